This design comes from an exercise in tuning for small area on the open sky130 flow, not from production work.
At most, simulation tests tie the RTL to the original design; equivalence was not proved.
The runs stand in the order in which they began. Some may have run side by side, so a run need not build on the results above it, and the first need not be the original design.
Some runs may be left out. An edit can pass the tests and still lose a function that they never use.
For runs 1, 3 and 9, only the layout was checked, not whether the RTL still works.

==> design.v <==
module hab360_validator (
    input  wire [8:0]       plen,      
    input  wire [19*8-1:0]  pbytes,    
    output reg  [15:0]      status,
    output reg              fwd,
    output wire [7:0]       opcode,
    output wire [31:0]      f_freq,
    output wire [31:0]      f_bw,
    output wire [7:0]       f_sf,
    output wire [7:0]       f_cr,
    output wire [7:0]       f_sync,
    output wire [7:0]       f_power,
    output wire [15:0]      f_preamble,
    output wire [31:0]      f_climit,
    output wire [31:0]      f_unix
);
    localparam [15:0] CMD_OK                   = 16'h0000;
    localparam [15:0] CMD_UNKNOWN_COMMAND      = 16'h0201;
    localparam [15:0] CMD_MALFORMED_PAYLOAD    = 16'h0202;
    localparam [15:0] INVALID_FREQUENCY        = 16'h0301;
    localparam [15:0] INVALID_BANDWIDTH        = 16'h0302;
    localparam [15:0] INVALID_SPREADING_FACTOR = 16'h0303;
    localparam [15:0] INVALID_CODING_RATE      = 16'h0304;
    localparam [15:0] INVALID_SYNC_WORD        = 16'h0305;
    localparam [15:0] INVALID_POWER            = 16'h0306;
    localparam [15:0] INVALID_PREAMBLE_LENGTH  = 16'h0307;
    localparam [15:0] INVALID_CURRENT_LIMIT    = 16'h0308;
    wire [7:0] pb [0:18];
    genvar k;
    generate
        for (k = 0; k < 19; k = k + 1) begin : g_pb
            assign pb[k] = pbytes[8*k +: 8];
        end
    endgenerate
    assign opcode     = pb[0];
    assign f_freq     = {pb[1], pb[2], pb[3], pb[4]};
    assign f_bw       = {pb[5], pb[6], pb[7], pb[8]};
    assign f_sf       = pb[9];
    assign f_cr       = pb[10];
    assign f_sync     = pb[11];
    assign f_power    = pb[12];
    assign f_preamble = {pb[13], pb[14]};
    assign f_climit   = {pb[15], pb[16], pb[17], pb[18]};
    assign f_unix     = {pb[1], pb[2], pb[3], pb[4]};
    reg       known;
    reg [8:0] exp_len;
    always @* begin
        known   = 1'b1;
        exp_len = 9'd1;
        case (opcode)
            8'h00: exp_len = 9'd19;
            8'h01: exp_len = 9'd5;
            8'h02: exp_len = 9'd257;
            8'h10, 8'h11, 8'h12, 8'h13, 8'h20, 8'h21: exp_len = 9'd1;
            default: known = 1'b0;
        endcase
    end
    wire ok_freq  = !f_freq[31] && f_freq >= 32'h4316_0000 && f_freq <= 32'h4470_0000;
    wire ok_bw    = (!f_bw[31] && f_bw <= 32'h43FF_0000) || f_bw == 32'h8000_0000;
    wire ok_sf    = (f_sf >= 8'd5) && (f_sf <= 8'd12);
    wire ok_cr    = (f_cr >= 8'd5) && (f_cr <= 8'd8);
    wire ok_sync  = (f_sync != 8'h34);
    wire ok_power = (f_power <= 8'h16) || (f_power >= 8'hEF);
    wire ok_pre   = (f_preamble >= 16'd6);
    wire ok_cl    = (!f_climit[31] && f_climit <= 32'h430C_0000) || f_climit == 32'h8000_0000;
    always @* begin
        status = CMD_OK;
        fwd    = 1'b0;
        if (plen == 9'd0 || !known)
            status = CMD_UNKNOWN_COMMAND;
        else if (plen != exp_len)
            status = CMD_MALFORMED_PAYLOAD;
        else if (opcode == 8'h00) begin
            if (!ok_freq)       status = INVALID_FREQUENCY;
            else if (!ok_bw)    status = INVALID_BANDWIDTH;
            else if (!ok_sf)    status = INVALID_SPREADING_FACTOR;
            else if (!ok_cr)    status = INVALID_CODING_RATE;
            else if (!ok_sync)  status = INVALID_SYNC_WORD;
            else if (!ok_power) status = INVALID_POWER;
            else if (!ok_pre)   status = INVALID_PREAMBLE_LENGTH;
            else if (!ok_cl)    status = INVALID_CURRENT_LIMIT;
            else                fwd    = 1'b1;
        end else
            fwd = 1'b1;
    end
endmodule
module hab360_rx (
    input  wire        clk,
    input  wire        rst,
    output wire        rx_poll,
    input  wire        rx_avail,
    input  wire [7:0]  rx_data,
    input  wire        tick,
    output reg  [2:0]  evt,
    output wire [1:0]  mal_cause,
    output wire        pkt_valid,
    output wire [15:0] rx_len,
    output wire [2:0]  rx_type,
    output wire [4:0]  rx_cid,
    output wire [31:0] rx_ts,
    input  wire [8:0]  rx_rd_addr,
    output wire [7:0]  rx_rd_data,
    output wire        val_valid,
    output wire [15:0] val_status,
    output wire        fwd_valid,
    output wire [7:0]  fwd_opcode,
    output wire [31:0] fwd_freq,
    output wire [31:0] fwd_bw,
    output wire [7:0]  fwd_sf,
    output wire [7:0]  fwd_cr,
    output wire [7:0]  fwd_sync,
    output wire [7:0]  fwd_power,
    output wire [15:0] fwd_preamble,
    output wire [31:0] fwd_climit,
    output wire [31:0] fwd_unix,
    input  wire        rsp_valid
);
    localparam [2:0] EVT_IDLE      = 3'd0;
    localparam [2:0] EVT_PARTIAL   = 3'd1;
    localparam [2:0] EVT_COMPLETE  = 3'd2;
    localparam [2:0] EVT_MALFORMED = 3'd3;
    localparam [2:0] EVT_TIMEOUT   = 3'd4;
    localparam [1:0] MAL_NONE      = 2'd0;
    localparam [1:0] MAL_BAD_END   = 2'd1;
    localparam [1:0] MAL_OVERFLOW  = 2'd2;
    localparam [1:0] MAL_SHORT     = 2'd3;
    localparam integer MAX_FRAME   = 274;
    localparam [8:0]   TIMEOUT     = 9'd500;
    reg        st_q;           
    reg [8:0]  idx_q;
    reg [15:0] len_q;
    reg [8:0]  tmr_q;
    reg        pkt_valid_q;
    reg [1:0]  mal_cause_q;
    reg        pending_q;
    wire [7:0] rxbuf [0:MAX_FRAME-1];
    assign rx_poll = !rst && !pending_q;
    wire   take    = rx_poll && rx_avail;      
    reg        st_d;
    reg [8:0]  idx_d;
    reg [15:0] len_d;
    reg [8:0]  tmr_d;
    reg        pkt_valid_d;
    reg [1:0]  mal_cause_d;
    reg        buf_clear;      
    reg        buf_write;      
    reg        complete;       
    reg [15:0] len_cur;        
    reg [8:0]  idx_inc;
    always @* begin
        st_d        = st_q;
        idx_d       = idx_q;
        len_d       = len_q;
        tmr_d       = tmr_q;
        pkt_valid_d = pkt_valid_q;
        mal_cause_d = mal_cause_q;
        buf_clear   = 1'b0;
        buf_write   = 1'b0;
        complete    = 1'b0;
        len_cur     = len_q;
        idx_inc     = idx_q + 9'd1;
        evt         = st_q ? EVT_PARTIAL : EVT_IDLE;
        if (rst) begin
            evt = EVT_IDLE;
        end else if (take) begin
            if (!st_q) begin
                if (rx_data == 8'h7E) begin
                    buf_clear   = 1'b1;
                    idx_d       = 9'd1;
                    len_d       = 16'd0;
                    tmr_d       = 9'd0;
                    pkt_valid_d = 1'b0;
                    mal_cause_d = MAL_NONE;
                    st_d        = 1'b1;
                    evt         = EVT_PARTIAL;
                end else begin
                    evt = EVT_IDLE;
                end
            end else begin
                buf_write = 1'b1;
                idx_d     = idx_inc;
                tmr_d     = 9'd0;
                evt       = EVT_PARTIAL;
                if (idx_inc == 9'd4) begin
                    len_cur = {rxbuf[2], rx_data};
                    len_d   = len_cur;
                end
                if (idx_inc == 9'd4 && len_cur < 16'd9) begin
                    st_d        = 1'b0;
                    mal_cause_d = MAL_SHORT;
                    evt         = EVT_MALFORMED;
                end else if (idx_inc >= 9'd4 && {7'd0, idx_inc} == len_cur) begin
                    st_d = 1'b0;
                    if (rx_data == 8'h7F) begin
                        pkt_valid_d = 1'b1;
                        complete    = 1'b1;
                        evt         = EVT_COMPLETE;
                    end else begin
                        mal_cause_d = MAL_BAD_END;
                        evt         = EVT_MALFORMED;
                    end
                end else if (idx_inc == MAX_FRAME) begin
                    st_d        = 1'b0;
                    mal_cause_d = MAL_OVERFLOW;
                    evt         = EVT_MALFORMED;
                end
            end
        end else if (tick && st_q) begin
            if (tmr_q == TIMEOUT) begin
                st_d  = 1'b0;
                tmr_d = 9'd0;
                evt   = EVT_TIMEOUT;
            end else begin
                tmr_d = tmr_q + 9'd1;
            end
        end
    end
    always @(posedge clk) begin
        if (rst) begin
            st_q        <= 1'b0;
            idx_q       <= 9'd0;
            len_q       <= 16'd0;
            tmr_q       <= 9'd0;
            pkt_valid_q <= 1'b0;
            mal_cause_q <= MAL_NONE;
        end else begin
            st_q        <= st_d;
            idx_q       <= idx_d;
            len_q       <= len_d;
            tmr_q       <= tmr_d;
            pkt_valid_q <= pkt_valid_d;
            mal_cause_q <= mal_cause_d;
        end
    end
    genvar k;
    generate
        for (k = 0; k < MAX_FRAME; k = k + 1) begin : g_buf
            reg [7:0] b;
            always @(posedge clk) begin
                if (buf_clear)
                    b <= (k == 0) ? 8'h7E : 8'h00;
                else if (buf_write && idx_q == k)
                    b <= rx_data;
            end
            assign rxbuf[k] = b;
        end
    endgenerate
    assign pkt_valid  = pkt_valid_q;
    assign mal_cause  = mal_cause_q;
    assign rx_len     = len_q;
    assign rx_type    = rxbuf[1][7:5];
    assign rx_cid     = rxbuf[1][4:0];
    assign rx_ts      = {rxbuf[4], rxbuf[5], rxbuf[6], rxbuf[7]};
    assign rx_rd_data = (rx_rd_addr < MAX_FRAME) ? rxbuf[rx_rd_addr] : 8'h00;
    wire [8:0]      plen = len_cur[8:0] - 9'd9;
    wire [19*8-1:0] pbytes;
    generate
        for (k = 0; k < 19; k = k + 1) begin : g_pay
            assign pbytes[8*k +: 8] = rxbuf[8 + k];
        end
    endgenerate
    wire [15:0] v_status;
    wire        v_fwd;
    wire [7:0]  v_opcode;
    wire [31:0] v_freq, v_bw, v_climit, v_unix;
    wire [7:0]  v_sf, v_cr, v_sync, v_power;
    wire [15:0] v_preamble;
    hab360_validator u_val (
        .plen       (plen),
        .pbytes     (pbytes),
        .status     (v_status),
        .fwd        (v_fwd),
        .opcode     (v_opcode),
        .f_freq     (v_freq),
        .f_bw       (v_bw),
        .f_sf       (v_sf),
        .f_cr       (v_cr),
        .f_sync     (v_sync),
        .f_power    (v_power),
        .f_preamble (v_preamble),
        .f_climit   (v_climit),
        .f_unix     (v_unix)
    );
    wire is_cmd  = (rxbuf[1][7:5] == 3'b001);
    wire is_lora = (v_opcode == 8'h00);
    wire is_unix = (v_opcode == 8'h01);
    assign val_valid    = complete && is_cmd;
    assign val_status   = v_status;
    assign fwd_valid    = val_valid && v_fwd;
    assign fwd_opcode   = v_opcode;
    assign fwd_freq     = is_lora ? v_freq     : 32'd0;
    assign fwd_bw       = is_lora ? v_bw       : 32'd0;
    assign fwd_sf       = is_lora ? v_sf       : 8'd0;
    assign fwd_cr       = is_lora ? v_cr       : 8'd0;
    assign fwd_sync     = is_lora ? v_sync     : 8'd0;
    assign fwd_power    = is_lora ? v_power    : 8'd0;
    assign fwd_preamble = is_lora ? v_preamble : 16'd0;
    assign fwd_climit   = is_lora ? v_climit   : 32'd0;
    assign fwd_unix     = is_unix ? v_unix     : 32'd0;
    always @(posedge clk) begin
        if (rst)
            pending_q <= 1'b0;
        else if (pending_q && rsp_valid)
            pending_q <= 1'b0;
        else if (fwd_valid)
            pending_q <= 1'b1;
    end
endmodule
==> run.sh <==
#!/bin/bash
# synth_recipe.tcl (not shown) runs the flow's synth.tcl, then flattens the netlist and writes it again
# the make line also repeats each setting of config.mk as NAME=value (left out here)
make -C /OpenROAD-flow-scripts/flow DESIGN_CONFIG=/design/flow/config.mk WORK_HOME=/design/flow/orfs CLKGATE_MAP_FILE= SYNTH_SCRIPT=/design/flow/synth_recipe.tcl finish
==> config.mk <==
export PLATFORM = sky130hd
export DESIGN_NAME = hab360_rx
export DESIGN_NICKNAME = hab360_rx
export VERILOG_FILES = /design/flow/design.v
export SDC_FILE = /design/flow/constraint.sdc
export NUM_CORES = 8
export LEC_CHECK = 0
export CAP_MARGIN = 40
export CORE_MARGIN = 2
export CORE_UTILIZATION = 22
export SLEW_MARGIN = 40
==> constraint.sdc <==
create_clock -name core_clock -period 15.0 [get_ports {clk}]
set_input_delay 3.0000 -clock core_clock [delete_from_list [all_inputs] [get_ports {clk}]]
set_output_delay 3.0000 -clock core_clock [all_outputs]
set_load 0.01 [all_outputs]
==> results of run 1 <==
==> registers in the layout (all words and copies together) (netlist names) <==
signal,count
idx_q,9
tmr_q,9
pkt_valid_q,1
len_q,16
mal_cause_q,2
pending_q,1
g_buf.b,2192
st_q,1
==> cells in the mapped netlist, types with 14 or more instances <==
| cell type | number | area [µm²] |
|---|---|---|
| dfxtp_1 | 2231 | 44700 |
| nand2_1 | 1935 | 7260 |
| a21oi_1 | 1785 | 8930 |
| clkbuf_1 | 1096 | 4110 |
| nor2_1 | 1004 | 3770 |
| nand3_1 | 959 | 4800 |
| o21ai_0 | 936 | 4680 |
| mux2i_1 | 599 | 6000 |
| a22oi_1 | 494 | 3710 |
| a32oi_1 | 201 | 1760 |
| nor3_1 | 183 | 916 |
| and2_1 | 182 | 1140 |
| o22ai_1 | 114 | 713 |
| nand4_1 | 110 | 688 |
| buf_1 | 100 | 375 |
| nor4_1 | 98 | 613 |
| a22o_1 | 92 | 806 |
| a222oi_1 | 60 | 601 |
| a221oi_1 | 44 | 385 |
| or4_1 | 43 | 323 |
| buf_2 | 40 | 200 |
| a32o_1 | 39 | 390 |
| nor2b_1 | 35 | 219 |
| a211oi_1 | 27 | 203 |
| a221o_1 | 24 | 240 |
| a31oi_1 | 24 | 150 |
| or3_1 | 22 | 138 |
| nand2b_1 | 20 | 125 |
| a2111oi_0 | 19 | 166 |
| nor4b_1 | 18 | 158 |
| o2111ai_1 | 18 | 158 |
| and3_1 | 17 | 106 |
| buf_4 | 16 | 120 |
| inv_1 | 15 | 56.3 |
| o211ai_1 | 15 | 113 |
| and4_1 | 14 | 123 |
==> how the worst max path moves through the flow <==
stage,to,slack [ns],cells past startpoint
after CTS,rx_rd_data[5],2.51,14
after floorplan,fwd_valid,5.36,16
after detailed placement,rx_rd_data[5],2.53,14
after global placement,rx_rd_data[7],1.50,13
after global routing,rx_rd_data[5],2.64,15
final,rx_rd_data[3],2.15,15
==> metrics by stage <==
stage | setup WS [ns] | instance area [µm²] | util | hold slack (ns) | std cells
3_3_place_gp | 1.50 | 116000 | 0.254 | 0.442 | 18900
3_5_place_dp | 2.53 | 118000 | 0.259 | 0.447 | 19000
6_report | 2.15 | 129000 | 0.283 | 0.454 | 19800
4_1_cts | 2.51 | 128000 | 0.281 | 0.455 | 19500
5_1_grt | 2.64 | 129000 | 0.282 | 0.466 | 19600
2_1_floorplan | 5.36 | 101000 | - | 0.433 | 12900
==> final cells by class <==
type,count,share of cell area
clock inverters,96,0.00933
well taps,6125,0.0593
clock buffers,439,0.0694
multi-input cells,9350,0.419
flip-flops and latches,2231,0.346
diodes,267,0.00517
repair buffers,1269,0.0914
inverters,18,0.000542
==> critical path, stage by stage <==
cell             delay, ns
clkdlybuf4s50_1       0.46
buf_4                 0.42
nand3b_1              0.83
buf_4                 0.47
nor2_4                0.68
buf_4                 0.39
buf_4                 0.24
a22oi_1               0.17
o22ai_1               0.88
nor4_1                0.19
o2111ai_1             0.44
nor4_1                0.18
a41oi_2               0.64
buf_4                 0.22
clkdlybuf4s50_1       0.53
==> metal layers <==
metal,GRT usage,routed length [µm],vias to the layer above
li1,-,-,47200
met1,0.632,486000,67000
met2,0.702,493000,11900
met3,0.211,154000,3260
met4,0.461,128000,102
met5,0.00198,1040,-
==> logic make-up after synthesis <==
group / Yosys count / synth area share
other cells: 1 / 0.0000372
simple gates: 4717 / 0.209
buf+inv: 1272 / 0.0486
compound gates: 3984 / 0.236
fa+ha+maj: 10 / 0.00124
mux: 607 / 0.0603
flops: 2231 / 0.443
xor+xnor: 22 / 0.00210
==> results by group, run 1 <==
Worst setup path
  – Crit path launch type: primary input
  – Worst Setup SP: rx_rd_addr[1]
  – Setup crit end kind: output port
  – R2r endpoint: pending_q$_SDFFE_PP0P_
  – Arr. time, crit path: 9.85 ns
  – Critical Path RT: 12.00 ns
  – Kind of critical path: in -> out
  – Reg-to-reg slack, setup: 9.21 ns
  – Reg2Reg Depth: 20
  – Critical Path Fanout Max: 32
  – Reg-to-reg critical path startpoint: idx_q[5]$_SDFFE_PP0P_

Clocking
  – Post-CTS setup buffers: 0
  – Clock buffer count from CTS: 303
  – Clock Sinks: 2231
  – CTS tree: done
  – Clock latency on the worst-skew pair: 1.01 ns
  – CTS Root Cell: clkbuf_16
  – Reg clk slew, reported paths: 0.06 ns
  – Hold buffers post-CTS: 0
  – CTS H-tree depth: 5
  – Clock buffer depth: 4
  – Post-cts resize count: 0

Floorplan
  – Die span in y: 681 µm
  – Boundary pin count: 295
  – Core area: 0.456 mm²
  – Num rows: 248
  – Width of the chip: 681 µm
  – Initial Util: 0.221
  – Die area: 0.464 mm²

GRT
  – Total grt overflow: 0
  – First-pass GRT wire length: 1510000 µm
  – Vias in the first global route: 109k
  – Gr usage total: 0.522
  – Initial antenna violation count: 357
  – Largest net degree at the start of global routing: 165

Min path
  – Hold endpoint: g_buf[46].b[7]$_SDFFE_PP0P_
  – Hold Crit Class: reg -> reg
  – Hold Path Origin: g_buf[46].b[7]$_SDFFE_PP0P_
  – Hold path cells: 2

Drt
  – Drt pass-1 iters: 9
  – Drt first-iter violations: 26.5k
  – Wire per inst: 63.7 µm
  – Post-DRT Antenna Nets: 0
  – Routed wire length: 1260000 µm
  – # DRC: 0
  – Via Count: 129k
  – Vias per Instance: 6.54

Placed design
  – Post-DP HPWL: 937000 µm
  – RePlAce Congestion: 1.14
  – IO buf count: 284

Final layout
  – Layout cell share with drive strength beyond 1: 0.150
  – Fill cells: 49.3k
  – Area Growth Syn to Fin: 28.1%
  – Commonest non-fill, non-tap cell in the layout: dfxtp_1
  – Total Nets Final: 13.2k
  – Register area: 0.0447 mm²
  – Multi-input gate area: 0.0542 mm²
  – Most frequent cells in the layout: dfxtp_1, nand2_1, a21oi_1, nand3_1, o21ai_0

Synth
  – Post-synth top flop: dfxtp_1
  – Synth async-reset ratio: 0
  – Syn Std Cell Area: 0.101 mm²
  – Post-Syn Instances: 12.8k
  – Yosys warnings: 2
  – Synth Register Bits: 2231
  – Count of cell types in the netlist: 90
  – Post-synth EDFFs: 0
  – Syn_area_per_cell: 7.86 µm²
  – Sequential area share after synthesis: 0.443

Flow run
  – Max cap viols: 0

STA
  – Slew @ Worst Pin: 1.12 ns
  – Clk_skew: 0.0502 ns
  – Final worst path period share: 0.856
  – Final setup vio count: 0
  – Final min period: 12.85 ns
  – Setup TNS: 0 ns
  – Endpoints failing hold: 0
  – Fmax: 77.9 MHz
  – Count of final max-slew check failures: 0
  – Slew HR: 0.247
  – Unrepaired setup endpoints after global routing: false

Status
  – Status: timing/DRC/antenna clean
Power of run 1 is not shown: the default activity estimate is doubtful for this run.
==> run 2, diff against run 1 <==
--- a/design.v
+++ b/design.v
@@ -125,49 +125,45 @@
     localparam [1:0] MAL_OVERFLOW  = 2'd2;
     localparam [1:0] MAL_SHORT     = 2'd3;
     localparam integer MAX_FRAME   = 274;
+    localparam integer LAST_STORED = 272;    
     localparam [8:0]   TIMEOUT     = 9'd500;
     reg        st_q;           
     reg [8:0]  idx_q;
-    reg [15:0] len_q;
+    reg [8:0]  len_q;          
+    reg        len_big;        
     reg [8:0]  tmr_q;
     reg        pkt_valid_q;
     reg [1:0]  mal_cause_q;
     reg        pending_q;
-    wire [7:0] rxbuf [0:MAX_FRAME-1];
+    wire [7:0] rxbuf [0:26];
     assign rx_poll = !rst && !pending_q;
-    wire   take    = rx_poll && rx_avail;      
+    wire   take    = !pending_q && rx_avail;   
     reg        st_d;
     reg [8:0]  idx_d;
-    reg [15:0] len_d;
     reg [8:0]  tmr_d;
     reg        pkt_valid_d;
     reg [1:0]  mal_cause_d;
-    reg        buf_clear;      
     reg        buf_write;      
     reg        complete;       
-    reg [15:0] len_cur;        
-    reg [8:0]  idx_inc;
+    wire [8:0] idx_inc = idx_q + 9'd1;
+    wire       at4     = (idx_q == 9'd3);
+    wire [8:0] len_cur = at4 ? {len_q[8], rx_data} : len_q;
+    wire       is_len  = !len_big && (idx_inc == len_cur);
     always @* begin
         st_d        = st_q;
         idx_d       = idx_q;
-        len_d       = len_q;
         tmr_d       = tmr_q;
         pkt_valid_d = pkt_valid_q;
         mal_cause_d = mal_cause_q;
-        buf_clear   = 1'b0;
         buf_write   = 1'b0;
         complete    = 1'b0;
-        len_cur     = len_q;
-        idx_inc     = idx_q + 9'd1;
         evt         = st_q ? EVT_PARTIAL : EVT_IDLE;
         if (rst) begin
             evt = EVT_IDLE;
         end else if (take) begin
             if (!st_q) begin
                 if (rx_data == 8'h7E) begin
-                    buf_clear   = 1'b1;
                     idx_d       = 9'd1;
-                    len_d       = 16'd0;
                     tmr_d       = 9'd0;
                     pkt_valid_d = 1'b0;
                     mal_cause_d = MAL_NONE;
@@ -181,15 +177,11 @@
                 idx_d     = idx_inc;
                 tmr_d     = 9'd0;
                 evt       = EVT_PARTIAL;
-                if (idx_inc == 9'd4) begin
-                    len_cur = {rxbuf[2], rx_data};
-                    len_d   = len_cur;
-                end
-                if (idx_inc == 9'd4 && len_cur < 16'd9) begin
+                if (at4 && !len_big && !len_q[8] && rx_data < 8'd9) begin
                     st_d        = 1'b0;
                     mal_cause_d = MAL_SHORT;
                     evt         = EVT_MALFORMED;
-                end else if (idx_inc >= 9'd4 && {7'd0, idx_inc} == len_cur) begin
+                end else if (idx_q >= 9'd3 && is_len) begin
                     st_d = 1'b0;
                     if (rx_data == 8'h7F) begin
                         pkt_valid_d = 1'b1;
@@ -219,40 +211,105 @@
         if (rst) begin
             st_q        <= 1'b0;
             idx_q       <= 9'd0;
-            len_q       <= 16'd0;
             tmr_q       <= 9'd0;
             pkt_valid_q <= 1'b0;
             mal_cause_q <= MAL_NONE;
         end else begin
             st_q        <= st_d;
             idx_q       <= idx_d;
-            len_q       <= len_d;
             tmr_q       <= tmr_d;
             pkt_valid_q <= pkt_valid_d;
             mal_cause_q <= mal_cause_d;
         end
     end
+    localparam integer FIRST_SH = 27;
+    localparam integer NSH      = LAST_STORED - FIRST_SH + 1;    
+    always @(posedge clk) begin
+        if (buf_write && idx_q == 9'd2) begin
+            len_big  <= |rx_data[7:1];
+            len_q[8] <= rx_data[0];
+        end
+        if (buf_write && idx_q == 9'd3)
+            len_q[7:0] <= rx_data;
+    end
+    assign rxbuf[0]   = 8'h7E;
+    assign rxbuf[2]   = {7'd0, idx_q[8]};
+    assign rxbuf[3]   = idx_q[7:0];
     genvar k;
     generate
-        for (k = 0; k < MAX_FRAME; k = k + 1) begin : g_buf
-            reg [7:0] b;
-            always @(posedge clk) begin
-                if (buf_clear)
-                    b <= (k == 0) ? 8'h7E : 8'h00;
-                else if (buf_write && idx_q == k)
-                    b <= rx_data;
+        for (k = 1; k < FIRST_SH; k = k + 1) begin : g_buf
+            if (k != 2 && k != 3) begin : g_b
+                reg [7:0] b;
+                always @(posedge clk)
+                    if (buf_write && idx_q == k)
+                        b <= rx_data;
+                assign rxbuf[k] = b;
             end
-            assign rxbuf[k] = b;
         end
     endgenerate
+    wire sh_en = buf_write && (idx_q >= FIRST_SH) && (idx_q <= LAST_STORED);
+    reg [7:0] sh [0:NSH-1];
+    always @(posedge clk)
+        if (sh_en) sh[0] <= rx_data;
+    generate
+        for (k = 1; k < NSH; k = k + 1) begin : g_sh
+            always @(posedge clk)
+                if (sh_en) sh[k] <= sh[k-1];
+        end
+    endgenerate
+    wire       is274  = (idx_q == 9'd274);
+    wire [8:0] top    = {idx_q[8:2], is274 ? 2'b01 : idx_q[1:0]};    
+    wire [8:0] sidx   = top + ~rx_rd_addr;                           
+    wire [7:0] lo_or [0:FIRST_SH];
+    assign lo_or[0] = 8'h00;
+    generate
+        for (k = 0; k < FIRST_SH; k = k + 1) begin : g_lo
+            assign lo_or[k+1] = lo_or[k] | (rxbuf[k] & {8{rx_rd_addr == k}});
+        end
+    endgenerate
+    wire [15:0] col_sel;
+    wire [15:0] row_sel;
+    generate
+        for (k = 0; k < 16; k = k + 1) begin : g_sel
+            assign col_sel[k] = (sidx[3:0] == k);
+            assign row_sel[k] = (sidx[8:4] == k);
+        end
+    endgenerate
+    wire [7:0] row_val [0:15];
+    generate
+        for (k = 0; k < 16; k = k + 1) begin : g_rv
+            genvar c;
+            wire [7:0] t [0:16];
+            assign t[0] = 8'h00;
+            for (c = 0; c < 16; c = c + 1) begin : g_c
+                if (16 * k + c < NSH) begin : g_in
+                    assign t[c+1] = t[c] | (sh[16*k + c] & {8{col_sel[c]}});
+                end else begin : g_out
+                    assign t[c+1] = t[c];
+                end
+            end
+            assign row_val[k] = t[16];
+        end
+    endgenerate
+    wire [7:0] sh_or [0:16];
+    assign sh_or[0] = 8'h00;
+    generate
+        for (k = 0; k < 16; k = k + 1) begin : g_ro
+            assign sh_or[k+1] = sh_or[k] | (row_val[k] & {8{row_sel[k]}});
+        end
+    endgenerate
+    wire in_frame = (rx_rd_addr < idx_q);
+    wire rd_lo    = (rx_rd_addr < FIRST_SH);
+    wire rd_end   = (rx_rd_addr == 9'd273);
+    wire [7:0] rd_any = rd_lo ? lo_or[FIRST_SH] : rd_end ? 8'h7F : sh_or[16];
     assign pkt_valid  = pkt_valid_q;
     assign mal_cause  = mal_cause_q;
-    assign rx_len     = len_q;
+    assign rx_len     = {7'd0, idx_q};
     assign rx_type    = rxbuf[1][7:5];
     assign rx_cid     = rxbuf[1][4:0];
     assign rx_ts      = {rxbuf[4], rxbuf[5], rxbuf[6], rxbuf[7]};
-    assign rx_rd_data = (rx_rd_addr < MAX_FRAME) ? rxbuf[rx_rd_addr] : 8'h00;
-    wire [8:0]      plen = len_cur[8:0] - 9'd9;
+    assign rx_rd_data = rd_any & {8{in_frame}};
+    wire [8:0]      plen = len_cur - 9'd9;
     wire [19*8-1:0] pbytes;
     generate
         for (k = 0; k < 19; k = k + 1) begin : g_pay
--- a/config.mk
+++ b/config.mk
@@ -5,7 +5,9 @@
 export SDC_FILE = /design/flow/constraint.sdc
 export NUM_CORES = 8
 export LEC_CHECK = 0
-export CAP_MARGIN = 40
+export CAP_MARGIN = 20
 export CORE_MARGIN = 2
-export CORE_UTILIZATION = 22
-export SLEW_MARGIN = 40
+export CORE_UTILIZATION = 55
+export CTS_BUF_LIST = sky130_fd_sc_hd__clkbuf_4 sky130_fd_sc_hd__clkbuf_8
+export GPL_TIMING_DRIVEN = 0
+export SLEW_MARGIN = 20
==> run 2 against run 1 <==
Against the previous run: now fails the layout checks on setup timing; flip-flop and latch count is 38 lower; register-to-register slack better by 0.04 ns; count of clock-buffer cells in the layout is 74 higher; critical path depth is 3 higher; setup slack worse by 2.2 ns; first-iteration DRC count is 36% lower; fmax is 14% lower; via count is 48% lower; worst hold slack worse by 0.049 ns; area after synthesis is 14% lower; critical path type unchanged; highest routed layer unchanged.
==> results by group, run 2 <==
Worst setup path
  – Arr. time, crit path: 12.01 ns (was 9.85 ns)
  – Reg2Reg Depth: 19 (was 20)
  – Reg-to-reg critical path startpoint: idx_q[1]$_SDFFE_PP0P_ (was idx_q[5]$_SDFFE_PP0P_)
  – R2r endpoint: sh[95][5]$_DFFE_PP_ (was pending_q$_SDFFE_PP0P_)
  – Kind of critical path: in -> out (unchanged)
  – Crit path launch type: primary input (unchanged)
  – Critical Path RT: 12.00 ns (about the same)
  – Crit path capture: rx_rd_data[7] (was rx_rd_data[3])
  – Critical Path Fanout Max: 11 (was 32)
  – Setup crit end kind: output port (unchanged)
  – Worst Setup SP: rx_rd_addr[1] (unchanged)
  – Reg-to-reg slack, setup: 9.25 ns (was 9.21 ns)

Final layout
  – Multi-input gate area: 0.0195 mm² (was 0.0542 mm²)
  – Non-Filler Instances: 8696 (was 19.8k)
  – Area Growth Syn to Fin: 19.1% (was 28.1%)
  – Top flop regs: sh (1968), g_buf.g_b.b (192) (was g_buf.b (2192), len_q (16))
  – Largest register by flop count: sh (was g_buf.b)
  – Total Nets Final: 6352 (was 13.2k)
  – Fill cells: 11.2k (was 49.3k)
  – Most frequent cells in the layout: edfxtp_1, a22oi_1, clkbuf_8, nand2_1, clkdlybuf4s50_1 (was dfxtp_1, nand2_1, a21oi_1, nand3_1, o21ai_0)
  – Register area: 0.0656 mm² (was 0.0447 mm²)
  – Commonest non-fill, non-tap cell in the layout: edfxtp_1 (was dfxtp_1)
  – Layout cell share with drive strength beyond 1: 0.175 (was 0.150)
  – Number of flip-flops in the largest register: 1968 (was 2192)

Synth
  – Adder-cell share of the synthesized area: 0.00370 (was 0.00124)
  – Yosys warnings: 3 (was 2)
  – Post-synth top flop: edfxtp_1 (was dfxtp_1)
  – Mux share of post-synthesis cell area: 0.0182 (was 0.0603)
  – Post-synth EDFFs: 2170 (was 0)
  – Largest family of logic cells by synthesized area: compound AO/OA/AOI/OAI gates (unchanged)
  – Top cell type's share of synthesized area: 0.753 (was 0.443)
  – Synth Register Bits: 2193 (was 2231)
  – Synth cell count leaders: edfxtp_1, a22oi_1, nand2_1, a21oi_1, and2_1 (was dfxtp_1, nand2_1, a21oi_1, clkbuf_1, nor2_1)
  – Syn_area_per_cell: 15.9 µm² (was 7.86 µm²)
  – Sequential area share after synthesis: 0.758 (was 0.443)
  – Synth async-reset ratio: 0 (unchanged)
  – Top post-synthesis cells by area: edfxtp_1, a22oi_1, nand2_1 (was dfxtp_1, a21oi_1, nand2_1)
  – Cell with the most instances after synthesis: edfxtp_1 (was dfxtp_1)
  – Area leader, netlist: edfxtp_1 (was dfxtp_1)
  – Simple-gate area share of the yosys netlist: 0.0751 (was 0.209)
  – Xor/xnor share of the synthesized area: 0.00434 (was 0.00210)
  – Syn Std Cell Area: 0.0865 mm² (was 0.101 mm²)
  – Compound-cell area share of the yosys netlist: 0.120 (was 0.236)
  – Post-Syn Instances: 5450 (was 12.8k)
  – Count of cell types in the netlist: 95 (was 90)

Floorplan
  – Die span in y: 401 µm (was 681 µm)
  – Core area: 0.156 mm² (was 0.456 mm²)
  – Boundary pin count: 295 (unchanged)
  – Die area: 0.161 mm² (was 0.464 mm²)
  – Width of the chip: 401 µm (was 681 µm)
  – Initial Util: 0.554 (was 0.221)
  – Num rows: 145 (was 248)

GRT
  – Gr usage total: 0.506 (was 0.522)
  – Vias in the first global route: 59.7k (was 109k)
  – Initial antenna violation count: 68 (was 357)
  – Total grt overflow: 0 (unchanged)
  – First-pass GRT wire length: 538000 µm (was 1510000 µm)
  – Largest net degree at the start of global routing: 32 (was 165)

Clocking
  – Post-CTS setup buffers: 0 (unchanged)
  – Clock Sinks: 2193 (was 2231)
  – Clock buffer depth: 4 (unchanged)
  – Clock latency on the worst-skew pair: 1.10 ns (was 1.01 ns)
  – Clock buffer count from CTS: 368 (was 303)
  – CTS Root Cell: clkbuf_8 (was clkbuf_16)
  – Hold buffers post-CTS: 0 (unchanged)
  – CTS H-tree depth: 5 (unchanged)
  – CTS tree: done (unchanged)
  – Post-cts resize count: 0 (unchanged)
  – Reg clk slew, reported paths: 0.06 ns (about the same)

Drt
  – Wire per inst: 47.8 µm (was 63.7 µm)
  – Routed wire length: 415000 µm (was 1260000 µm)
  – Post-DRT Antenna Nets: 0 (unchanged)
  – Via Count: 67.3k (was 129k)
  – Drt first-iter violations: 17.0k (was 26.5k)
  – # DRC: 0 (unchanged)
  – Drt pass-1 iters: 10 (was 9)
  – Vias per Instance: 7.74 (was 6.54)

Flow run
  – Max cap viols: 0 (unchanged)

Placed design
  – Pre-CTS WS: 0.696 ns (was 2.53 ns)
  – Post-DP HPWL: 284000 µm (was 937000 µm)
  – RePlAce Congestion: 1.04 (was 1.14)
  – Placed insts: 7992 (was 19.0k)
  – IO buf count: 277 (was 284)

STA
  – Endpoints failing hold: 0 (unchanged)
  – Slew @ Worst Pin: 1.39 ns (was 1.12 ns)
  – Final setup margin: -0.00544 ns (was 2.15 ns)
  – Final worst path period share: 1.00 (was 0.856)
  – Final setup vio count: 1 (was 0)
  – Slew HR: 0.0720 (was 0.247)
  – Fmax: 66.6 MHz (was 77.9 MHz)
  – Unrepaired setup endpoints after global routing: false (unchanged)
  – Clk_skew: 0.101 ns (was 0.0502 ns)
  – Final min period: 15.01 ns (was 12.85 ns)
  – Count of final max-slew check failures: 0 (unchanged)
  – Setup TNS: -0.00544 ns (was 0 ns)

Status
  – Layout Check Fails: setup timing
  – Status: failed layout checks (was timing/DRC/antenna clean)

Min path
  – Hold Path Origin: sh[42][4]$_DFFE_PP_ (was g_buf[46].b[7]$_SDFFE_PP0P_)
  – Hold Crit Class: reg -> reg (unchanged)
run 2: cell types whose count changed in the layout (fill, tap and decap cells not counted), moves of 160 or more:
cell       before   now
clkbuf_8       80   377
a21oi_1      1770   199
clkbuf_16     307     0
edfxtp_1        0  2170
nand3_1       932   167
dfxtp_1      2203    23
nor2_1        857   126
o21ai_0       928    95
mux2i_1       596   110
a32oi_1       195    29
buf_4         836    45
diode_2       267    79
nand2_1      1866   362
buf_2          14   174
run 2: worst min-delay path by stage:
stage / endpoint / slack [ns] / depth (start not counted)
2_1_floorplan: sh[43][4]$_DFFE_PP_ / 0.42 / 0
3_3_place_gp: sh[43][4]$_DFFE_PP_ / 0.42 / 0
3_5_place_dp: sh[201][6]$_DFFE_PP_ / 0.43 / 0
4_1_cts: sh[43][4]$_DFFE_PP_ / 0.40 / 0
5_1_grt: sh[43][4]$_DFFE_PP_ / 0.41 / 0
6_report: sh[43][4]$_DFFE_PP_ / 0.41 / 0
run 2: kinds of logic (layout without fill, tap and decap cells):
kind of cell | count (synthesis) | in the layout
flip-flops | 2193 | 2193
buffers and inverters | 385 | 1478
other | 1 | 96
AO/OA/AOI/OAI | 1395 | 1395
multiplexers | 150 | 150
AND/OR/NAND/NOR | 1259 | 1259
XOR/XNOR | 42 | 42
adder cells (fa/ha/maj) | 25 | 25
run 2: through the flow:
stage          cell area, µm²   util  hold slack (ns)
2_1_floorplan           86600      -            0.417
3_3_place_gp            92000  0.589            0.422
3_5_place_dp            96200  0.616            0.427
4_1_cts                103000  0.658            0.396
5_1_grt                103000  0.659            0.414
6_report               103000  0.660            0.405
run 2: area by class of cell:
class / count / share of cell area
clock buffers: 513 / 0.0602
well taps: 2058 / 0.0250
repair buffers: 469 / 0.0635
flip-flops and latches: 2193 / 0.637
clock inverters: 111 / 0.00473
multi-input cells: 2888 / 0.190
plain buffers: 351 / 0.0171
inverters: 34 / 0.00124
diodes: 79 / 0.00192
run 2: per-layer routing:
layer | GRT usage | share of wire | vias up
li1 | - | - | 24100
met1 | 0.639 | 0.32 | 33000
met2 | 0.676 | 0.40 | 8237
met3 | 0.238 | 0.19 | 1854
met4 | 0.374 | 0.095 | 54
met5 | 0.00803 | 0.0020 | -
run 2: worst max-delay path, stage by stage:
cell             delay, ns
clkdlybuf4s50_1       0.56
clkbuf_1              0.36
inv_1                 0.24
fa_1                  0.73
nand2b_1              0.09
clkbuf_2              0.39
buf_16                0.31
nor2_2                0.77
clkbuf_2              0.68
clkbuf_2              0.84
buf_1                 0.97
a22oi_1               0.17
a21oi_1               0.22
a211oi_1              0.07
a31oi_1               0.74
nor4b_1               0.18
a211oi_1              0.90
clkdlybuf4s50_1       0.70
Power of run 2 is not shown: the default activity estimate is doubtful for this run.
==> run 3, diff against run 2 <==
--- a/design.v
+++ b/design.v
@@ -135,7 +135,7 @@
     reg        pkt_valid_q;
     reg [1:0]  mal_cause_q;
     reg        pending_q;
-    wire [7:0] rxbuf [0:26];
+    wire [7:0] rxbuf [0:MAX_FRAME-1];
     assign rx_poll = !rst && !pending_q;
     wire   take    = !pending_q && rx_avail;   
     reg        st_d;
@@ -222,8 +222,6 @@
             mal_cause_q <= mal_cause_d;
         end
     end
-    localparam integer FIRST_SH = 27;
-    localparam integer NSH      = LAST_STORED - FIRST_SH + 1;    
     always @(posedge clk) begin
         if (buf_write && idx_q == 9'd2) begin
             len_big  <= |rx_data[7:1];
@@ -235,9 +233,10 @@
     assign rxbuf[0]   = 8'h7E;
     assign rxbuf[2]   = {7'd0, idx_q[8]};
     assign rxbuf[3]   = idx_q[7:0];
+    assign rxbuf[273] = 8'h7F;
     genvar k;
     generate
-        for (k = 1; k < FIRST_SH; k = k + 1) begin : g_buf
+        for (k = 1; k <= LAST_STORED; k = k + 1) begin : g_buf
             if (k != 2 && k != 3) begin : g_b
                 reg [7:0] b;
                 always @(posedge clk)
@@ -247,43 +246,26 @@
             end
         end
     endgenerate
-    wire sh_en = buf_write && (idx_q >= FIRST_SH) && (idx_q <= LAST_STORED);
-    reg [7:0] sh [0:NSH-1];
-    always @(posedge clk)
-        if (sh_en) sh[0] <= rx_data;
+    localparam integer NROW = 18;
+    wire [15:0]     col_sel;
+    wire [NROW-1:0] row_sel;
     generate
-        for (k = 1; k < NSH; k = k + 1) begin : g_sh
-            always @(posedge clk)
-                if (sh_en) sh[k] <= sh[k-1];
+        for (k = 0; k < 16; k = k + 1) begin : g_col
+            assign col_sel[k] = (rx_rd_addr[3:0] == k);
         end
-    endgenerate
-    wire       is274  = (idx_q == 9'd274);
-    wire [8:0] top    = {idx_q[8:2], is274 ? 2'b01 : idx_q[1:0]};    
-    wire [8:0] sidx   = top + ~rx_rd_addr;                           
-    wire [7:0] lo_or [0:FIRST_SH];
-    assign lo_or[0] = 8'h00;
-    generate
-        for (k = 0; k < FIRST_SH; k = k + 1) begin : g_lo
-            assign lo_or[k+1] = lo_or[k] | (rxbuf[k] & {8{rx_rd_addr == k}});
-        end
-    endgenerate
-    wire [15:0] col_sel;
-    wire [15:0] row_sel;
-    generate
-        for (k = 0; k < 16; k = k + 1) begin : g_sel
-            assign col_sel[k] = (sidx[3:0] == k);
-            assign row_sel[k] = (sidx[8:4] == k);
+        for (k = 0; k < NROW; k = k + 1) begin : g_row
+            assign row_sel[k] = (rx_rd_addr[8:4] == k);
         end
     endgenerate
-    wire [7:0] row_val [0:15];
+    wire [7:0] row_val [0:NROW-1];
     generate
-        for (k = 0; k < 16; k = k + 1) begin : g_rv
+        for (k = 0; k < NROW; k = k + 1) begin : g_rv
             genvar c;
             wire [7:0] t [0:16];
             assign t[0] = 8'h00;
             for (c = 0; c < 16; c = c + 1) begin : g_c
-                if (16 * k + c < NSH) begin : g_in
-                    assign t[c+1] = t[c] | (sh[16*k + c] & {8{col_sel[c]}});
+                if (16 * k + c < MAX_FRAME) begin : g_in
+                    assign t[c+1] = t[c] | (rxbuf[16*k + c] & {8{col_sel[c]}});
                 end else begin : g_out
                     assign t[c+1] = t[c];
                 end
@@ -291,24 +273,21 @@
             assign row_val[k] = t[16];
         end
     endgenerate
-    wire [7:0] sh_or [0:16];
-    assign sh_or[0] = 8'h00;
+    wire [7:0] rd_or [0:NROW];
+    assign rd_or[0] = 8'h00;
     generate
-        for (k = 0; k < 16; k = k + 1) begin : g_ro
-            assign sh_or[k+1] = sh_or[k] | (row_val[k] & {8{row_sel[k]}});
+        for (k = 0; k < NROW; k = k + 1) begin : g_ro
+            assign rd_or[k+1] = rd_or[k] | (row_val[k] & {8{row_sel[k]}});
         end
     endgenerate
     wire in_frame = (rx_rd_addr < idx_q);
-    wire rd_lo    = (rx_rd_addr < FIRST_SH);
-    wire rd_end   = (rx_rd_addr == 9'd273);
-    wire [7:0] rd_any = rd_lo ? lo_or[FIRST_SH] : rd_end ? 8'h7F : sh_or[16];
     assign pkt_valid  = pkt_valid_q;
     assign mal_cause  = mal_cause_q;
     assign rx_len     = {7'd0, idx_q};
     assign rx_type    = rxbuf[1][7:5];
     assign rx_cid     = rxbuf[1][4:0];
     assign rx_ts      = {rxbuf[4], rxbuf[5], rxbuf[6], rxbuf[7]};
-    assign rx_rd_data = rd_any & {8{in_frame}};
+    assign rx_rd_data = rd_or[NROW] & {8{in_frame}};
     wire [8:0]      plen = len_cur - 9'd9;
     wire [19*8-1:0] pbytes;
     generate
==> flow/run.sh (new file) <==
#!/bin/bash
# Own layout flow: the standard ORFS flow (standard.sh) with two changes:
#  - synthesis maps the logic with an area-oriented ABC script
#    (flow/abc_area.script) instead of ORFS's speed script; every other
#    synthesis step, and so every register, is the standard synthesis's;
#  - the port buffers that global placement inserts are the small
#    sky130_fd_sc_hd__buf_1 (the resizer may still upsize them).
# Each tool's output goes to a log file in this folder or under orfs/logs.
set -uo pipefail
W=$(pwd)
F=$W/flow
export OWN_ABC_SCRIPT=$F/abc_area.script
{ head -n 1 synth_recipe.tcl; cat "$F/abc_proc.tcl"; tail -n +2 synth_recipe.tcl; } > own_synth.tcl
sed "s#SYNTH_SCRIPT=[^ ]*synth_recipe.tcl#SYNTH_SCRIPT=$W/own_synth.tcl#" standard.sh > own_standard.sh
if ! grep -q "SYNTH_SCRIPT=$W/own_synth.tcl" own_standard.sh; then
  echo "could not point standard.sh at own_synth.tcl" >&2
  exit 1
fi
export BUFFER_PORTS_ARGS="-buffer_cell sky130_fd_sc_hd__buf_1"
bash own_standard.sh > own_standard.log 2>&1
status=$?
tail -n 20 own_standard.log
exit $status
==> flow/abc_area.script (new file) <==
&get -n
&st
&dch
&nf
&put
mfs3 -ae
&get -n
&st
&dch
&nf
&put
==> flow/abc_proc.tcl (new file) <==
# Map with an area-oriented ABC script instead of the speed script.
proc abc {args} {
  set i [lsearch -exact $args -script]
  if {$i >= 0} { lset args [expr {$i + 1}] $::env(OWN_ABC_SCRIPT) }
  yosys abc {*}$args
}
==> standard.sh (new file) <==
#!/bin/bash
# synth_recipe.tcl (not shown) runs the flow's synth.tcl, then flattens the netlist and writes it again
# the make line also repeats each setting of config.mk as NAME=value (left out here)
make -C /OpenROAD-flow-scripts/flow DESIGN_CONFIG=/design/flow/config.mk WORK_HOME=/design/flow/orfs CLKGATE_MAP_FILE= SYNTH_SCRIPT=/design/flow/synth_recipe.tcl "${@:-finish}"
==> config.mk (replaced) <==
export PLATFORM = sky130hd
export DESIGN_NAME = hab360_rx
export DESIGN_NICKNAME = hab360_rx
export VERILOG_FILES = /design/flow/design.v
export SDC_FILE = /design/flow/constraint.sdc
export NUM_CORES = 8
export LEC_CHECK = 0
export CAP_MARGIN = 10
export CORE_MARGIN = 2
export CORE_UTILIZATION = 40
export CTS_BUF_LIST = sky130_fd_sc_hd__clkbuf_8 sky130_fd_sc_hd__clkbuf_16
export CTS_CLUSTER_DIAMETER = 80
export CTS_CLUSTER_SIZE = 30
export GPL_TIMING_DRIVEN = 0
export SETUP_SLACK_MARGIN = 0.5
export SLEW_MARGIN = 10
removed: run.sh
==> run 3 against run 2 <==
Against the previous run: design area decreased by 11%; area after synthesis fell by 7.0%; register-to-register slack better by 0.48 ns; global-route usage is 26 points lower; final cell count is 11% lower; setup slack improved by 3.3 ns; utilization is 20 points lower; synthesized cell count is 19% lower; the run now finishes clean.
==> results by group, run 3 <==
Final layout
  – Total Nets Final: 5067 (was 6352)
  – Multi-input gate area: 0.0151 mm² (was 0.0195 mm²)
  – Most frequent cells in the layout: edfxtp_1, a222oi_1, nor2_1, buf_1, a22oi_1 (was edfxtp_1, a22oi_1, clkbuf_8, nand2_1, clkdlybuf4s50_1)
  – Register area: 0.0656 mm² (unchanged)
  – Fill cells: 17.0k (was 11.2k)
  – Commonest non-fill, non-tap cell in the layout: edfxtp_1 (unchanged)
  – Area Growth Syn to Fin: 14.2% (was 19.1%)
  – Largest register by flop count: g_buf.g_b.b (was sh)
  – Number of flip-flops in the largest register: 2160 (was 1968)
  – Layout cell share with drive strength beyond 1: 0.0898 (was 0.175)

GRT
  – Largest net degree at the start of global routing: 55 (was 32)
  – Initial antenna violation count: 5 (was 68)
  – Total grt overflow: 0 (unchanged)
  – First-pass GRT wire length: 361000 µm (was 538000 µm)
  – Vias in the first global route: 46.8k (was 59.7k)
  – Gr usage total: 0.245 (was 0.506)

Synth
  – Syn Std Cell Area: 0.0804 mm² (was 0.0865 mm²)
  – Top post-synthesis cells by area: edfxtp_1, a222oi_1, a22oi_1 (was edfxtp_1, a22oi_1, nand2_1)
  – Post-Syn Instances: 4390 (was 5450)
  – Yosys warnings: 2 (was 3)
  – Cell with the most instances after synthesis: edfxtp_1 (unchanged)
  – Post-synth EDFFs: 2170 (unchanged)
  – Synth cell count leaders: edfxtp_1, a222oi_1, nor2_1, a22oi_1, and2_0 (was edfxtp_1, a22oi_1, nand2_1, a21oi_1, and2_1)
  – Syn_area_per_cell: 18.3 µm² (was 15.9 µm²)
  – Synth Register Bits: 2193 (unchanged)
  – Count of cell types in the netlist: 57 (was 95)
  – Top cell type's share of synthesized area: 0.810 (was 0.753)
  – Post-synth top flop: edfxtp_1 (unchanged)
  – Sequential area share after synthesis: 0.816 (was 0.758)
  – Synth async-reset ratio: 0 (unchanged)
  – Area leader, netlist: edfxtp_1 (unchanged)

Clocking
  – Post-CTS setup buffers: 0 (unchanged)
  – Post-cts resize count: 0 (unchanged)
  – Reg clk slew, reported paths: 0.10 ns (was 0.06 ns)
  – Clock Sinks: 2193 (unchanged)
  – Hold buffers post-CTS: 0 (unchanged)
  – CTS tree: done (unchanged)
  – CTS H-tree depth: 3 (was 5)
  – Clock buffer depth: 3 (was 4)
  – Clock buffer count from CTS: 93 (was 368)
  – CTS Root Cell: clkbuf_16 (was clkbuf_8)
  – Clock latency on the worst-skew pair: 0.78 ns (was 1.10 ns)

Drt
  – Routed wire length: 258000 µm (was 415000 µm)
  – Drt first-iter violations: 9859 (was 17.0k)
  – Via Count: 49.9k (was 67.3k)
  – Post-DRT Antenna Nets: 0 (unchanged)
  – Wire per inst: 33.4 µm (was 47.8 µm)
  – Drt pass-1 iters: 12 (was 10)
  – # DRC: 0 (unchanged)
  – Vias per Instance: 6.45 (was 7.74)

Min path
  – Hold Crit Class: reg -> reg (unchanged)

STA
  – Final min period: 11.69 ns (was 15.01 ns)
  – Final setup margin: 3.31 ns (was -0.00544 ns)
  – Endpoints failing hold: 0 (unchanged)
  – Slew @ Worst Pin: 1.42 ns (was 1.39 ns)
  – Clk_skew: 0.0453 ns (was 0.101 ns)
  – Slew HR: 0.0454 (was 0.0720)
  – Fmax: 85.5 MHz (was 66.6 MHz)
  – Final worst path period share: 0.779 (was 1.00)
  – Setup TNS: 0 ns (was -0.00544 ns)
  – Final setup vio count: 0 (was 1)
  – Count of final max-slew check failures: 0 (unchanged)
  – Unrepaired setup endpoints after global routing: false (unchanged)

Floorplan
  – Initial Util: 0.402 (was 0.554)
  – Die span in y: 452 µm (was 401 µm)
  – Core area: 0.200 mm² (was 0.156 mm²)
  – Width of the chip: 452 µm (was 401 µm)
  – Num rows: 164 (was 145)
  – Die area: 0.205 mm² (was 0.161 mm²)
  – Boundary pin count: 295 (unchanged)

Worst setup path
  – Cells along the critical path: buf_1 > nor4b_4 > buf_8 > buf_6 > buf_8 > buf_6 > buf_6 > buf_6 > a222oi_1 > nand4_1 > a221oi_1 > nand2_1 > a221oi_1 > o22ai_1 > nor4_1 > a31oi_1 > buf_1 (was clkdlybuf4s50_1 > clkbuf_1 > inv_1 > fa_1 > nand2b_1 > clkbuf_2 > buf_16 > nor2_2 > clkbuf_2 > clkbuf_2 > buf_1 > a22oi_1 > a21oi_1 > a211oi_1 > a31oi_1 > nor4b_1 > a211oi_1 > clkdlybuf4s50_1)
  – Crit-path slowest cell: nor4_1 (was buf_1)
  – Crit path launch type: primary input (unchanged)
  – CP dominant cell by count: buf_6 (was clkbuf_2)
  – Reg-to-reg slack, setup: 9.73 ns (was 9.25 ns)
  – Largest stage delay on the critical path: 1.15 ns (was 0.97 ns)
  – Critical Path RT: 12.00 ns (about the same)
  – Critical Path Fanout Max: 17 (was 11)
  – Setup crit end kind: output port (unchanged)
  – Arr. time, crit path: 8.69 ns (was 12.01 ns)
  – Kind of critical path: in -> out (unchanged)

Status
  – Status: timing/DRC/antenna clean (was failed layout checks)

Placed design
  – Pre-CTS WS: 3.55 ns (was 0.696 ns)
  – IO buf count: 277 (unchanged)
  – RePlAce Congestion: 0.874 (was 1.04)
  – Post-DP HPWL: 171000 µm (was 284000 µm)

Flow run
  – Max cap viols: 0 (unchanged)
run 3: worst max-delay path, delay by kind of cell:
kind                   cells  cell delay (ns)
AOI/OAI and AO/OA          5             1.66
buffers and inverters      8             2.20
and+or+nand+nor            4             1.78
run 3: area by class of cell:
cell class              instances  area share
well taps                    2656      0.0362
inverters                      15    0.000613
multi-input cells            2180       0.165
clock inverters                48     0.00644
diodes                          4    0.000109
flip-flops and latches       2193       0.714
repair buffers                527      0.0503
plain buffers                  18     0.00147
clock buffers                  95      0.0259
run 3: per-layer routing:
layer,track usage,up-vias,wire [µm]
met4,0.0865,8,9940
met5,0,-,48
li1,-,20300,-
met3,0.0449,451,28200
met2,0.385,3389,119000
met1,0.344,25700,101000
run 3: cells by family (layout without fill, tap and decap cells):
group	Yosys count	after routing	share of synthesized area
compound gates	1052	1052	0.110
mux	10	10	0.00128
simple gates	1065	1065	0.0659
fa+ha+maj	17	17	0.00264
other cells	1	21	0.0000466
buf+inv	33	703	0.00238
flops	2193	2193	0.816
xor+xnor	19	19	0.00207
run 3: worst paths after layout:
kind,startpoint,depth (start not counted),to
worst min-delay path,pending_q$_SDFFE_PP0P_,2,pending_q$_SDFFE_PP0P_
worst max register to register,idx_q[6]$_SDFFE_PP0P_,10,pending_q$_SDFFE_PP0P_
worst min register to register,pending_q$_SDFFE_PP0P_,2,pending_q$_SDFFE_PP0P_
worst max-delay path,rx_rd_addr[3],17,rx_rd_data[6]
run 3: through the flow:
stage / instances / hold WS, ns / instance area [µm²] / util
after floorplan: 4406 / 0.458 / 80600 / -
after global placement: 7339 / 0.493 / 84900 / 0.425
after detailed placement: 7589 / 0.511 / 88900 / 0.445
after CTS: 7732 / 0.528 / 91800 / 0.460
after global routing: 7732 / 0.571 / 91800 / 0.460
final: 7736 / 0.525 / 91900 / 0.460
Power of run 3 is not shown: the default activity estimate is doubtful for this run.
==> run 4, diff against run 3 <==
==> design.v: back to that of run 2 <==
--- a/config.mk
+++ b/config.mk
@@ -7,7 +7,7 @@
 export LEC_CHECK = 0
 export CAP_MARGIN = 10
 export CORE_MARGIN = 2
-export CORE_UTILIZATION = 40
+export CORE_UTILIZATION = 45
 export CTS_BUF_LIST = sky130_fd_sc_hd__clkbuf_8 sky130_fd_sc_hd__clkbuf_16
 export CTS_CLUSTER_DIAMETER = 80
 export CTS_CLUSTER_SIZE = 30
==> run 4 against run 3 <==
Against the previous run: non-clock buffer count fell by 58; area after synthesis rose by 0.17%; final cell count fell by 5.0%; worst hold slack got worse by 0.090 ns; critical endpoint is now rx_rd_data[7]; clock skew fell by 0.0011 ns; still clean on timing, DRC and antenna.
==> results by group, run 4 <==
STA
  – Count of final max-slew check failures: 0 (unchanged)
  – Setup TNS: 0 ns (unchanged)
  – Clk_skew: 0.0442 ns (was 0.0453 ns)
  – Slew HR: 0.0998 (was 0.0454)
  – Final min period: 12.06 ns (was 11.69 ns)
  – Final worst path period share: 0.804 (was 0.779)
  – Endpoints failing hold: 0 (unchanged)
  – Unrepaired setup endpoints after global routing: false (unchanged)
  – Final setup vio count: 0 (unchanged)
  – Fmax: 82.9 MHz (was 85.5 MHz)
  – Slew @ Worst Pin: 1.34 ns (was 1.42 ns)

Clocking
  – Hold buffers post-CTS: 0 (unchanged)
  – Post-cts resize count: 0 (unchanged)
  – Clock buffer count from CTS: 104 (was 93)
  – Clock Sinks: 2193 (unchanged)
  – CTS Root Cell: clkbuf_16 (unchanged)
  – CTS tree: done (unchanged)
  – Clock buffer depth: 3 (unchanged)
  – Post-CTS setup buffers: 0 (unchanged)
  – CTS H-tree depth: 3 (unchanged)
  – Reg clk slew, reported paths: 0.11 ns (was 0.10 ns)
  – Clock latency on the worst-skew pair: 0.75 ns (was 0.78 ns)

Drt
  – Routed wire length: 227000 µm (was 258000 µm)
  – Wire per inst: 30.9 µm (was 33.4 µm)
  – Post-DRT Antenna Nets: 0 (unchanged)
  – Drt pass-1 iters: 10 (was 12)
  – Via Count: 48.6k (was 49.9k)
  – # DRC: 0 (unchanged)
  – Vias per Instance: 6.61 (was 6.45)
  – Drt first-iter violations: 7809 (was 9859)

Placed design
  – Post-DP HPWL: 142000 µm (was 171000 µm)
  – RePlAce Congestion: 0.934 (was 0.874)
  – IO buf count: 277 (unchanged)

Synth
  – Post-synth top flop: edfxtp_1 (unchanged)
  – Area leader, netlist: edfxtp_1 (unchanged)
  – Synth cell count leaders: edfxtp_1, a222oi_1, a22oi_1, nand2_1, and2_0 (was edfxtp_1, a222oi_1, nor2_1, a22oi_1, and2_0)
  – Post-Syn Instances: 4323 (was 4390)
  – Xor/xnor share of the synthesized area: 0.00337 (was 0.00207)
  – Top cell type's share of synthesized area: 0.809 (was 0.810)
  – Syn_area_per_cell: 18.6 µm² (was 18.3 µm²)
  – Syn Std Cell Area: 0.0806 mm² (was 0.0804 mm²)
  – Simple-gate area share of the yosys netlist: 0.0648 (was 0.0659)
  – Synth Register Bits: 2193 (unchanged)
  – Count of cell types in the netlist: 63 (was 57)
  – Top post-synthesis cells by area: edfxtp_1, a222oi_1, a22oi_1 (unchanged)
  – Sequential area share after synthesis: 0.814 (was 0.816)
  – Compound-cell area share of the yosys netlist: 0.109 (was 0.110)
  – Cell with the most instances after synthesis: edfxtp_1 (unchanged)
  – Post-synth EDFFs: 2170 (unchanged)
  – Synth async-reset ratio: 0 (unchanged)
  – Adder-cell share of the synthesized area: 0.00398 (was 0.00264)
  – Largest family of logic cells by synthesized area: compound AO/OA/AOI/OAI gates (unchanged)
  – Mux share of post-synthesis cell area: 0.00115 (was 0.00128)
  – Yosys warnings: 3 (was 2)

Worst setup path
  – Crit path max-delay family: compound AO/OA/AOI/OAI gates (was buffers and inverters)
  – Setup crit end kind: output port (unchanged)
  – Critical path depth: 17 (unchanged)
  – Reg-to-reg critical path startpoint: idx_q[2]$_SDFFE_PP0P_ (was idx_q[6]$_SDFFE_PP0P_)
  – Crit-path slowest cell: o31ai_1 (was nor4_1)
  – Reg2Reg Depth: 10 (unchanged)
  – Largest stage delay on the critical path: 1.05 ns (was 1.15 ns)
  – R2r endpoint: pending_q$_SDFFE_PP0P_ (unchanged)
  – Critical Path RT: 12.00 ns (about the same)
  – Worst Setup SP: rx_rd_addr[2] (was rx_rd_addr[3])
  – Crit path launch type: primary input (unchanged)
  – CP dominant cell by count: buf_16 (was buf_6)
  – Kind of critical path: in -> out (unchanged)
  – Worst Path Buf+Inv: 6 (was 8)
  – Crit path capture: rx_rd_data[7] (was rx_rd_data[6])
  – Reg-to-reg slack, setup: 9.95 ns (was 9.73 ns)
  – Critical Path Fanout Max: 38 (was 17)
  – Arr. time, crit path: 9.06 ns (was 8.69 ns)
  – Cells along the critical path: buf_1 > clkinv_1 > ha_1 > a21oi_1 > a31oi_1 > and3_4 > buf_16 > buf_16 > buf_16 > a222oi_1 > nand4_1 > a211o_1 > a22oi_1 > nand4_1 > o31ai_1 > a211oi_1 > buf_1 (was buf_1 > nor4b_4 > buf_8 > buf_6 > buf_8 > buf_6 > buf_6 > buf_6 > a222oi_1 > nand4_1 > a221oi_1 > nand2_1 > a221oi_1 > o22ai_1 > nor4_1 > a31oi_1 > buf_1)

Final layout
  – Commonest non-fill, non-tap cell in the layout: edfxtp_1 (unchanged)
  – Total Nets Final: 4961 (was 5067)
  – Fill cells: 14.2k (was 17.0k)
  – Layout cell share with drive strength beyond 1: 0.0900 (was 0.0898)
  – Number of flip-flops in the largest register: 1968 (was 2160)
  – Most frequent cells in the layout: edfxtp_1, a222oi_1, a22oi_1, buf_1, nand2_1 (was edfxtp_1, a222oi_1, nor2_1, buf_1, a22oi_1)
  – Largest register by flop count: sh (was g_buf.g_b.b)
  – Area Growth Syn to Fin: 14.5% (was 14.2%)
  – Top flop regs: sh (1968), g_buf.g_b.b (192)

Floorplan
  – Num rows: 155 (was 164)
  – Boundary pin count: 295 (unchanged)
  – Core area: 0.178 mm² (was 0.200 mm²)
  – Width of the chip: 427 µm (was 452 µm)
  – Initial Util: 0.452 (was 0.402)
  – Die span in y: 427 µm (was 452 µm)
  – Die area: 0.182 mm² (was 0.205 mm²)

GRT
  – First-pass GRT wire length: 328000 µm (was 361000 µm)
  – Vias in the first global route: 47.2k (was 46.8k)
  – Total grt overflow: 0 (unchanged)
  – Gr usage total: 0.243 (was 0.245)
  – Largest net degree at the start of global routing: 64 (was 55)
  – Initial antenna violation count: 11 (was 5)

Flow run
  – Max cap viols: 0 (unchanged)

Min path
  – Hold Crit Class: reg -> reg (unchanged)

Status
  – Status: timing/DRC/antenna clean (unchanged)
## run 4: cell count changes after synthesis, moves of 21 or more
| cell | change |
|---|---|
| a21oi_1 | -33 |
| a22oi_1 | +139 |
| nand3_1 | -37 |
| and3_1 | +58 |
| a211oi_1 | +21 |
| a222oi_1 | -51 |
| and4_1 | +22 |
| a31oi_1 | -26 |
| a221oi_1 | -60 |
| nand4_1 | +53 |
| nand2_1 | +21 |
| nor2_1 | -227 |
## run 4: logic make-up (layout without fill, tap and decap cells)
| family | Yosys count | count (layout) |
|---|---|---|
| other cells | 1 | 23 |
| xor+xnor | 31 | 31 |
| simple gates | 957 | 957 |
| fa+ha+maj | 25 | 25 |
| buf+inv | 52 | 703 |
| flops | 2193 | 2193 |
| compound gates | 1055 | 1055 |
| mux | 9 | 9 |
## run 4: metal layers
metal | vias to the layer above | routed length (µm) | global-route usage
met5 | - | 50 | 0
met4 | 8 | 8150 | 0.0882
met3 | 373 | 23500 | 0.0423
met2 | 3101 | 104000 | 0.375
met1 | 25000 | 91700 | 0.348
li1 | 20100 | - | -
## run 4: final cells by class
class                           instances  area, µm²  area share
Inverter                               34        129     0.00140
Clock buffer                          107       2680      0.0290
Multi-Input combinational cell       2094      15000       0.163
Timing Repair Buffer                  469       4760      0.0516
Buffer                                 18        135     0.00146
Tap cell                             2355       2950      0.0319
Antenna cell                            6       15.0    0.000163
Sequential cell                      2193      65600       0.711
Clock inverter                         75        941      0.0102
## run 4: worst min-delay path by stage
stage / from / to / depth (start not counted)
final: sh[167][2]$_DFFE_PP_ / sh[168][2]$_DFFE_PP_ / 0
after global placement: sh[122][1]$_DFFE_PP_ / sh[123][1]$_DFFE_PP_ / 0
after detailed placement: sh[122][1]$_DFFE_PP_ / sh[123][1]$_DFFE_PP_ / 0
after global routing: sh[9][4]$_DFFE_PP_ / sh[10][4]$_DFFE_PP_ / 0
after floorplan: sh[114][1]$_DFFE_PP_ / sh[115][1]$_DFFE_PP_ / 0
after CTS: sh[217][2]$_DFFE_PP_ / sh[218][2]$_DFFE_PP_ / 0
## run 4: metrics by stage
| stage | util | setup WS [ns] | instances | hold WS [ns] | cell area, µm² |
|---|---|---|---|---|---|
| 6_report | 0.518 | 2.94 | 7351 | 0.435 | 92300 |
| 5_1_grt | 0.518 | 2.66 | 7348 | 0.450 | 92200 |
| 4_1_cts | 0.517 | 2.98 | 7345 | 0.439 | 92200 |
| 3_5_place_dp | 0.497 | 2.95 | 7163 | 0.425 | 88600 |
| 3_3_place_gp | 0.475 | -51.34 | 6971 | 0.423 | 84700 |
| 2_1_floorplan | - | -35.57 | 4339 | 0.417 | 80700 |
Power of run 4 is not shown: the default activity estimate is doubtful for this run.
==> run 5, diff against run 4 <==
--- a/design.v
+++ b/design.v
@@ -1,5 +1,5 @@
 module hab360_validator (
-    input  wire [8:0]       plen,      
+    input  wire [8:0]       flen,      
     input  wire [19*8-1:0]  pbytes,    
     output reg  [15:0]      status,
     output reg              fwd,
@@ -46,12 +46,12 @@
     reg [8:0] exp_len;
     always @* begin
         known   = 1'b1;
-        exp_len = 9'd1;
+        exp_len = 9'd10;
         case (opcode)
-            8'h00: exp_len = 9'd19;
-            8'h01: exp_len = 9'd5;
-            8'h02: exp_len = 9'd257;
-            8'h10, 8'h11, 8'h12, 8'h13, 8'h20, 8'h21: exp_len = 9'd1;
+            8'h00: exp_len = 9'd28;
+            8'h01: exp_len = 9'd14;
+            8'h02: exp_len = 9'd266;
+            8'h10, 8'h11, 8'h12, 8'h13, 8'h20, 8'h21: exp_len = 9'd10;
             default: known = 1'b0;
         endcase
     end
@@ -66,9 +66,9 @@
     always @* begin
         status = CMD_OK;
         fwd    = 1'b0;
-        if (plen == 9'd0 || !known)
+        if (flen == 9'd9 || !known)
             status = CMD_UNKNOWN_COMMAND;
-        else if (plen != exp_len)
+        else if (flen != exp_len)
             status = CMD_MALFORMED_PAYLOAD;
         else if (opcode == 8'h00) begin
             if (!ok_freq)       status = INVALID_FREQUENCY;
@@ -126,12 +126,13 @@
     localparam [1:0] MAL_SHORT     = 2'd3;
     localparam integer MAX_FRAME   = 274;
     localparam integer LAST_STORED = 272;    
-    localparam [8:0]   TIMEOUT     = 9'd500;
+    localparam [8:0]   TMR_ZERO    = 9'h001;
+    localparam [8:0]   TMR_500     = 9'h0C4;
     reg        st_q;           
     reg [8:0]  idx_q;
     reg [8:0]  len_q;          
     reg        len_big;        
-    reg [8:0]  tmr_q;
+    reg [8:0]  tmr_q;          
     reg        pkt_valid_q;
     reg [1:0]  mal_cause_q;
     reg        pending_q;
@@ -164,7 +165,7 @@
             if (!st_q) begin
                 if (rx_data == 8'h7E) begin
                     idx_d       = 9'd1;
-                    tmr_d       = 9'd0;
+                    tmr_d       = TMR_ZERO;
                     pkt_valid_d = 1'b0;
                     mal_cause_d = MAL_NONE;
                     st_d        = 1'b1;
@@ -175,7 +176,7 @@
             end else begin
                 buf_write = 1'b1;
                 idx_d     = idx_inc;
-                tmr_d     = 9'd0;
+                tmr_d     = TMR_ZERO;
                 evt       = EVT_PARTIAL;
                 if (at4 && !len_big && !len_q[8] && rx_data < 8'd9) begin
                     st_d        = 1'b0;
@@ -198,12 +199,12 @@
                 end
             end
         end else if (tick && st_q) begin
-            if (tmr_q == TIMEOUT) begin
+            if (tmr_q == TMR_500) begin
                 st_d  = 1'b0;
-                tmr_d = 9'd0;
+                tmr_d = TMR_ZERO;
                 evt   = EVT_TIMEOUT;
             end else begin
-                tmr_d = tmr_q + 9'd1;
+                tmr_d = {tmr_q[7:0], tmr_q[8] ^ tmr_q[4]};
             end
         end
     end
@@ -211,7 +212,7 @@
         if (rst) begin
             st_q        <= 1'b0;
             idx_q       <= 9'd0;
-            tmr_q       <= 9'd0;
+            tmr_q       <= TMR_ZERO;
             pkt_valid_q <= 1'b0;
             mal_cause_q <= MAL_NONE;
         end else begin
@@ -239,11 +240,19 @@
     generate
         for (k = 1; k < FIRST_SH; k = k + 1) begin : g_buf
             if (k != 2 && k != 3) begin : g_b
-                reg [7:0] b;
-                always @(posedge clk)
-                    if (buf_write && idx_q == k)
-                        b <= rx_data;
-                assign rxbuf[k] = b;
+                if (k >= 9) begin : g_inv
+                    reg [7:0] bn;
+                    always @(posedge clk)
+                        if (buf_write && idx_q == k)
+                            bn <= ~rx_data;
+                    assign rxbuf[k] = ~bn;
+                end else begin : g_pos
+                    reg [7:0] b;
+                    always @(posedge clk)
+                        if (buf_write && idx_q == k)
+                            b <= rx_data;
+                    assign rxbuf[k] = b;
+                end
             end
         end
     endgenerate
@@ -309,7 +318,6 @@
     assign rx_cid     = rxbuf[1][4:0];
     assign rx_ts      = {rxbuf[4], rxbuf[5], rxbuf[6], rxbuf[7]};
     assign rx_rd_data = rd_any & {8{in_frame}};
-    wire [8:0]      plen = len_cur - 9'd9;
     wire [19*8-1:0] pbytes;
     generate
         for (k = 0; k < 19; k = k + 1) begin : g_pay
@@ -323,7 +331,7 @@
     wire [7:0]  v_sf, v_cr, v_sync, v_power;
     wire [15:0] v_preamble;
     hab360_validator u_val (
-        .plen       (plen),
+        .flen       (len_cur),
         .pbytes     (pbytes),
         .status     (v_status),
         .fwd        (v_fwd),
==> flow/run.sh (replaced) <==
#!/bin/bash
# Own layout flow: the standard ORFS flow (standard.sh), changed only in
# how the layout is made:
#  - synthesis maps the logic with an area-oriented ABC script
#    (abc_area.script; abc_area_fallback.script if ABC fails on it) instead
#    of ORFS's speed script; every other synthesis step, and so every
#    register, is the standard synthesis's;
#  - the port buffers that global placement inserts are sky130_fd_sc_hd__buf_1
#    (the resizer may still upsize them);
#  - repair_design (placement and global routing) builds its buffer trees
#    from the small buffers only (no_big_bufs.tcl);
#  - CTS clusters up to 16 sinks per clkbuf_8 and adds no dummy loads.
# Each tool's output goes to a log file in this folder or under orfs/logs.
set -uo pipefail
W=$(pwd)
F=$W/flow
{ head -n 1 synth_recipe.tcl; cat "$F/abc_proc.tcl"; tail -n +2 synth_recipe.tcl; } > own_synth.tcl
sed "s#SYNTH_SCRIPT=[^ ]*synth_recipe.tcl#SYNTH_SCRIPT=$W/own_synth.tcl#" standard.sh > own_standard.sh
if ! grep -q "SYNTH_SCRIPT=$W/own_synth.tcl" own_standard.sh; then
  echo "could not point standard.sh at own_synth.tcl" >&2
  exit 1
fi
export BUFFER_PORTS_ARGS="-buffer_cell sky130_fd_sc_hd__buf_1"
export PRE_RESIZE_TCL=$F/no_big_bufs.tcl
export PRE_GLOBAL_ROUTE_TCL=$F/no_big_bufs.tcl
export CTS_ARGS="-sink_clustering_enable -repair_clock_nets -dont_use_dummy_load -buf_list sky130_fd_sc_hd__clkbuf_8 -sink_clustering_size 16 -sink_clustering_max_diameter 60"

export OWN_ABC_SCRIPT=$F/abc_area.script
if ! bash own_standard.sh synth > own_synth.log 2>&1; then
  export OWN_ABC_SCRIPT=$F/abc_area_fallback.script
  bash own_standard.sh synth > own_synth_fallback.log 2>&1 || { tail -n 20 own_synth_fallback.log; exit 1; }
fi
bash own_standard.sh > own_standard.log 2>&1
status=$?
tail -n 20 own_standard.log
exit $status
==> flow/abc_area_fallback.script (new file) <==
&get -n
&st
&dch
&nf
&put
==> flow/no_big_bufs.tcl (new file) <==
set_dont_use {sky130_fd_sc_hd__buf_6 sky130_fd_sc_hd__buf_8 sky130_fd_sc_hd__buf_12 sky130_fd_sc_hd__buf_16 sky130_fd_sc_hd__bufbuf_8 sky130_fd_sc_hd__bufbuf_16}
--- a/config.mk
+++ b/config.mk
@@ -8,9 +8,6 @@
 export CAP_MARGIN = 10
 export CORE_MARGIN = 2
 export CORE_UTILIZATION = 45
-export CTS_BUF_LIST = sky130_fd_sc_hd__clkbuf_8 sky130_fd_sc_hd__clkbuf_16
-export CTS_CLUSTER_DIAMETER = 80
-export CTS_CLUSTER_SIZE = 30
 export GPL_TIMING_DRIVEN = 0
 export SETUP_SLACK_MARGIN = 0.5
 export SLEW_MARGIN = 10
==> run 5 against run 4 <==
Against the previous run: critical path depth rose by 4; clock skew rose by 0.065 ns; count of clock-buffer cells in the layout increased by 60; final cell count is 0.61% lower; sequential share of layout area increased by 3.3 points; utilization down 1.6 points; setup slack worse by 0.75 ns; synthesized cell count down 2.9%; first-iteration DRC count grew 10%; critical path type unchanged; register-to-register slack worse by 1.0 ns; die area shrank 1.4%; flip-flop and latch count stayed put.
==> results by group, run 5 <==
Synth
  – Syn_area_per_cell: 18.9 µm² (was 18.6 µm²)
  – Top post-synthesis cells by area: edfxtp_1, a222oi_1, a22oi_1 (unchanged)
  – Yosys warnings: 3 (unchanged)
  – Post-synth top flop: edfxtp_1 (unchanged)
  – Syn Std Cell Area: 0.0794 mm² (was 0.0806 mm²)
  – Synth cell count leaders: edfxtp_1, a222oi_1, a22oi_1, nor2_1, nand2_1 (was edfxtp_1, a222oi_1, a22oi_1, nand2_1, and2_0)
  – Count of cell types in the netlist: 58 (was 63)
  – Post-synth EDFFs: 2170 (unchanged)
  – Cell with the most instances after synthesis: edfxtp_1 (unchanged)
  – Sequential area share after synthesis: 0.826 (was 0.814)
  – Post-Syn Instances: 4198 (was 4323)
  – Area leader, netlist: edfxtp_1 (unchanged)
  – Top cell type's share of synthesized area: 0.820 (was 0.809)
  – Synth async-reset ratio: 0 (unchanged)
  – Synth Register Bits: 2193 (unchanged)

Placed design
  – RePlAce Congestion: 0.960 (was 0.934)
  – IO buf count: 277 (unchanged)
  – Pre-CTS WS: 2.26 ns (was 2.95 ns)
  – Placed insts: 7129 (was 7163)
  – Post-DP HPWL: 154000 µm (was 142000 µm)

Flow run
  – Max cap viols: 0 (unchanged)

Final layout
  – Area Growth Syn to Fin: 10.9% (was 14.5%)
  – Top flop regs: sh (1968), g_buf.g_b.g_inv.bn (144), g_buf.g_b.g_pos.b (48) (was sh (1968), g_buf.g_b.b (192))
  – Most frequent cells in the layout: edfxtp_1, a222oi_1, a22oi_1, nor2_1, buf_1 (was edfxtp_1, a222oi_1, a22oi_1, buf_1, nand2_1)
  – Total Nets Final: 5003 (was 4961)
  – Largest register by flop count: sh (unchanged)
  – Non-Filler Instances: 7306 (was 7351)
  – Commonest non-fill, non-tap cell in the layout: edfxtp_1 (unchanged)
  – Layout cell share with drive strength beyond 1: 0.109 (was 0.0900)
  – Number of flip-flops in the largest register: 1968 (unchanged)

Worst setup path
  – Kind of critical path: in -> out (unchanged)
  – Crit path launch type: primary input (unchanged)
  – Crit-path slowest cell: a21boi_1 (was o31ai_1)
  – Critical Path RT: 12.00 ns (about the same)
  – Setup crit end kind: output port (unchanged)
  – Largest stage delay on the critical path: 1.01 ns (was 1.05 ns)
  – CP dominant cell by count: buf_2 (was buf_16)
  – Critical Path Fanout Max: 10 (was 38)
  – Arr. time, crit path: 9.81 ns (was 9.06 ns)
  – Cells along the critical path: buf_1 > clkinv_1 > ha_1 > nand3_1 > a21boi_1 > nor4_2 > buf_2 > buf_2 > buf_2 > buf_2 > buf_2 > buf_2 > a222oi_1 > nand4_1 > a211oi_1 > a21oi_1 > or4_1 > nor4_1 > o221ai_1 > o21a_1 > buf_1 (was buf_1 > clkinv_1 > ha_1 > a21oi_1 > a31oi_1 > and3_4 > buf_16 > buf_16 > buf_16 > a222oi_1 > nand4_1 > a211o_1 > a22oi_1 > nand4_1 > o31ai_1 > a211oi_1 > buf_1)

GRT
  – Gr usage total: 0.248 (was 0.243)
  – Total grt overflow: 0 (unchanged)
  – Vias in the first global route: 46.9k (was 47.2k)
  – Initial antenna violation count: 10 (was 11)
  – First-pass GRT wire length: 329000 µm (was 328000 µm)
  – Largest net degree at the start of global routing: 87 (was 64)

Floorplan
  – Initial Util: 0.452 (about the same)
  – Die span in y: 424 µm (was 427 µm)
  – Die area: 0.180 mm² (was 0.182 mm²)
  – Width of the chip: 424 µm (was 427 µm)
  – Boundary pin count: 295 (unchanged)
  – Num rows: 154 (was 155)
  – Core area: 0.176 mm² (was 0.178 mm²)

Clocking
  – Post-CTS setup buffers: 0 (unchanged)
  – CTS H-tree depth: 4 (was 3)
  – Clock buffer depth: 3 (unchanged)
  – Reg clk slew, reported paths: 0.10 ns (was 0.11 ns)
  – Post-cts resize count: 0 (unchanged)
  – Clock buffer count from CTS: 167 (was 104)
  – Clock Sinks: 2193 (unchanged)
  – Hold buffers post-CTS: 0 (unchanged)
  – Clock latency on the worst-skew pair: 0.95 ns (was 0.75 ns)
  – CTS tree: done (unchanged)
  – CTS Root Cell: clkbuf_8 (was clkbuf_16)

STA
  – Count of final max-slew check failures: 0 (unchanged)
  – Final worst path period share: 0.854 (was 0.804)
  – Final setup vio count: 0 (unchanged)
  – Slew HR: 0.126 (was 0.0998)
  – Clk_skew: 0.109 ns (was 0.0442 ns)
  – Slew @ Worst Pin: 1.30 ns (was 1.34 ns)
  – Endpoints failing hold: 0 (unchanged)
  – Final min period: 12.81 ns (was 12.06 ns)
  – Final setup margin: 2.19 ns (was 2.94 ns)
  – Hold Worst Slack: 0.384 ns (was 0.435 ns)
  – Unrepaired setup endpoints after global routing: false (unchanged)
  – Fmax: 78.1 MHz (was 82.9 MHz)
  – Setup TNS: 0 ns (unchanged)

Drt
  – Wire per inst: 31.4 µm (was 30.9 µm)
  – Post-DRT Antenna Nets: 0 (unchanged)
  – # DRC: 0 (unchanged)
  – Via Count: 48.6k (about the same)
  – Routed wire length: 229000 µm (was 227000 µm)
  – Drt first-iter violations: 8591 (was 7809)
  – Drt pass-1 iters: 10 (unchanged)
  – Vias per Instance: 6.65 (was 6.61)

Min path
  – Hold Crit Class: reg -> reg (unchanged)

Status
  – Status: timing/DRC/antenna clean (unchanged)
==> run 5: changes by cell type after synthesis, moves of 20 or more <==
cell	previous run	this run
nor2_1	99	277
and2_0	184	8
nand2_1	198	110
a31oi_1	16	91
a22oi_1	338	278
o22ai_1	2	56
and3_1	71	20
o21ai_0	75	30
a21oi_1	48	79
a221oi_1	30	54
nand3_1	117	94
nand4_1	114	94
==> run 5: per-stage QoR <==
step	cell area, µm²	util
2_1_floorplan	79600	-
3_3_place_gp	83500	0.475
3_5_place_dp	85800	0.488
4_1_cts	88100	0.501
5_1_grt	88100	0.501
6_report	88100	0.502
==> run 5: cells by family after synthesis <==
| group | share of synthesized area |
|---|---|
| other cells | 0.0000472 |
| simple gates | 0.0487 |
| xor+xnor | 0.00320 |
| compound gates | 0.114 |
| flops | 0.826 |
| mux | 0.00102 |
| buf+inv | 0.00345 |
| fa+ha+maj | 0.00340 |
==> run 5: area by class of cell <==
| class | instances | area, µm² |
|---|---|---|
| Multi-Input combinational cell | 1966 | 14000 |
| Tap cell | 2340 | 2930 |
| Fill cell | 14500 | 87600 |
| Sequential cell | 2193 | 65600 |
| Timing Repair Buffer | 577 | 3000 |
| Clock buffer | 167 | 2300 |
| Inverter | 37 | 139 |
| Buffer | 18 | 135 |
| Antenna cell | 8 | 20.0 |
==> run 5: path summary, 6_finish.rpt <==
path | start | end | slack, ns | depth (start not counted)
setup / recovery | rx_rd_addr[1] | rx_rd_data[0] | 2.19 | 21
hold reg to reg | sh[22][6]$_DFFE_PP_ | sh[23][6]$_DFFE_PP_ | 0.38 | 0
hold / removal | sh[22][6]$_DFFE_PP_ | sh[23][6]$_DFFE_PP_ | 0.38 | 0
setup reg to reg | idx_q[2]$_SDFFE_PP0P_ | sh[202][4]$_DFFE_PP_ | 8.95 | 8
==> run 5: routing by layer <==
layer | part of all wire | global-route usage | vias to the layer above
met4 | 0.049 | 0.115 | 0
met2 | 0.45 | 0.376 | 3334
li1 | - | - | 19900
met5 | 0 | 0 | -
met3 | 0.11 | 0.0419 | 451
met1 | 0.39 | 0.354 | 24900
==> run 5: worst max-delay path: cells and delay by family <==
kind | cells | cell delay (ns)
buffers and inverters | 9 | 2.21
AO/OA/AOI/OAI | 6 | 2.26
adder cells (fa/ha/maj) | 1 | 0.39
AND/OR/NAND/NOR | 5 | 1.90
Power of run 5 is not shown: the default activity estimate is doubtful for this run.
==> run 6, diff against run 5 <==
--- a/config.mk
+++ b/config.mk
@@ -7,7 +7,7 @@
 export LEC_CHECK = 0
 export CAP_MARGIN = 10
 export CORE_MARGIN = 2
-export CORE_UTILIZATION = 45
+export CORE_UTILIZATION = 60
 export GPL_TIMING_DRIVEN = 0
 export SETUP_SLACK_MARGIN = 0.5
 export SLEW_MARGIN = 10
==> run 6 against run 5 <==
Against the previous run: fmax rose by 2.9%; clock skew decreased by 0.033 ns; die area shrank 25%; area after synthesis is the same; count of clock-buffer cells in the layout fell by 7; still clean; global-route usage up 6.3 points; worst hold slack improved by 0.0047 ns.
==> results by group, run 6 <==
Synth
  – Cell with the most instances after synthesis: edfxtp_1 (unchanged)
  – Syn_area_per_cell: 18.9 µm² (unchanged)
  – Post-synth EDFFs: 2170 (unchanged)
  – Syn Std Cell Area: 0.0794 mm² (unchanged)
  – Yosys warnings: 3 (unchanged)
  – Synth cell count leaders: edfxtp_1, a222oi_1, a22oi_1, nor2_1, nand2_1 (unchanged)
  – Top post-synthesis cells by area: edfxtp_1, a222oi_1, a22oi_1 (unchanged)
  – Synth async-reset ratio: 0 (unchanged)
  – Synth Register Bits: 2193 (unchanged)
  – Top cell type's share of synthesized area: 0.820 (unchanged)
  – Area leader, netlist: edfxtp_1 (unchanged)
  – Count of cell types in the netlist: 58 (unchanged)
  – Sequential area share after synthesis: 0.826 (unchanged)
  – Post-synth top flop: edfxtp_1 (unchanged)
  – Post-Syn Instances: 4198 (unchanged)

Worst setup path
  – Critical Path RT: 12.00 ns (about the same)
  – Setup crit end kind: output port (unchanged)
  – Arr. time, crit path: 9.46 ns (was 9.81 ns)
  – Cells along the critical path: buf_1 > clkinv_1 > ha_1 > fa_1 > a211o_1 > a41oi_1 > o21bai_1 > a21oi_1 > xor2_2 > nand3_1 > a31oi_1 > nor4_1 > nand2_1 > o21ai_0 > a211oi_1 > buf_1 (was buf_1 > clkinv_1 > ha_1 > nand3_1 > a21boi_1 > nor4_2 > buf_2 > buf_2 > buf_2 > buf_2 > buf_2 > buf_2 > a222oi_1 > nand4_1 > a211oi_1 > a21oi_1 > or4_1 > nor4_1 > o221ai_1 > o21a_1 > buf_1)
  – Worst Setup SP: rx_rd_addr[0] (was rx_rd_addr[1])
  – R2r endpoint: sh[98][1]$_DFFE_PP_ (was sh[202][4]$_DFFE_PP_)
  – Reg2Reg Depth: 12 (was 8)
  – Crit-path slowest cell: nand3_1 (was a21boi_1)
  – Crit path launch type: primary input (unchanged)
  – CP dominant cell by count: buf_1 (was buf_2)
  – Critical Path Fanout Max: 16 (was 10)
  – Reg-to-reg critical path startpoint: idx_q[0]$_SDFFE_PP0P_ (was idx_q[2]$_SDFFE_PP0P_)
  – Kind of critical path: in -> out (unchanged)
  – Largest stage delay on the critical path: 1.22 ns (was 1.01 ns)
  – Reg-to-reg slack, setup: 7.67 ns (was 8.95 ns)

Final layout
  – Top flop regs: sh (1968), g_buf.g_b.g_inv.bn (144), g_buf.g_b.g_pos.b (48) (unchanged)
  – Layout cell share with drive strength beyond 1: 0.106 (was 0.109)
  – Non-Filler Instances: 6707 (was 7306)
  – Commonest non-fill, non-tap cell in the layout: edfxtp_1 (unchanged)
  – Fill cells: 9078 (was 14.5k)
  – Number of flip-flops in the largest register: 1968 (unchanged)
  – Largest register by flop count: sh (unchanged)
  – Area Growth Syn to Fin: 9.83% (was 10.9%)
  – Most frequent cells in the layout: edfxtp_1, a222oi_1, a22oi_1, buf_1, nor2_1 (was edfxtp_1, a222oi_1, a22oi_1, nor2_1, buf_1)
  – Total Nets Final: 4992 (was 5003)

Clocking
  – Clock latency on the worst-skew pair: 0.91 ns (was 0.95 ns)
  – Post-cts resize count: 0 (unchanged)
  – Reg clk slew, reported paths: 0.08 ns (was 0.10 ns)
  – Clock buffer count from CTS: 160 (was 167)
  – Post-CTS setup buffers: 0 (unchanged)
  – CTS H-tree depth: 4 (unchanged)
  – Hold buffers post-CTS: 0 (unchanged)
  – CTS Root Cell: clkbuf_8 (unchanged)
  – CTS tree: done (unchanged)
  – Clock Sinks: 2193 (unchanged)
  – Clock buffer depth: 3 (unchanged)

Drt
  – Drt first-iter violations: 8883 (was 8591)
  – # DRC: 0 (unchanged)
  – Routed wire length: 214000 µm (was 229000 µm)
  – Via Count: 48.0k (was 48.6k)
  – Vias per Instance: 7.16 (was 6.65)
  – Post-DRT Antenna Nets: 0 (unchanged)
  – Drt pass-1 iters: 9 (was 10)
  – Wire per inst: 32.0 µm (was 31.4 µm)

Status
  – Status: timing/DRC/antenna clean (unchanged)

Floorplan
  – Boundary pin count: 295 (unchanged)
  – Die area: 0.135 mm² (was 0.180 mm²)
  – Initial Util: 0.604 (was 0.452)
  – Num rows: 133 (was 154)
  – Die span in y: 368 µm (was 424 µm)
  – Width of the chip: 368 µm (was 424 µm)
  – Core area: 0.131 mm² (was 0.176 mm²)

GRT
  – Vias in the first global route: 46.3k (was 46.9k)
  – Largest net degree at the start of global routing: 80 (was 87)
  – Initial antenna violation count: 12 (was 10)
  – Gr usage total: 0.311 (was 0.248)
  – Total grt overflow: 0 (unchanged)
  – First-pass GRT wire length: 313000 µm (was 329000 µm)

Placed design
  – RePlAce Congestion: 0.942 (was 0.960)
  – IO buf count: 277 (unchanged)
  – Post-DP HPWL: 144000 µm (was 154000 µm)
  – Placed insts: 6542 (was 7129)

Min path
  – Hold path cells: 0 (unchanged)
  – Hold endpoint: sh[121][3]$_DFFE_PP_ (was sh[23][6]$_DFFE_PP_)
  – Hold Crit Class: reg -> reg (unchanged)
  – Hold Path Origin: sh[120][3]$_DFFE_PP_ (was sh[22][6]$_DFFE_PP_)

STA
  – Final setup vio count: 0 (unchanged)
  – Endpoints failing hold: 0 (unchanged)
  – Fmax: 80.3 MHz (was 78.1 MHz)
  – Slew @ Worst Pin: 1.35 ns (was 1.30 ns)
  – Unrepaired setup endpoints after global routing: false (unchanged)
  – Count of final max-slew check failures: 0 (unchanged)
  – Final min period: 12.46 ns (was 12.81 ns)
  – Slew HR: 0.100 (was 0.126)
  – Clk_skew: 0.0768 ns (was 0.109 ns)
  – Final worst path period share: 0.830 (was 0.854)

Flow run
  – Max cap viols: 0 (unchanged)
run 6: stage by stage:
| stage | util | hold slack, ns | area [µm²] | setup TNS, ns | setup WS, ns |
|---|---|---|---|---|---|
| floorplan | - | 0.425 | 79600 | -5253.34 | -2.66 |
| global placement | 0.630 | 0.427 | 82800 | - | -23.97 |
| detailed placement | 0.647 | 0.432 | 85000 | 0 | 2.59 |
| CTS | 0.664 | 0.374 | 87200 | 0 | 2.58 |
| global route | 0.664 | 0.402 | 87200 | 0 | 2.36 |
| finish | 0.664 | 0.389 | 87300 | 0 | 2.54 |
run 6: worst max path at each step:
stage	slack, ns	end	cells past startpoint
floorplan	-2.66	sh[0][0]$_DFFE_PP_	4
global placement	-23.97	rx_rd_data[1]	15
detailed placement	2.59	rx_rd_data[1]	17
CTS	2.58	rx_rd_data[1]	17
global route	2.36	rx_rd_data[7]	16
finish	2.54	rx_rd_data[7]	16
run 6: logic make-up after synthesis:
| group | synth area share |
|---|---|
| AO/OA/AOI/OAI | 0.114 |
| XOR/XNOR | 0.00320 |
| adder cells (fa/ha/maj) | 0.00340 |
| buffers and inverters | 0.00345 |
| flip-flops | 0.826 |
| multiplexers | 0.00102 |
| other | 0.0000472 |
| AND/OR/NAND/NOR | 0.0487 |
run 6: critical path, delay by kind of cell:
kind / cells / cell delay, ns
fa+ha+maj: 2 / 0.83
simple gates: 3 / 1.60
compound gates: 7 / 2.33
xor+xnor: 1 / 0.76
buf+inv: 3 / 0.91
run 6: layout make-up:
class / instances / area [µm²] / area share
diodes: 5 / 12.5 / 0.000143
multi-input cells: 1966 / 14000 / 0.160
flip-flops and latches: 2193 / 65600 / 0.752
well taps: 1755 / 2200 / 0.0252
plain buffers: 18 / 135 / 0.00155
inverters: 37 / 139 / 0.00159
clock buffers: 160 / 2200 / 0.0252
repair buffers: 573 / 2980 / 0.0341
run 6: layer usage:
metal | GRT usage | vias up | wire length [µm]
met1 | 0.469 | 24600 | 86600
met2 | 0.480 | 3184 | 99400
li1 | - | 19900 | -
met4 | 0.0770 | 14 | 5310
met3 | 0.0555 | 339 | 23000
met5 | 0 | - | 99
Power of run 6 is not shown: the default activity estimate is doubtful for this run.
==> run 7, diff against run 6 <==
--- a/design.v
+++ b/design.v
@@ -276,35 +276,35 @@
             assign lo_or[k+1] = lo_or[k] | (rxbuf[k] & {8{rx_rd_addr == k}});
         end
     endgenerate
-    wire [15:0] col_sel;
-    wire [15:0] row_sel;
+    wire [15:0] grp_sel;
+    wire [15:0] low_sel;
     generate
         for (k = 0; k < 16; k = k + 1) begin : g_sel
-            assign col_sel[k] = (sidx[3:0] == k);
-            assign row_sel[k] = (sidx[8:4] == k);
+            assign grp_sel[k] = (sidx[8:4] == k);
+            assign low_sel[k] = (sidx[3:0] == k);
         end
     endgenerate
-    wire [7:0] row_val [0:15];
+    wire [7:0] low_val [0:15];
     generate
-        for (k = 0; k < 16; k = k + 1) begin : g_rv
-            genvar c;
+        for (k = 0; k < 16; k = k + 1) begin : g_lv
+            genvar g;
             wire [7:0] t [0:16];
             assign t[0] = 8'h00;
-            for (c = 0; c < 16; c = c + 1) begin : g_c
-                if (16 * k + c < NSH) begin : g_in
-                    assign t[c+1] = t[c] | (sh[16*k + c] & {8{col_sel[c]}});
+            for (g = 0; g < 16; g = g + 1) begin : g_g
+                if (16 * g + k < NSH) begin : g_in
+                    assign t[g+1] = t[g] | (sh[16*g + k] & {8{grp_sel[g]}});
                 end else begin : g_out
-                    assign t[c+1] = t[c];
+                    assign t[g+1] = t[g];
                 end
             end
-            assign row_val[k] = t[16];
+            assign low_val[k] = t[16];
         end
     endgenerate
     wire [7:0] sh_or [0:16];
     assign sh_or[0] = 8'h00;
     generate
-        for (k = 0; k < 16; k = k + 1) begin : g_ro
-            assign sh_or[k+1] = sh_or[k] | (row_val[k] & {8{row_sel[k]}});
+        for (k = 0; k < 16; k = k + 1) begin : g_lo_or
+            assign sh_or[k+1] = sh_or[k] | (low_val[k] & {8{low_sel[k]}});
         end
     endgenerate
     wire in_frame = (rx_rd_addr < idx_q);
--- a/flow/run.sh
+++ b/flow/run.sh
@@ -1,10 +1,11 @@
 #!/bin/bash
 # Own layout flow: the standard ORFS flow (standard.sh), changed only in
 # how the layout is made:
-#  - synthesis maps the logic with an area-oriented ABC script
-#    (abc_area.script; abc_area_fallback.script if ABC fails on it) instead
-#    of ORFS's speed script; every other synthesis step, and so every
-#    register, is the standard synthesis's;
+#  - synthesis maps the logic with area-oriented ABC scripts instead of
+#    ORFS's speed script: the synthesis runs once per script abc_[a-d].script
+#    (in syn_*/), and the one with the smallest cell area is rerun for the
+#    layout (abc_z.script if all of them fail).  Every other synthesis step,
+#    and so every register, is the standard synthesis's;
 #  - the port buffers that global placement inserts are sky130_fd_sc_hd__buf_1
 #    (the resizer may still upsize them);
 #  - repair_design (placement and global routing) builds its buffer trees
@@ -25,11 +26,24 @@
 export PRE_GLOBAL_ROUTE_TCL=$F/no_big_bufs.tcl
 export CTS_ARGS="-sink_clustering_enable -repair_clock_nets -dont_use_dummy_load -buf_list sky130_fd_sc_hd__clkbuf_8 -sink_clustering_size 16 -sink_clustering_max_diameter 60"
 
-export OWN_ABC_SCRIPT=$F/abc_area.script
-if ! bash own_standard.sh synth > own_synth.log 2>&1; then
-  export OWN_ABC_SCRIPT=$F/abc_area_fallback.script
-  bash own_standard.sh synth > own_synth_fallback.log 2>&1 || { tail -n 20 own_synth_fallback.log; exit 1; }
-fi
+# Trial synthesis with each ABC script, in parallel.
+for s in a b c d; do
+  sed "s#WORK_HOME=$W/orfs #WORK_HOME=$W/syn_$s #" own_standard.sh > own_standard_$s.sh
+  ( OWN_ABC_SCRIPT=$F/abc_$s.script bash own_standard_$s.sh synth > own_synth_$s.log 2>&1 ) &
+done
+wait
+best=z; best_area=
+for s in a b c d; do
+  st=$W/syn_$s/reports/$FLOW_PLATFORM/hab360_rx/base/synth_stat.txt
+  a=$(grep -s "Chip area for module" "$st" | awk '{print $NF}')
+  echo "abc_$s.script: ${a:-failed}" | tee -a own_synth_choice.log
+  if [[ -n "$a" ]] && { [[ -z "$best_area" ]] || awk -v x="$a" -v y="$best_area" 'BEGIN{exit !(x < y)}'; }; then
+    best=$s; best_area=$a
+  fi
+done
+echo "chosen: abc_$best.script" | tee -a own_synth_choice.log
+
+export OWN_ABC_SCRIPT=$F/abc_$best.script
 bash own_standard.sh > own_standard.log 2>&1
 status=$?
 tail -n 20 own_standard.log
==> flow/abc_a.script (new file) <==
&get -n
&st
&dch
&nf
&put
mfs3 -ae
&get -n
&st
&dch
&nf
&put
==> flow/abc_b.script (new file) <==
&get -n
&st
&dch
&nf
&put
topo
mfs3 -ae
&get -n
&st
&dch
&nf
&put
==> flow/abc_c.script (new file) <==
&get -n
&st
&dch
&nf
&put
mfs2 -a
&get -n
&st
&dch
&nf
&put
mfs2 -a
&get -n
&st
&dch
&nf
&put
==> flow/abc_d.script (new file) <==
&get -n
&st
&dch
&nf
&put
mfs3 -ae
&get -n
&st
&dch
&nf
&put
mfs3 -ae
&get -n
&st
&dch
&nf
&put
==> flow/abc_z.script (new file) <==
&get -n
&st
&dch
&nf
&put
removed: flow/abc_area.script
removed: flow/abc_area_fallback.script
==> run 7 against run 6 <==
Against the previous run: critical path depth up 5; setup slack worse by 0.26 ns; synthesized cell count up 1.9%.
==> results by group, run 7 <==
Status
  – Status: timing/DRC/antenna clean (unchanged)

Floorplan
  – Num rows: 133 (unchanged)
  – Die area: 0.135 mm² (about the same)
  – Core area: 0.131 mm² (unchanged)
  – Width of the chip: 368 µm (about the same)
  – Die span in y: 368 µm (about the same)
  – Initial Util: 0.604 (about the same)
  – Boundary pin count: 295 (unchanged)

Placed design
  – Cell Area, Placed: 0.0843 mm² (was 0.0850 mm²)
  – Post-DP HPWL: 155000 µm (was 144000 µm)
  – RePlAce Congestion: 0.979 (was 0.942)
  – IO buf count: 277 (unchanged)
  – Placed insts: 6513 (was 6542)

Min path
  – Hold Crit Class: reg -> reg (unchanged)
  – Hold Path Origin: sh[79][6]$_DFFE_PP_ (was sh[120][3]$_DFFE_PP_)

Drt
  – Vias per Instance: 7.24 (was 7.16)
  – Via Count: 48.5k (was 48.0k)
  – Drt pass-1 iters: 11 (was 9)
  – Met1 wire length: 86500 µm (was 86600 µm)
  – Top routing layer in use: met5 (unchanged)
  – Metal3 WL: 26100 µm (was 23000 µm)
  – Drt first-iter violations: 8782 (was 8883)
  – # DRC: 0 (unchanged)
  – Wire per inst: 34.2 µm (was 32.0 µm)
  – Met2 wire len: 106000 µm (was 99400 µm)
  – Post-DRT Antenna Nets: 0 (unchanged)
  – Routed wire length: 229000 µm (was 214000 µm)

Flow run
  – Max cap viols: 0 (unchanged)

Worst setup path
  – Setup crit end kind: output port (unchanged)
  – Reg-to-reg slack, setup: 8.00 ns (was 7.67 ns)
  – Reg-to-reg critical path startpoint: idx_q[0]$_SDFFE_PP0P_ (unchanged)
  – Arr. time, crit path: 9.71 ns (was 9.46 ns)
  – Kind of critical path: in -> out (unchanged)
  – Worst Setup SP: rx_rd_addr[4] (was rx_rd_addr[0])
  – Critical Path RT: 12.00 ns (about the same)
  – Crit path launch type: primary input (unchanged)
  – Crit path capture: rx_rd_data[7] (unchanged)
  – R2r endpoint: sh[155][3]$_DFFE_PP_ (was sh[98][1]$_DFFE_PP_)
  – Reg2Reg Depth: 11 (was 12)
  – Critical Path Fanout Max: 15 (was 16)

Clocking
  – Clock latency on the worst-skew pair: 0.93 ns (was 0.91 ns)
  – CTS tree: done (unchanged)
  – CTS H-tree depth: 4 (unchanged)
  – Clock Sinks: 2193 (unchanged)
  – Reg clk slew, reported paths: 0.09 ns (was 0.08 ns)
  – Post-CTS setup buffers: 0 (unchanged)
  – Clock buffer count from CTS: 162 (was 160)
  – Post-cts resize count: 0 (unchanged)
  – Clock buffer depth: 3 (unchanged)
  – CTS Root Cell: clkbuf_8 (unchanged)
  – Hold buffers post-CTS: 0 (unchanged)

Final layout
  – Area Growth Syn to Fin: 8.96% (was 9.83%)
  – Commonest non-fill, non-tap cell in the layout: edfxtp_1 (unchanged)
  – Fill cells: 9049 (was 9078)
  – Top flop regs: sh (1968), g_buf.g_b.g_inv.bn (144), g_buf.g_b.g_pos.b (48) (unchanged)
  – Largest register by flop count: sh (unchanged)
  – Layout cell share with drive strength beyond 1: 0.0839 (was 0.106)
  – Non-Filler Instances: 6694 (was 6707)
  – Most frequent cells in the layout: edfxtp_1, a222oi_1, a22oi_1, buf_1, nor2_1 (unchanged)
  – Number of flip-flops in the largest register: 1968 (unchanged)
  – Total Nets Final: 4967 (was 4992)
  – Fin area: 0.0866 mm² (was 0.0873 mm²)

Synth
  – Area leader, netlist: edfxtp_1 (unchanged)
  – Simple-gate area share of the yosys netlist: 0.0532 (was 0.0487)
  – Post-synth EDFFs: 2170 (unchanged)
  – Mux share of post-synthesis cell area: 0.00129 (was 0.00102)
  – Post-synth top flop: edfxtp_1 (unchanged)
  – Xor/xnor share of the synthesized area: 0.00287 (was 0.00320)
  – Cell with the most instances after synthesis: edfxtp_1 (unchanged)
  – Syn Std Cell Area: 0.0795 mm² (was 0.0794 mm²)
  – Count of cell types in the netlist: 55 (was 58)
  – Syn_area_per_cell: 18.6 µm² (was 18.9 µm²)
  – Synth cell count leaders: edfxtp_1, a222oi_1, a22oi_1, nor2_1, nand2_1 (unchanged)
  – Top post-synthesis cells by area: edfxtp_1, a222oi_1, a22oi_1 (unchanged)
  – Top cell type's share of synthesized area: 0.820 (about the same)
  – Adder-cell share of the synthesized area: 0.00340 (about the same)
  – Synth async-reset ratio: 0 (unchanged)
  – Compound-cell area share of the yosys netlist: 0.110 (was 0.114)
  – Synth Register Bits: 2193 (unchanged)
  – Yosys warnings: 3 (unchanged)
  – Sequential area share after synthesis: 0.826 (about the same)
  – Post-Syn Instances: 4276 (was 4198)
  – Largest family of logic cells by synthesized area: compound AO/OA/AOI/OAI gates (unchanged)

STA
  – Unrepaired setup endpoints after global routing: false (unchanged)
  – Final setup vio count: 0 (unchanged)
  – Hold Worst Slack: 0.418 ns (was 0.389 ns)
  – Endpoints failing hold: 0 (unchanged)
  – Slew HR: 0.151 (was 0.100)
  – Clk_skew: 0.0661 ns (was 0.0768 ns)
  – Final min period: 12.71 ns (was 12.46 ns)
  – Slew @ Worst Pin: 1.24 ns (was 1.35 ns)
  – Final worst path period share: 0.847 (was 0.830)
  – Count of final max-slew check failures: 0 (unchanged)
  – Fmax: 78.7 MHz (was 80.3 MHz)

GRT
  – Total grt overflow: 0 (unchanged)
  – Vias in the first global route: 46.4k (was 46.3k)
  – First-pass GRT wire length: 324000 µm (was 313000 µm)
  – Largest net degree at the start of global routing: 80 (unchanged)
  – Initial antenna violation count: 23 (was 12)
  – Gr usage total: 0.333 (was 0.311)
[run 7: cell types whose count changed in the layout (fill, tap and decap cells not counted), moves of 29 or more]
cell | before | now
buf_4 | 201 | 160
o21ai_0 | 29 | 128
a221oi_1 | 54 | 25
a21oi_1 | 79 | 43
nand4_1 | 94 | 126
a31oi_1 | 91 | 11
buf_2 | 113 | 48
nand2_1 | 109 | 175
a22oi_1 | 278 | 323
nand3_1 | 80 | 159
[run 7: metrics by stage]
| step | setup WS [ns] | util | TNS [ns] |
|---|---|---|---|
| after floorplan | -3.23 | - | -6359.68 |
| final | 2.29 | 0.659 | 0 |
| after global routing | 2.10 | 0.658 | 0 |
| after detailed placement | 2.51 | 0.641 | 0 |
| after global placement | -15.27 | 0.630 | - |
| after CTS | 2.49 | 0.658 | 0 |
[run 7: how the worst min path moves through the flow]
stage | to | slack [ns] | cells past startpoint
floorplan | sh[103][3]$_DFFE_PP_ | 0.43 | 0
global placement | sh[5][7]$_DFFE_PP_ | 0.43 | 0
detailed placement | sh[160][1]$_DFFE_PP_ | 0.43 | 0
CTS | sh[80][6]$_DFFE_PP_ | 0.41 | 0
global route | sh[80][6]$_DFFE_PP_ | 0.41 | 0
finish | sh[80][6]$_DFFE_PP_ | 0.42 | 0
[run 7: critical path, stage by stage]
cell      delay, ns
buf_1          0.57
clkinv_1       0.50
ha_1           0.38
a21o_1         0.18
a221oi_1       0.30
a21oi_1        0.17
or4_1          0.65
nor3_2         0.72
buf_2          0.40
buf_4          0.27
buf_2          0.27
buf_4          0.26
buf_2          0.28
a22oi_1        0.13
nand4_1        0.10
o21ai_0        0.17
nand4_1        0.16
or4_1          0.49
a21oi_1        0.14
nor3_1         0.22
buf_1          0.30
[run 7: kinds of logic after synthesis]
logic type / Yosys count
xor gates and xnor gates: 26
muxes: 10
buffers and inverters: 49
adders and majority gates: 21
and+or+nand+nor: 896
DFF: 2193
other: 1
AOI/OAI and AO/OA: 1080
[run 7: cell type report]
| type | instances | area [µm²] | area share |
|---|---|---|---|
| diodes | 17 | 42.5 | 0.000491 |
| plain buffers | 18 | 135 | 0.00156 |
| clock buffers | 162 | 2230 | 0.0258 |
| inverters | 31 | 129 | 0.00149 |
| multi-input cells | 2050 | 13900 | 0.160 |
| flip-flops and latches | 2193 | 65600 | 0.758 |
| well taps | 1755 | 2200 | 0.0254 |
| repair buffers | 468 | 2350 | 0.0272 |
[run 7: per-layer routing]
metal  global-route usage  up-vias
li1                     -    19800
met3               0.0720      490
met1                0.468    24700
met5                    0        -
met2                0.511     3485
met4                0.139       22
Power of run 7 is not shown: the default activity estimate is doubtful for this run.
==> run 8, diff against run 7 <==
--- a/config.mk
+++ b/config.mk
@@ -7,7 +7,8 @@
 export LEC_CHECK = 0
 export CAP_MARGIN = 10
 export CORE_MARGIN = 2
-export CORE_UTILIZATION = 60
+export CORE_UTILIZATION = 45
 export GPL_TIMING_DRIVEN = 0
+export PLACE_DENSITY = 0.85
 export SETUP_SLACK_MARGIN = 0.5
 export SLEW_MARGIN = 10
==> run 8 against run 7 <==
Against the previous run: the layout now fails its checks (capacitance limit, slew limit); flip-flop and latch count unchanged; count of clock-buffer cells in the layout fell by 2; via count increased by 2.8%; area after synthesis is the same; design area grew 0.61%; critical path depth fell by 1; synthesized cell count unchanged; worst hold slack worse by 0.0099 ns; register-to-register slack worse by 1.0 ns; critical endpoint is now rx_rd_data[5].
==> results by group, run 8 <==
Synth
  – Sequential area share after synthesis: 0.826 (unchanged)
  – Cell with the most instances after synthesis: edfxtp_1 (unchanged)
  – Synth Register Bits: 2193 (unchanged)
  – Post-synth EDFFs: 2170 (unchanged)
  – Count of cell types in the netlist: 55 (unchanged)
  – Top cell type's share of synthesized area: 0.820 (unchanged)
  – Yosys warnings: 3 (unchanged)
  – Top post-synthesis cells by area: edfxtp_1, a222oi_1, a22oi_1 (unchanged)
  – Synth cell count leaders: edfxtp_1, a222oi_1, a22oi_1, nor2_1, nand2_1 (unchanged)
  – Post-synth top flop: edfxtp_1 (unchanged)
  – Synth async-reset ratio: 0 (unchanged)
  – Syn Std Cell Area: 0.0795 mm² (unchanged)
  – Syn_area_per_cell: 18.6 µm² (unchanged)
  – Area leader, netlist: edfxtp_1 (unchanged)
  – Post-Syn Instances: 4276 (unchanged)

Clocking
  – CTS Root Cell: clkbuf_8 (unchanged)
  – Clock buffer count from CTS: 160 (was 162)
  – Hold buffers post-CTS: 0 (unchanged)
  – Post-cts resize count: 0 (unchanged)
  – Clock Sinks: 2193 (unchanged)
  – Reg clk slew, reported paths: 0.09 ns (about the same)
  – Clock buffer depth: 3 (unchanged)
  – Post-CTS setup buffers: 0 (unchanged)
  – Clock latency on the worst-skew pair: 0.94 ns (was 0.93 ns)
  – CTS tree: done (unchanged)
  – CTS H-tree depth: 4 (unchanged)

STA
  – Fmax: 76.6 MHz (was 78.7 MHz)
  – Slew HR: -0.00526 (was 0.151)
  – Setup TNS: 0 ns (unchanged)
  – Endpoints failing hold: 0 (unchanged)
  – Final worst path period share: 0.870 (was 0.847)
  – Clk_skew: 0.0686 ns (was 0.0661 ns)
  – Final setup vio count: 0 (unchanged)
  – Count of final max-slew check failures: 10 (was 0)
  – Slew @ Worst Pin: 1.51 ns (was 1.24 ns)
  – Final setup margin: 1.95 ns (was 2.29 ns)
  – Final min period: 13.05 ns (was 12.71 ns)
  – Unrepaired setup endpoints after global routing: false (unchanged)

Drt
  – Post-DRT Antenna Nets: 0 (unchanged)
  – # DRC: 0 (unchanged)
  – Via Count: 49.8k (was 48.5k)
  – Drt first-iter violations: 11.2k (was 8782)
  – Routed wire length: 228000 µm (was 229000 µm)
  – Drt pass-1 iters: 11 (unchanged)
  – Vias per Instance: 6.87 (was 7.24)
  – Wire per inst: 31.5 µm (was 34.2 µm)

Worst setup path
  – Reg2Reg Depth: 12 (was 11)
  – Kind of critical path: in -> out (unchanged)
  – Critical Path RT: 12.00 ns (about the same)
  – Critical Path Fanout Max: 15 (unchanged)
  – Arr. time, crit path: 10.05 ns (was 9.71 ns)
  – Reg-to-reg critical path startpoint: idx_q[0]$_SDFFE_PP0P_ (unchanged)
  – R2r endpoint: sh[24][1]$_DFFE_PP_ (was sh[155][3]$_DFFE_PP_)
  – Reg-to-reg slack, setup: 6.99 ns (was 8.00 ns)
  – Crit path launch type: primary input (unchanged)
  – Setup crit end kind: output port (unchanged)

Placed design
  – Placed insts: 7082 (was 6513)
  – Post-DP HPWL: 154000 µm (was 155000 µm)
  – IO buf count: 277 (unchanged)
  – RePlAce Congestion: 1.03 (was 0.979)
  – Pre-CTS WS: 2.18 ns (was 2.51 ns)

GRT
  – Largest net degree at the start of global routing: 94 (was 80)
  – First-pass GRT wire length: 324000 µm (about the same)
  – Initial antenna violation count: 21 (was 23)
  – Total grt overflow: 0 (unchanged)
  – Vias in the first global route: 48.3k (was 46.4k)
  – Gr usage total: 0.246 (was 0.333)

Final layout
  – Layout cell share with drive strength beyond 1: 0.0802 (was 0.0839)
  – Most frequent cells in the layout: edfxtp_1, a222oi_1, a22oi_1, buf_1, nor2_1 (unchanged)
  – Area Growth Syn to Fin: 9.63% (was 8.96%)
  – Fill cells: 13.7k (was 9049)
  – Number of flip-flops in the largest register: 1968 (unchanged)
  – Fin util: 0.496 (was 0.659)
  – Total Nets Final: 4948 (was 4967)
  – Non-Filler Instances: 7254 (was 6694)
  – Largest register by flop count: sh (unchanged)
  – Commonest non-fill, non-tap cell in the layout: edfxtp_1 (unchanged)
  – Top flop regs: sh (1968), g_buf.g_b.g_inv.bn (144), g_buf.g_b.g_pos.b (48) (unchanged)

Flow run
  – Max cap viols: 1 (was 0)

Floorplan
  – Core area: 0.176 mm² (was 0.131 mm²)
  – Initial Util: 0.452 (was 0.604)
  – Width of the chip: 424 µm (was 368 µm)
  – Die area: 0.180 mm² (was 0.135 mm²)
  – Die span in y: 424 µm (was 368 µm)
  – Num rows: 154 (was 133)
  – Boundary pin count: 295 (unchanged)

Status
  – Layout Check Fails: capacitance limit, slew limit
  – Status: failed layout checks (was timing/DRC/antenna clean)

Min path
  – Hold endpoint: sh[17][2]$_DFFE_PP_ (was sh[80][6]$_DFFE_PP_)
  – Hold Path Origin: sh[16][2]$_DFFE_PP_ (was sh[79][6]$_DFFE_PP_)
  – Hold Crit Class: reg -> reg (unchanged)
  – Hold path cells: 0 (unchanged)
-- run 8: cells by family (layout without fill, tap and decap cells) --
logic type / Yosys count / count (layout) / share of synthesized area
other: 1 / 28 / 0.0000472
XOR/XNOR: 26 / 26 / 0.00287
flip-flops: 2193 / 2193 / 0.826
AO/OA/AOI/OAI: 1080 / 1080 / 0.110
AND/OR/NAND/NOR: 896 / 896 / 0.0532
buffers and inverters: 49 / 660 / 0.00317
adder cells (fa/ha/maj): 21 / 21 / 0.00340
multiplexers: 10 / 10 / 0.00129
-- run 8: metrics by stage --
stage	instance area, µm²	hold WS [ns]
after floorplan	79600	0.425
after global placement	83500	0.427
after detailed placement	84900	0.432
after CTS	87100	0.421
after global routing	87100	0.438
final	87100	0.408
-- run 8: area by class of cell --
type                       instances  area (µm²)  share of cell area
antenna                           11        27.5            0.000316
buffer                            18         135             0.00155
clock buffer                     160        2200              0.0253
inverter                          31         129             0.00148
multi-input combinational       2050       13800               0.159
sequential                      2193       65600               0.753
tap                             2340        2930              0.0336
timing repair buffer             451        2230              0.0256
-- run 8: worst max-delay path, cell delays in order --
cell and delay, ns:
buf_1 0.65, clkinv_1 0.54, ha_1 0.37, a21o_1 0.18, a221oi_1 0.35, a21oi_1 0.18
or4_1 0.65, nor3_2 0.84, buf_2 0.46, buf_4 0.28, buf_4 0.26, buf_2 0.31
a22oi_1 0.12, nand2_1 0.11, o21ai_0 0.19, o2111ai_1 0.23, a21oi_1 0.10, and3_1 0.31
nor3_1 0.68, buf_1 0.22
-- run 8: per-layer routing --
layer,track usage,part of all wire
met1,0.303,0.32
met5,0,0.00050
met2,0.378,0.45
met3,0.0710,0.15
met4,0.163,0.073
-- run 8: worst max path at each step --
stage	slack, ns	endpoint	from	cells after the start
after floorplan	-3.23	sh[0][0]$_DFFE_PP_	rx_avail	5
after global placement	-13.76	rx_rd_data[5]	rx_rd_addr[4]	16
after detailed placement	2.18	rx_rd_data[4]	rx_rd_addr[0]	20
after CTS	2.17	rx_rd_data[4]	rx_rd_addr[0]	20
after global routing	1.94	rx_rd_data[2]	rx_rd_addr[0]	20
final	1.95	rx_rd_data[5]	rx_rd_addr[4]	20
Power of run 8 is not shown: the default activity estimate is doubtful for this run.
==> run 9, diff against run 8 <==
--- a/design.v
+++ b/design.v
@@ -11,8 +11,7 @@
     output wire [7:0]       f_sync,
     output wire [7:0]       f_power,
     output wire [15:0]      f_preamble,
-    output wire [31:0]      f_climit,
-    output wire [31:0]      f_unix
+    output wire [31:0]      f_climit
 );
     localparam [15:0] CMD_OK                   = 16'h0000;
     localparam [15:0] CMD_UNKNOWN_COMMAND      = 16'h0201;
@@ -41,7 +40,6 @@
     assign f_power    = pb[12];
     assign f_preamble = {pb[13], pb[14]};
     assign f_climit   = {pb[15], pb[16], pb[17], pb[18]};
-    assign f_unix     = {pb[1], pb[2], pb[3], pb[4]};
     reg       known;
     reg [8:0] exp_len;
     always @* begin
@@ -136,7 +134,7 @@
     reg        pkt_valid_q;
     reg [1:0]  mal_cause_q;
     reg        pending_q;
-    wire [7:0] rxbuf [0:26];
+    wire [7:0] rxbuf [0:8];
     assign rx_poll = !rst && !pending_q;
     wire   take    = !pending_q && rx_avail;   
     reg        st_d;
@@ -223,7 +221,7 @@
             mal_cause_q <= mal_cause_d;
         end
     end
-    localparam integer FIRST_SH = 27;
+    localparam integer FIRST_SH = 9;
     localparam integer NSH      = LAST_STORED - FIRST_SH + 1;    
     always @(posedge clk) begin
         if (buf_write && idx_q == 9'd2) begin
@@ -240,26 +238,18 @@
     generate
         for (k = 1; k < FIRST_SH; k = k + 1) begin : g_buf
             if (k != 2 && k != 3) begin : g_b
-                if (k >= 9) begin : g_inv
-                    reg [7:0] bn;
-                    always @(posedge clk)
-                        if (buf_write && idx_q == k)
-                            bn <= ~rx_data;
-                    assign rxbuf[k] = ~bn;
-                end else begin : g_pos
-                    reg [7:0] b;
-                    always @(posedge clk)
-                        if (buf_write && idx_q == k)
-                            b <= rx_data;
-                    assign rxbuf[k] = b;
-                end
+                reg [7:0] b;
+                always @(posedge clk)
+                    if (buf_write && idx_q == k)
+                        b <= rx_data;
+                assign rxbuf[k] = b;
             end
         end
     endgenerate
     wire sh_en = buf_write && (idx_q >= FIRST_SH) && (idx_q <= LAST_STORED);
     reg [7:0] sh [0:NSH-1];
     always @(posedge clk)
-        if (sh_en) sh[0] <= rx_data;
+        if (sh_en) sh[0] <= ~rx_data;    
     generate
         for (k = 1; k < NSH; k = k + 1) begin : g_sh
             always @(posedge clk)
@@ -276,11 +266,13 @@
             assign lo_or[k+1] = lo_or[k] | (rxbuf[k] & {8{rx_rd_addr == k}});
         end
     endgenerate
-    wire [15:0] grp_sel;
+    wire [16:0] grp_sel;
     wire [15:0] low_sel;
     generate
-        for (k = 0; k < 16; k = k + 1) begin : g_sel
+        for (k = 0; k < 17; k = k + 1) begin : g_gsel
             assign grp_sel[k] = (sidx[8:4] == k);
+        end
+        for (k = 0; k < 16; k = k + 1) begin : g_lsel
             assign low_sel[k] = (sidx[3:0] == k);
         end
     endgenerate
@@ -288,16 +280,16 @@
     generate
         for (k = 0; k < 16; k = k + 1) begin : g_lv
             genvar g;
-            wire [7:0] t [0:16];
+            wire [7:0] t [0:17];
             assign t[0] = 8'h00;
-            for (g = 0; g < 16; g = g + 1) begin : g_g
+            for (g = 0; g < 17; g = g + 1) begin : g_g
                 if (16 * g + k < NSH) begin : g_in
-                    assign t[g+1] = t[g] | (sh[16*g + k] & {8{grp_sel[g]}});
+                    assign t[g+1] = t[g] | (~sh[16*g + k] & {8{grp_sel[g]}});
                 end else begin : g_out
                     assign t[g+1] = t[g];
                 end
             end
-            assign low_val[k] = t[16];
+            assign low_val[k] = t[17];
         end
     endgenerate
     wire [7:0] sh_or [0:16];
@@ -319,15 +311,17 @@
     assign rx_ts      = {rxbuf[4], rxbuf[5], rxbuf[6], rxbuf[7]};
     assign rx_rd_data = rd_any & {8{in_frame}};
     wire [19*8-1:0] pbytes;
+    assign pbytes[7:0] = rxbuf[8];
     generate
-        for (k = 0; k < 19; k = k + 1) begin : g_pay
-            assign pbytes[8*k +: 8] = rxbuf[8 + k];
+        for (k = 1; k < 19; k = k + 1) begin : g_pay
+            assign pbytes[8*k +: 8] = ~sh[18 - k];
         end
     endgenerate
+    wire [31:0] pay_unix = {~sh[3], ~sh[2], ~sh[1], ~sh[0]};
     wire [15:0] v_status;
     wire        v_fwd;
     wire [7:0]  v_opcode;
-    wire [31:0] v_freq, v_bw, v_climit, v_unix;
+    wire [31:0] v_freq, v_bw, v_climit;
     wire [7:0]  v_sf, v_cr, v_sync, v_power;
     wire [15:0] v_preamble;
     hab360_validator u_val (
@@ -343,8 +337,7 @@
         .f_sync     (v_sync),
         .f_power    (v_power),
         .f_preamble (v_preamble),
-        .f_climit   (v_climit),
-        .f_unix     (v_unix)
+        .f_climit   (v_climit)
     );
     wire is_cmd  = (rxbuf[1][7:5] == 3'b001);
     wire is_lora = (v_opcode == 8'h00);
@@ -361,7 +354,7 @@
     assign fwd_power    = is_lora ? v_power    : 8'd0;
     assign fwd_preamble = is_lora ? v_preamble : 16'd0;
     assign fwd_climit   = is_lora ? v_climit   : 32'd0;
-    assign fwd_unix     = is_unix ? v_unix     : 32'd0;
+    assign fwd_unix     = is_unix ? pay_unix   : 32'd0;
     always @(posedge clk) begin
         if (rst)
             pending_q <= 1'b0;
--- a/config.mk
+++ b/config.mk
@@ -7,8 +7,7 @@
 export LEC_CHECK = 0
 export CAP_MARGIN = 10
 export CORE_MARGIN = 2
-export CORE_UTILIZATION = 45
+export CORE_UTILIZATION = 60
 export GPL_TIMING_DRIVEN = 0
-export PLACE_DENSITY = 0.85
 export SETUP_SLACK_MARGIN = 0.5
 export SLEW_MARGIN = 10
==> run 9 against run 8 <==
Against the previous run: global-route usage grew 13 points; worst hold slack got worse by 0.0039 ns; now clean on timing, DRC and antenna; routed wire length increased by 12%; sequential share of layout area grew 0.55 points; flip-flop and latch count stayed put; clock skew is 0.0015 ns higher; largest cell class unchanged.
==> results by group, run 9 <==
Final layout
  – Fin util: 0.659 (was 0.496)
  – Area Growth Syn to Fin: 9.21% (was 9.63%)
  – Layout cell share with drive strength beyond 1: 0.0829 (was 0.0802)
  – Number of flip-flops in the largest register: 2112 (was 1968)
  – Largest register by flop count: sh (unchanged)
  – Total Nets Final: 5219 (was 4948)
  – Register area: 0.0656 mm² (unchanged)
  – Top flop regs: sh (2112), g_buf.g_b.b (48) (was sh (1968), g_buf.g_b.g_inv.bn (144), g_buf.g_b.g_pos.b (48))
  – Fill cells: 9228 (was 13.7k)
  – Most frequent cells in the layout: edfxtp_1, o22ai_1, nor2_1, buf_1, buf_4 (was edfxtp_1, a222oi_1, a22oi_1, buf_1, nor2_1)
  – Commonest non-fill, non-tap cell in the layout: edfxtp_1 (unchanged)
  – Multi-input gate area: 0.0136 mm² (was 0.0138 mm²)

Synth
  – Synth Register Bits: 2193 (unchanged)
  – Post-Syn Instances: 4512 (was 4276)
  – Sequential area share after synthesis: 0.829 (was 0.826)
  – Syn Std Cell Area: 0.0792 mm² (was 0.0795 mm²)
  – Count of cell types in the netlist: 56 (was 55)
  – Synth async-reset ratio: 0 (unchanged)
  – Synth cell count leaders: edfxtp_1, o22ai_1, nor2_1, nor3_1, nor4_1 (was edfxtp_1, a222oi_1, a22oi_1, nor2_1, nand2_1)
  – Top cell type's share of synthesized area: 0.823 (was 0.820)
  – Post-synth EDFFs: 2170 (unchanged)
  – Top post-synthesis cells by area: edfxtp_1, o22ai_1, nor2_1 (was edfxtp_1, a222oi_1, a22oi_1)
  – Syn_area_per_cell: 17.5 µm² (was 18.6 µm²)
  – Post-synth top flop: edfxtp_1 (unchanged)
  – Cell with the most instances after synthesis: edfxtp_1 (unchanged)
  – Yosys warnings: 3 (unchanged)
  – Area leader, netlist: edfxtp_1 (unchanged)

Worst setup path
  – Kind of critical path: in -> out (unchanged)
  – Largest stage delay on the critical path: 0.76 ns (was 0.84 ns)
  – Crit path launch type: primary input (unchanged)
  – Crit-path slowest cell: buf_4 (was nor3_2)
  – Critical Path RT: 12.00 ns (about the same)
  – Cells along the critical path: buf_1 > clkinv_1 > ha_1 > a211oi_1 > nor3_1 > o21a_1 > o211ai_1 > or3_4 > buf_4 > buf_4 > buf_4 > o22ai_1 > nor4_1 > nand3_1 > a2111oi_0 > nor4b_1 > nand3_1 > and3_1 > buf_1 (was buf_1 > clkinv_1 > ha_1 > a21o_1 > a221oi_1 > a21oi_1 > or4_1 > nor3_2 > buf_2 > buf_4 > buf_4 > buf_2 > a22oi_1 > nand2_1 > o21ai_0 > o2111ai_1 > a21oi_1 > and3_1 > nor3_1 > buf_1)
  – Arr. time, crit path: 10.42 ns (was 10.05 ns)
  – Setup crit end kind: output port (unchanged)
  – Worst Path Buf+Inv: 6 (was 7)
  – Crit path max-delay family: buffers and inverters (unchanged)
  – Critical Path Fanout Max: 44 (was 15)
  – CP dominant cell by count: buf_4

Clocking
  – Post-cts resize count: 0 (unchanged)
  – Clock buffer count from CTS: 162 (was 160)
  – Clock buffer depth: 3 (unchanged)
  – Clock latency on the worst-skew pair: 0.93 ns (was 0.94 ns)
  – Clock Sinks: 2193 (unchanged)
  – Post-CTS setup buffers: 0 (unchanged)
  – CTS Root Cell: clkbuf_8 (unchanged)
  – CTS H-tree depth: 4 (unchanged)
  – CTS tree: done (unchanged)
  – Reg clk slew, reported paths: 0.10 ns (was 0.09 ns)
  – Hold buffers post-CTS: 0 (unchanged)

Placed design
  – RePlAce Congestion: 0.906 (was 1.03)
  – Post-DP HPWL: 174000 µm (was 154000 µm)
  – IO buf count: 277 (unchanged)

Flow run
  – Max cap viols: 0 (was 1)

STA
  – Unrepaired setup endpoints after global routing: false (unchanged)
  – Count of final max-slew check failures: 0 (was 10)
  – Setup TNS: 0 ns (unchanged)
  – Final setup vio count: 0 (unchanged)
  – Slew @ Worst Pin: 1.39 ns (was 1.51 ns)
  – Endpoints failing hold: 0 (unchanged)
  – Clk_skew: 0.0701 ns (was 0.0686 ns)
  – Slew HR: 0.0738 (was -0.00526)
  – Final min period: 13.42 ns (was 13.05 ns)
  – Fmax: 74.5 MHz (was 76.6 MHz)
  – Final worst path period share: 0.894 (was 0.870)

Min path
  – Hold Crit Class: reg -> reg (unchanged)

Drt
  – Post-DRT Antenna Nets: 0 (unchanged)
  – Top routing layer in use: met5 (unchanged)
  – Metal3 WL: 38200 µm (was 35200 µm)
  – Vias per Instance: 7.33 (was 6.87)
  – Met2 wire len: 112000 µm (was 104000 µm)
  – # DRC: 0 (unchanged)
  – Drt first-iter violations: 8203 (was 11.2k)
  – Routed wire length: 256000 µm (was 228000 µm)
  – Wire per inst: 36.8 µm (was 31.5 µm)
  – Via Count: 51.0k (was 49.8k)
  – Drt pass-1 iters: 6 (was 11)
  – Met1 wire length: 94300 µm (was 72600 µm)

Floorplan
  – Die span in y: 367 µm (was 424 µm)
  – Width of the chip: 367 µm (was 424 µm)
  – Initial Util: 0.603 (was 0.452)
  – Die area: 0.135 mm² (was 0.180 mm²)
  – Core area: 0.131 mm² (was 0.176 mm²)
  – Boundary pin count: 295 (unchanged)
  – Num rows: 133 (was 154)

GRT
  – Largest net degree at the start of global routing: 61 (was 94)
  – Total grt overflow: 0 (unchanged)
  – Initial antenna violation count: 28 (was 21)
  – First-pass GRT wire length: 354000 µm (was 324000 µm)
  – Gr usage total: 0.376 (was 0.246)
  – Vias in the first global route: 47.3k (was 48.3k)

Status
  – Status: timing/DRC/antenna clean (was failed layout checks)
[run 9: cells by family after synthesis]
group,share of synthesized area
AO/OA/AOI/OAI,0.102
multiplexers,0.00130
other,0.0000474
flip-flops,0.829
adder cells (fa/ha/maj),0.00341
XOR/XNOR,0.00265
buffers and inverters,0.00322
AND/OR/NAND/NOR,0.0582
[run 9: cell type report]
| class | instances | area share |
|---|---|---|
| repair buffers | 484 | 0.0297 |
| well taps | 1755 | 0.0254 |
| inverters | 32 | 0.00139 |
| plain buffers | 18 | 0.00156 |
| clock buffers | 162 | 0.0258 |
| flip-flops and latches | 2193 | 0.759 |
| multi-input cells | 2285 | 0.157 |
| diodes | 20 | 0.000579 |
[run 9: final timing paths]
path	slack, ns	start	cells after the start	to
max	1.58	rx_rd_addr[1]	19	rx_rd_data[1]
min	0.40	sh[111][2]$_DFFE_PP_	0	sh[112][2]$_DFFE_PP_
max reg2reg	7.94	idx_q[4]$_SDFFE_PP0P_	21	sh[58][0]$_DFFE_PP_
min reg2reg	0.40	sh[111][2]$_DFFE_PP_	0	sh[112][2]$_DFFE_PP_
[run 9: worst reg2reg max path, cell delays in order (launching register included)]
cell and delay, ns:
dfxtp_1 0.62, clkinv_1 0.23, nor4_1 0.38, nand2_1 0.16, a311oi_4 0.57, buf_4 0.33, buf_4 0.28, buf_4 0.30
buf_4 0.31, buf_4 0.30, buf_4 0.25, buf_4 0.29, buf_4 0.27, buf_4 0.26, buf_4 0.28, buf_4 0.29
buf_4 0.27, buf_4 0.28, buf_4 0.29, buf_4 0.30, buf_4 0.27, buf_4 0.26
[run 9: through the flow]
step           setup WS [ns]  instance area [µm²]  cells  hold WS, ns
6_report                1.58                86500   6949        0.404
5_1_grt                 1.16                86400   6934        0.423
4_1_cts                 1.71                86400   6927        0.409
3_5_place_dp            1.69                84200   6765        0.432
3_3_place_gp          -63.32                82500   6560        0.426
2_1_floorplan         -44.60                79300   4528        0.421
[run 9: routing by layer]
| metal | GRT usage | vias to the layer above |
|---|---|---|
| met5 | 0 | - |
| met4 | 0.148 | 18 |
| met3 | 0.124 | 603 |
| met2 | 0.548 | 4177 |
| met1 | 0.530 | 25800 |
| li1 | - | 20400 |
Power of run 9 is not shown: the default activity estimate is doubtful for this run.
==> run 10, diff against run 9 <==
--- a/design.v
+++ b/design.v
@@ -11,7 +11,8 @@
     output wire [7:0]       f_sync,
     output wire [7:0]       f_power,
     output wire [15:0]      f_preamble,
-    output wire [31:0]      f_climit
+    output wire [31:0]      f_climit,
+    output wire [31:0]      f_unix
 );
     localparam [15:0] CMD_OK                   = 16'h0000;
     localparam [15:0] CMD_UNKNOWN_COMMAND      = 16'h0201;
@@ -40,6 +41,7 @@
     assign f_power    = pb[12];
     assign f_preamble = {pb[13], pb[14]};
     assign f_climit   = {pb[15], pb[16], pb[17], pb[18]};
+    assign f_unix     = {pb[1], pb[2], pb[3], pb[4]};
     reg       known;
     reg [8:0] exp_len;
     always @* begin
@@ -134,7 +136,7 @@
     reg        pkt_valid_q;
     reg [1:0]  mal_cause_q;
     reg        pending_q;
-    wire [7:0] rxbuf [0:8];
+    wire [7:0] rxbuf [0:26];
     assign rx_poll = !rst && !pending_q;
     wire   take    = !pending_q && rx_avail;   
     reg        st_d;
@@ -221,7 +223,7 @@
             mal_cause_q <= mal_cause_d;
         end
     end
-    localparam integer FIRST_SH = 9;
+    localparam integer FIRST_SH = 27;
     localparam integer NSH      = LAST_STORED - FIRST_SH + 1;    
     always @(posedge clk) begin
         if (buf_write && idx_q == 9'd2) begin
@@ -238,11 +240,19 @@
     generate
         for (k = 1; k < FIRST_SH; k = k + 1) begin : g_buf
             if (k != 2 && k != 3) begin : g_b
-                reg [7:0] b;
-                always @(posedge clk)
-                    if (buf_write && idx_q == k)
-                        b <= rx_data;
-                assign rxbuf[k] = b;
+                if (k >= 9) begin : g_inv
+                    reg [7:0] bn;
+                    always @(posedge clk)
+                        if (buf_write && idx_q == k)
+                            bn <= ~rx_data;
+                    assign rxbuf[k] = ~bn;
+                end else begin : g_pos
+                    reg [7:0] b;
+                    always @(posedge clk)
+                        if (buf_write && idx_q == k)
+                            b <= rx_data;
+                    assign rxbuf[k] = b;
+                end
             end
         end
     endgenerate
@@ -266,13 +276,11 @@
             assign lo_or[k+1] = lo_or[k] | (rxbuf[k] & {8{rx_rd_addr == k}});
         end
     endgenerate
-    wire [16:0] grp_sel;
+    wire [15:0] grp_sel;
     wire [15:0] low_sel;
     generate
-        for (k = 0; k < 17; k = k + 1) begin : g_gsel
+        for (k = 0; k < 16; k = k + 1) begin : g_sel
             assign grp_sel[k] = (sidx[8:4] == k);
-        end
-        for (k = 0; k < 16; k = k + 1) begin : g_lsel
             assign low_sel[k] = (sidx[3:0] == k);
         end
     endgenerate
@@ -280,16 +288,16 @@
     generate
         for (k = 0; k < 16; k = k + 1) begin : g_lv
             genvar g;
-            wire [7:0] t [0:17];
+            wire [7:0] t [0:16];
             assign t[0] = 8'h00;
-            for (g = 0; g < 17; g = g + 1) begin : g_g
+            for (g = 0; g < 16; g = g + 1) begin : g_g
                 if (16 * g + k < NSH) begin : g_in
                     assign t[g+1] = t[g] | (~sh[16*g + k] & {8{grp_sel[g]}});
                 end else begin : g_out
                     assign t[g+1] = t[g];
                 end
             end
-            assign low_val[k] = t[17];
+            assign low_val[k] = t[16];
         end
     endgenerate
     wire [7:0] sh_or [0:16];
@@ -311,17 +319,15 @@
     assign rx_ts      = {rxbuf[4], rxbuf[5], rxbuf[6], rxbuf[7]};
     assign rx_rd_data = rd_any & {8{in_frame}};
     wire [19*8-1:0] pbytes;
-    assign pbytes[7:0] = rxbuf[8];
     generate
-        for (k = 1; k < 19; k = k + 1) begin : g_pay
-            assign pbytes[8*k +: 8] = ~sh[18 - k];
+        for (k = 0; k < 19; k = k + 1) begin : g_pay
+            assign pbytes[8*k +: 8] = rxbuf[8 + k];
         end
     endgenerate
-    wire [31:0] pay_unix = {~sh[3], ~sh[2], ~sh[1], ~sh[0]};
     wire [15:0] v_status;
     wire        v_fwd;
     wire [7:0]  v_opcode;
-    wire [31:0] v_freq, v_bw, v_climit;
+    wire [31:0] v_freq, v_bw, v_climit, v_unix;
     wire [7:0]  v_sf, v_cr, v_sync, v_power;
     wire [15:0] v_preamble;
     hab360_validator u_val (
@@ -337,7 +343,8 @@
         .f_sync     (v_sync),
         .f_power    (v_power),
         .f_preamble (v_preamble),
-        .f_climit   (v_climit)
+        .f_climit   (v_climit),
+        .f_unix     (v_unix)
     );
     wire is_cmd  = (rxbuf[1][7:5] == 3'b001);
     wire is_lora = (v_opcode == 8'h00);
@@ -354,7 +361,7 @@
     assign fwd_power    = is_lora ? v_power    : 8'd0;
     assign fwd_preamble = is_lora ? v_preamble : 16'd0;
     assign fwd_climit   = is_lora ? v_climit   : 32'd0;
-    assign fwd_unix     = is_unix ? pay_unix   : 32'd0;
+    assign fwd_unix     = is_unix ? v_unix     : 32'd0;
     always @(posedge clk) begin
         if (rst)
             pending_q <= 1'b0;
==> run 10 against run 9 <==
Against the previous run: non-clock buffer count shrank 121; setup slack gained 0.16 ns; design area shrank 0.69%; final cell count shrank 0.73%; via count shrank 2.7%; clock skew shrank 0.0025 ns; sequential share of layout area grew 0.53 points; fmax grew 1.2%; global-route usage shrank 3.2 points; routed wire length shrank 7.8%.
==> results by group, run 10 <==
Synth
  – Xor/xnor share of the synthesized area: 0.00276 (was 0.00265)
  – Post-synth top flop: edfxtp_1 (unchanged)
  – Compound-cell area share of the yosys netlist: 0.102 (about the same)
  – Syn_area_per_cell: 17.3 µm² (was 17.5 µm²)
  – Sequential area share after synthesis: 0.826 (was 0.829)
  – Synth Register Bits: 2193 (unchanged)
  – Synth async-reset ratio: 0 (unchanged)
  – Largest family of logic cells by synthesized area: compound AO/OA/AOI/OAI gates (unchanged)
  – Mux share of post-synthesis cell area: 0.000520 (was 0.00130)
  – Top post-synthesis cells by area: edfxtp_1, o22ai_1, nor2_1 (unchanged)
  – Post-Syn Instances: 4585 (was 4512)
  – Syn Std Cell Area: 0.0795 mm² (was 0.0792 mm²)
  – Simple-gate area share of the yosys netlist: 0.0617 (was 0.0582)
  – Cell with the most instances after synthesis: edfxtp_1 (unchanged)
  – Yosys warnings: 3 (unchanged)
  – Synth cell count leaders: edfxtp_1, o22ai_1, nor2_1, nor4_1, a21oi_1 (was edfxtp_1, o22ai_1, nor2_1, nor3_1, nor4_1)
  – Top cell type's share of synthesized area: 0.820 (was 0.823)
  – Adder-cell share of the synthesized area: 0.00340 (was 0.00341)
  – Area leader, netlist: edfxtp_1 (unchanged)
  – Post-synth EDFFs: 2170 (unchanged)
  – Count of cell types in the netlist: 62 (was 56)

Clocking
  – Post-CTS setup buffers: 0 (unchanged)
  – Post-cts resize count: 0 (unchanged)
  – Reg clk slew, reported paths: 0.09 ns (was 0.10 ns)
  – CTS H-tree depth: 4 (unchanged)
  – CTS tree: done (unchanged)
  – Clock buffer depth: 3 (unchanged)
  – Clock Sinks: 2193 (unchanged)
  – CTS Root Cell: clkbuf_8 (unchanged)
  – Clock buffer count from CTS: 165 (was 162)
  – Hold buffers post-CTS: 0 (unchanged)
  – Clock latency on the worst-skew pair: 0.93 ns (about the same)

GRT
  – Largest net degree at the start of global routing: 90 (was 61)
  – Total grt overflow: 0 (unchanged)
  – First-pass GRT wire length: 334000 µm (was 354000 µm)
  – Vias in the first global route: 47.9k (was 47.3k)
  – Initial antenna violation count: 16 (was 28)
  – Gr usage total: 0.344 (was 0.376)

Worst setup path
  – Setup crit end kind: output port (unchanged)
  – Worst Setup SP: rx_rd_addr[1] (unchanged)
  – Worst Path Buf+Inv: 6 (unchanged)
  – Kind of critical path: in -> out (unchanged)
  – R2r endpoint: sh[42][4]$_DFFE_PP_ (was sh[58][0]$_DFFE_PP_)
  – CP dominant cell by count: buf_4 (unchanged)
  – Cells along the critical path: buf_1 > clkinv_1 > ha_1 > a211oi_1 > or4_1 > and3_1 > o211ai_1 > or2_4 > buf_4 > buf_4 > buf_4 > o22ai_1 > nor4_1 > a21oi_1 > or4_1 > nor4b_1 > a31oi_1 > o21a_1 > buf_1 (was buf_1 > clkinv_1 > ha_1 > a211oi_1 > nor3_1 > o21a_1 > o211ai_1 > or3_4 > buf_4 > buf_4 > buf_4 > o22ai_1 > nor4_1 > nand3_1 > a2111oi_0 > nor4b_1 > nand3_1 > and3_1 > buf_1)
  – Critical path depth: 19 (unchanged)
  – Critical Path Fanout Max: 41 (was 44)
  – Crit-path slowest cell: buf_4 (unchanged)
  – Crit path launch type: primary input (unchanged)
  – Reg-to-reg slack, setup: 8.26 ns (was 7.94 ns)
  – Arr. time, crit path: 10.26 ns (was 10.42 ns)
  – Reg-to-reg critical path startpoint: idx_q[3]$_SDFFE_PP0P_ (was idx_q[4]$_SDFFE_PP0P_)
  – Largest stage delay on the critical path: 0.66 ns (was 0.76 ns)
  – Reg2Reg Depth: 8 (was 21)
  – Critical Path RT: 12.00 ns (about the same)
  – Crit path max-delay family: buffers and inverters (unchanged)
  – Crit path capture: rx_rd_data[6] (was rx_rd_data[1])

Drt
  – Vias per Instance: 7.19 (was 7.33)
  – Drt first-iter violations: 7415 (was 8203)
  – Wire per inst: 34.2 µm (was 36.8 µm)
  – Via Count: 49.6k (was 51.0k)
  – Post-DRT Antenna Nets: 0 (unchanged)
  – # DRC: 0 (unchanged)
  – Drt pass-1 iters: 7 (was 6)
  – Routed wire length: 236000 µm (was 256000 µm)

STA
  – Fmax: 75.4 MHz (was 74.5 MHz)
  – Slew HR: 0.135 (was 0.0738)
  – Final worst path period share: 0.884 (was 0.894)
  – Clk_skew: 0.0676 ns (was 0.0701 ns)
  – Endpoints failing hold: 0 (unchanged)
  – Setup TNS: 0 ns (unchanged)
  – Slew @ Worst Pin: 1.29 ns (was 1.39 ns)
  – Final setup vio count: 0 (unchanged)
  – Unrepaired setup endpoints after global routing: false (unchanged)
  – Hold Worst Slack: 0.424 ns (was 0.404 ns)
  – Final min period: 13.26 ns (was 13.42 ns)
  – Count of final max-slew check failures: 0 (unchanged)

Placed design
  – IO buf count: 277 (unchanged)
  – RePlAce Congestion: 0.988 (was 0.906)
  – Post-DP HPWL: 153000 µm (was 174000 µm)

Final layout
  – Fill cells: 9244 (was 9228)
  – Layout cell share with drive strength beyond 1: 0.0601 (was 0.0829)
  – Register area: 0.0656 mm² (unchanged)
  – Largest register by flop count: sh (unchanged)
  – Fin util: 0.653 (was 0.659)
  – Multi-input gate area: 0.0138 mm² (was 0.0136 mm²)
  – Most frequent cells in the layout: edfxtp_1, o22ai_1, nor2_1, buf_1, nor4_1 (was edfxtp_1, o22ai_1, nor2_1, buf_1, buf_4)
  – Top flop regs: sh (1968), g_buf.g_b.g_inv.bn (144), g_buf.g_b.g_pos.b (48) (was sh (2112), g_buf.g_b.b (48))
  – Number of flip-flops in the largest register: 1968 (was 2112)
  – Total Nets Final: 5174 (was 5219)
  – Area Growth Syn to Fin: 8.06% (was 9.21%)
  – Commonest non-fill, non-tap cell in the layout: edfxtp_1 (unchanged)

Floorplan
  – Boundary pin count: 295 (unchanged)
  – Num rows: 133 (unchanged)
  – Initial Util: 0.605 (was 0.603)
  – Die span in y: 368 µm (was 367 µm)
  – Core area: 0.131 mm² (about the same)
  – Width of the chip: 368 µm (was 367 µm)
  – Die area: 0.135 mm² (about the same)

Min path
  – Hold Crit Class: reg -> reg (unchanged)

Flow run
  – Max cap viols: 0 (unchanged)

Status
  – Status: timing/DRC/antenna clean (unchanged)
==> run 10: layout make-up <==
class                   instances  share of cell area
inverters                      38             0.00166
well taps                    1755              0.0256
repair buffers                363              0.0195
diodes                         14            0.000408
clock buffers                 165              0.0264
flip-flops and latches       2193               0.764
plain buffers                  18             0.00157
multi-input cells            2352               0.161
==> run 10: metrics by stage <==
stage          cell area [µm²]  std cells  setup WS, ns
2_1_floorplan            79600       4601         -2.43
3_3_place_gp             82800       6633         -7.61
3_5_place_dp             83600       6719          1.82
4_1_cts                  85800       6884          1.80
5_1_grt                  85900       6893          1.41
6_report                 85900       6898          1.74
==> run 10: cell families after synthesis <==
group           Yosys count
compound gates         1283
simple gates           1002
buf+inv                  56
xor+xnor                 25
mux                       4
other cells               1
fa+ha+maj                21
flops                  2193
==> run 10: worst min-delay path by stage <==
stage	from	to	depth (start not counted)	slack, ns
2_1_floorplan	sh[120][7]$_DFFE_PP_	sh[121][7]$_DFFE_PP_	0	0.42
3_3_place_gp	sh[113][3]$_DFFE_PP_	sh[114][3]$_DFFE_PP_	0	0.43
3_5_place_dp	sh[137][6]$_DFFE_PP_	sh[138][6]$_DFFE_PP_	0	0.43
4_1_cts	sh[96][7]$_DFFE_PP_	sh[97][7]$_DFFE_PP_	0	0.42
5_1_grt	sh[62][7]$_DFFE_PP_	sh[63][7]$_DFFE_PP_	0	0.44
6_report	sh[160][7]$_DFFE_PP_	sh[161][7]$_DFFE_PP_	0	0.42
==> run 10: worst reg2reg max path: stages, from the launching register on <==
cell,delay (ns)
dfxtp_1,0.82
clkinv_1,0.44
a211oi_1,0.42
o311a_4,0.67
buf_4,0.79
buf_4,0.77
buf_4,0.83
buf_4,0.78
buf_4,0.85
==> run 10: routing by layer <==
metal  vias up  part of all wire  global-route usage
met4         8             0.048               0.157
met5         -           0.00022                   0
met3       536              0.11              0.0672
li1      20300                 -                   -
met2      3391              0.47               0.535
met1     25300              0.38               0.478
Power of run 10 is not shown: the default activity estimate is doubtful for this run.
==> run 11, diff against run 10 <==
--- a/design.v
+++ b/design.v
@@ -11,8 +11,7 @@
     output wire [7:0]       f_sync,
     output wire [7:0]       f_power,
     output wire [15:0]      f_preamble,
-    output wire [31:0]      f_climit,
-    output wire [31:0]      f_unix
+    output wire [31:0]      f_climit
 );
     localparam [15:0] CMD_OK                   = 16'h0000;
     localparam [15:0] CMD_UNKNOWN_COMMAND      = 16'h0201;
@@ -41,7 +40,6 @@
     assign f_power    = pb[12];
     assign f_preamble = {pb[13], pb[14]};
     assign f_climit   = {pb[15], pb[16], pb[17], pb[18]};
-    assign f_unix     = {pb[1], pb[2], pb[3], pb[4]};
     reg       known;
     reg [8:0] exp_len;
     always @* begin
@@ -136,7 +134,7 @@
     reg        pkt_valid_q;
     reg [1:0]  mal_cause_q;
     reg        pending_q;
-    wire [7:0] rxbuf [0:26];
+    wire [7:0] rxbuf [0:8];
     assign rx_poll = !rst && !pending_q;
     wire   take    = !pending_q && rx_avail;   
     reg        st_d;
@@ -223,7 +221,7 @@
             mal_cause_q <= mal_cause_d;
         end
     end
-    localparam integer FIRST_SH = 27;
+    localparam integer FIRST_SH = 9;
     localparam integer NSH      = LAST_STORED - FIRST_SH + 1;    
     always @(posedge clk) begin
         if (buf_write && idx_q == 9'd2) begin
@@ -240,19 +238,11 @@
     generate
         for (k = 1; k < FIRST_SH; k = k + 1) begin : g_buf
             if (k != 2 && k != 3) begin : g_b
-                if (k >= 9) begin : g_inv
-                    reg [7:0] bn;
-                    always @(posedge clk)
-                        if (buf_write && idx_q == k)
-                            bn <= ~rx_data;
-                    assign rxbuf[k] = ~bn;
-                end else begin : g_pos
-                    reg [7:0] b;
-                    always @(posedge clk)
-                        if (buf_write && idx_q == k)
-                            b <= rx_data;
-                    assign rxbuf[k] = b;
-                end
+                reg [7:0] b;
+                always @(posedge clk)
+                    if (buf_write && idx_q == k)
+                        b <= rx_data;
+                assign rxbuf[k] = b;
             end
         end
     endgenerate
@@ -268,7 +258,9 @@
     endgenerate
     wire       is274  = (idx_q == 9'd274);
     wire [8:0] top    = {idx_q[8:2], is274 ? 2'b01 : idx_q[1:0]};    
-    wire [8:0] sidx   = top + ~rx_rd_addr;                           
+    wire [9:0] sdiff  = {1'b0, top} + {1'b0, ~rx_rd_addr};
+    wire [8:0] sidx   = sdiff[8:0];
+    wire       sh_in  = sdiff[9];
     wire [7:0] lo_or [0:FIRST_SH];
     assign lo_or[0] = 8'h00;
     generate
@@ -276,11 +268,13 @@
             assign lo_or[k+1] = lo_or[k] | (rxbuf[k] & {8{rx_rd_addr == k}});
         end
     endgenerate
-    wire [15:0] grp_sel;
+    wire [16:0] grp_sel;
     wire [15:0] low_sel;
     generate
-        for (k = 0; k < 16; k = k + 1) begin : g_sel
+        for (k = 0; k < 17; k = k + 1) begin : g_gsel
             assign grp_sel[k] = (sidx[8:4] == k);
+        end
+        for (k = 0; k < 16; k = k + 1) begin : g_lsel
             assign low_sel[k] = (sidx[3:0] == k);
         end
     endgenerate
@@ -288,16 +282,16 @@
     generate
         for (k = 0; k < 16; k = k + 1) begin : g_lv
             genvar g;
-            wire [7:0] t [0:16];
+            wire [7:0] t [0:17];
             assign t[0] = 8'h00;
-            for (g = 0; g < 16; g = g + 1) begin : g_g
+            for (g = 0; g < 17; g = g + 1) begin : g_g
                 if (16 * g + k < NSH) begin : g_in
                     assign t[g+1] = t[g] | (~sh[16*g + k] & {8{grp_sel[g]}});
                 end else begin : g_out
                     assign t[g+1] = t[g];
                 end
             end
-            assign low_val[k] = t[16];
+            assign low_val[k] = t[17];
         end
     endgenerate
     wire [7:0] sh_or [0:16];
@@ -307,27 +301,30 @@
             assign sh_or[k+1] = sh_or[k] | (low_val[k] & {8{low_sel[k]}});
         end
     endgenerate
-    wire in_frame = (rx_rd_addr < idx_q);
     wire rd_lo    = (rx_rd_addr < FIRST_SH);
     wire rd_end   = (rx_rd_addr == 9'd273);
-    wire [7:0] rd_any = rd_lo ? lo_or[FIRST_SH] : rd_end ? 8'h7F : sh_or[16];
+    wire [7:0] rd_any = rd_lo  ? lo_or[FIRST_SH] :
+                        rd_end ? {1'b0, {7{is274}}} :
+                                 sh_or[16] & {8{sh_in}};
     assign pkt_valid  = pkt_valid_q;
     assign mal_cause  = mal_cause_q;
     assign rx_len     = {7'd0, idx_q};
     assign rx_type    = rxbuf[1][7:5];
     assign rx_cid     = rxbuf[1][4:0];
     assign rx_ts      = {rxbuf[4], rxbuf[5], rxbuf[6], rxbuf[7]};
-    assign rx_rd_data = rd_any & {8{in_frame}};
+    assign rx_rd_data = rd_any;
     wire [19*8-1:0] pbytes;
+    assign pbytes[7:0] = rxbuf[8];
     generate
-        for (k = 0; k < 19; k = k + 1) begin : g_pay
-            assign pbytes[8*k +: 8] = rxbuf[8 + k];
+        for (k = 1; k < 19; k = k + 1) begin : g_pay
+            assign pbytes[8*k +: 8] = ~sh[18 - k];
         end
     endgenerate
+    wire [31:0] pay_unix = {~sh[3], ~sh[2], ~sh[1], ~sh[0]};
     wire [15:0] v_status;
     wire        v_fwd;
     wire [7:0]  v_opcode;
-    wire [31:0] v_freq, v_bw, v_climit, v_unix;
+    wire [31:0] v_freq, v_bw, v_climit;
     wire [7:0]  v_sf, v_cr, v_sync, v_power;
     wire [15:0] v_preamble;
     hab360_validator u_val (
@@ -343,8 +340,7 @@
         .f_sync     (v_sync),
         .f_power    (v_power),
         .f_preamble (v_preamble),
-        .f_climit   (v_climit),
-        .f_unix     (v_unix)
+        .f_climit   (v_climit)
     );
     wire is_cmd  = (rxbuf[1][7:5] == 3'b001);
     wire is_lora = (v_opcode == 8'h00);
@@ -361,7 +357,7 @@
     assign fwd_power    = is_lora ? v_power    : 8'd0;
     assign fwd_preamble = is_lora ? v_preamble : 16'd0;
     assign fwd_climit   = is_lora ? v_climit   : 32'd0;
-    assign fwd_unix     = is_unix ? v_unix     : 32'd0;
+    assign fwd_unix     = is_unix ? pay_unix   : 32'd0;
     always @(posedge clk) begin
         if (rst)
             pending_q <= 1'b0;
==> run 11 against run 10 <==
Against the previous run: sequential share of layout area about the same; worst hold slack worse by 0.011 ns; count of clock-buffer cells in the layout down 3; highest routed layer unchanged.
==> results by group, run 11 <==
Synth
  – Count of cell types in the netlist: 58 (was 62)
  – Yosys warnings: 3 (unchanged)
  – Synth cell count leaders: edfxtp_1, o22ai_1, nor2_1, nor4_1, a21oi_1 (unchanged)
  – Top cell type's share of synthesized area: 0.824 (was 0.820)
  – Synth Register Bits: 2193 (unchanged)
  – Post-Syn Instances: 4486 (was 4585)
  – Syn_area_per_cell: 17.6 µm² (was 17.3 µm²)
  – Post-synth EDFFs: 2170 (unchanged)
  – Post-synth top flop: edfxtp_1 (unchanged)
  – Top post-synthesis cells by area: edfxtp_1, o22ai_1, nor4_1 (was edfxtp_1, o22ai_1, nor2_1)
  – Cell with the most instances after synthesis: edfxtp_1 (unchanged)
  – Synth async-reset ratio: 0 (unchanged)
  – Area leader, netlist: edfxtp_1 (unchanged)
  – Sequential area share after synthesis: 0.830 (was 0.826)
  – Syn Std Cell Area: 0.0790 mm² (was 0.0795 mm²)

Floorplan
  – Width of the chip: 367 µm (was 368 µm)
  – Core area: 0.131 mm² (about the same)
  – Die span in y: 367 µm (was 368 µm)
  – Num rows: 133 (unchanged)
  – Die area: 0.135 mm² (about the same)
  – Boundary pin count: 295 (unchanged)
  – Initial Util: 0.603 (was 0.605)

Final layout
  – Total Nets Final: 5129 (was 5174)
  – Largest register by flop count: sh (unchanged)
  – Non-Filler Instances: 6863 (was 6898)
  – Number of flip-flops in the largest register: 2112 (was 1968)
  – Top flop regs: sh (2112), g_buf.g_b.b (48) (was sh (1968), g_buf.g_b.g_inv.bn (144), g_buf.g_b.g_pos.b (48))
  – Commonest non-fill, non-tap cell in the layout: edfxtp_1 (unchanged)
  – Area Growth Syn to Fin: 8.68% (was 8.06%)
  – Layout cell share with drive strength beyond 1: 0.0735 (was 0.0601)
  – Most frequent cells in the layout: edfxtp_1, o22ai_1, nor2_1, buf_1, nor4_1 (unchanged)

GRT
  – Vias in the first global route: 46.5k (was 47.9k)
  – Largest net degree at the start of global routing: 60 (was 90)
  – First-pass GRT wire length: 343000 µm (was 334000 µm)
  – Gr usage total: 0.363 (was 0.344)
  – Initial antenna violation count: 19 (was 16)
  – Total grt overflow: 0 (unchanged)

STA
  – Slew @ Worst Pin: 1.43 ns (was 1.29 ns)
  – Final worst path period share: 0.901 (was 0.884)
  – Clk_skew: 0.0506 ns (was 0.0676 ns)
  – Final min period: 13.51 ns (was 13.26 ns)
  – Hold Worst Slack: 0.412 ns (was 0.424 ns)
  – Count of final max-slew check failures: 0 (unchanged)
  – Fmax: 74.0 MHz (was 75.4 MHz)
  – Endpoints failing hold: 0 (unchanged)
  – Unrepaired setup endpoints after global routing: false (unchanged)
  – Slew HR: 0.0370 (was 0.135)
  – Final setup vio count: 0 (unchanged)
  – Setup TNS: 0 ns (unchanged)

Worst setup path
  – Crit-path slowest cell: o21bai_1 (was buf_4)
  – R2r endpoint: sh[45][4]$_DFFE_PP_ (was sh[42][4]$_DFFE_PP_)
  – Reg-to-reg slack, setup: 8.09 ns (was 8.26 ns)
  – Setup crit end kind: output port (unchanged)
  – Reg-to-reg critical path startpoint: idx_q[4]$_SDFFE_PP0P_ (was idx_q[3]$_SDFFE_PP0P_)
  – Critical Path Fanout Max: 34 (was 41)
  – Reg2Reg Depth: 14 (was 8)
  – Crit path launch type: primary input (unchanged)
  – Cells along the critical path: buf_1 > clkinv_1 > ha_1 > clkinv_1 > fa_1 > and3b_1 > o211ai_1 > a21boi_0 > o22ai_1 > or2_4 > buf_4 > buf_4 > o22ai_1 > nor4_1 > a21oi_1 > nor4_1 > nand4_1 > o21bai_1 > a21oi_1 > buf_1 (was buf_1 > clkinv_1 > ha_1 > a211oi_1 > or4_1 > and3_1 > o211ai_1 > or2_4 > buf_4 > buf_4 > buf_4 > o22ai_1 > nor4_1 > a21oi_1 > or4_1 > nor4b_1 > a31oi_1 > o21a_1 > buf_1)
  – Largest stage delay on the critical path: 0.99 ns (was 0.66 ns)
  – Arr. time, crit path: 10.51 ns (was 10.26 ns)
  – Kind of critical path: in -> out (unchanged)
  – Critical Path RT: 12.00 ns (about the same)

Clocking
  – CTS tree: done (unchanged)
  – Post-cts resize count: 0 (unchanged)
  – Hold buffers post-CTS: 0 (unchanged)
  – Post-CTS setup buffers: 0 (unchanged)
  – CTS Root Cell: clkbuf_8 (unchanged)
  – Reg clk slew, reported paths: 0.10 ns (was 0.09 ns)
  – Clock latency on the worst-skew pair: 0.93 ns (about the same)
  – CTS H-tree depth: 4 (unchanged)
  – Clock Sinks: 2193 (unchanged)
  – Clock buffer count from CTS: 162 (was 165)
  – Clock buffer depth: 3 (unchanged)

Min path
  – Hold endpoint: sh[263][2]$_DFFE_PP_ (was sh[161][7]$_DFFE_PP_)
  – Hold Crit Class: reg -> reg (unchanged)
  – Hold path cells: 0 (unchanged)
  – Hold Path Origin: sh[262][2]$_DFFE_PP_ (was sh[160][7]$_DFFE_PP_)

Placed design
  – Post-DP HPWL: 166000 µm (was 153000 µm)
  – IO buf count: 277 (unchanged)
  – Placed insts: 6683 (was 6719)
  – RePlAce Congestion: 0.912 (was 0.988)

Drt
  – Via Count: 49.9k (was 49.6k)
  – Drt first-iter violations: 7561 (was 7415)
  – Drt pass-1 iters: 8 (was 7)
  – Post-DRT Antenna Nets: 0 (unchanged)
  – Wire per inst: 36.2 µm (was 34.2 µm)
  – Vias per Instance: 7.28 (was 7.19)
  – # DRC: 0 (unchanged)
  – Routed wire length: 248000 µm (was 236000 µm)

Flow run
  – Max cap viols: 0 (unchanged)

Status
  – Status: timing/DRC/antenna clean (unchanged)
run 11: cell types whose count changed in the layout (fill, tap and decap cells not counted), moves of 11 or more:
cell and delta:
nand2_1 -47, nor3_1 +11, o22ai_1 +27, o221ai_1 -17
a22oi_1 +19, or4_1 -12, buf_4 +64, nor2_1 -60
a21oi_1 -45, nand3_1 +26
run 11: worst max-delay path: cells and delay by family:
kind,cells,cell delay (ns)
buffers and inverters,6,2.01
adder cells (fa/ha/maj),2,0.48
AO/OA/AOI/OAI,7,2.93
AND/OR/NAND/NOR,5,1.99
run 11: per-layer routing:
layer | global-route usage | share of wire | vias to the layer above
met5 | 0.00962 | 0.0012 | -
met4 | 0.168 | 0.051 | 18
li1 | - | - | 20200
met1 | 0.512 | 0.38 | 25400
met2 | 0.534 | 0.44 | 3743
met3 | 0.0978 | 0.13 | 552
run 11: area by class of cell:
class,instances,area (µm²)
flip-flops and latches,2193,65600
fillers,9307,45200
multi-input cells,2262,13400
clock buffers,162,2230
well taps,1755,2200
repair buffers,427,2170
plain buffers,18,135
inverters,29,109
diodes,17,42.5
run 11: how the worst max path moves through the flow:
stage | start | endpoint | slack (ns) | depth (start not counted)
floorplan | rx_avail | sh[0][0]$_DFFE_PP_ | -23.95 | 5
global placement | rst | sh[124][4]$_DFFE_PP_ | -36.18 | 4
detailed placement | rx_rd_addr[1] | rx_rd_data[4] | 1.74 | 18
CTS | rx_rd_addr[1] | rx_rd_data[4] | 1.71 | 18
global route | rx_rd_addr[1] | rx_rd_data[4] | 1.30 | 18
finish | rx_rd_addr[0] | rx_rd_data[4] | 1.49 | 20
run 11: metrics by stage:
stage | setup slack [ns] | area [µm²] | utilization
5_1_grt | 1.30 | 85900 | 0.655
3_3_place_gp | -36.18 | 82400 | 0.628
2_1_floorplan | -23.95 | 79100 | -
3_5_place_dp | 1.74 | 83600 | 0.638
4_1_cts | 1.71 | 85800 | 0.655
6_report | 1.49 | 85900 | 0.655
run 11: cells by family (layout without fill, tap and decap cells):
kind of cell	after synthesis	count (layout)	share of synthesized area
AOI/OAI and AO/OA	1262	1262	0.102
buffers and inverters	47	636	0.00309
xor gates and xnor gates	26	26	0.00288
muxes	4	4	0.000507
other	1	34	0.0000474
and+or+nand+nor	939	939	0.0590
adders and majority gates	14	14	0.00231
DFF	2193	2193	0.830
Power of run 11 is not shown: the default activity estimate is doubtful for this run.
==> run 12, diff against run 11 <==
==> flow/run.sh (replaced) <==
#!/bin/bash
# Own layout flow: the standard ORFS flow (standard.sh), changed only in
# how the layout is made:
#  - synthesis maps the logic with area-oriented ABC scripts instead of
#    ORFS's speed script.  A trial layout runs up to placement (synthesis,
#    floorplan, placement with repair_design) once per script
#    abc_[a-d].script, in trial_*/; the script whose placed design has the
#    smallest cell area (cell_area.tcl) is then used for the layout
#    (abc_z.script if every trial fails).  Every other synthesis step, and
#    so every register, is the standard synthesis's;
#  - the port buffers that global placement inserts are sky130_fd_sc_hd__buf_1
#    (the resizer may still upsize them);
#  - repair_design (placement and global routing) builds its buffer trees
#    from the small buffers only (no_big_bufs.tcl);
#  - CTS clusters up to 16 sinks per clkbuf_8 and adds no dummy loads.
# Each tool's output goes to a log file in this folder or under the ORFS
# logs folders.
set -uo pipefail
W=$(pwd)
F=$W/flow
{ head -n 1 synth_recipe.tcl; cat "$F/abc_proc.tcl"; tail -n +2 synth_recipe.tcl; } > own_synth.tcl
sed "s#SYNTH_SCRIPT=[^ ]*synth_recipe.tcl#SYNTH_SCRIPT=$W/own_synth.tcl#" standard.sh > own_standard.sh
if ! grep -q "SYNTH_SCRIPT=$W/own_synth.tcl" own_standard.sh; then
  echo "could not point standard.sh at own_synth.tcl" >&2
  exit 1
fi
export BUFFER_PORTS_ARGS="-buffer_cell sky130_fd_sc_hd__buf_1"
export PRE_RESIZE_TCL=$F/no_big_bufs.tcl
export PRE_GLOBAL_ROUTE_TCL=$F/no_big_bufs.tcl
export CTS_ARGS="-sink_clustering_enable -repair_clock_nets -dont_use_dummy_load -buf_list sky130_fd_sc_hd__clkbuf_8 -sink_clustering_size 16 -sink_clustering_max_diameter 60"

# Trial layouts up to placement, one per ABC script, in parallel.
for s in a b c d; do
  sed "s#WORK_HOME=$W/orfs #WORK_HOME=$W/trial_$s #" own_standard.sh > own_standard_$s.sh
  ( OWN_ABC_SCRIPT=$F/abc_$s.script bash own_standard_$s.sh place > own_trial_$s.log 2>&1 ) &
done
wait
best=z; best_area=
for s in a b c d; do
  odb=$W/trial_$s/results/$FLOW_PLATFORM/hab360_rx/base/3_place.odb
  a=
  if [[ -f "$odb" ]]; then
    a=$(AREA_ODB=$odb openroad -no_init -exit "$F/cell_area.tcl" 2> own_area_$s.log | tee -a own_area_$s.log | awk '/^CELL_AREA/ {print $2}')
  fi
  echo "abc_$s.script: ${a:-failed}" | tee -a own_choice.log
  if [[ -n "$a" ]] && { [[ -z "$best_area" ]] || awk -v x="$a" -v y="$best_area" 'BEGIN{exit !(x < y)}'; }; then
    best=$s; best_area=$a
  fi
done
echo "chosen: abc_$best.script" | tee -a own_choice.log

export OWN_ABC_SCRIPT=$F/abc_$best.script
bash own_standard.sh > own_standard.log 2>&1
status=$?
tail -n 20 own_standard.log
exit $status
==> flow/cell_area.tcl (new file) <==
# Prints the area of the placed design's cells other than tap cells.
read_db $::env(AREA_ODB)
set a 0.0
foreach inst [[ord::get_db_block] getInsts] {
  set m [$inst getMaster]
  if {[string match *tapvpwrvgnd* [$m getName]]} continue
  set a [expr {$a + [$m getWidth] * [$m getHeight] / 1e6}]
}
puts "CELL_AREA $a"
==> run 12 against run 11 <==
Against the previous run: still clean; critical path depth decreased by 1; non-clock buffer count decreased by 51; clock skew increased by 0.017 ns; synthesized cell count increased by 0.33%; final cell count decreased by 0.58%; count of clock-buffer cells in the layout decreased by 2; first-iteration DRC count increased by 9.9%; area after synthesis about the same.
==> results by group, run 12 <==
STA
  – Clk_skew: 0.0673 ns (was 0.0506 ns)
  – Hold Worst Slack: 0.425 ns (was 0.412 ns)
  – Unrepaired setup endpoints after global routing: false (unchanged)
  – Count of final max-slew check failures: 0 (unchanged)
  – Final worst path period share: 0.930 (was 0.901)
  – Setup TNS: 0 ns (unchanged)
  – Slew HR: 0.120 (was 0.0370)
  – Fmax: 71.7 MHz (was 74.0 MHz)
  – Endpoints failing hold: 0 (unchanged)
  – Final min period: 13.96 ns (was 13.51 ns)
  – Slew @ Worst Pin: 1.32 ns (was 1.43 ns)
  – Final setup margin: 1.04 ns (was 1.49 ns)
  – Final setup vio count: 0 (unchanged)

Clocking
  – CTS tree: done (unchanged)
  – Clock buffer count from CTS: 160 (was 162)
  – Clock buffer depth: 3 (unchanged)
  – CTS Root Cell: clkbuf_8 (unchanged)
  – Reg clk slew, reported paths: 0.10 ns (about the same)
  – Post-CTS setup buffers: 0 (unchanged)
  – Clock Sinks: 2193 (unchanged)
  – Hold buffers post-CTS: 0 (unchanged)
  – Clock latency on the worst-skew pair: 0.92 ns (was 0.93 ns)
  – CTS H-tree depth: 4 (unchanged)
  – Post-cts resize count: 0 (unchanged)

Placed design
  – IO buf count: 277 (unchanged)
  – Post-DP HPWL: 163000 µm (was 166000 µm)
  – RePlAce Congestion: 0.905 (was 0.912)
  – Pre-CTS WS: 1.35 ns (was 1.74 ns)

Worst setup path
  – Setup crit end kind: output port (unchanged)
  – Reg-to-reg critical path startpoint: idx_q[4]$_SDFFE_PP0P_ (unchanged)
  – Arr. time, crit path: 10.96 ns (was 10.51 ns)
  – Critical Path Fanout Max: 41 (was 34)
  – Crit path launch type: primary input (unchanged)
  – Critical Path RT: 12.00 ns (about the same)
  – Worst Setup SP: rx_rd_addr[1] (was rx_rd_addr[0])
  – Kind of critical path: in -> out (unchanged)

Final layout
  – Number of flip-flops in the largest register: 2112 (unchanged)
  – Area Growth Syn to Fin: 8.16% (was 8.68%)
  – Top flop regs: sh (2112), g_buf.g_b.b (48) (unchanged)
  – Layout cell share with drive strength beyond 1: 0.0639 (was 0.0735)
  – Total Nets Final: 5091 (was 5129)
  – Largest register by flop count: sh (unchanged)
  – Commonest non-fill, non-tap cell in the layout: edfxtp_1 (unchanged)
  – Most frequent cells in the layout: edfxtp_1, o22ai_1, nor2_1, buf_1, nor4_1 (unchanged)

Drt
  – Wire per inst: 36.1 µm (was 36.2 µm)
  – Routed wire length: 246000 µm (was 248000 µm)
  – Post-DRT Antenna Nets: 0 (unchanged)
  – Vias per Instance: 7.30 (was 7.28)
  – # DRC: 0 (unchanged)
  – Drt pass-1 iters: 8 (unchanged)
  – Via Count: 49.8k (was 49.9k)
  – Drt first-iter violations: 8307 (was 7561)

Synth
  – Syn Std Cell Area: 0.0791 mm² (was 0.0790 mm²)
  – Cell with the most instances after synthesis: edfxtp_1 (unchanged)
  – Post-Syn Instances: 4501 (was 4486)
  – Count of cell types in the netlist: 61 (was 58)
  – Area leader, netlist: edfxtp_1 (unchanged)
  – Post-synth EDFFs: 2170 (unchanged)
  – Top post-synthesis cells by area: edfxtp_1, o22ai_1, nor2_1 (was edfxtp_1, o22ai_1, nor4_1)
  – Post-synth top flop: edfxtp_1 (unchanged)
  – Synth Register Bits: 2193 (unchanged)
  – Top cell type's share of synthesized area: 0.824 (about the same)
  – Yosys warnings: 3 (unchanged)
  – Sequential area share after synthesis: 0.830 (about the same)
  – Synth async-reset ratio: 0 (unchanged)
  – Syn_area_per_cell: 17.6 µm² (about the same)
  – Synth cell count leaders: edfxtp_1, o22ai_1, nor2_1, nor4_1, nor3_1 (was edfxtp_1, o22ai_1, nor2_1, nor4_1, a21oi_1)

GRT
  – Gr usage total: 0.360 (was 0.363)
  – Vias in the first global route: 45.6k (was 46.5k)
  – Largest net degree at the start of global routing: 72 (was 60)
  – Initial antenna violation count: 24 (was 19)
  – Met1 Use GR: 0.525 (was 0.512)
  – Total grt overflow: 0 (unchanged)
  – Met3 Usage GRT: 0.0978 (about the same)
  – GR peak layer: met2 (unchanged)
  – First-pass GRT wire length: 339000 µm (was 343000 µm)
  – GRT met2 Usage: 0.526 (was 0.534)

Floorplan
  – Initial Util: 0.603 (about the same)
  – Width of the chip: 367 µm (about the same)
  – Die area: 0.135 mm² (about the same)
  – Boundary pin count: 295 (unchanged)
  – Die span in y: 367 µm (about the same)
  – Core area: 0.131 mm² (unchanged)
  – Num rows: 133 (unchanged)

Min path
  – Hold Path Origin: sh[26][5]$_DFFE_PP_ (was sh[262][2]$_DFFE_PP_)
  – Hold Crit Class: reg -> reg (unchanged)

Status
  – Status: timing/DRC/antenna clean (unchanged)

Flow run
  – Max cap viols: 0 (unchanged)
-- run 12: changes by cell type after synthesis, moves of 7 or more --
cell       before  now
a21oi_1       101   84
o221ai_1       16   23
a22oi_1        27   18
nor2_1        366  411
nor3_1         97   85
o22a_1         16   25
nand2_1        60   72
o22ai_1       974  945
nand3_1        61   44
a31oi_1        13   41
a2111oi_0       1   13
-- run 12: cell type report --
type / instances / area, µm²
Antenna cell: 15 / 37.5
Buffer: 18 / 135
Clock buffer: 160 / 2200
Fill cell: 9360 / 45600
Inverter: 29 / 109
Multi-Input combinational cell: 2277 / 13500
Sequential cell: 2193 / 65600
Tap cell: 1755 / 2200
Timing Repair Buffer: 376 / 1770
-- run 12: logic make-up (layout without fill, tap and decap cells) --
family | count (synthesis) | after routing | synth area share
and+or+nand+nor | 964 | 964 | 0.0598
buffers and inverters | 47 | 583 | 0.00308
xor gates and xnor gates | 26 | 26 | 0.00288
adders and majority gates | 14 | 14 | 0.00231
other | 1 | 32 | 0.0000474
DFF | 2193 | 2193 | 0.830
AOI/OAI and AO/OA | 1256 | 1256 | 0.102
-- run 12: routing by layer --
layer	wire length [µm]	part of all wire
met1	93400	0.38
met2	109000	0.44
met4	9740	0.040
met3	33700	0.14
met5	115	0.00047
-- run 12: worst max-delay path: stages --
cell,delay (ns)
buf_1,0.33
clkinv_1,0.29
ha_1,0.35
a211oi_1,0.44
nor4_1,0.16
o21a_1,0.25
o211ai_1,0.72
or2_4,0.50
buf_4,0.52
buf_4,0.61
buf_4,0.66
o22ai_1,0.16
nor4_1,0.33
a31oi_1,0.18
a2111oi_0,0.69
nand3_1,0.25
o21bai_1,1.01
a21oi_1,0.19
buf_1,0.17
-- run 12: stage by stage --
| stage | instances | instance area [µm²] | util |
|---|---|---|---|
| finish | 6823 | 85500 | 0.652 |
| floorplan | 4517 | 79200 | - |
| global route | 6809 | 85500 | 0.652 |
| global placement | 6549 | 82400 | 0.629 |
| detailed placement | 6648 | 83300 | 0.635 |
| CTS | 6808 | 85500 | 0.652 |
-- run 12: final timing paths --
kind,endpoint,slack [ns],depth (start not counted)
worst max-delay path,rx_rd_data[6],1.04,19
worst min-delay path,sh[27][5]$_DFFE_PP_,0.42,0
worst max register to register,sh[72][2]$_DFFE_PP_,6.49,13
worst min register to register,sh[27][5]$_DFFE_PP_,0.42,0
Power of run 12 is not shown: the default activity estimate is doubtful for this run.
==> run 13, diff against run 12 <==
--- a/flow/run.sh
+++ b/flow/run.sh
@@ -4,7 +4,7 @@
 #  - synthesis maps the logic with area-oriented ABC scripts instead of
 #    ORFS's speed script.  A trial layout runs up to placement (synthesis,
 #    floorplan, placement with repair_design) once per script
-#    abc_[a-d].script, in trial_*/; the script whose placed design has the
+#    abc_[a-f].script, in trial_*/; the script whose placed design has the
 #    smallest cell area (cell_area.tcl) is then used for the layout
 #    (abc_z.script if every trial fails).  Every other synthesis step, and
 #    so every register, is the standard synthesis's;
@@ -30,13 +30,13 @@
 export CTS_ARGS="-sink_clustering_enable -repair_clock_nets -dont_use_dummy_load -buf_list sky130_fd_sc_hd__clkbuf_8 -sink_clustering_size 16 -sink_clustering_max_diameter 60"
 
 # Trial layouts up to placement, one per ABC script, in parallel.
-for s in a b c d; do
+for s in a b c d e f; do
   sed "s#WORK_HOME=$W/orfs #WORK_HOME=$W/trial_$s #" own_standard.sh > own_standard_$s.sh
   ( OWN_ABC_SCRIPT=$F/abc_$s.script bash own_standard_$s.sh place > own_trial_$s.log 2>&1 ) &
 done
 wait
 best=z; best_area=
-for s in a b c d; do
+for s in a b c d e f; do
   odb=$W/trial_$s/results/$FLOW_PLATFORM/hab360_rx/base/3_place.odb
   a=
   if [[ -f "$odb" ]]; then
==> flow/abc_e.script (new file) <==
&get -n
&st
&syn2
&dch
&nf -R 1000
&put
mfs2 -a
&get -n
&st
&dch
&nf -R 1000
&put
==> flow/abc_f.script (new file) <==
&get -n
&st
&dch
&nf -R 1000
&put
mfs2 -a
&get -n
&st
&dch
&nf -R 1000
&put
mfs2 -a
&get -n
&st
&dch
&nf -R 1000
&put
==> run 13 against run 12 <==
Against the previous run: still clean; register-to-register slack gained 1.7 ns; die area shrank 0.50%; sequential share of layout area grew 0.071 points; design area is essentially flat; clock skew shrank 0.0019 ns; area after synthesis shrank 0.50%; final cell count shrank 0.66%; flip-flop and latch count is the same; count of clock-buffer cells in the layout grew 2; routed wire length shrank 0.63%; critical endpoint is now rx_rd_data[4].
==> results by group, run 13 <==
STA
  – Final setup vio count: 0 (unchanged)
  – Setup TNS: 0 ns (unchanged)
  – Unrepaired setup endpoints after global routing: false (unchanged)
  – Final worst path period share: 0.943 (was 0.930)
  – Slew @ Worst Pin: 1.36 ns (was 1.32 ns)
  – Slew HR: 0.0857 (was 0.120)
  – Final min period: 14.14 ns (was 13.96 ns)
  – Clk_skew: 0.0654 ns (was 0.0673 ns)
  – Fmax: 70.7 MHz (was 71.7 MHz)
  – Final setup margin: 0.862 ns (was 1.04 ns)
  – Count of final max-slew check failures: 0 (unchanged)
  – Endpoints failing hold: 0 (unchanged)

Final layout
  – Fin util: 0.658 (was 0.652)
  – Fin area: 0.0855 mm² (about the same)
  – Top flop regs: sh (2112), g_buf.g_b.b (48) (unchanged)
  – Area Growth Syn to Fin: 8.61% (was 8.16%)
  – Total Nets Final: 5073 (was 5091)
  – Fill cells: 9133 (was 9360)
  – Layout cell share with drive strength beyond 1: 0.0697 (was 0.0639)
  – Largest register by flop count: sh (unchanged)
  – Number of flip-flops in the largest register: 2112 (unchanged)
  – Most frequent cells in the layout: edfxtp_1, o22ai_1, nor2_1, buf_1, nor4_1 (unchanged)
  – Commonest non-fill, non-tap cell in the layout: edfxtp_1 (unchanged)

Drt
  – Via Count: 49.1k (was 49.8k)
  – Post-DRT Antenna Nets: 0 (unchanged)
  – # DRC: 0 (unchanged)
  – Drt pass-1 iters: 6 (was 8)
  – Routed wire length: 245000 µm (was 246000 µm)
  – Drt first-iter violations: 8153 (was 8307)
  – Wire per inst: 36.1 µm (about the same)
  – Vias per Instance: 7.24 (was 7.30)

Synth
  – Top post-synthesis cells by area: edfxtp_1, o22ai_1, nor2_1 (unchanged)
  – Synth Register Bits: 2193 (unchanged)
  – Synth async-reset ratio: 0 (unchanged)
  – Post-Syn Instances: 4446 (was 4501)
  – Yosys warnings: 3 (unchanged)
  – Count of cell types in the netlist: 51 (was 61)
  – Sequential area share after synthesis: 0.834 (was 0.830)
  – Post-synth top flop: edfxtp_1 (unchanged)
  – Synth cell count leaders: edfxtp_1, o22ai_1, nor2_1, nor4_1, nor3_1 (unchanged)
  – Syn_area_per_cell: 17.7 µm² (was 17.6 µm²)
  – Syn Std Cell Area: 0.0787 mm² (was 0.0791 mm²)
  – Cell with the most instances after synthesis: edfxtp_1 (unchanged)
  – Area leader, netlist: edfxtp_1 (unchanged)
  – Top cell type's share of synthesized area: 0.828 (was 0.824)
  – Post-synth EDFFs: 2170 (unchanged)

Clocking
  – Post-cts resize count: 0 (unchanged)
  – Clock buffer count from CTS: 162 (was 160)
  – Hold buffers post-CTS: 0 (unchanged)
  – CTS tree: done (unchanged)
  – CTS H-tree depth: 4 (unchanged)
  – Clock Sinks: 2193 (unchanged)
  – Clock buffer depth: 3 (unchanged)
  – Reg clk slew, reported paths: 0.09 ns (was 0.10 ns)
  – Clock latency on the worst-skew pair: 0.93 ns (was 0.92 ns)
  – CTS Root Cell: clkbuf_8 (unchanged)
  – Post-CTS setup buffers: 0 (unchanged)

GRT
  – Vias in the first global route: 45.5k (was 45.6k)
  – Gr usage total: 0.360 (about the same)
  – Largest net degree at the start of global routing: 76 (was 72)
  – Total grt overflow: 0 (unchanged)
  – First-pass GRT wire length: 338000 µm (was 339000 µm)
  – Initial antenna violation count: 16 (was 24)

Placed design
  – Pre-CTS WS: 0.912 ns (was 1.35 ns)
  – Cell Area, Placed: 0.0832 mm² (was 0.0833 mm²)
  – IO buf count: 277 (unchanged)
  – RePlAce Congestion: 0.954 (was 0.905)
  – Post-DP HPWL: 164000 µm (was 163000 µm)

Status
  – Status: timing/DRC/antenna clean (unchanged)

Floorplan
  – Num rows: 132 (was 133)
  – Core area: 0.130 mm² (was 0.131 mm²)
  – Die span in y: 366 µm (was 367 µm)
  – Initial Util: 0.606 (was 0.603)
  – Die area: 0.134 mm² (was 0.135 mm²)
  – Boundary pin count: 295 (unchanged)
  – Width of the chip: 366 µm (was 367 µm)

Min path
  – Hold Crit Class: reg -> reg (unchanged)

Worst setup path
  – Crit-path slowest cell: buf_4 (was o21bai_1)
  – Critical Path Fanout Max: 46 (was 41)
  – Crit path max-delay family: simple AND/OR/NAND/NOR gates (was compound AO/OA/AOI/OAI gates)
  – Arr. time, crit path: 11.14 ns (was 10.96 ns)
  – Critical Path RT: 12.00 ns (about the same)
  – Kind of critical path: in -> out (unchanged)
  – Crit path launch type: primary input (unchanged)
  – Worst Path Buf+Inv: 7 (was 6)
  – Setup crit end kind: output port (unchanged)
  – Largest stage delay on the critical path: 0.67 ns (was 1.01 ns)

Flow run
  – Max cap viols: 0 (unchanged)
## run 13: cell types whose count changed in the layout (fill, tap and decap cells not counted), sizes merged, moves of 14 or more
cell,delta
diode,-14
nor2,-76
a31oi,-24
nor4,-28
o22ai,+32
a21oi,+49
or2,-18
o21ai,+18
nor3,+55
o22a,-15
o221ai,+28
buf,+34
## run 13: path summary, 6_finish.rpt
kind | from | endpoint | slack [ns] | cells past startpoint
worst max-delay path | rx_rd_addr[0] | rx_rd_data[4] | 0.86 | 25
worst min-delay path | sh[39][5]$_DFFE_PP_ | sh[40][5]$_DFFE_PP_ | 0.42 | 0
worst max register to register | st_q$_SDFFE_PP0P_ | sh[58][2]$_DFFE_PP_ | 8.22 | 14
worst min register to register | sh[39][5]$_DFFE_PP_ | sh[40][5]$_DFFE_PP_ | 0.42 | 0
## run 13: area by class of cell
cell class,count,area (µm²),area share
diodes,1,2.50,0.0000293
plain buffers,18,135,0.00158
clock buffers,162,2230,0.0261
inverters,28,105,0.00123
multi-input cells,2223,13100,0.154
flip-flops and latches,2193,65600,0.768
well taps,1742,2180,0.0255
repair buffers,411,2060,0.0241
## run 13: layer usage
layer | global-route usage | share of wire | vias up
li1 | - | - | 20000
met1 | 0.535 | 0.39 | 24900
met2 | 0.510 | 0.43 | 3688
met3 | 0.104 | 0.14 | 489
met4 | 0.138 | 0.044 | 12
met5 | 0 | 0.00039 | -
## run 13: metrics by stage
stage          std cells  hold slack, ns
2_1_floorplan       4462           0.421
3_3_place_gp        6481           0.428
3_5_place_dp        6615           0.430
4_1_cts             6777           0.409
5_1_grt             6778           0.419
6_report            6778           0.416
## run 13: logic make-up after synthesis
| kind of cell | count (synthesis) | share of synthesized area |
|---|---|---|
| buffers and inverters | 46 | 0.00305 |
| xor gates and xnor gates | 27 | 0.00300 |
| DFF | 2193 | 0.834 |
| other | 1 | 0.0000477 |
| AOI/OAI and AO/OA | 1300 | 0.104 |
| adders and majority gates | 14 | 0.00232 |
| and+or+nand+nor | 865 | 0.0535 |
## run 13: worst reg2reg max path, delay by kind of cell, from the launching register on
family | cells | cell delay [ns]
flops | 1 | 0.48
buf+inv | 11 | 4.29
simple gates | 2 | 1.00
compound gates | 1 | 0.68
Power of run 13 is not shown: the default activity estimate is doubtful for this run.

==> afterwards: timing with drivers on the ports <==
Ports are ideal in the flow. The routed layouts listed here were re-timed in OpenROAD.
Step 1 (the two cells are an assumption about what drives the block):
set clk [get_ports {clk}]
set_driving_cell -lib_cell sky130_fd_sc_hd__clkbuf_16 $clk
set_driving_cell -lib_cell sky130_fd_sc_hd__buf_2 [delete_from_list [all_inputs] $clk]
Step 2 moves the port delays by t, midway between the first and last clock arrival at a register: inputs arrive t later, outputs are due t later. That takes back most of the time a late clock gives input paths.
Slacks: ideal / step 1 / step 2; pairs: ideal / step 1.
run	t (ns)	setup slack, ns	hold WS [ns]	worst setup path after step 2	pins driven straight from the clock port
run 1	1.139	2.155 / 2.127 / 2.127	0.454 / 0.454 / 0.454	input to output	1
run 2	1.141	-0.005 / -0.034 / -0.034	0.405 / 0.405 / 0.405	input to output	1
run 3	0.837	3.310 / 3.262 / 3.262	0.525 / 0.525 / 0.525	input to output	1
run 4	0.811	2.939 / 2.790 / 2.790	0.435 / 0.435 / 0.435	input to output	1
run 5	0.981	2.188 / 2.045 / 2.045	0.384 / 0.384 / 0.384	input to output	1
run 6	0.922	2.543 / 2.475 / 2.475	0.389 / 0.389 / 0.389	input to output	1
run 7	0.985	2.288 / 2.188 / 2.188	0.418 / 0.418 / 0.418	input to output	1
run 8	0.978	1.948 / 1.877 / 1.877	0.408 / 0.408 / 0.408	input to output	1
run 9	0.966	1.583 / 1.517 / 1.517	0.404 / 0.404 / 0.404	input to output	1
run 10	0.970	1.744 / 1.622 / 1.622	0.424 / 0.424 / 0.424	input to output	1
run 11	0.976	1.487 / 1.460 / 1.460	0.412 / 0.412 / 0.412	input to output	1
run 12	0.974	1.044 / 1.012 / 1.012	0.425 / 0.425 / 0.425	input to output	1
run 13	0.977	0.862 / 0.824 / 0.824	0.416 / 0.416 / 0.416	input to output	1
For run 4, which loses most, drivers alone change the setup slack by -0.149 ns; drivers and shift together by -0.149 ns.
